Context: an optimization exercise on an open-source flow, tuned for small area, a short achievable clock period and few clock cycles. The choices shown serve that exercise and are no tape-out recipe. At most, simulation tests tie the RTL to the original design; equivalence was not proved. Runs are listed by start time; runs that overlapped did not see each other's results, and the first one shown may already differ from the original design. Some runs may be left out. An edit can pass the tests and still lose a function that they never use. No functional check of the RTL was part of runs 3 and 6 to 11. Power is estimated from default activity; no workload was simulated.

`run.sh`:
```
#!/bin/bash
# synth_recipe.tcl (not shown) runs the flow's synth.tcl, then flattens the netlist and writes it again
# the make line also repeats each setting of config.mk as NAME=value (left out here)
make -C /OpenROAD-flow-scripts/flow DESIGN_CONFIG=/design/flow/config.mk WORK_HOME=/design/flow/orfs CLKGATE_MAP_FILE= SYNTH_SCRIPT=/design/flow/synth_recipe.tcl finish
```
`design.v`:
```
module ldp_crc_table (
    input  wire [7:0]  index,
    output reg  [15:0] value
);
    always @(*) begin
        case (index)
            8'h00: value = 16'h0000;
            8'h01: value = 16'h8005;
            8'h02: value = 16'h800F;
            8'h03: value = 16'h000A;
            8'h04: value = 16'h801B;
            8'h05: value = 16'h001E;
            8'h06: value = 16'h0014;
            8'h07: value = 16'h8011;
            8'h08: value = 16'h8033;
            8'h09: value = 16'h0036;
            8'h0A: value = 16'h003C;
            8'h0B: value = 16'h8039;
            8'h0C: value = 16'h0028;
            8'h0D: value = 16'h802D;
            8'h0E: value = 16'h8027;
            8'h0F: value = 16'h0022;
            8'h10: value = 16'h8063;
            8'h11: value = 16'h0066;
            8'h12: value = 16'h006C;
            8'h13: value = 16'h8069;
            8'h14: value = 16'h0078;
            8'h15: value = 16'h807D;
            8'h16: value = 16'h8077;
            8'h17: value = 16'h0072;
            8'h18: value = 16'h0050;
            8'h19: value = 16'h8055;
            8'h1A: value = 16'h805F;
            8'h1B: value = 16'h005A;
            8'h1C: value = 16'h804B;
            8'h1D: value = 16'h004E;
            8'h1E: value = 16'h0044;
            8'h1F: value = 16'h8041;
            8'h20: value = 16'h80C3;
            8'h21: value = 16'h00C6;
            8'h22: value = 16'h00CC;
            8'h23: value = 16'h80C9;
            8'h24: value = 16'h00D8;
            8'h25: value = 16'h80DD;
            8'h26: value = 16'h80D7;
            8'h27: value = 16'h00D2;
            8'h28: value = 16'h00F0;
            8'h29: value = 16'h80F5;
            8'h2A: value = 16'h80FF;
            8'h2B: value = 16'h00FA;
            8'h2C: value = 16'h80EB;
            8'h2D: value = 16'h00EE;
            8'h2E: value = 16'h00E4;
            8'h2F: value = 16'h80E1;
            8'h30: value = 16'h00A0;
            8'h31: value = 16'h80A5;
            8'h32: value = 16'h80AF;
            8'h33: value = 16'h00AA;
            8'h34: value = 16'h80BB;
            8'h35: value = 16'h00BE;
            8'h36: value = 16'h00B4;
            8'h37: value = 16'h80B1;
            8'h38: value = 16'h8093;
            8'h39: value = 16'h0096;
            8'h3A: value = 16'h009C;
            8'h3B: value = 16'h8099;
            8'h3C: value = 16'h0088;
            8'h3D: value = 16'h808D;
            8'h3E: value = 16'h8087;
            8'h3F: value = 16'h0082;
            8'h40: value = 16'h8183;
            8'h41: value = 16'h0186;
            8'h42: value = 16'h018C;
            8'h43: value = 16'h8189;
            8'h44: value = 16'h0198;
            8'h45: value = 16'h819D;
            8'h46: value = 16'h8197;
            8'h47: value = 16'h0192;
            8'h48: value = 16'h01B0;
            8'h49: value = 16'h81B5;
            8'h4A: value = 16'h81BF;
            8'h4B: value = 16'h01BA;
            8'h4C: value = 16'h81AB;
            8'h4D: value = 16'h01AE;
            8'h4E: value = 16'h01A4;
            8'h4F: value = 16'h81A1;
            8'h50: value = 16'h01E0;
            8'h51: value = 16'h81E5;
            8'h52: value = 16'h81EF;
            8'h53: value = 16'h01EA;
            8'h54: value = 16'h81FB;
            8'h55: value = 16'h01FE;
            8'h56: value = 16'h01F4;
            8'h57: value = 16'h81F1;
            8'h58: value = 16'h81D3;
            8'h59: value = 16'h01D6;
            8'h5A: value = 16'h01DC;
            8'h5B: value = 16'h81D9;
            8'h5C: value = 16'h01C8;
            8'h5D: value = 16'h81CD;
            8'h5E: value = 16'h81C7;
            8'h5F: value = 16'h01C2;
            8'h60: value = 16'h0140;
            8'h61: value = 16'h8145;
            8'h62: value = 16'h814F;
            8'h63: value = 16'h014A;
            8'h64: value = 16'h815B;
            8'h65: value = 16'h015E;
            8'h66: value = 16'h0154;
            8'h67: value = 16'h8151;
            8'h68: value = 16'h8173;
            8'h69: value = 16'h0176;
            8'h6A: value = 16'h017C;
            8'h6B: value = 16'h8179;
            8'h6C: value = 16'h0168;
            8'h6D: value = 16'h816D;
            8'h6E: value = 16'h8167;
            8'h6F: value = 16'h0162;
            8'h70: value = 16'h8123;
            8'h71: value = 16'h0126;
            8'h72: value = 16'h012C;
            8'h73: value = 16'h8129;
            8'h74: value = 16'h0138;
            8'h75: value = 16'h813D;
            8'h76: value = 16'h8137;
            8'h77: value = 16'h0132;
            8'h78: value = 16'h0110;
            8'h79: value = 16'h8115;
            8'h7A: value = 16'h811F;
            8'h7B: value = 16'h011A;
            8'h7C: value = 16'h810B;
            8'h7D: value = 16'h010E;
            8'h7E: value = 16'h0104;
            8'h7F: value = 16'h8101;
            8'h80: value = 16'h8303;
            8'h81: value = 16'h0306;
            8'h82: value = 16'h030C;
            8'h83: value = 16'h8309;
            8'h84: value = 16'h0318;
            8'h85: value = 16'h831D;
            8'h86: value = 16'h8317;
            8'h87: value = 16'h0312;
            8'h88: value = 16'h0330;
            8'h89: value = 16'h8335;
            8'h8A: value = 16'h833F;
            8'h8B: value = 16'h033A;
            8'h8C: value = 16'h832B;
            8'h8D: value = 16'h032E;
            8'h8E: value = 16'h0324;
            8'h8F: value = 16'h8321;
            8'h90: value = 16'h0360;
            8'h91: value = 16'h8365;
            8'h92: value = 16'h836F;
            8'h93: value = 16'h036A;
            8'h94: value = 16'h837B;
            8'h95: value = 16'h037E;
            8'h96: value = 16'h0374;
            8'h97: value = 16'h8371;
            8'h98: value = 16'h8353;
            8'h99: value = 16'h0356;
            8'h9A: value = 16'h035C;
            8'h9B: value = 16'h8359;
            8'h9C: value = 16'h0348;
            8'h9D: value = 16'h834D;
            8'h9E: value = 16'h8347;
            8'h9F: value = 16'h0342;
            8'hA0: value = 16'h03C0;
            8'hA1: value = 16'h83C5;
            8'hA2: value = 16'h83CF;
            8'hA3: value = 16'h03CA;
            8'hA4: value = 16'h83DB;
            8'hA5: value = 16'h03DE;
            8'hA6: value = 16'h03D4;
            8'hA7: value = 16'h83D1;
            8'hA8: value = 16'h83F3;
            8'hA9: value = 16'h03F6;
            8'hAA: value = 16'h03FC;
            8'hAB: value = 16'h83F9;
            8'hAC: value = 16'h03E8;
            8'hAD: value = 16'h83ED;
            8'hAE: value = 16'h83E7;
            8'hAF: value = 16'h03E2;
            8'hB0: value = 16'h83A3;
            8'hB1: value = 16'h03A6;
            8'hB2: value = 16'h03AC;
            8'hB3: value = 16'h83A9;
            8'hB4: value = 16'h03B8;
            8'hB5: value = 16'h83BD;
            8'hB6: value = 16'h83B7;
            8'hB7: value = 16'h03B2;
            8'hB8: value = 16'h0390;
            8'hB9: value = 16'h8395;
            8'hBA: value = 16'h839F;
            8'hBB: value = 16'h039A;
            8'hBC: value = 16'h838B;
            8'hBD: value = 16'h038E;
            8'hBE: value = 16'h0384;
            8'hBF: value = 16'h8381;
            8'hC0: value = 16'h0280;
            8'hC1: value = 16'h8285;
            8'hC2: value = 16'h828F;
            8'hC3: value = 16'h028A;
            8'hC4: value = 16'h829B;
            8'hC5: value = 16'h029E;
            8'hC6: value = 16'h0294;
            8'hC7: value = 16'h8291;
            8'hC8: value = 16'h82B3;
            8'hC9: value = 16'h02B6;
            8'hCA: value = 16'h02BC;
            8'hCB: value = 16'h82B9;
            8'hCC: value = 16'h02A8;
            8'hCD: value = 16'h82AD;
            8'hCE: value = 16'h82A7;
            8'hCF: value = 16'h02A2;
            8'hD0: value = 16'h82E3;
            8'hD1: value = 16'h02E6;
            8'hD2: value = 16'h02EC;
            8'hD3: value = 16'h82E9;
            8'hD4: value = 16'h02F8;
            8'hD5: value = 16'h82FD;
            8'hD6: value = 16'h82F7;
            8'hD7: value = 16'h02F2;
            8'hD8: value = 16'h02D0;
            8'hD9: value = 16'h82D5;
            8'hDA: value = 16'h82DF;
            8'hDB: value = 16'h02DA;
            8'hDC: value = 16'h82CB;
            8'hDD: value = 16'h02CE;
            8'hDE: value = 16'h02C4;
            8'hDF: value = 16'h82C1;
            8'hE0: value = 16'h8243;
            8'hE1: value = 16'h0246;
            8'hE2: value = 16'h024C;
            8'hE3: value = 16'h8249;
            8'hE4: value = 16'h0258;
            8'hE5: value = 16'h825D;
            8'hE6: value = 16'h8257;
            8'hE7: value = 16'h0252;
            8'hE8: value = 16'h0270;
            8'hE9: value = 16'h8275;
            8'hEA: value = 16'h827F;
            8'hEB: value = 16'h027A;
            8'hEC: value = 16'h826B;
            8'hED: value = 16'h026E;
            8'hEE: value = 16'h0264;
            8'hEF: value = 16'h8261;
            8'hF0: value = 16'h0220;
            8'hF1: value = 16'h8225;
            8'hF2: value = 16'h822F;
            8'hF3: value = 16'h022A;
            8'hF4: value = 16'h823B;
            8'hF5: value = 16'h023E;
            8'hF6: value = 16'h0234;
            8'hF7: value = 16'h8231;
            8'hF8: value = 16'h8213;
            8'hF9: value = 16'h0216;
            8'hFA: value = 16'h021C;
            8'hFB: value = 16'h8219;
            8'hFC: value = 16'h0208;
            8'hFD: value = 16'h820D;
            8'hFE: value = 16'h8207;
            8'hFF: value = 16'h0202;
            default: value = 16'h0000;
        endcase
    end
endmodule
module ldp_sentry #(
    parameter N = 4
) (
    input  wire [1:0] count,      
    input  wire [7:0] data,       
    output reg  [1:0] count_nx,   
    output reg        match       
);
    reg [7:0] expect_byte;
    reg [2:0] t;
    always @(*) begin
        case (count)
            2'd0:    expect_byte = 8'hFF;
            2'd1:    expect_byte = 8'hFF;
            2'd2:    expect_byte = 8'hFD;
            default: expect_byte = 8'h00;
        endcase
        if (data == expect_byte)
            t = {1'b0, count} + 3'd1;                
        else if (data == 8'hFF && count < 2'd3)
            t = {1'b0, count};                       
        else
            t = 3'd0;                                
        if (t == N) begin
            count_nx = 2'd0;
            match    = 1'b1;
        end else begin
            count_nx = t[1:0];
            match    = 1'b0;
        end
    end
endmodule
module ldp_fc #(
    parameter PBUF_SIZE = 64
) (
    input  wire        clk,
    input  wire        rst,           
    input  wire        cmd_valid,
    output wire        cmd_ready,
    input  wire [31:0] cmd,
    input  wire        rx_valid,
    output wire        rx_ready,
    input  wire [7:0]  rx_data,
    output wire        tx_valid,
    input  wire        tx_ready,
    output reg  [7:0]  tx_data,
    output wire        po_valid,
    input  wire        po_ready,
    output wire [7:0]  po_data,
    output wire        busy,
    output wire [10:0] stat,          
    output wire [15:0] crc,
    output wire [1:0]  s3,
    output wire [1:0]  s4,
    output wire [15:0] pwp,
    output wire [15:0] alen,
    output wire [15:0] idx,
    output wire [7:0]  rid,
    output wire [15:0] rlen,
    output wire [7:0]  rinst,
    output wire [7:0]  rerr,
    output wire [15:0] rem,
    output wire [15:0] rcrc,
    output wire [15:0] nlog
);
    localparam PW = $clog2(PBUF_SIZE + 1);
    localparam AW = $clog2(PBUF_SIZE);
    localparam OP_CRC_CLR  = 4'h1;
    localparam OP_CRC_LD   = 4'h2;
    localparam OP_CRC_ADV  = 4'h3;
    localparam OP_CRC_FOLD = 4'h4;
    localparam OP_S3_CLR   = 4'h5;
    localparam OP_S3_FEED  = 4'h6;
    localparam OP_S4_CLR   = 4'h7;
    localparam OP_S4_FEED  = 4'h8;
    localparam OP_PB_CLR   = 4'h9;
    localparam OP_PB_PUSH  = 4'hA;
    localparam OP_ASM      = 4'hB;
    localparam OP_HUNT     = 4'hC;
    localparam OP_PARSE    = 4'hD;
    localparam PH_IDLE   = 5'd0;
    localparam PH_A_SCAN = 5'd1;
    localparam PH_A_H0   = 5'd2;
    localparam PH_A_H1   = 5'd3;
    localparam PH_A_H2   = 5'd4;
    localparam PH_A_H3   = 5'd5;
    localparam PH_A_ID   = 5'd6;
    localparam PH_A_L0   = 5'd7;
    localparam PH_A_L1   = 5'd8;
    localparam PH_A_INST = 5'd9;
    localparam PH_A_PAR  = 5'd10;
    localparam PH_A_STF  = 5'd11;
    localparam PH_A_C0   = 5'd12;
    localparam PH_A_C1   = 5'd13;
    localparam PH_H_RX   = 5'd14;
    localparam PH_P_ID   = 5'd15;
    localparam PH_P_L0   = 5'd16;
    localparam PH_P_L1   = 5'd17;
    localparam PH_P_INST = 5'd18;
    localparam PH_P_ERR  = 5'd19;
    localparam PH_P_CHK  = 5'd20;
    localparam PH_P_RAW  = 5'd21;
    localparam PH_P_OUT  = 5'd22;
    localparam PH_P_C0   = 5'd23;
    localparam PH_P_C1   = 5'd24;
    localparam PH_P_FIN  = 5'd25;
    localparam PH_F_FOLD = 5'd26;
    localparam [7:0] K_NOT_STATUS = 8'h80;
    localparam [7:0] K_BAD_CRC    = 8'h81;
    localparam [7:0] K_BAD_LENGTH = 8'h82;
    reg [4:0]    ph;
    reg [15:0]   crc_r;
    reg [1:0]    s3_r, s4_r;
    reg [PW-1:0] pwp_r;
    reg [7:0]    pbuf [0:PBUF_SIZE-1];
    reg [15:0]   alen_r;
    reg [PW-1:0] idx_r;
    reg [PW-1:0] fidx;                
    reg [7:0]    rid_r, rinst_r, rerr_r;
    reg [15:0]   rlen_r, rem_r, rcrc_r, nlog_r;
    reg          skip;
    reg [7:0]    kind;
    reg          alert, match_f, cmderr;
    reg [7:0]    a_id, a_inst;        
    reg          p_ce;                
    reg [15:0]   p_cap;
    reg [7:0]    pbyte;               
    assign busy      = (ph != PH_IDLE);
    assign cmd_ready = (ph == PH_IDLE);
    assign stat      = {cmderr, match_f, alert, kind};
    assign crc       = crc_r;
    assign s3        = s3_r;
    assign s4        = s4_r;
    assign pwp       = {{(16-PW){1'b0}}, pwp_r};
    assign alen      = alen_r;
    assign idx       = {{(16-PW){1'b0}}, idx_r};
    assign rid       = rid_r;
    assign rlen      = rlen_r;
    assign rinst     = rinst_r;
    assign rerr      = rerr_r;
    assign rem       = rem_r;
    assign rcrc      = rcrc_r;
    assign nlog      = nlog_r;
    assign tx_valid = (ph >= PH_A_H0) && (ph <= PH_A_C1);
    assign rx_ready = (ph == PH_H_RX) || (ph == PH_P_ID) || (ph == PH_P_L0) ||
                      (ph == PH_P_L1) || (ph == PH_P_INST) || (ph == PH_P_ERR) ||
                      (ph == PH_P_RAW) || (ph == PH_P_C0) || (ph == PH_P_C1);
    assign po_valid = (ph == PH_P_OUT);
    assign po_data  = pbyte;
    wire tx_fire = tx_valid && tx_ready;
    wire rx_fire = rx_ready && rx_valid;
    wire po_fire = po_valid && po_ready;
    wire [AW-1:0] rd_addr = (ph == PH_F_FOLD) ? fidx[AW-1:0] : idx_r[AW-1:0];
    wire [7:0]    pb_rd   = pbuf[rd_addr];
    always @(*) begin
        case (ph)
            PH_A_H0:   tx_data = 8'hFF;
            PH_A_H1:   tx_data = 8'hFF;
            PH_A_H2:   tx_data = 8'hFD;
            PH_A_H3:   tx_data = 8'h00;
            PH_A_ID:   tx_data = a_id;
            PH_A_L0:   tx_data = alen_r[7:0];
            PH_A_L1:   tx_data = alen_r[15:8];
            PH_A_INST: tx_data = a_inst;
            PH_A_PAR:  tx_data = pb_rd;
            PH_A_STF:  tx_data = 8'hFD;
            PH_A_C0:   tx_data = crc_r[7:0];
            PH_A_C1:   tx_data = crc_r[15:8];
            default:   tx_data = 8'h00;
        endcase
    end
    wire [3:0]  op = cmd[31:28];
    reg         cmd_ok;
    always @(*) begin
        case (op)
            OP_CRC_CLR, OP_CRC_FOLD, OP_S3_CLR, OP_S4_CLR, OP_PB_CLR, OP_HUNT:
                cmd_ok = (cmd[27:0] == 28'd0);
            OP_CRC_ADV, OP_S3_FEED, OP_S4_FEED, OP_PB_PUSH:
                cmd_ok = (cmd[27:8] == 20'd0);
            OP_CRC_LD, OP_ASM:
                cmd_ok = (cmd[27:16] == 12'd0);
            OP_PARSE:
                cmd_ok = (cmd[27:17] == 11'd0);
            default:
                cmd_ok = 1'b0;
        endcase
    end
    wire cmd_fire = cmd_valid && cmd_ready;
    reg  [7:0]  crc_byte;
    wire [15:0] t_val;
    wire [15:0] crc_adv = {crc_r[7:0], 8'h00} ^ t_val;
    always @(*) begin
        case (ph)
            PH_IDLE:   crc_byte = cmd[7:0];
            PH_F_FOLD: crc_byte = pb_rd;
            PH_A_H0, PH_A_H1, PH_A_H2, PH_A_H3, PH_A_ID, PH_A_L0,
            PH_A_L1, PH_A_INST, PH_A_PAR, PH_A_STF:
                       crc_byte = tx_data;
            default:   crc_byte = rx_data;
        endcase
    end
    ldp_crc_table u_crc_table (
        .index (crc_r[15:8] ^ crc_byte),
        .value (t_val)
    );
    reg  [7:0] s3_byte;
    wire [1:0] s3_nx, s4_nx;
    wire       s3_m, s4_m;
    always @(*) begin
        case (ph)
            PH_IDLE:   s3_byte = cmd[7:0];
            PH_P_OUT:  s3_byte = pbyte;
            default:   s3_byte = pb_rd;           
        endcase
    end
    ldp_sentry #(.N(3)) u_s3 (
        .count    (s3_r),
        .data     (s3_byte),
        .count_nx (s3_nx),
        .match    (s3_m)
    );
    ldp_sentry #(.N(4)) u_s4 (
        .count    (s4_r),
        .data     ((ph == PH_IDLE) ? cmd[7:0] : rx_data),
        .count_nx (s4_nx),
        .match    (s4_m)
    );
    always @(posedge clk) begin
        if (!rst && cmd_fire && cmd_ok && op == OP_PB_PUSH && pwp_r != PBUF_SIZE)
            pbuf[pwp_r[AW-1:0]] <= cmd[7:0];
    end
    always @(posedge clk) begin
        if (rst) begin
            ph      <= PH_IDLE;
            crc_r   <= 16'h0000;
            s3_r    <= 2'd0;
            s4_r    <= 2'd0;
            pwp_r   <= {PW{1'b0}};
            alen_r  <= 16'h0000;
            idx_r   <= {PW{1'b0}};
            fidx    <= {PW{1'b0}};
            rid_r   <= 8'h00;
            rlen_r  <= 16'h0000;
            rinst_r <= 8'h00;
            rerr_r  <= 8'h00;
            rem_r   <= 16'h0000;
            rcrc_r  <= 16'h0000;
            nlog_r  <= 16'h0000;
            skip    <= 1'b0;
            kind    <= 8'h00;
            alert   <= 1'b0;
            match_f <= 1'b0;
            cmderr  <= 1'b0;
            a_id    <= 8'h00;
            a_inst  <= 8'h00;
            p_ce    <= 1'b0;
            p_cap   <= 16'h0000;
            pbyte   <= 8'h00;
        end else begin
            case (ph)
            PH_IDLE: if (cmd_fire) begin
                kind    <= 8'h00;
                alert   <= 1'b0;
                match_f <= 1'b0;
                cmderr  <= 1'b0;
                if (!cmd_ok) begin
                    cmderr <= 1'b1;
                end else begin
                    case (op)
                        OP_CRC_CLR:  crc_r <= 16'h0000;
                        OP_CRC_LD:   crc_r <= cmd[15:0];
                        OP_CRC_ADV:  crc_r <= crc_adv;
                        OP_CRC_FOLD: begin
                            fidx <= {PW{1'b0}};
                            if (pwp_r != 0)
                                ph <= PH_F_FOLD;
                        end
                        OP_S3_CLR:   s3_r <= 2'd0;
                        OP_S3_FEED: begin
                            s3_r    <= s3_nx;
                            match_f <= s3_m;
                        end
                        OP_S4_CLR:   s4_r <= 2'd0;
                        OP_S4_FEED: begin
                            s4_r    <= s4_nx;
                            match_f <= s4_m;
                        end
                        OP_PB_CLR:   pwp_r <= {PW{1'b0}};
                        OP_PB_PUSH: begin
                            if (pwp_r == PBUF_SIZE)
                                cmderr <= 1'b1;
                            else
                                pwp_r <= pwp_r + 1'b1;
                        end
                        OP_ASM: begin
                            a_id   <= cmd[15:8];
                            a_inst <= cmd[7:0];
                            crc_r  <= 16'h0000;
                            s3_r   <= 2'd0;
                            idx_r  <= {PW{1'b0}};
                            alen_r <= {{(16-PW){1'b0}}, pwp_r} + 16'd3;
                            ph     <= PH_A_SCAN;
                        end
                        OP_HUNT:     ph <= PH_H_RX;
                        OP_PARSE: begin
                            p_ce    <= cmd[16];
                            p_cap   <= cmd[15:0];
                            rid_r   <= 8'h00;
                            rlen_r  <= 16'h0000;
                            rinst_r <= 8'h00;
                            rerr_r  <= 8'h00;
                            rem_r   <= 16'h0000;
                            rcrc_r  <= 16'h0000;
                            nlog_r  <= 16'h0000;
                            skip    <= 1'b0;
                            crc_r   <= 16'h0E28;
                            s3_r    <= 2'd0;
                            ph      <= PH_P_ID;
                        end
                        default: ;
                    endcase
                end
            end
            PH_F_FOLD: begin
                crc_r <= crc_adv;
                fidx  <= fidx + 1'b1;
                if (fidx + 1'b1 == pwp_r)
                    ph <= PH_IDLE;
            end
            PH_A_SCAN: begin
                if (idx_r != pwp_r) begin
                    s3_r  <= s3_nx;
                    idx_r <= idx_r + 1'b1;
                    if (s3_m)
                        alen_r <= alen_r + 16'd1;
                end else begin
                    s3_r  <= 2'd0;
                    idx_r <= {PW{1'b0}};
                    ph    <= PH_A_H0;
                end
            end
            PH_A_H0, PH_A_H1, PH_A_H2, PH_A_H3, PH_A_ID, PH_A_L0, PH_A_L1:
                if (tx_fire) begin
                    crc_r <= crc_adv;
                    ph    <= ph + 5'd1;
                end
            PH_A_INST: if (tx_fire) begin
                crc_r <= crc_adv;
                ph    <= (pwp_r == 0) ? PH_A_C0 : PH_A_PAR;
            end
            PH_A_PAR: if (tx_fire) begin
                crc_r <= crc_adv;
                s3_r  <= s3_nx;
                idx_r <= idx_r + 1'b1;
                if (s3_m)
                    ph <= PH_A_STF;
                else if (idx_r + 1'b1 == pwp_r)
                    ph <= PH_A_C0;
            end
            PH_A_STF: if (tx_fire) begin
                crc_r <= crc_adv;
                ph    <= (idx_r == pwp_r) ? PH_A_C0 : PH_A_PAR;
            end
            PH_A_C0: if (tx_fire) ph <= PH_A_C1;
            PH_A_C1: if (tx_fire) ph <= PH_IDLE;
            PH_H_RX: if (rx_fire) begin
                s4_r <= s4_nx;
                if (s4_m) begin
                    match_f <= 1'b1;
                    ph      <= PH_IDLE;
                end
            end
            PH_P_ID: if (rx_fire) begin
                rid_r <= rx_data;
                crc_r <= crc_adv;
                ph    <= PH_P_L0;
            end
            PH_P_L0: if (rx_fire) begin
                rlen_r[7:0] <= rx_data;
                crc_r       <= crc_adv;
                ph          <= PH_P_L1;
            end
            PH_P_L1: if (rx_fire) begin
                rlen_r[15:8] <= rx_data;
                crc_r        <= crc_adv;
                ph           <= PH_P_INST;
            end
            PH_P_INST: if (rx_fire) begin
                rinst_r <= rx_data;
                crc_r   <= crc_adv;
                ph      <= PH_P_ERR;
            end
            PH_P_ERR: if (rx_fire) begin
                rerr_r <= rx_data;
                crc_r  <= crc_adv;
                ph     <= PH_P_CHK;
            end
            PH_P_CHK: begin
                if (rinst_r != 8'h55) begin
                    kind <= K_NOT_STATUS;
                    skip <= 1'b0;
                    ph   <= PH_IDLE;
                end else if (rlen_r < 16'd4) begin
                    kind <= K_BAD_LENGTH;
                    skip <= 1'b0;
                    ph   <= PH_IDLE;
                end else begin
                    rem_r <= rlen_r - 16'd4;
                    if (p_ce && (rlen_r - 16'd4) != p_cap) begin
                        kind <= K_BAD_LENGTH;
                        skip <= 1'b0;
                        ph   <= PH_IDLE;
                    end else if (rlen_r == 16'd4) begin
                        ph <= PH_P_C0;
                    end else begin
                        ph <= PH_P_RAW;
                    end
                end
            end
            PH_P_RAW: if (rx_fire) begin
                crc_r <= crc_adv;
                rem_r <= rem_r - 16'd1;
                if (skip) begin
                    skip <= 1'b0;
                    if (rem_r == 16'd1)
                        ph <= PH_P_C0;
                end else begin
                    pbyte <= rx_data;
                    ph    <= PH_P_OUT;
                end
            end
            PH_P_OUT: if (po_fire) begin
                nlog_r <= nlog_r + 16'd1;
                s3_r   <= s3_nx;
                if (rem_r == 16'd0) begin
                    skip <= 1'b0;
                    ph   <= PH_P_C0;
                end else begin
                    skip <= s3_m;
                    ph   <= PH_P_RAW;
                end
            end
            PH_P_C0: if (rx_fire) begin
                rcrc_r[7:0] <= rx_data;
                ph          <= PH_P_C1;
            end
            PH_P_C1: if (rx_fire) begin
                rcrc_r[15:8] <= rx_data;
                ph           <= PH_P_FIN;
            end
            PH_P_FIN: begin
                if (rcrc_r != crc_r) begin
                    kind <= K_BAD_CRC;
                end else if (rerr_r[6:0] != 7'd0) begin
                    kind  <= {1'b0, rerr_r[6:0]};
                    alert <= rerr_r[7];
                end
                ph <= PH_IDLE;
            end
            default: ph <= PH_IDLE;
            endcase
        end
    end
endmodule
```
`constraint.sdc`:
```
create_clock -name core_clock -period 10.0 [get_ports {clk}]
set_input_delay 2.0000 -clock core_clock [delete_from_list [all_inputs] [get_ports {clk}]]
set_output_delay 2.0000 -clock core_clock [all_outputs]
set_load 0.01 [all_outputs]
```
`config.mk`:
```
export PLATFORM = sky130hd
export DESIGN_NAME = ldp_fc
export DESIGN_NICKNAME = ldp_fc
export VERILOG_FILES = /design/flow/design.v
export SDC_FILE = /design/flow/constraint.sdc
export NUM_CORES = 4
export LEC_CHECK = 0
export CAP_MARGIN = 20
export CORE_MARGIN = 2
export CORE_UTILIZATION = 40
export SLEW_MARGIN = 20
```
==> out/qor.yml, run 1 <==
dr.pass1.iters: 6
worst_path_largest_cell_delay_ns: 1.05
cp.depth: 13
leakage_nw: 13.4
reg2reg_depth: 19
drv_cap: 0
grt_antenna_before_repair: 7
layout-drive-gt1-share: 0.0863
hold_viol_final: 0
initial_utilization: 0.402
vias: 28000
port_buffers: 215
grt_max_degree: 122
cts_setup_buffers: 0
overflow: 0
path_max_fanout: 35
finalCritPeriodShare: 0.875
vdd_drop_max_v: 0.000142
cp-start-kind: "flop"
dp_hpwl_mm: 86.3
dieHeight_um: 296
setup_tns_ns: 0
syn_area_sq_mm: 0.0341
cp_top_family: "simple AND/OR/NAND/NOR gates"
hold_path_class: "reg2reg"
die-area_sq_mm: 0.0875
cp-startpoint: "ph[0]$_SDFFE_PP0P_"
endpoint_kind: "output port"
clk_path_buf_depth: 3
cts-htree-levels: 3
worstSetupPathType: "reg2out"
yosys_register_bits: 715
wl_per_cell_um: 27.7
whs_ns: 0.456
cts.sinks: 715
fmax_mhz: 114
timing.reg2reg.setup_slack_ns: 2.50
yosysWarnings: 4
io_pins: 234
mostFrequentLayoutCells: "edfxtp_1, nand2_1, nor2_1"
cts.clk_slew.worst_paths_ns: 0.06
rows: 107
worstPathCellList: "inv_1 -> ha_1 -> nand4b_4 -> buf_4 -> or3_1 -> nand2_1 -> buf_4 -> a32oi_1 -> nand3_1 -> nand3_1 -> o21ai_0 -> o21bai_1 -> clkdlybuf4s50_1"
r2r-start: "ph[0]$_SDFFE_PP0P_"
synth-async-reset-ratio: 0
grt_usage: 0.284
drtAntennaViolNets: 0
fin_nets: 3462
r2r_end: "alen_r[13]$_SDFFE_PP0P_"
p_per_area_mw_per_mm2: 156
worstPathRequired_ns: 8.00
via_per_inst: 6.09
final_common_cell: "edfxtp_1"
setup_viol: 0
drc: 0
syn2layout_area_growth_pct: 17.2
outcome: "no timing/DRC/antenna violations"
worst_slew_pin_slew_ns: 1.35
place_congestion: 0.951
n_fill_cell: 7822
hold_buffers: 0
clk_latency_ns: 0.66
synth_ff_type: "edfxtp_1"
cts_tree: "built"
min_period_ns: 8.75
fin_skew_ns: 0.0416
relSlewSlack: 0.0912
path_buf_inv: 4
wl_mm: 127
grt_pass1_vias: 25800
cts-resized-gates: 0
cts_made_buffers: 80
yosysSeqAreaShare: 0.571
coreArea_sq_mm: 0.0847
drt_iter0_drc: 3954
grt_pass1_wl_mm: 182
synth.avg_cell_area_sq_um: 10.6
die_w_um: 296
cts-root-buf: "clkbuf_16"
grt_setup_unrepaired: "false"
yosysUniqueCellTypes: 84
synthCells: 3220
synth_edf_count: 512
drv_slew: 0
critPathSlowestCell: "o21ai_0"
endpoint: "tx_data[0]"
arrival_ns: 6.75
-- where the power goes --
| group | internal [mW] | total (mW) | switching (mW) |
|---|---|---|---|
| registers | 3.17 | 3.17 | 0.00323 |
| clock network | 1.65 | 2.89 | 1.25 |
| logic | 0.0479 | 0.171 | 0.123 |
-- sequential cells by signal, indices dropped and copies added (netlist names), 16 cells and up --
| signal | flops |
|---|---|
| rem_r | 16 |
| p_cap | 16 |
| nlog_r | 16 |
| crc_r | 16 |
| rcrc_r | 16 |
| rlen_r | 16 |
| pbuf | 512 |
| alen_r | 16 |
-- synthesized netlist by cell type (47+ instances only) --
cell type / n / area, sq um
edfxtp_1: 512 / 15400
dfxtp_1: 203 / 4060
buf_2: 47 / 235
mux2i_1: 152 / 1520
clkbuf_1: 121 / 454
nand3_1: 198 / 991
a21oi_1: 179 / 896
xnor2_1: 51 / 447
o21ai_0: 85 / 425
xor2_1: 65 / 569
nor3_1: 51 / 255
nor2_1: 321 / 1200
a22oi_1: 59 / 443
nand2_1: 472 / 1770
-- cell families after synthesis --
kind of cell | count (synthesis) | synth area share
AND/OR/NAND/NOR | 1293 | 0.173
flip-flops | 715 | 0.571
AO/OA/AOI/OAI | 606 | 0.116
buffers and inverters | 262 | 0.0345
multiplexers | 204 | 0.0666
XOR/XNOR | 118 | 0.0312
adder cells (fa/ha/maj) | 21 | 0.00771
other | 1 | 0.000110
-- worst reg2reg max path: cells and delay by family, from the launching register on --
kind,cells,cell delay (ns)
compound gates,6,2.13
fa+ha+maj,1,0.51
buf+inv,4,1.42
flops,1,0.34
mux,1,0.37
simple gates,7,2.63
-- metrics by stage --
| stage | total power [mW] | setup slack, ns | instances | utilization | cell area (sq um) |
|---|---|---|---|---|---|
| global placement | 3.40 | 2.37 | 4450 | 0.440 | 37300 |
| global route | 6.38 | 1.26 | 4600 | 0.471 | 39900 |
| CTS | 6.25 | 1.51 | 4595 | 0.471 | 39900 |
| finish | 6.24 | 1.25 | 4600 | 0.471 | 39900 |
| detailed placement | 3.40 | 2.23 | 4453 | 0.441 | 37300 |
| floorplan | 3.31 | 5.18 | 3237 | - | 34100 |
-- worst min-delay path by stage --
stage | to | start | cells after the start
2_1_floorplan | skip$_SDFFE_PP0P_ | skip$_SDFFE_PP0P_ | 2
3_3_place_gp | rid_r[0]$_SDFFE_PP0P_ | rid_r[0]$_SDFFE_PP0P_ | 2
3_5_place_dp | rid_r[1]$_SDFFE_PP0P_ | rid_r[1]$_SDFFE_PP0P_ | 2
4_1_cts | rid_r[7]$_SDFFE_PP0P_ | rid_r[7]$_SDFFE_PP0P_ | 2
5_1_grt | rid_r[7]$_SDFFE_PP0P_ | rid_r[7]$_SDFFE_PP0P_ | 2
6_report | rid_r[2]$_SDFFE_PP0P_ | rid_r[2]$_SDFFE_PP0P_ | 2
-- routing by layer --
layer | part of all wire | wire, um | global-route usage | up-vias
li1 | - | - | - | 12200
met1 | 0.42 | 53500 | 0.403 | 13900
met2 | 0.44 | 56600 | 0.432 | 1599
met3 | 0.095 | 12100 | 0.0557 | 279
met4 | 0.040 | 5120 | 0.100 | 8
met5 | 0.00036 | 46 | 0 | -
-- layout make-up --
class                   count  area [sq um]  share of cell area
diodes                      1          2.50           0.0000627
clock buffers             108          2180              0.0547
clock inverters            34           343             0.00859
inverters                  34           128             0.00320
multi-input cells        2260         13600               0.340
flip-flops and latches    715         19400               0.487
well taps                1144          1430              0.0359
repair buffers            304          2810              0.0703
Testbench counts, summed over its fixed seeds: cycles 21,713.
==> run 2: changes to the inputs <==
==> design.v (replaced) <==
module ldp_crc_table (
    input  wire [15:0] crc,
    input  wire [7:0]  data,
    output wire [15:0] value
);
    localparam [127:0] TB = {
        16'h8303, 16'h8183, 16'h80C3, 16'h8063,    
        16'h8033, 16'h801B, 16'h800F, 16'h8005     
    };
    wire [7:0] x = crc[15:8] ^ data;
    reg  [15:0] t;
    integer j;
    always @(*) begin
        t = 16'h0000;
        for (j = 0; j < 8; j = j + 1)
            if (x[j]) t = t ^ TB[16*j +: 16];
    end
    assign value = {crc[7:0], 8'h00} ^ t;
endmodule
module ldp_sentry #(
    parameter N = 4
) (
    input  wire [1:0] count,      
    input  wire       is_ff,      
    input  wire       is_fd,      
    input  wire       is_00,      
    output reg  [1:0] count_nx,   
    output reg        match       
);
    always @(*) begin
        count_nx = 2'd0;
        match    = 1'b0;
        case (count)
            2'd0: count_nx = is_ff ? 2'd1 : 2'd0;
            2'd1: count_nx = is_ff ? 2'd2 : 2'd0;
            2'd2: begin
                if (is_fd) begin
                    if (N == 3) match = 1'b1;
                    else        count_nx = 2'd3;
                end else if (is_ff)
                    count_nx = 2'd2;
            end
            default: begin
                if (is_00) match = 1'b1;
            end
        endcase
    end
endmodule
module ldp_fc #(
    parameter PBUF_SIZE = 64
) (
    input  wire        clk,
    input  wire        rst,           
    input  wire        cmd_valid,
    output wire        cmd_ready,
    input  wire [31:0] cmd,
    input  wire        rx_valid,
    output wire        rx_ready,
    input  wire [7:0]  rx_data,
    output wire        tx_valid,
    input  wire        tx_ready,
    output wire [7:0]  tx_data,
    output wire        po_valid,
    input  wire        po_ready,
    output wire [7:0]  po_data,
    output wire        busy,
    output wire [10:0] stat,          
    output wire [15:0] crc,
    output wire [1:0]  s3,
    output wire [1:0]  s4,
    output wire [15:0] pwp,
    output wire [15:0] alen,
    output wire [15:0] idx,
    output wire [7:0]  rid,
    output wire [15:0] rlen,
    output wire [7:0]  rinst,
    output wire [7:0]  rerr,
    output wire [15:0] rem,
    output wire [15:0] rcrc,
    output wire [15:0] nlog
);
    localparam OP_CRC_CLR  = 4'h1;
    localparam OP_CRC_LD   = 4'h2;
    localparam OP_CRC_ADV  = 4'h3;
    localparam OP_CRC_FOLD = 4'h4;
    localparam OP_S3_CLR   = 4'h5;
    localparam OP_S3_FEED  = 4'h6;
    localparam OP_S4_CLR   = 4'h7;
    localparam OP_S4_FEED  = 4'h8;
    localparam OP_PB_CLR   = 4'h9;
    localparam OP_PB_PUSH  = 4'hA;
    localparam OP_ASM      = 4'hB;
    localparam OP_HUNT     = 4'hC;
    localparam OP_PARSE    = 4'hD;
    localparam [3:0] S_IDLE  = 4'd0;
    localparam [3:0] S_DRAIN = 4'd1;    
    localparam [3:0] S_FOLD  = 4'd2;
    localparam [3:0] S_AH    = 4'd3;    
    localparam [3:0] S_AP    = 4'd4;    
    localparam [3:0] S_AC0   = 4'd5;
    localparam [3:0] S_AC1   = 4'd6;
    localparam [3:0] S_AW    = 4'd7;    
    localparam [3:0] S_HUNT  = 4'd8;
    localparam [3:0] S_PH    = 4'd9;    
    localparam [3:0] S_PR    = 4'd10;   
    localparam [3:0] S_PC0   = 4'd11;
    localparam [3:0] S_PC1   = 4'd12;
    localparam [3:0] S_PW    = 4'd13;   
    localparam [7:0] K_NOT_STATUS = 8'h80;
    localparam [7:0] K_BAD_CRC    = 8'h81;
    localparam [7:0] K_BAD_LENGTH = 8'h82;
    reg [3:0]   st;
    reg [2:0]   hc;                   
    reg [15:0]  crc_r;
    reg [1:0]   s3_r, s4_r;
    reg [6:0]   pwp_r;
    reg [7:0]   pbuf [0:PBUF_SIZE-1];
    reg [1:0]   ks;                   
    reg [4:0]   kc;                   
    reg [6:0]   alen_r;
    reg [6:0]   idx_r;
    reg [6:0]   ra;                   
    reg         sf;                   
    reg [7:0]   rid_r, rinst_r, rerr_r;
    reg [15:0]  rlen_r, rem_r, rcrc_r, nlog_r;
    reg         skip;
    reg [7:0]   kind;
    reg         alert, match_f, cmderr;
    reg [7:0]   a_id, a_inst;
    reg         p_ce;
    reg [7:0]   cb;                   
    reg         cb_crc;               
    reg         cb_wr;                
    reg         tx_v;
    reg [7:0]   tx_d;
    reg         q0_v, q1_v;           
    reg [7:0]   q0, q1;
    assign busy      = (st != S_IDLE);
    assign cmd_ready = (st == S_IDLE);
    assign stat      = {cmderr, match_f, alert, kind};
    assign crc       = crc_r;
    assign s3        = s3_r;
    assign s4        = s4_r;
    assign pwp       = {9'd0, pwp_r};
    assign alen      = {9'd0, alen_r};
    assign idx       = {9'd0, idx_r};
    assign rid       = rid_r;
    assign rlen      = rlen_r;
    assign rinst     = rinst_r;
    assign rerr      = rerr_r;
    assign rem       = rem_r;
    assign rcrc      = rcrc_r;
    assign nlog      = nlog_r;
    assign tx_valid = tx_v;
    assign tx_data  = tx_d;
    assign po_valid = q0_v;
    assign po_data  = q0;
    assign rx_ready = (st == S_HUNT) || (st == S_PH) || (st == S_PC0) ||
                      (st == S_PC1) || ((st == S_PR) && !q1_v);
    wire rx_fire = rx_ready && rx_valid;
    wire po_fire = q0_v && po_ready;
    wire load    = !tx_v || tx_ready;    
    wire [3:0]  op = cmd[31:28];
    reg         cmd_ok;
    always @(*) begin
        case (op)
            OP_CRC_CLR, OP_CRC_FOLD, OP_S3_CLR, OP_S4_CLR, OP_PB_CLR, OP_HUNT:
                cmd_ok = (cmd[27:0] == 28'd0);
            OP_CRC_ADV, OP_S3_FEED, OP_S4_FEED, OP_PB_PUSH:
                cmd_ok = (cmd[27:8] == 20'd0);
            OP_CRC_LD, OP_ASM:
                cmd_ok = (cmd[27:16] == 12'd0);
            OP_PARSE:
                cmd_ok = (cmd[27:17] == 11'd0);
            default:
                cmd_ok = 1'b0;
        endcase
    end
    wire cmd_fire = cmd_valid && (st == S_IDLE);
    wire go       = cmd_fire && cmd_ok;
    wire pb_full  = pwp_r[6];
    wire [15:0] crc_adv;
    ldp_crc_table u_crc (.crc(crc_r), .data(cb), .value(crc_adv));
    wire [15:0] crc_eff = cb_crc ? crc_adv : crc_r;
    genvar gi;
    generate
        for (gi = 0; gi < PBUF_SIZE; gi = gi + 1) begin : g_pb
            always @(posedge clk)
                if (cb_wr && pwp_r == gi + 1)
                    pbuf[gi] <= cb;
        end
    endgenerate
    wire [7:0] pb_rd = pbuf[ra[5:0]];
    wire [7:0] pb_0  = (cb_wr && pwp_r == 7'd1) ? cb : pbuf[0];
    function [2:0] flags(input [7:0] b);
        flags = {b == 8'hFF, b == 8'hFD, b == 8'h00};
    endfunction
    wire [2:0] f_cmd = flags(cmd[7:0]);
    wire [2:0] f_rx  = flags(rx_data);
    wire [2:0] f_pb  = flags(pb_rd);
    wire [2:0] f_cb  = flags(cb);
    wire [1:0] s3c_nx, s3r_nx, s3p_nx, s4c_nx, s4r_nx, ks_nx;
    wire       s3c_m, s3r_m, s3p_m, s4c_m, s4r_m, ks_m;
    ldp_sentry #(.N(3)) u_s3c (.count(s3_r), .is_ff(f_cmd[2]), .is_fd(f_cmd[1]), .is_00(f_cmd[0]),
                               .count_nx(s3c_nx), .match(s3c_m));
    ldp_sentry #(.N(3)) u_s3r (.count(s3_r), .is_ff(f_rx[2]), .is_fd(f_rx[1]), .is_00(f_rx[0]),
                               .count_nx(s3r_nx), .match(s3r_m));
    ldp_sentry #(.N(3)) u_s3p (.count(s3_r), .is_ff(f_pb[2]), .is_fd(f_pb[1]), .is_00(f_pb[0]),
                               .count_nx(s3p_nx), .match(s3p_m));
    ldp_sentry #(.N(4)) u_s4c (.count(s4_r), .is_ff(f_cmd[2]), .is_fd(f_cmd[1]), .is_00(f_cmd[0]),
                               .count_nx(s4c_nx), .match(s4c_m));
    ldp_sentry #(.N(4)) u_s4r (.count(s4_r), .is_ff(f_rx[2]), .is_fd(f_rx[1]), .is_00(f_rx[0]),
                               .count_nx(s4r_nx), .match(s4r_m));
    ldp_sentry #(.N(3)) u_ks  (.count(ks), .is_ff(f_cb[2]), .is_fd(f_cb[1]), .is_00(f_cb[0]),
                               .count_nx(ks_nx), .match(ks_m));
    reg [7:0] a_hdr;
    always @(*) begin
        case (hc)
            3'd0:    a_hdr = 8'hFF;
            3'd1:    a_hdr = 8'hFF;
            3'd2:    a_hdr = 8'hFD;
            3'd3:    a_hdr = 8'h00;
            3'd4:    a_hdr = a_id;
            3'd5:    a_hdr = {1'b0, alen_r};
            3'd6:    a_hdr = 8'h00;
            default: a_hdr = a_inst;
        endcase
    end
    wire [6:0]  ra_inc   = ra + 7'd1;
    wire [15:0] rlen_m4  = rlen_r - 16'd4;
    always @(posedge clk) begin
        if (rst) begin
            st      <= S_IDLE;
            hc      <= 3'd0;
            crc_r   <= 16'h0000;
            s3_r    <= 2'd0;
            s4_r    <= 2'd0;
            pwp_r   <= 7'd0;
            ks      <= 2'd0;
            kc      <= 5'd0;
            alen_r  <= 7'd0;
            idx_r   <= 7'd0;
            ra      <= 7'd0;
            sf      <= 1'b0;
            rid_r   <= 8'h00;
            rlen_r  <= 16'h0000;
            rinst_r <= 8'h00;
            rerr_r  <= 8'h00;
            rem_r   <= 16'h0000;
            rcrc_r  <= 16'h0000;
            nlog_r  <= 16'h0000;
            skip    <= 1'b0;
            kind    <= 8'h00;
            alert   <= 1'b0;
            match_f <= 1'b0;
            cmderr  <= 1'b0;
            p_ce    <= 1'b0;
            cb_crc  <= 1'b0;
            cb_wr   <= 1'b0;
            tx_v    <= 1'b0;
            q0_v    <= 1'b0;
            q1_v    <= 1'b0;
        end else begin
            cb_crc <= 1'b0;
            cb_wr  <= 1'b0;
            if (cb_crc)
                crc_r <= crc_adv;
            if (cb_wr) begin
                ks <= ks_nx;
                if (ks_m) kc <= kc + 5'd1;
            end
            if (po_fire) begin
                q0   <= q1;
                q0_v <= q1_v;
                q1_v <= 1'b0;
            end
            case (st)
            S_IDLE: if (cmd_fire) begin
                kind    <= 8'h00;
                alert   <= 1'b0;
                match_f <= 1'b0;
                cmderr  <= !cmd_ok;
                if (cmd_ok) begin
                    case (op)
                        OP_CRC_CLR:  crc_r <= 16'h0000;
                        OP_CRC_LD:   crc_r <= cmd[15:0];
                        OP_CRC_ADV: begin
                            cb     <= cmd[7:0];
                            cb_crc <= 1'b1;
                            st     <= S_DRAIN;
                        end
                        OP_CRC_FOLD: if (pwp_r != 7'd0) begin
                            cb     <= pb_0;
                            cb_crc <= 1'b1;
                            ra     <= 7'd1;
                            st     <= (pwp_r == 7'd1) ? S_DRAIN : S_FOLD;
                        end
                        OP_S3_CLR:   s3_r <= 2'd0;
                        OP_S3_FEED: begin
                            s3_r    <= s3c_nx;
                            match_f <= s3c_m;
                        end
                        OP_S4_CLR:   s4_r <= 2'd0;
                        OP_S4_FEED: begin
                            s4_r    <= s4c_nx;
                            match_f <= s4c_m;
                        end
                        OP_PB_CLR: begin
                            pwp_r <= 7'd0;
                            ks    <= 2'd0;
                            kc    <= 5'd0;
                        end
                        OP_PB_PUSH: begin
                            if (pb_full)
                                cmderr <= 1'b1;
                            else begin
                                pwp_r <= pwp_r + 7'd1;
                                cb    <= cmd[7:0];
                                cb_wr <= 1'b1;
                            end
                        end
                        OP_ASM: begin
                            a_id   <= cmd[15:8];
                            a_inst <= cmd[7:0];
                            crc_r  <= 16'h0000;
                            s3_r   <= 2'd0;
                            idx_r  <= pwp_r;
                            ra     <= 7'd0;
                            sf     <= 1'b0;
                            tx_d   <= 8'hFF;
                            tx_v   <= 1'b1;
                            cb     <= 8'hFF;
                            cb_crc <= 1'b1;
                            hc     <= 3'd1;
                            st     <= S_AH;
                        end
                        OP_HUNT:     st <= S_HUNT;
                        OP_PARSE: begin
                            p_ce   <= cmd[16];
                            rem_r  <= cmd[15:0];         
                            rcrc_r <= 16'h0000;
                            nlog_r <= 16'h0000;
                            skip   <= 1'b0;
                            crc_r  <= 16'h0E28;
                            s3_r   <= 2'd0;
                            hc     <= 3'd0;
                            st     <= S_PH;
                        end
                        default: ;
                    endcase
                end
            end
            S_DRAIN: st <= S_IDLE;
            S_FOLD: begin
                cb     <= pb_rd;
                cb_crc <= 1'b1;
                ra     <= ra_inc;
                if (ra_inc == pwp_r)
                    st <= S_DRAIN;
            end
            S_AH: begin
                if (hc == 3'd1)
                    alen_r <= pwp_r + {2'b00, kc} + 7'd3;
                if (load) begin
                    tx_d   <= a_hdr;
                    cb     <= a_hdr;
                    cb_crc <= 1'b1;
                    hc     <= hc + 3'd1;
                    if (hc == 3'd7)
                        st <= (pwp_r == 7'd0) ? S_AC0 : S_AP;
                end
            end
            S_AP: if (load) begin
                cb_crc <= 1'b1;
                if (sf) begin
                    tx_d <= 8'hFD;
                    cb   <= 8'hFD;
                    sf   <= 1'b0;
                    if (ra == pwp_r)
                        st <= S_AC0;
                end else begin
                    tx_d <= pb_rd;
                    cb   <= pb_rd;
                    s3_r <= s3p_nx;
                    ra   <= ra_inc;
                    if (s3p_m)
                        sf <= 1'b1;
                    else if (ra_inc == pwp_r)
                        st <= S_AC0;
                end
            end
            S_AC0: if (load) begin
                tx_d <= crc_eff[7:0];
                st   <= S_AC1;
            end
            S_AC1: if (load) begin
                tx_d <= crc_r[15:8];
                st   <= S_AW;
            end
            S_AW: if (load) begin
                tx_v <= 1'b0;
                st   <= S_IDLE;
            end
            S_HUNT: if (rx_fire) begin
                s4_r <= s4r_nx;
                if (s4r_m) begin
                    match_f <= 1'b1;
                    st      <= S_IDLE;
                end
            end
            S_PH: if (rx_fire) begin
                cb     <= rx_data;
                cb_crc <= 1'b1;
                hc     <= hc + 3'd1;
                case (hc)
                    3'd0: rid_r        <= rx_data;
                    3'd1: rlen_r[7:0]  <= rx_data;
                    3'd2: rlen_r[15:8] <= rx_data;
                    3'd3: rinst_r      <= rx_data;
                    default: begin
                        rerr_r <= rx_data;
                        if (rinst_r != 8'h55) begin
                            kind  <= K_NOT_STATUS;
                            rem_r <= 16'h0000;
                            st    <= S_DRAIN;
                        end else if (rlen_r < 16'd4) begin
                            kind  <= K_BAD_LENGTH;
                            rem_r <= 16'h0000;
                            st    <= S_DRAIN;
                        end else begin
                            rem_r <= rlen_m4;
                            if (p_ce && rlen_m4 != rem_r) begin
                                kind <= K_BAD_LENGTH;
                                st   <= S_DRAIN;
                            end else if (rlen_m4 == 16'd0)
                                st <= S_PC0;
                            else
                                st <= S_PR;
                        end
                    end
                endcase
            end
            S_PR: if (rx_fire) begin
                cb     <= rx_data;
                cb_crc <= 1'b1;
                rem_r  <= rem_r - 16'd1;
                if (skip) begin
                    skip <= 1'b0;
                end else begin
                    nlog_r <= nlog_r + 16'd1;
                    s3_r   <= s3r_nx;
                    skip   <= s3r_m;
                    if (!q0_v || (po_fire && !q1_v)) begin
                        q0   <= rx_data;
                        q0_v <= 1'b1;
                    end else if (po_fire) begin
                        q1   <= rx_data;
                        q1_v <= 1'b1;
                    end else begin
                        q1   <= rx_data;
                        q1_v <= 1'b1;
                    end
                end
                if (rem_r == 16'd1)
                    st <= S_PC0;
            end
            S_PC0: if (rx_fire) begin
                rcrc_r[7:0] <= rx_data;
                st          <= S_PC1;
            end
            S_PC1: if (rx_fire) begin
                rcrc_r[15:8] <= rx_data;
                if ({rx_data, rcrc_r[7:0]} != crc_r) begin
                    kind <= K_BAD_CRC;
                end else if (rerr_r[6:0] != 7'd0) begin
                    kind  <= {1'b0, rerr_r[6:0]};
                    alert <= rerr_r[7];
                end
                st <= (q0_v && !(po_fire && !q1_v)) ? S_PW : S_IDLE;
            end
            S_PW: if (!q0_v || (po_fire && !q1_v))
                st <= S_IDLE;
            default: st <= S_IDLE;
            endcase
        end
    end
endmodule
==> out/qor.yml, run 2 <==
yosysSeqAreaShare: 0.600  # +0.0289
coreArea_sq_mm: 0.0833  # -1.7%
drc: 0  # unchanged
synth_ff_type: "edfxtp_1"
pre_cts_ws_ns: 3.91  # +1.69 ns
hold_path_class: "reg2reg"
io_pins: 234  # unchanged
drtAntennaViolNets: 0  # unchanged
rows: 106  # -0.93%
fmax_mhz: 180  # +58%
min_period_ns: 5.54  # -3.20 ns
worst_slew_pin_slew_ns: 1.29  # -0.0547 ns
synth.avg_cell_area_sq_um: 11.4  # +7.3%
grt_pass1_vias: 26500  # +2.7%
fin_ws_ns: 4.46  # +3.20 ns
worstPathCellList: "buf_4 -> and3b_1 -> buf_4 -> o21ai_0 -> a32oi_1 -> a2111oi_1 -> and3_1 -> a2111oi_2 -> a2111oi_0 -> a31oi_1 -> or4_1 -> a21oi_1"
place_congestion: 0.991  # +4.1%
die-area_sq_mm: 0.0862  # -1.5%
cts-htree-levels: 3  # unchanged
grt_max_degree: 70  # -43%
cp_common_cell: "buf_4"
cts_tree: "built"
clk_latency_ns: 0.67  # about the same
syn2layout_area_growth_pct: 18.1
worst_path_largest_cell_delay_ns: 0.93  # -0.12 ns
wl_mm: 144  # +13%
initial_utilization: 0.403  # +0.000938
critPathSlowestCell: "a2111oi_1"
port_buffers: 206  # -4.2%
use_met1: 0.442  # +0.0383
synth_common_cells: "edfxtp_1, nor2_1, nand3_1"
mostFrequentLayoutCells: "edfxtp_1, nor2_1, nand3_1"
n_fill_cell: 7518  # -3.9%
arrival_ns: 6.10  # -0.65 ns
drv_cap: 0  # unchanged
diodes: 0  # -1
dp_hpwl_mm: 97.1  # +12%
synth_top_area_share: 0.494  # +0.0426
wl_per_cell_um: 33.5  # +21%
grt_setup_unrepaired: "false"
syn_area_sq_mm: 0.0336  # -1.5%
whs_ns: 0.458  # +0.00166 ns
yosysUniqueCellTypes: 89  # +6.0%
cts.sinks: 729  # +2.0%
worstSetupPathType: "reg2reg"
yosysWarnings: 5  # +1
register_area_sq_mm: 0.0201  # +3.5%
drv_slew: 0  # unchanged
cts_made_buffers: 82  # +2.5%
clk_path_buf_depth: 3  # unchanged
layout-drive-gt1-share: 0.101  # +0.0147
synth.most_common_cell: "edfxtp_1"
via_per_inst: 6.58  # +8.0%
synthTopCellsByArea: "edfxtp_1, dfxtp_1, nand3_1, nor2_1, mux2i_1"
use_met3: 0.0897  # +0.0340
dr.pass1.iters: 7  # +1
path_max_fanout: 40  # +14%
fin_area_sq_mm: 0.0396  # -0.75%
vias: 28200  # +0.66%
cts_setup_buffers: 0  # unchanged
relSlewSlack: 0.133  # +0.0416
cts-resized-gates: 0  # unchanged
multi_input_area_sq_mm: 0.0125  # -8.3%
yosys_register_bits: 729  # +2.0%
fin_nets: 3220  # -7.0%
synth_edf_count: 552  # +7.8%
path_buf_inv: 2  # -2
finalCritPeriodShare: 0.554  # -0.320
endpoint_kind: "flop"
synth_top_cell_by_area: "edfxtp_1"
setup_tns_ns: 0  # unchanged
cts-root-buf: "clkbuf_16"
synthCells: 2956  # -8.2%
drt_iter0_drc: 4961  # +25%
largest_register_ff_count: 512  # unchanged
busiest_layer: "met2"
grt_usage: 0.325  # +0.0410
cp-start-kind: "flop"
dpl_cell_area_sq_mm: 0.0370  # -0.98%
overflow: 0  # unchanged
die_w_um: 294  # -0.74%
final_common_cell: "edfxtp_1"
dieHeight_um: 294  # -0.74%
outcome: "no timing/DRC/antenna violations"
hold_viol_final: 0  # unchanged
hold_buffers: 0  # unchanged
cp_top_family: "compound AO/OA/AOI/OAI gates"
worstPathRequired_ns: 10.56  # +2.56 ns
setup_viol: 0  # unchanged
grt_pass1_wl_mm: 200  # +9.9%
cts.clk_slew.worst_paths_ns: 0.06  # about the same
synth-async-reset-ratio: 0  # unchanged
grt_antenna_before_repair: 3  # -4
fin_skew_ns: 0.0572  # +0.0157 ns
grt.met2_usage: 0.480  # +0.0480
## run 2: through the flow
| step | utilization | std cells |
|---|---|---|
| after global placement | 0.443 | 4135 |
| after global routing | 0.476 | 4288 |
| after detailed placement | 0.444 | 4139 |
| after CTS | 0.475 | 4288 |
| final | 0.476 | 4288 |
| after floorplan | - | 2982 |
## run 2: cells by family after synthesis
kind of cell	share of synthesized area
AND/OR/NAND/NOR	0.169
flip-flops	0.600
AO/OA/AOI/OAI	0.120
buffers and inverters	0.0378
XOR/XNOR	0.0316
multiplexers	0.0298
adder cells (fa/ha/maj)	0.0118
other	0.000112
## run 2: layer usage
metal / share of wire / vias up
li1: - / 11600
met1: 0.38 / 14000
met2: 0.43 / 2214
met3: 0.13 / 419
met4: 0.056 / 2
met5: 0.000056 / -
## run 2: path summary, 6_finish.rpt
check / startpoint / endpoint / slack, ns / cells after the start
hold / removal: rcrc_r[12]$_SDFFE_PP0P_ / rcrc_r[12]$_SDFFE_PP0P_ / 0.46 / 2
setup / recovery: ra[4]$_SDFFE_PP0P_ / s3_r[0]$_SDFFE_PP0P_ / 4.46 / 12
setup reg to reg: ra[4]$_SDFFE_PP0P_ / s3_r[0]$_SDFFE_PP0P_ / 4.46 / 12
hold reg to reg: rcrc_r[12]$_SDFFE_PP0P_ / rcrc_r[12]$_SDFFE_PP0P_ / 0.46 / 2
## run 2: layout make-up
| type | count | area share |
|---|---|---|
| clock buffers | 112 | 0.0576 |
| clock inverters | 37 | 0.00808 |
| inverters | 45 | 0.00426 |
| multi-input cells | 1965 | 0.314 |
| flip-flops and latches | 729 | 0.508 |
| well taps | 1080 | 0.0341 |
| repair buffers | 320 | 0.0737 |
## run 2: tightest hold or removal path, delay by kind of cell, from the launching register on
kind / cells / cell delay, ns
DFF: 1 / 0.31
and+or+nand+nor: 1 / 0.05
AOI/OAI and AO/OA: 1 / 0.05
Testbench counts for the RTL of run 2, summed over its fixed seeds: cycles 14,567.
Power of run 2 is not shown: the default activity estimate is doubtful for this run.
==> run 3: changes to the inputs <==
--- a/design.v
+++ b/design.v
@@ -107,4 +107,5 @@
     localparam [3:0] S_PC1   = 4'd12;
     localparam [3:0] S_PW    = 4'd13;   
+    localparam [3:0] S_PUSHW = 4'd14;   
     localparam [7:0] K_NOT_STATUS = 8'h80;
     localparam [7:0] K_BAD_CRC    = 8'h81;
@@ -115,10 +116,14 @@
     reg [1:0]   s3_r, s4_r;
     reg [6:0]   pwp_r;
-    reg [7:0]   pbuf [0:PBUF_SIZE-1];
+    reg [8*PBUF_SIZE-1:0] ring;       
+    reg [5:0]   ph;                   
+    reg [5:0]   rq;                   
+    reg         fin;                  
+    reg         busy_r, rxr;
     reg [1:0]   ks;                   
     reg [4:0]   kc;                   
     reg [6:0]   alen_r;
     reg [6:0]   idx_r;
-    reg [6:0]   ra;                   
+    reg [7:0]   pq;                   
     reg         sf;                   
     reg [7:0]   rid_r, rinst_r, rerr_r;
@@ -136,6 +141,6 @@
     reg         q0_v, q1_v;           
     reg [7:0]   q0, q1;
-    assign busy      = (st != S_IDLE);
-    assign cmd_ready = (st == S_IDLE);
+    assign busy      = busy_r;
+    assign cmd_ready = !busy_r;
     assign stat      = {cmderr, match_f, alert, kind};
     assign crc       = crc_r;
@@ -156,6 +161,5 @@
     assign po_valid = q0_v;
     assign po_data  = q0;
-    assign rx_ready = (st == S_HUNT) || (st == S_PH) || (st == S_PC0) ||
-                      (st == S_PC1) || ((st == S_PR) && !q1_v);
+    assign rx_ready = rxr;
     wire rx_fire = rx_ready && rx_valid;
     wire po_fire = q0_v && po_ready;
@@ -177,5 +181,5 @@
         endcase
     end
-    wire cmd_fire = cmd_valid && (st == S_IDLE);
+    wire cmd_fire = cmd_valid && !busy_r;
     wire go       = cmd_fire && cmd_ok;
     wire pb_full  = pwp_r[6];
@@ -183,14 +187,13 @@
     ldp_crc_table u_crc (.crc(crc_r), .data(cb), .value(crc_adv));
     wire [15:0] crc_eff = cb_crc ? crc_adv : crc_r;
-    genvar gi;
-    generate
-        for (gi = 0; gi < PBUF_SIZE; gi = gi + 1) begin : g_pb
-            always @(posedge clk)
-                if (cb_wr && pwp_r == gi + 1)
-                    pbuf[gi] <= cb;
-        end
-    endgenerate
-    wire [7:0] pb_rd = pbuf[ra[5:0]];
-    wire [7:0] pb_0  = (cb_wr && pwp_r == 7'd1) ? cb : pbuf[0];
+    wire wr_now = cb_wr && (ph == 6'd0 || pwp_r == 7'd1);
+    always @(posedge clk)
+        ring <= {ring[8*PBUF_SIZE-9:0], wr_now ? cb : ring[8*PBUF_SIZE-1 -: 8]};
+    wire [5:0] ph_nx = wr_now ? 6'd0 : ph + 6'd1;
+    wire [5:0] rp_0  = ph_nx + pwp_r[5:0] - 6'd1;    
+    wire [7:0] pb_rd = ring[8*rq +: 8];
+    wire       lastp = (rq + 6'd1 == ph);             
+    wire       lastf = (rq == ph);                    
+    wire push_ok_nx  = (pwp_r == 7'd0) || wr_now || (ph == 6'd63);
     function [2:0] flags(input [7:0] b);
         flags = {b == 8'hFF, b == 8'hFD, b == 8'h00};
@@ -198,5 +201,5 @@
     wire [2:0] f_cmd = flags(cmd[7:0]);
     wire [2:0] f_rx  = flags(rx_data);
-    wire [2:0] f_pb  = flags(pb_rd);
+    wire [2:0] f_pb  = flags(pq);
     wire [2:0] f_cb  = flags(cb);
     wire [1:0] s3c_nx, s3r_nx, s3p_nx, s4c_nx, s4r_nx, ks_nx;
@@ -227,9 +230,12 @@
         endcase
     end
-    wire [6:0]  ra_inc   = ra + 7'd1;
     wire [15:0] rlen_m4  = rlen_r - 16'd4;
+    reg [3:0] sn;           
+    reg       q0v_n, q1v_n;
     always @(posedge clk) begin
         if (rst) begin
             st      <= S_IDLE;
+            busy_r  <= 1'b0;
+            rxr     <= 1'b0;
             hc      <= 3'd0;
             crc_r   <= 16'h0000;
@@ -237,10 +243,11 @@
             s4_r    <= 2'd0;
             pwp_r   <= 7'd0;
+            ph      <= 6'd0;
             ks      <= 2'd0;
             kc      <= 5'd0;
             alen_r  <= 7'd0;
             idx_r   <= 7'd0;
-            ra      <= 7'd0;
             sf      <= 1'b0;
+            fin     <= 1'b0;
             rid_r   <= 8'h00;
             rlen_r  <= 16'h0000;
@@ -262,16 +269,22 @@
             q1_v    <= 1'b0;
         end else begin
+            sn = st;
             cb_crc <= 1'b0;
-            cb_wr  <= 1'b0;
+            if (wr_now)
+                cb_wr <= 1'b0;
+            ph <= ph_nx;
+            rq <= rq + 6'd1;
             if (cb_crc)
                 crc_r <= crc_adv;
-            if (cb_wr) begin
+            if (wr_now) begin
                 ks <= ks_nx;
                 if (ks_m) kc <= kc + 5'd1;
             end
+            q0v_n = q0_v;
+            q1v_n = q1_v;
             if (po_fire) begin
-                q0   <= q1;
-                q0_v <= q1_v;
-                q1_v <= 1'b0;
+                q0    <= q1;
+                q0v_n = q1_v;
+                q1v_n = 1'b0;
             end
             case (st)
@@ -288,11 +301,9 @@
                             cb     <= cmd[7:0];
                             cb_crc <= 1'b1;
-                            st     <= S_DRAIN;
+                            sn     = S_DRAIN;
                         end
                         OP_CRC_FOLD: if (pwp_r != 7'd0) begin
-                            cb     <= pb_0;
-                            cb_crc <= 1'b1;
-                            ra     <= 7'd1;
-                            st     <= (pwp_r == 7'd1) ? S_DRAIN : S_FOLD;
+                            rq     <= rp_0;
+                            sn     = S_FOLD;
                         end
                         OP_S3_CLR:   s3_r <= 2'd0;
@@ -318,4 +329,6 @@
                                 cb    <= cmd[7:0];
                                 cb_wr <= 1'b1;
+                                if (!push_ok_nx)
+                                    sn = S_PUSHW;
                             end
                         end
@@ -326,5 +339,5 @@
                             s3_r   <= 2'd0;
                             idx_r  <= pwp_r;
-                            ra     <= 7'd0;
+                            rq     <= rp_0;
                             sf     <= 1'b0;
                             tx_d   <= 8'hFF;
@@ -333,7 +346,7 @@
                             cb_crc <= 1'b1;
                             hc     <= 3'd1;
-                            st     <= S_AH;
+                            sn     = S_AH;
                         end
-                        OP_HUNT:     st <= S_HUNT;
+                        OP_HUNT:     sn = S_HUNT;
                         OP_PARSE: begin
                             p_ce   <= cmd[16];
@@ -345,5 +358,5 @@
                             s3_r   <= 2'd0;
                             hc     <= 3'd0;
-                            st     <= S_PH;
+                            sn     = S_PH;
                         end
                         default: ;
@@ -351,15 +364,21 @@
                 end
             end
-            S_DRAIN: st <= S_IDLE;
+            S_DRAIN: sn = S_IDLE;
+            S_PUSHW: if (wr_now)
+                sn = S_IDLE;
             S_FOLD: begin
                 cb     <= pb_rd;
                 cb_crc <= 1'b1;
-                ra     <= ra_inc;
-                if (ra_inc == pwp_r)
-                    st <= S_DRAIN;
+                rq     <= rq;
+                if (lastf)
+                    sn = S_DRAIN;
             end
             S_AH: begin
                 if (hc == 3'd1)
                     alen_r <= pwp_r + {2'b00, kc} + 7'd3;
+                if (hc == 3'd1 && load) begin
+                    pq     <= pb_rd;             
+                    rq     <= rq;
+                end
                 if (load) begin
                     tx_d   <= a_hdr;
@@ -368,5 +387,5 @@
                     hc     <= hc + 3'd1;
                     if (hc == 3'd7)
-                        st <= (pwp_r == 7'd0) ? S_AC0 : S_AP;
+                        sn = (pwp_r == 7'd0) ? S_AC0 : S_AP;
                 end
             end
@@ -377,28 +396,30 @@
                     cb   <= 8'hFD;
                     sf   <= 1'b0;
-                    if (ra == pwp_r)
-                        st <= S_AC0;
+                    if (fin)
+                        sn = S_AC0;
                 end else begin
-                    tx_d <= pb_rd;
-                    cb   <= pb_rd;
+                    tx_d <= pq;
+                    cb   <= pq;
                     s3_r <= s3p_nx;
-                    ra   <= ra_inc;
+                    pq   <= pb_rd;
+                    rq   <= rq;
+                    fin  <= lastp;
                     if (s3p_m)
                         sf <= 1'b1;
-                    else if (ra_inc == pwp_r)
-                        st <= S_AC0;
+                    else if (lastp)
+                        sn = S_AC0;
                 end
             end
             S_AC0: if (load) begin
                 tx_d <= crc_eff[7:0];
-                st   <= S_AC1;
+                sn   = S_AC1;
             end
             S_AC1: if (load) begin
                 tx_d <= crc_r[15:8];
-                st   <= S_AW;
+                sn   = S_AW;
             end
             S_AW: if (load) begin
                 tx_v <= 1'b0;
-                st   <= S_IDLE;
+                sn   = S_IDLE;
             end
             S_HUNT: if (rx_fire) begin
@@ -406,5 +427,5 @@
                 if (s4r_m) begin
                     match_f <= 1'b1;
-                    st      <= S_IDLE;
+                    sn      = S_IDLE;
                 end
             end
@@ -423,18 +444,18 @@
                             kind  <= K_NOT_STATUS;
                             rem_r <= 16'h0000;
-                            st    <= S_DRAIN;
+                            sn    = S_DRAIN;
                         end else if (rlen_r < 16'd4) begin
                             kind  <= K_BAD_LENGTH;
                             rem_r <= 16'h0000;
-                            st    <= S_DRAIN;
+                            sn    = S_DRAIN;
                         end else begin
                             rem_r <= rlen_m4;
                             if (p_ce && rlen_m4 != rem_r) begin
                                 kind <= K_BAD_LENGTH;
-                                st   <= S_DRAIN;
+                                sn   = S_DRAIN;
                             end else if (rlen_m4 == 16'd0)
-                                st <= S_PC0;
+                                sn = S_PC0;
                             else
-                                st <= S_PR;
+                                sn = S_PR;
                         end
                     end
@@ -451,21 +472,18 @@
                     s3_r   <= s3r_nx;
                     skip   <= s3r_m;
-                    if (!q0_v || (po_fire && !q1_v)) begin
-                        q0   <= rx_data;
-                        q0_v <= 1'b1;
-                    end else if (po_fire) begin
-                        q1   <= rx_data;
-                        q1_v <= 1'b1;
+                    if (!q0v_n) begin
+                        q0    <= rx_data;
+                        q0v_n = 1'b1;
                     end else begin
-                        q1   <= rx_data;
-                        q1_v <= 1'b1;
+                        q1    <= rx_data;
+                        q1v_n = 1'b1;
                     end
                 end
                 if (rem_r == 16'd1)
-                    st <= S_PC0;
+                    sn = S_PC0;
             end
             S_PC0: if (rx_fire) begin
                 rcrc_r[7:0] <= rx_data;
-                st          <= S_PC1;
+                sn          = S_PC1;
             end
             S_PC1: if (rx_fire) begin
@@ -477,10 +495,16 @@
                     alert <= rerr_r[7];
                 end
-                st <= (q0_v && !(po_fire && !q1_v)) ? S_PW : S_IDLE;
+                sn = q0v_n ? S_PW : S_IDLE;
             end
-            S_PW: if (!q0_v || (po_fire && !q1_v))
-                st <= S_IDLE;
-            default: st <= S_IDLE;
+            S_PW: if (!q0v_n)
+                sn = S_IDLE;
+            default: sn = S_IDLE;
             endcase
+            st     <= sn;
+            q0_v   <= q0v_n;
+            q1_v   <= q1v_n;
+            busy_r <= (sn != S_IDLE);
+            rxr    <= (sn == S_HUNT) || (sn == S_PH) || (sn == S_PC0) ||
+                      (sn == S_PC1) || ((sn == S_PR) && !q1v_n);
         end
     end
--- a/config.mk
+++ b/config.mk
@@ -6,6 +6,8 @@
 export NUM_CORES = 4
 export LEC_CHECK = 0
+export ABC_CLOCK_PERIOD_IN_PS = 4000
 export CAP_MARGIN = 20
 export CORE_MARGIN = 2
 export CORE_UTILIZATION = 40
+export SETUP_SLACK_MARGIN = 5
 export SLEW_MARGIN = 20
==> out/qor.yml, run 3 <==
outcome: "no timing/DRC/antenna violations"
synth.most_common_cell: "dfxtp_1"
drc: 0  # unchanged
path_max_fanout: 12  # -70%
port_buffers: 206  # unchanged
drtAntennaViolNets: 0  # unchanged
initial_utilization: 0.403  # +0.000407
final_common_cell: "dfxtp_1"
finalCritPeriodShare: 0.496  # -0.0583
wl_per_cell_um: 21.8  # -35%
p_per_area_mw_per_mm2: 183
mostFrequentLayoutCells: "dfxtp_1, nor2_1, clkdlybuf4s50_1"
grt_pass1_vias: 19800  # -25%
largest_register_ff_count: 512  # unchanged
n_fill_cell: 6218  # -17%
hold_path_class: "reg2reg"
cts_tree: "built"
cts.sinks: 745  # +2.2%
synth.avg_cell_area_sq_um: 11.6  # +2.2%
vdd_drop_max_v: 0.000119
vias: 19800  # -30%
synth_top_cell_by_area: "dfxtp_1"
dieHeight_um: 269  # -8.2%
cts-root-buf: "clkbuf_16"
cp-startpoint: "cmd[9]"
dr.pass1.iters: 6  # -1
min_period_ns: 4.96  # -0.583 ns
die-area_sq_mm: 0.0726  # -16%
yosys_register_bits: 745  # +2.2%
hold_buffers: 0  # unchanged
hold_viol_final: 0  # unchanged
worstPathRequired_ns: 10.54  # -0.02 ns
synth_common_cells: "dfxtp_1, nor2_1, nand2_1"
worstPathCellList: "clkdlybuf4s50_1 -> nor4_4 -> a21oi_2 -> a2111o_1 -> a211oi_4 -> a31oi_1 -> buf_4 -> or4_4 -> or3_1 -> a21oi_1"
fmax_mhz: 202  # +12%
synth-async-reset-ratio: 0  # unchanged
drt_iter0_drc: 1735  # -65%
wl_mm: 78.4  # -45%
endpoint_kind: "flop"
grt_pass1_wl_mm: 120  # -40%
grt_max_degree: 110  # +57%
diodes: 0  # unchanged
via_per_inst: 5.50  # -16%
grt_antenna_before_repair: 3  # unchanged
grt_setup_unrepaired: "true"
setup_viol: 0  # unchanged
layout-drive-gt1-share: 0.140  # +0.0389
cts-htree-levels: 3  # unchanged
overflow: 0  # unchanged
worstSetupPathType: "in2reg"
setup_tns_ns: 0  # unchanged
rows: 97  # -8.5%
critPathSlowestCell: "clkdlybuf4s50_1"
cts.clk_slew.worst_paths_ns: 0.06  # about the same
fin_skew_ns: 0.0265  # -0.0307 ns
relSlewSlack: 0.316  # +0.183
drv_slew: 0  # unchanged
clk_path_buf_depth: 3  # unchanged
coreArea_sq_mm: 0.0699  # -16%
dp_hpwl_mm: 54.6  # -44%
worst_slew_pin_slew_ns: 1.02  # -0.275 ns
cts_made_buffers: 77  # -6.1%
cp_top_family: "simple AND/OR/NAND/NOR gates"
worst_path_largest_cell_delay_ns: 0.66  # -0.27 ns
clk_latency_ns: 0.63  # -0.04 ns
fin_nets: 2685  # -17%
synth_ff_type: "dfxtp_1"
synth_top_area_share: 0.485  # -0.00899
whs_ns: 0.333  # -0.125 ns
arrival_ns: 5.50  # -0.60 ns
path_buf_inv: 2  # unchanged
syn_area_sq_mm: 0.0282  # -16%
leakage_nw: 12.3
syn2layout_area_growth_pct: 19.6
yosysUniqueCellTypes: 88  # -1.1%
min-delay-start: "ring[472]$_DFF_P_"
yosysWarnings: 4  # -1
synthCells: 2429  # -18%
synthTopCellsByArea: "dfxtp_1, mux4_2, edfxtp_1, nor2_1, a21oi_1"
yosysSeqAreaShare: 0.551  # -0.0486
synth_edf_count: 62  # -89%
grt_usage: 0.212  # -0.113
io_pins: 234  # unchanged
cp-start-kind: "input pin"
r2r-start: "rq[1]$_DFFE_PP_"
totalPowerFinal_mw: 6.16
die_w_um: 269  # -8.2%
drv_cap: 0  # unchanged
place_congestion: 0.927  # -6.4%
## run 3: per-stage QoR
stage	cell area (sq um)	setup WS, ns	cells	utilization
floorplan	28300	5.12	2455	-
global placement	31000	3.47	3459	0.444
detailed placement	31000	3.27	3459	0.444
CTS	33600	5.00	3598	0.481
global route	33700	4.97	3599	0.482
finish	33700	5.04	3599	0.482
## run 3: power breakdown
part	internal, mW	switching, mW	total [mW]
Sequential	3.02	0.0151	3.03
Combinational	0.105	0.161	0.266
Clock	1.67	1.19	2.86
Total	4.79	1.36	6.16
## run 3: routing by layer
metal  vias to the layer above  share of wire  GRT usage  wire length [um]
li1                       9107              -          -                 -
met1                      9722           0.44      0.287             34400
met2                       762           0.45      0.334             35400
met3                       187          0.066     0.0393              5190
met4                         2          0.043     0.0904              3370
met5                         -        0.00010          0                 8
## run 3: worst paths after layout
check,to,slack [ns],depth (start not counted)
min reg2reg,ring[480]$_DFF_P_,0.33,0
max reg2reg,cb[3]$_DFFE_PP_,5.46,7
min,ring[480]$_DFF_P_,0.33,0
max,nlog_r[11]$_SDFFE_PP0P_,5.04,10
## run 3: worst reg2reg max path: stages, from the launching register on
cell	delay (ns)
edfxtp_1	0.94
buf_4	0.74
buf_4	0.88
mux4_2	0.48
mux4_2	0.49
mux4_2	0.56
nand2_1	0.09
nand4_1	0.10
## run 3: repair_timing
| item | 4_1_cts | 5_1_grt |
|---|---|---|
| setup buffers | 1 | 0 |
| hold endpoints to repair | 0 | 0 |
| setup endpoints to repair | 129 | 34 |
| resized for setup | 14 | 19 |
| pin swaps | 1 | 0 |
## run 3: final cells by class
type / count / area [sq um] / share of cell area
Clock buffer: 105 / 2230 / 0.0661
Tap cell: 940 / 1180 / 0.0349
Sequential cell: 745 / 15500 / 0.461
Clock inverter: 33 / 315 / 0.00935
Timing Repair Buffer: 241 / 2350 / 0.0698
Multi-Input combinational cell: 1482 / 11900 / 0.353
Inverter: 53 / 199 / 0.00590
## run 3: cell families after synthesis
kind of cell	count (synthesis)	synth area share
flip-flops	745	0.551
XOR/XNOR	107	0.0337
other	1	0.000133
buffers and inverters	228	0.0350
AND/OR/NAND/NOR	695	0.120
AO/OA/AOI/OAI	389	0.0877
adder cells (fa/ha/maj)	39	0.0178
multiplexers	225	0.155
==> run 4: changes to the inputs <==
==> design.v (replaced) <==
module ldp_crc_table (
    input  wire [15:0] crc,
    input  wire [7:0]  data,
    output wire [15:0] value
);
    localparam [127:0] TB = {
        16'h8303, 16'h8183, 16'h80C3, 16'h8063,    
        16'h8033, 16'h801B, 16'h800F, 16'h8005     
    };
    wire [7:0] x = crc[15:8] ^ data;
    reg  [15:0] t;
    integer j;
    always @(*) begin
        t = 16'h0000;
        for (j = 0; j < 8; j = j + 1)
            if (x[j]) t = t ^ TB[16*j +: 16];
    end
    assign value = {crc[7:0], 8'h00} ^ t;
endmodule
module ldp_sentry #(
    parameter N = 4
) (
    input  wire [1:0] count,      
    input  wire       is_ff,      
    input  wire       is_fd,      
    input  wire       is_00,      
    output reg  [1:0] count_nx,   
    output reg        match       
);
    always @(*) begin
        count_nx = 2'd0;
        match    = 1'b0;
        case (count)
            2'd0: count_nx = is_ff ? 2'd1 : 2'd0;
            2'd1: count_nx = is_ff ? 2'd2 : 2'd0;
            2'd2: begin
                if (is_fd) begin
                    if (N == 3) match = 1'b1;
                    else        count_nx = 2'd3;
                end else if (is_ff)
                    count_nx = 2'd2;
            end
            default: begin
                if (is_00) match = 1'b1;
            end
        endcase
    end
endmodule
module ldp_fc #(
    parameter PBUF_SIZE = 64
) (
    input  wire        clk,
    input  wire        rst,           
    input  wire        cmd_valid,
    output wire        cmd_ready,
    input  wire [31:0] cmd,
    input  wire        rx_valid,
    output wire        rx_ready,
    input  wire [7:0]  rx_data,
    output wire        tx_valid,
    input  wire        tx_ready,
    output wire [7:0]  tx_data,
    output wire        po_valid,
    input  wire        po_ready,
    output wire [7:0]  po_data,
    output wire        busy,
    output wire [10:0] stat,          
    output wire [15:0] crc,
    output wire [1:0]  s3,
    output wire [1:0]  s4,
    output wire [15:0] pwp,
    output wire [15:0] alen,
    output wire [15:0] idx,
    output wire [7:0]  rid,
    output wire [15:0] rlen,
    output wire [7:0]  rinst,
    output wire [7:0]  rerr,
    output wire [15:0] rem,
    output wire [15:0] rcrc,
    output wire [15:0] nlog
);
    localparam TS = 2;
    localparam OP_CRC_CLR  = 4'h1;
    localparam OP_CRC_LD   = 4'h2;
    localparam OP_CRC_ADV  = 4'h3;
    localparam OP_CRC_FOLD = 4'h4;
    localparam OP_S3_CLR   = 4'h5;
    localparam OP_S3_FEED  = 4'h6;
    localparam OP_S4_CLR   = 4'h7;
    localparam OP_S4_FEED  = 4'h8;
    localparam OP_PB_CLR   = 4'h9;
    localparam OP_PB_PUSH  = 4'hA;
    localparam OP_ASM      = 4'hB;
    localparam OP_HUNT     = 4'hC;
    localparam OP_PARSE    = 4'hD;
    localparam [3:0] S_IDLE  = 4'd0;
    localparam [3:0] S_X     = 4'd1;    
    localparam [3:0] S_DRAIN = 4'd2;    
    localparam [3:0] S_PUSHW = 4'd3;    
    localparam [3:0] S_FOLD  = 4'd4;
    localparam [3:0] S_AH    = 4'd5;    
    localparam [3:0] S_AP    = 4'd6;    
    localparam [3:0] S_AC0   = 4'd7;
    localparam [3:0] S_AC1   = 4'd8;
    localparam [3:0] S_AW    = 4'd9;    
    localparam [3:0] S_HUNT  = 4'd10;
    localparam [3:0] S_PH    = 4'd11;   
    localparam [3:0] S_PR    = 4'd12;   
    localparam [3:0] S_PC0   = 4'd13;
    localparam [3:0] S_PC1   = 4'd14;
    localparam [3:0] S_PW    = 4'd15;   
    localparam [1:0] X_LD  = 2'd0;
    localparam [1:0] X_ADV = 2'd1;
    localparam [1:0] X_S3  = 2'd2;
    localparam [1:0] X_S4  = 2'd3;
    localparam [7:0] K_NOT_STATUS = 8'h80;
    localparam [7:0] K_BAD_CRC    = 8'h81;
    localparam [7:0] K_BAD_LENGTH = 8'h82;
    reg [3:0]   st;
    reg         busy_r, rxr, first;
    reg [1:0]   xop;
    reg [16:0]  cq;                   
    reg [2:0]   hc;                   
    reg [15:0]  crc_r;
    reg [1:0]   s3_r, s4_r;
    reg [6:0]   pwp_r;
    reg [8*PBUF_SIZE-1:0] ring;       
    reg [5:0]   ph;                   
    reg [5:0]   rq;                   
    reg [1:0]   ks;                   
    reg [4:0]   kc;                   
    reg [6:0]   alen_r;
    reg [6:0]   idx_r;
    reg [7:0]   pq;                   
    reg         pv, pl;               
    reg         fdone;                
    reg         sf, fin;              
    reg [7:0]   rid_r, rinst_r, rerr_r;
    reg [15:0]  rlen_r, rem_r, rcrc_r, nlog_r;
    reg         pf_bad, pf_cap, pf_zero;
    reg         skip;
    reg [7:0]   kind;
    reg         alert, match_f, cmderr;
    reg [7:0]   cb;                   
    reg         cb_crc;               
    reg         cb_wr;                
    reg         tx_v;
    reg [7:0]   tx_d;
    reg         q0_v, q1_v;           
    reg [7:0]   q0, q1;
    assign busy      = busy_r;
    assign cmd_ready = !busy_r;
    assign stat      = {cmderr, match_f, alert, kind};
    assign crc       = crc_r;
    assign s3        = s3_r;
    assign s4        = s4_r;
    assign pwp       = {9'd0, pwp_r};
    assign alen      = {9'd0, alen_r};
    assign idx       = {9'd0, idx_r};
    assign rid       = rid_r;
    assign rlen      = rlen_r;
    assign rinst     = rinst_r;
    assign rerr      = rerr_r;
    assign rem       = rem_r;
    assign rcrc      = rcrc_r;
    assign nlog      = nlog_r;
    assign tx_valid  = tx_v;
    assign tx_data   = tx_d;
    assign po_valid  = q0_v;
    assign po_data   = q0;
    assign rx_ready  = rxr;
    wire rx_fire = rxr && rx_valid;
    wire po_fire = q0_v && po_ready;
    wire load    = !tx_v || tx_ready;    
    wire [3:0] op     = cmd[31:28];
    wire       z27_17 = (cmd[27:17] == 11'd0);
    wire       z16    = !cmd[16];
    wire       z15_8  = (cmd[15:8] == 8'd0);
    wire       z7_0   = (cmd[7:0] == 8'd0);
    reg        cmd_ok;
    always @(*) begin
        case (op)
            OP_CRC_CLR, OP_CRC_FOLD, OP_S3_CLR, OP_S4_CLR, OP_PB_CLR, OP_HUNT:
                cmd_ok = z27_17 && z16 && z15_8 && z7_0;
            OP_CRC_ADV, OP_S3_FEED, OP_S4_FEED, OP_PB_PUSH:
                cmd_ok = z27_17 && z16 && z15_8;
            OP_CRC_LD, OP_ASM:
                cmd_ok = z27_17 && z16;
            OP_PARSE:
                cmd_ok = z27_17;
            default:
                cmd_ok = 1'b0;
        endcase
    end
    wire cmd_fire = cmd_valid && !busy_r;
    wire pb_full  = pwp_r[6];
    wire [15:0] crc_adv;
    ldp_crc_table u_crc (.crc(crc_r), .data(cb), .value(crc_adv));
    wire [15:0] crc_eff = cb_crc ? crc_adv : crc_r;
    wire wr_now = cb_wr && (ph == 6'd0 || pwp_r == 7'd1);
    always @(posedge clk)
        ring <= {ring[8*PBUF_SIZE-9:0], wr_now ? cq[7:0] : ring[8*PBUF_SIZE-1 -: 8]};
    wire [5:0] ph_nx = wr_now ? 6'd0 : ph + 6'd1;
    wire [5:0] rp_0  = ph_nx + pwp_r[5:0] - 6'd1;    
    wire       push_ok_nx = (pwp_r == 7'd0) || wr_now || (ph == 6'd63);
    wire       hit   = &rq[TS-1:0];
    wire [5:0] tap_s = {rq[5:TS], {TS{1'b1}}};
    wire [7:0] tap_b = ring[8*tap_s +: 8];
    wire       rq_last = (rq == ph);                  
    function [2:0] flags(input [7:0] b);
        flags = {b == 8'hFF, b == 8'hFD, b == 8'h00};
    endfunction
    wire [2:0] f_cq = flags(cq[7:0]);
    wire [2:0] f_rx = flags(rx_data);
    wire [2:0] f_pq = flags(pq);
    wire [1:0] s3c_nx, s3r_nx, s3p_nx, s4c_nx, s4r_nx, ks_nx;
    wire       s3c_m, s3r_m, s3p_m, s4c_m, s4r_m, ks_m;
    ldp_sentry #(.N(3)) u_s3c (.count(s3_r), .is_ff(f_cq[2]), .is_fd(f_cq[1]), .is_00(f_cq[0]),
                               .count_nx(s3c_nx), .match(s3c_m));
    ldp_sentry #(.N(3)) u_s3r (.count(s3_r), .is_ff(f_rx[2]), .is_fd(f_rx[1]), .is_00(f_rx[0]),
                               .count_nx(s3r_nx), .match(s3r_m));
    ldp_sentry #(.N(3)) u_s3p (.count(s3_r), .is_ff(f_pq[2]), .is_fd(f_pq[1]), .is_00(f_pq[0]),
                               .count_nx(s3p_nx), .match(s3p_m));
    ldp_sentry #(.N(4)) u_s4c (.count(s4_r), .is_ff(f_cq[2]), .is_fd(f_cq[1]), .is_00(f_cq[0]),
                               .count_nx(s4c_nx), .match(s4c_m));
    ldp_sentry #(.N(4)) u_s4r (.count(s4_r), .is_ff(f_rx[2]), .is_fd(f_rx[1]), .is_00(f_rx[0]),
                               .count_nx(s4r_nx), .match(s4r_m));
    ldp_sentry #(.N(3)) u_ks  (.count(ks), .is_ff(f_cq[2]), .is_fd(f_cq[1]), .is_00(f_cq[0]),
                               .count_nx(ks_nx), .match(ks_m));
    reg [7:0] a_hdr;
    always @(*) begin
        case (hc)
            3'd1:    a_hdr = 8'hFF;
            3'd2:    a_hdr = 8'hFD;
            3'd3:    a_hdr = 8'h00;
            3'd4:    a_hdr = cq[15:8];           
            3'd5:    a_hdr = {1'b0, alen_r};
            3'd6:    a_hdr = 8'h00;
            default: a_hdr = cq[7:0];            
        endcase
    end
    wire [15:0] rlen_m4 = rlen_r - 16'd4;
    wire in_asm  = (st == S_AH) || (st == S_AP);
    wire consume = (st == S_AP) && load && !sf && pv;
    wire fetch   = in_asm && hit && !fdone && (!pv || consume);
    reg [3:0] sn;           
    reg       q0v_n, q1v_n;
    always @(posedge clk) begin
        if (rst) begin
            st      <= S_IDLE;
            busy_r  <= 1'b0;
            rxr     <= 1'b0;
            first   <= 1'b0;
            crc_r   <= 16'h0000;
            s3_r    <= 2'd0;
            s4_r    <= 2'd0;
            pwp_r   <= 7'd0;
            ph      <= 6'd0;
            ks      <= 2'd0;
            kc      <= 5'd0;
            alen_r  <= 7'd0;
            idx_r   <= 7'd0;
            rid_r   <= 8'h00;
            rlen_r  <= 16'h0000;
            rinst_r <= 8'h00;
            rerr_r  <= 8'h00;
            rem_r   <= 16'h0000;
            rcrc_r  <= 16'h0000;
            nlog_r  <= 16'h0000;
            kind    <= 8'h00;
            alert   <= 1'b0;
            match_f <= 1'b0;
            cmderr  <= 1'b0;
            cb_crc  <= 1'b0;
            cb_wr   <= 1'b0;
            tx_v    <= 1'b0;
            q0_v    <= 1'b0;
            q1_v    <= 1'b0;
        end else begin
            sn = st;
            first <= cmd_fire;
            cb_crc <= 1'b0;
            if (cb_crc)
                crc_r <= crc_adv;
            if (wr_now) begin
                cb_wr <= 1'b0;
                ks    <= ks_nx;
                if (ks_m) kc <= kc + 5'd1;
            end
            ph <= ph_nx;
            if (fetch) begin
                pq    <= tap_b;
                pv    <= 1'b1;
                pl    <= rq_last;
                fdone <= rq_last;
            end else begin
                rq <= rq + 6'd1;
                if (consume)
                    pv <= 1'b0;
            end
            q0v_n = q0_v;
            q1v_n = q1_v;
            if (po_fire) begin
                q0    <= q1;
                q0v_n = q1_v;
                q1v_n = 1'b0;
            end
            case (st)
            S_IDLE: begin
                cq    <= cmd[16:0];
                hc    <= 3'd1;
                pv    <= 1'b0;
                fdone <= 1'b0;
                sf    <= 1'b0;
                skip  <= 1'b0;
                if (cmd_fire) begin
                    kind    <= 8'h00;
                    alert   <= 1'b0;
                    match_f <= 1'b0;
                    cmderr  <= !cmd_ok || (op == OP_PB_PUSH && pb_full);
                    if (cmd_ok) begin
                        case (op)
                            OP_CRC_CLR:  crc_r <= 16'h0000;
                            OP_CRC_LD:  begin xop <= X_LD;  sn = S_X; end
                            OP_CRC_ADV: begin xop <= X_ADV; sn = S_X; end
                            OP_S3_FEED: begin xop <= X_S3;  sn = S_X; end
                            OP_S4_FEED: begin xop <= X_S4;  sn = S_X; end
                            OP_CRC_FOLD: if (pwp_r != 7'd0) begin
                                rq <= rp_0;
                                sn = S_FOLD;
                            end
                            OP_S3_CLR:   s3_r <= 2'd0;
                            OP_S4_CLR:   s4_r <= 2'd0;
                            OP_PB_CLR: begin
                                pwp_r <= 7'd0;
                                ks    <= 2'd0;
                                kc    <= 5'd0;
                            end
                            OP_PB_PUSH: if (!pb_full) begin
                                pwp_r <= pwp_r + 7'd1;
                                cb_wr <= 1'b1;
                                if (!push_ok_nx)
                                    sn = S_PUSHW;
                            end
                            OP_ASM: begin
                                tx_d <= 8'hFF;
                                tx_v <= 1'b1;
                                rq   <= rp_0;
                                sn   = S_AH;
                            end
                            OP_HUNT:     sn = S_HUNT;
                            OP_PARSE:    sn = S_PH;
                            default: ;
                        endcase
                    end
                end
            end
            S_X: begin
                sn = S_IDLE;
                case (xop)
                    X_LD:  crc_r <= cq[15:0];
                    X_ADV: begin
                        cb     <= cq[7:0];
                        cb_crc <= 1'b1;
                        sn     = S_DRAIN;
                    end
                    X_S3: begin
                        s3_r    <= s3c_nx;
                        match_f <= s3c_m;
                    end
                    default: begin
                        s4_r    <= s4c_nx;
                        match_f <= s4c_m;
                    end
                endcase
            end
            S_DRAIN: sn = S_IDLE;
            S_PUSHW: if (wr_now)
                sn = S_IDLE;
            S_FOLD: if (hit) begin
                rq     <= rq;
                cb     <= tap_b;
                cb_crc <= 1'b1;
                if (rq_last)
                    sn = S_DRAIN;
            end
            S_AH: begin
                if (first) begin
                    crc_r  <= 16'h0202;           
                    s3_r   <= 2'd0;
                    idx_r  <= pwp_r;
                end
                if (hc == 3'd1)
                    alen_r <= pwp_r + {2'b00, kc} + 7'd3;
                if (load) begin
                    tx_d   <= a_hdr;
                    cb     <= a_hdr;
                    cb_crc <= 1'b1;
                    hc     <= hc + 3'd1;
                    if (hc == 3'd7)
                        sn = (pwp_r == 7'd0) ? S_AC0 : S_AP;
                end
            end
            S_AP: if (load) begin
                if (sf) begin
                    tx_d   <= 8'hFD;
                    tx_v   <= 1'b1;
                    cb     <= 8'hFD;
                    cb_crc <= 1'b1;
                    sf     <= 1'b0;
                    if (fin)
                        sn = S_AC0;
                end else if (pv) begin
                    tx_d   <= pq;
                    tx_v   <= 1'b1;
                    cb     <= pq;
                    cb_crc <= 1'b1;
                    s3_r   <= s3p_nx;
                    fin    <= pl;
                    if (s3p_m)
                        sf <= 1'b1;
                    else if (pl)
                        sn = S_AC0;
                end else
                    tx_v <= 1'b0;
            end
            S_AC0: if (load) begin
                tx_d <= crc_eff[7:0];
                tx_v <= 1'b1;
                sn   = S_AC1;
            end
            S_AC1: if (load) begin
                tx_d <= crc_r[15:8];
                sn   = S_AW;
            end
            S_AW: if (load) begin
                tx_v <= 1'b0;
                sn   = S_IDLE;
            end
            S_HUNT: if (rx_fire) begin
                s4_r <= s4r_nx;
                if (s4r_m) begin
                    match_f <= 1'b1;
                    sn      = S_IDLE;
                end
            end
            S_PH: begin
                if (first) begin
                    crc_r  <= 16'h0E28;
                    s3_r   <= 2'd0;
                    rcrc_r <= 16'h0000;
                    nlog_r <= 16'h0000;
                end
                pf_bad  <= (rlen_r < 16'd4);
                pf_cap  <= cq[16] && (rlen_m4 != cq[15:0]);
                pf_zero <= (rlen_r == 16'd4);
                if (rx_fire) begin
                    cb     <= rx_data;
                    cb_crc <= 1'b1;
                    hc     <= hc + 3'd1;
                    case (hc)
                        3'd1: rid_r        <= rx_data;
                        3'd2: rlen_r[7:0]  <= rx_data;
                        3'd3: rlen_r[15:8] <= rx_data;
                        3'd4: rinst_r      <= rx_data;
                        default: begin
                            rerr_r <= rx_data;
                            if (rinst_r != 8'h55) begin
                                kind  <= K_NOT_STATUS;
                                rem_r <= 16'h0000;
                                sn    = S_DRAIN;
                            end else if (pf_bad) begin
                                kind  <= K_BAD_LENGTH;
                                rem_r <= 16'h0000;
                                sn    = S_DRAIN;
                            end else begin
                                rem_r <= rlen_m4;
                                if (pf_cap) begin
                                    kind <= K_BAD_LENGTH;
                                    sn   = S_DRAIN;
                                end else if (pf_zero)
                                    sn = S_PC0;
                                else
                                    sn = S_PR;
                            end
                        end
                    endcase
                end
            end
            S_PR: if (rx_fire) begin
                cb     <= rx_data;
                cb_crc <= 1'b1;
                rem_r  <= rem_r - 16'd1;
                if (skip) begin
                    skip <= 1'b0;
                end else begin
                    nlog_r <= nlog_r + 16'd1;
                    s3_r   <= s3r_nx;
                    skip   <= s3r_m;
                    if (!q0v_n) begin
                        q0    <= rx_data;
                        q0v_n = 1'b1;
                    end else begin
                        q1    <= rx_data;
                        q1v_n = 1'b1;
                    end
                end
                if (rem_r == 16'd1)
                    sn = S_PC0;
            end
            S_PC0: if (rx_fire) begin
                rcrc_r[7:0] <= rx_data;
                sn          = S_PC1;
            end
            S_PC1: if (rx_fire) begin
                rcrc_r[15:8] <= rx_data;
                if ({rx_data, rcrc_r[7:0]} != crc_r) begin
                    kind <= K_BAD_CRC;
                end else if (rerr_r[6:0] != 7'd0) begin
                    kind  <= {1'b0, rerr_r[6:0]};
                    alert <= rerr_r[7];
                end
                sn = q0v_n ? S_PW : S_IDLE;
            end
            default: if (!q0v_n)         
                sn = S_IDLE;
            endcase
            st     <= sn;
            q0_v   <= q0v_n;
            q1_v   <= q1v_n;
            busy_r <= (sn != S_IDLE);
            rxr    <= (sn == S_HUNT) || (sn == S_PH) || (sn == S_PC0) ||
                      (sn == S_PC1) || ((sn == S_PR) && !q1v_n);
        end
    end
endmodule
==> out/qor.yml, run 4 <==
drt_iter0_drc: 1509  # -13%
drv_cap: 0  # unchanged
synth.most_common_cell: "dfxtp_1"
synth_comb_area_leader: "simple AND/OR/NAND/NOR gates"
p_per_area_mw_per_mm2: 205  # +12%
muxShareOfSynthArea: 0.0622  # -0.0924
pre_cts_ws_ns: 4.22  # +0.950 ns
die-area_sq_mm: 0.0647  # -11%
hold_viol_final: 0  # unchanged
grt_usage: 0.203  # -0.00888
path_max_fanout: 8  # -4
syn2layout_area_growth_pct: 21.9
fin_ws_ns: 5.19  # +0.148 ns
utilization: 0.495  # +0.0124
dieHeight_um: 254  # -5.6%
synth-xor-area-share: 0.0405  # +0.00681
fin_area_sq_mm: 0.0306  # -9.3%
initial_utilization: 0.406  # +0.00254
fmax_mhz: 208  # +3.1%
dpl_cell_area_sq_mm: 0.0278  # -10%
arrival_ns: 5.06  # -0.44 ns
coreArea_sq_mm: 0.0618  # -12%
fin_skew_ns: 0.0259  # -0.000672 ns
synth-async-reset-ratio: 0  # unchanged
relSlewSlack: 0.321  # +0.00525
drc: 0  # unchanged
cts_setup_buffers: 0  # -1
worstSetupPathType: "in2reg"
path_buf_inv: 2  # unchanged
place_congestion: 0.944  # +1.8%
synth_ff_type: "dfxtp_1"
worst_slew_pin_slew_ns: 1.01  # -0.00266 ns
wl_per_cell_um: 20.3  # -6.6%
yosysWarnings: 4  # unchanged
vdd_drop_max_v: 0.000125  # +5.4%
cp_common_cell: "nor4_2"
grt_max_degree: 91  # -17%
dp_hpwl_mm: 46.6  # -15%
clk_latency_ns: 0.63  # about the same
largestRegisters: "ring: 512 flops, cq: 17 flops"
io_pins: 234  # unchanged
critPathSlowestCell: "nor4_2"
worstPathRequired_ns: 10.25  # -0.29 ns
mostFrequentLayoutCells: "dfxtp_1, nor2_1, clkdlybuf4s50_1"
die_w_um: 254  # -5.6%
worstPathCellList: "clkdlybuf4s50_1 -> nor4_2 -> a31oi_1 -> o211ai_1 -> a22oi_1 -> buf_4 -> o21ai_0 -> nand2_1 -> nor4_2"
worst_path_largest_cell_delay_ns: 0.74  # +0.08 ns
synth_common_cells: "dfxtp_1, nor2_1, nand2_1"
synthCells: 2168  # -11%
setup_viol: 0  # unchanged
cts-root-buf: "clkbuf_16"
largest_register_ff_count: 512  # unchanged
syn_area_sq_mm: 0.0251  # -11%
synth_fa_ha_area_frac: 0.0200  # +0.00221
finalCritPeriodShare: 0.481  # -0.0148
final_common_cell: "dfxtp_1"
drv_slew: 0  # unchanged
rows: 91  # -6.2%
leakage_nw: 11.6  # -6.0%
cp-start-kind: "input pin"
min_period_ns: 4.81  # -0.148 ns
hold_buffers: 0  # unchanged
cts_made_buffers: 75  # -2.6%
cts-resized-gates: 1  # -13
synthTopCellsByArea: "dfxtp_1, edfxtp_1, mux4_2, nor2_1, a21oi_1"
hold_path_class: "reg2reg"
wl_mm: 66.5  # -15%
yosysUniqueCellTypes: 92  # +4.5%
clk_path_buf_depth: 3  # unchanged
synth.avg_cell_area_sq_um: 11.6  # -0.29%
grt_antenna_before_repair: 0  # -3
synth_top_cell_by_area: "dfxtp_1"
cp_top_family: "simple AND/OR/NAND/NOR gates"
final_cells: 3271  # -9.1%
overflow: 0  # unchanged
synth_top_area_share: 0.540  # +0.0552
fin_nets: 2456  # -8.5%
synthSimpleGateAreaFrac: 0.122  # +0.00212
cts-htree-levels: 3  # unchanged
layout-drive-gt1-share: 0.0962  # -0.0437
synth_compound_area_frac: 0.0897  # +0.00201
vias: 16900  # -14%
yosys_register_bits: 754  # +1.2%
grt_pass1_wl_mm: 99.8  # -17%
via_per_inst: 5.17  # -5.9%
drtAntennaViolNets: 0  # unchanged
grt_pass1_vias: 16400  # -17%
port_buffers: 206  # unchanged
outcome: "no timing/DRC/antenna violations"
dr.pass1.iters: 5  # -1
endpoint_kind: "flop"
synth_edf_count: 77  # +24%
yosysSeqAreaShare: 0.632  # +0.0813
grt_setup_unrepaired: "false"
cts_tree: "built"
dp_cells: 3130  # -9.5%
setup_tns_ns: 0  # unchanged
cts.clk_slew.worst_paths_ns: 0.06  # about the same
cts.sinks: 754  # +1.2%
run 4: kinds of logic (layout without fill, tap and decap cells):
family,count (synthesis),after routing
simple gates,628,628
flops,754,754
fa+ha+maj,39,39
mux,105,105
compound gates,351,351
xor+xnor,113,113
buf+inv,177,416
other cells,1,28
run 4: per-layer routing:
layer | part of all wire | up-vias | GRT usage
met5 | 0 | - | 0
met4 | 0.038 | 0 | 0.0847
met3 | 0.072 | 145 | 0.0458
met2 | 0.45 | 639 | 0.320
met1 | 0.44 | 8169 | 0.270
li1 | - | 7959 | -
run 4: where the power goes:
group | internal, mW | leakage, nW | total [mW] | switching (mW)
Combinational | 0.0736 | 4.07 | 0.179 | 0.106
Clock | 1.79 | 1.35 | 3.00 | 1.21
Sequential | 3.07 | 6.18 | 3.10 | 0.0346
Total | 4.93 | 11.6 | 6.28 | 1.35
run 4: cell type report:
cell class / instances / area (sq um)
inverter: 44 / 165
tap: 837 / 1050
clock buffer: 104 / 2250
multi-input combinational: 1263 / 8510
fill: 5442 / 31200
timing repair buffer: 233 / 2270
sequential: 754 / 15900
clock inverter: 35 / 470
antenna: 1 / 2.50
run 4: worst paths after layout:
path	start	to	slack [ns]	cells past startpoint
min reg2reg	ring[128]$_DFF_P_	ring[136]$_DFF_P_	0.31	0
max reg2reg	ph[0]$_SDFF_PP0_	rq[5]$_DFFE_PP_	6.47	15
max	cmd[1]	tx_d[2]$_DFFE_PP_	5.19	9
min	ring[128]$_DFF_P_	ring[136]$_DFF_P_	0.31	0
run 4: per-stage QoR:
step           power [mW]  hold slack, ns
5_1_grt              6.47           0.325
6_report             6.28           0.315
2_1_floorplan        3.27           0.310
3_3_place_gp         3.34           0.310
4_1_cts              6.34           0.314
3_5_place_dp         3.35           0.312
Testbench counts for the RTL of run 4, summed over its fixed seeds: cycles 14,893.
==> run 5: changes to the inputs <==
--- a/config.mk
+++ b/config.mk
@@ -10,4 +10,5 @@
 export CORE_MARGIN = 2
 export CORE_UTILIZATION = 40
+export CTS_BUF_LIST = sky130_fd_sc_hd__clkbuf_4 sky130_fd_sc_hd__clkbuf_8
 export SETUP_SLACK_MARGIN = 5
 export SLEW_MARGIN = 20
==> out/qor.yml, run 5 <==
cp-start-kind: "input pin"
grt_setup_unrepaired: "false"
outcome: "no timing/DRC/antenna violations"
grt_pass1_vias: 16600  # +1.7%
r2r_end: "rq[5]$_DFFE_PP_"
fin_area_sq_mm: 0.0303  # -0.82%
drv_slew: 0  # unchanged
wl_mm: 66.9  # +0.46%
yosysUniqueCellTypes: 92  # unchanged
synth-async-reset-ratio: 0  # unchanged
synthCells: 2168  # unchanged
final_common_cell: "dfxtp_1"
vias: 17100  # +1.3%
drv_cap: 0  # unchanged
min_period_ns: 4.72  # -0.0956 ns
grt.met2_usage: 0.322  # +0.00202
yosys_register_bits: 754  # unchanged
synth_ff_type: "dfxtp_1"
fin_nets: 2494  # +1.5%
cp-startpoint: "cmd[1]"
clk_path_buf_depth: 3  # unchanged
worstPathRequired_ns: 10.34  # +0.09 ns
overflow: 0  # unchanged
cts.sinks: 754  # unchanged
worstPathCellList: "clkdlybuf4s50_1 -> nor4_2 -> a31oi_1 -> o211ai_1 -> a22oi_1 -> buf_4 -> o21ai_0 -> nand2_1 -> nor4_2"
cts.clk_slew.worst_paths_ns: 0.06  # about the same
r2r-start: "ph[0]$_SDFF_PP0_"
cts_made_buffers: 113  # +51%
grt_max_degree: 91  # unchanged
cp_common_cell: "nor4_2"
syn_area_sq_mm: 0.0251  # unchanged
whs_ns: 0.305  # -0.00911 ns
synth_edf_count: 77  # unchanged
endpoint: "tx_d[5]$_DFFE_PP_"
reg2reg_depth: 15  # unchanged
dp_cells: 3130  # unchanged
busiest_layer: "met2"
use_met3: 0.0452  # -0.000612
hold_viol_final: 0  # unchanged
cp_top_family: "simple AND/OR/NAND/NOR gates"
dieHeight_um: 254  # unchanged
dr.pass1.iters: 6  # +1
setup_viol: 0  # unchanged
place_congestion: 0.944  # unchanged
fmax_mhz: 212  # +2.0%
cp.depth: 9  # unchanged
worst_path_largest_cell_delay_ns: 0.74  # about the same
n_fill_cell: 5500  # +1.1%
register_area_sq_mm: 0.0159  # unchanged
layout-drive-gt1-share: 0.121  # +0.0246
worstSetupPathType: "in2reg"
multi_input_area_sq_mm: 0.00851  # unchanged
vdd_drop_max_v: 0.000112  # -10%
final_cells: 3338  # +2.0%
cts_setup_buffers: 0  # unchanged
relSlewSlack: 0.309  # -0.0113
leakage_nw: 11.6  # -0.25%
coreArea_sq_mm: 0.0618  # unchanged
arrival_ns: 5.06  # about the same
synth_common_cells: "dfxtp_1, nor2_1, nand2_1"
dpl_cell_area_sq_mm: 0.0278  # unchanged
p_per_area_mw_per_mm2: 196  # -4.7%
synth.avg_cell_area_sq_um: 11.6  # unchanged
use_met1: 0.270  # about the same
totalPowerFinal_mw: 5.94  # -5.4%
grt_antenna_before_repair: 0  # unchanged
grt_pass1_wl_mm: 101  # +0.84%
setup_tns_ns: 0  # unchanged
finalCritPeriodShare: 0.472  # -0.00956
hold_path_class: "reg2reg"
synth_top_cell_by_area: "dfxtp_1"
fin_skew_ns: 0.0482  # +0.0223 ns
path_max_fanout: 8  # unchanged
yosysWarnings: 4  # unchanged
yosysSeqAreaShare: 0.632  # unchanged
critPathSlowestCell: "nor4_2"
largestRegisters: "ring: 512 flops, cq: 17 flops"
drt_iter0_drc: 1511  # +0.13%
synth.most_common_cell: "dfxtp_1"
mostFrequentLayoutCells: "dfxtp_1, nor2_1, clkdlybuf4s50_1"
via_per_inst: 5.13  # -0.74%
die_w_um: 254  # unchanged
synthTopCellsByArea: "dfxtp_1, edfxtp_1, mux4_2, nor2_1, a21oi_1"
rows: 91  # unchanged
cts_tree: "built"
clk_latency_ns: 0.73  # +0.10 ns
timing.reg2reg.setup_slack_ns: 6.47  # about the same
grt_usage: 0.204  # +0.00127
endpoint_kind: "flop"
dp_hpwl_mm: 46.6  # unchanged
path_buf_inv: 2  # unchanged
port_buffers: 206  # unchanged
drtAntennaViolNets: 0  # unchanged
worst_slew_pin_slew_ns: 1.03  # +0.0168 ns
initial_utilization: 0.406  # unchanged
synth_top_area_share: 0.540  # unchanged
largest_register_ff_count: 512  # unchanged
wl_per_cell_um: 20.0  # -1.6%
cts-htree-levels: 3  # unchanged
syn2layout_area_growth_pct: 20.9
drc: 0  # unchanged
io_pins: 234  # unchanged
cts-root-buf: "clkbuf_8"
die-area_sq_mm: 0.0647  # unchanged
[run 5: cell types whose count changed in the layout (fill, tap and decap cells not counted), sizes merged]
cell	delta
clkinvlp	-1
inv	-6
clkbuf	+68
clkinv	+9
bufinv	-3
[run 5: per-stage QoR]
step	worst slack, ns	utilization
after floorplan	5.46	-
after global placement	4.25	0.450
after detailed placement	4.22	0.450
after CTS	5.01	0.490
after global routing	5.11	0.491
final	5.28	0.491
[run 5: logic make-up (layout without fill, tap and decap cells)]
kind of cell	after synthesis	count (layout)	share of synthesized area
flip-flops	754	754	0.632
AO/OA/AOI/OAI	351	351	0.0897
other	1	28	0.000149
multiplexers	105	105	0.0622
AND/OR/NAND/NOR	628	628	0.122
adder cells (fa/ha/maj)	39	39	0.0200
XOR/XNOR	113	113	0.0405
buffers and inverters	177	483	0.0329
[run 5: final cells by class]
| type | count | area share |
|---|---|---|
| clock buffer | 172 | 0.0708 |
| timing repair buffer | 233 | 0.0747 |
| sequential | 754 | 0.523 |
| tap | 837 | 0.0345 |
| multi-input combinational | 1263 | 0.281 |
| inverter | 44 | 0.00545 |
| clock inverter | 34 | 0.0106 |
| antenna | 1 | 0.0000825 |
[run 5: what timing repair did]
item	CTS	global route
endpoints found under the setup margin	0	8
endpoints found under the hold margin	0	0
gates resized for setup	0	1
hold buffers	0	0
[run 5: how the worst min path moves through the flow]
| stage | from | endpoint | cells past startpoint |
|---|---|---|---|
| 2_1_floorplan | ring[96]$_DFF_P_ | ring[104]$_DFF_P_ | 0 |
| 3_3_place_gp | ring[6]$_DFF_P_ | ring[14]$_DFF_P_ | 0 |
| 3_5_place_dp | ring[370]$_DFF_P_ | ring[378]$_DFF_P_ | 0 |
| 4_1_cts | ring[128]$_DFF_P_ | ring[136]$_DFF_P_ | 0 |
| 5_1_grt | ring[128]$_DFF_P_ | ring[136]$_DFF_P_ | 0 |
| 6_report | ring[118]$_DFF_P_ | ring[126]$_DFF_P_ | 0 |
[run 5: routing by layer]
| layer | share of wire | routed length (um) | up-vias |
|---|---|---|---|
| met4 | 0.038 | 2540 | 0 |
| met5 | 0 | 0 | - |
| li1 | - | - | 8045 |
| met1 | 0.44 | 29300 | 8230 |
| met3 | 0.075 | 5000 | 157 |
| met2 | 0.45 | 30100 | 699 |
[run 5: report_power, final]
| group | total [mW] | switching [mW] | internal, mW |
|---|---|---|---|
| Sequential | 3.10 | 0.0349 | 3.07 |
| Clock | 2.66 | 1.17 | 1.49 |
| Combinational | 0.179 | 0.105 | 0.0736 |
| Total | 5.94 | 1.31 | 4.63 |
[run 5: worst register-to-register path, delay by kind of cell, from the launching register on]
kind	cells	cell delay, ns
AOI/OAI and AO/OA	4	0.79
xor gates and xnor gates	2	0.27
adders and majority gates	4	0.91
buffers and inverters	2	0.13
DFF	1	0.35
and+or+nand+nor	3	0.94
==> run 6: changes to the inputs <==
--- a/design.v
+++ b/design.v
@@ -110,8 +110,11 @@
     localparam [3:0] S_PC1   = 4'd14;
     localparam [3:0] S_PW    = 4'd15;   
-    localparam [1:0] X_LD  = 2'd0;
-    localparam [1:0] X_ADV = 2'd1;
-    localparam [1:0] X_S3  = 2'd2;
-    localparam [1:0] X_S4  = 2'd3;
+    localparam [2:0] X_LD   = 3'd0;
+    localparam [2:0] X_ADV  = 3'd1;
+    localparam [2:0] X_S3   = 3'd2;
+    localparam [2:0] X_S4   = 3'd3;
+    localparam [2:0] X_CCLR = 3'd4;
+    localparam [2:0] X_S3C  = 3'd5;
+    localparam [2:0] X_S4C  = 3'd6;
     localparam [7:0] K_NOT_STATUS = 8'h80;
     localparam [7:0] K_BAD_CRC    = 8'h81;
@@ -119,5 +122,6 @@
     reg [3:0]   st;
     reg         busy_r, rxr, first;
-    reg [1:0]   xop;
+    reg [2:0]   xop;
+    reg         kclr;                 
     reg [16:0]  cq;                   
     reg [2:0]   hc;                   
@@ -272,4 +276,5 @@
             match_f <= 1'b0;
             cmderr  <= 1'b0;
+            kclr    <= 1'b0;
             cb_crc  <= 1'b0;
             cb_wr   <= 1'b0;
@@ -283,4 +288,5 @@
             if (cb_crc)
                 crc_r <= crc_adv;
+            kclr <= 1'b0;
             if (wr_now) begin
                 cb_wr <= 1'b0;
@@ -288,4 +294,8 @@
                 if (ks_m) kc <= kc + 5'd1;
             end
+            if (kclr) begin
+                ks <= 2'd0;
+                kc <= 5'd0;
+            end
             ph <= ph_nx;
             if (fetch) begin
@@ -309,4 +319,6 @@
             S_IDLE: begin
                 cq    <= cmd[16:0];
+                tx_d  <= 8'hFF;                  
+                rq    <= rp_0;                   
                 hc    <= 3'd1;
                 pv    <= 1'b0;
@@ -321,19 +333,16 @@
                     if (cmd_ok) begin
                         case (op)
-                            OP_CRC_CLR:  crc_r <= 16'h0000;
+                            OP_CRC_CLR: begin xop <= X_CCLR; sn = S_X; end
+                            OP_S3_CLR:  begin xop <= X_S3C; sn = S_X; end
+                            OP_S4_CLR:  begin xop <= X_S4C; sn = S_X; end
                             OP_CRC_LD:  begin xop <= X_LD;  sn = S_X; end
                             OP_CRC_ADV: begin xop <= X_ADV; sn = S_X; end
                             OP_S3_FEED: begin xop <= X_S3;  sn = S_X; end
                             OP_S4_FEED: begin xop <= X_S4;  sn = S_X; end
-                            OP_CRC_FOLD: if (pwp_r != 7'd0) begin
-                                rq <= rp_0;
+                            OP_CRC_FOLD: if (pwp_r != 7'd0)
                                 sn = S_FOLD;
-                            end
-                            OP_S3_CLR:   s3_r <= 2'd0;
-                            OP_S4_CLR:   s4_r <= 2'd0;
                             OP_PB_CLR: begin
                                 pwp_r <= 7'd0;
-                                ks    <= 2'd0;
-                                kc    <= 5'd0;
+                                kclr  <= 1'b1;
                             end
                             OP_PB_PUSH: if (!pb_full) begin
@@ -344,7 +353,5 @@
                             end
                             OP_ASM: begin
-                                tx_d <= 8'hFF;
                                 tx_v <= 1'b1;
-                                rq   <= rp_0;
                                 sn   = S_AH;
                             end
@@ -369,8 +376,11 @@
                         match_f <= s3c_m;
                     end
-                    default: begin
+                    X_S4: begin
                         s4_r    <= s4c_nx;
                         match_f <= s4c_m;
                     end
+                    X_CCLR:  crc_r <= 16'h0000;
+                    X_S3C:   s3_r  <= 2'd0;
+                    default: s4_r  <= 2'd0;
                 endcase
             end
==> flow/run.sh (new file) <==
#!/bin/bash
set -euo pipefail
sed 's/SETUP_SLACK_MARGIN=[0-9.]*/SETUP_SLACK_MARGIN=6.0/' standard.sh > standard_tight.sh
bash standard_tight.sh > standard_tight.log 2>&1
==> standard.sh (new file) <==
#!/bin/bash
# synth_recipe.tcl (not shown) runs the flow's synth.tcl, then flattens the netlist and writes it again
# the make line also repeats each setting of config.mk as NAME=value (left out here)
make -C /OpenROAD-flow-scripts/flow DESIGN_CONFIG=/design/flow/config.mk WORK_HOME=/design/flow/orfs CLKGATE_MAP_FILE= SYNTH_SCRIPT=/design/flow/synth_recipe.tcl "${@:-finish}"
removed: run.sh
==> out/qor.yml, run 6 <==
coreArea_sq_mm: 0.0627  # +1.5%
drc: 0  # unchanged
cts.sinks: 756  # +0.27%
n_fill_cell: 5586  # +1.6%
arrival_ns: 4.57  # -0.49 ns
vias: 17300  # +0.86%
relSlewSlack: 0.243  # -0.0664
cts-htree-levels: 3  # unchanged
grt_pass1_wl_mm: 99.6  # -1.0%
overflow: 0  # unchanged
synthSimpleGateAreaFrac: 0.124  # +0.00193
yosys_register_bits: 756  # +0.27%
p_per_area_mw_per_mm2: 200  # +1.9%
critPathSlowestCell: "clkdlybuf4s50_1"
fin_nets: 2495  # +0.040%
synth_common_cells: "dfxtp_1, nor2_1, nand2_1"
seq_power_share: 0.509  # -0.013
yosysUniqueCellTypes: 98  # +6.5%
synth_compound_area_frac: 0.0859  # -0.00382
dp_cells: 3135  # +0.16%
initial_utilization: 0.402  # -0.00343
port_buffers: 206  # unchanged
outcome: "no timing/DRC/antenna violations"
worstPathRequired_ns: 10.54  # +0.20 ns
setup_viol: 0  # unchanged
worstSetupPathType: "in2reg"
worst_slew_pin_slew_ns: 1.13  # +0.0965 ns
dp_hpwl_mm: 46.8  # +0.55%
hold_buffers: 0  # unchanged
dieHeight_um: 255  # +0.30%
final_cells: 3356  # +0.54%
synth-xor-area-share: 0.0413  # +0.000794
cts.clk_slew.worst_paths_ns: 0.07  # about the same
path_max_fanout: 12  # +4
synth-async-reset-ratio: 0  # unchanged
dr.pass1.iters: 7  # +1
min_period_ns: 4.03  # -0.689 ns
setup_tns_ns: 0  # unchanged
io_pins: 234  # unchanged
switching_share: 0.221  # about the same
wl_per_cell_um: 19.9  # -0.75%
synth_top_area_share: 0.538  # -0.00250
largest_register_ff_count: 512  # unchanged
fin_skew_ns: 0.0509  # +0.00277 ns
endpoint_kind: "flop"
comb_power_share: 0.037  # +0.007
synth.avg_cell_area_sq_um: 11.6  # +0.43%
synth_edf_count: 78  # +1.3%
layout-drive-gt1-share: 0.136  # +0.0151
muxShareOfSynthArea: 0.0615  # -0.000726
place_congestion: 0.911  # -3.5%
mostFrequentLayoutCells: "dfxtp_1, clkdlybuf4s50_1, nor2_1"
die_w_um: 255  # +0.30%
vdd_drop_max_v: 0.000110  # -1.7%
synthCells: 2172  # +0.18%
grt_usage: 0.202  # -0.00273
via_per_inst: 5.15  # +0.32%
hold_viol_final: 0  # unchanged
finalCritPeriodShare: 0.403  # -0.0689
synth_fa_ha_area_frac: 0.0199  # -0.000122
pre_cts_ws_ns: 5.04  # +0.826 ns
grt_setup_unrepaired: "true"
leakage_nw: 11.7  # +0.98%
rows: 92  # +1.1%
clock_power_share: 0.454  # +0.006
totalPowerFinal_mw: 6.11  # +2.9%
clk_path_buf_depth: 3  # unchanged
synth_top_cell_by_area: "dfxtp_1"
synth_ff_type: "dfxtp_1"
syn_area_sq_mm: 0.0252  # +0.61%
largestRegisters: "ring: 512 flops, cq: 17 flops"
drv_cap: 0  # unchanged
grt_max_degree: 89  # -2.2%
cts-root-buf: "clkbuf_8"
final_common_cell: "dfxtp_1"
whs_ns: 0.293  # -0.0124 ns
grt_pass1_vias: 16600  # -0.23%
cts_tree: "built"
p_switching_mw: 1.35  # +3.0%
synthTopCellsByArea: "dfxtp_1, edfxtp_1, mux4_2, nor2_1, nand2_1"
clk_latency_ns: 0.74  # about the same
fin_ws_ns: 5.97  # +0.689 ns
drv_slew: 0  # unchanged
worstPathCellList: "clkdlybuf4s50_1 -> nor3_1 -> nor4_2 -> a31oi_1 -> or4_4 -> o211ai_1 -> o21a_1 -> o41ai_2"
die-area_sq_mm: 0.0651  # +0.60%
fmax_mhz: 248  # +17%
synth_comb_area_leader: "simple AND/OR/NAND/NOR gates"
hold_path_class: "reg2reg"
worst_path_largest_cell_delay_ns: 0.76  # +0.02 ns
yosysWarnings: 4  # unchanged
intPower_mw: 4.76  # +2.9%
synth.most_common_cell: "dfxtp_1"
drtAntennaViolNets: 0  # unchanged
cts_made_buffers: 115  # +1.8%
drt_iter0_drc: 1370  # -9.3%
yosysSeqAreaShare: 0.631  # -0.00187
syn2layout_area_growth_pct: 21.3
cp-start-kind: "input pin"
grt_antenna_before_repair: 0  # unchanged
wl_mm: 66.7  # -0.22%
-- run 6: cell types whose count changed after synthesis, moves of 10 or more --
cell	before	now
o21ai_0	85	95
buf_2	27	16
nor2_1	208	195
or3_1	4	15
nand4_1	25	14
a21oi_1	120	109
-- run 6: worst paths after layout --
check,endpoint,slack [ns],cells past startpoint,from
worst max-delay path,rxr$_SDFF_PP0_,5.97,8,cmd[31]
worst min-delay path,ring[427]$_DFF_P_,0.29,0,ring[419]$_DFF_P_
worst max register to register,rq[5]$_DFFE_PP_,6.40,17,pwp_r[1]$_SDFFE_PP0P_
worst min register to register,ring[427]$_DFF_P_,0.29,0,ring[419]$_DFF_P_
-- run 6: repair_timing --
item,4_1_cts,5_1_grt
pin swaps,1,1
endpoints found under the setup margin,27,26
resized for setup,6,15
setup buffers,1,2
-- run 6: cell families after synthesis --
group / after synthesis
AOI/OAI and AO/OA: 347
xor gates and xnor gates: 115
adders and majority gates: 39
buffers and inverters: 183
DFF: 756
muxes: 104
other: 1
and+or+nand+nor: 627
-- run 6: routing by layer --
metal,track usage,share of wire
met5,0,0
met4,0.0760,0.028
met3,0.0425,0.077
met2,0.310,0.44
met1,0.280,0.45
-- run 6: worst max-delay path: cells and delay by family --
family,cells,cell delay [ns]
and+or+nand+nor,3,1.07
buffers and inverters,1,0.76
AOI/OAI and AO/OA,4,0.73
-- run 6: power groups by stage --
stage,Clock [mW],Sequential [mW],Combinational [mW]
final,2.77,3.11,0.225
after global routing,2.98,3.11,0.245
after CTS,2.85,3.11,0.227
after detailed placement,0,3.18,0.225
after global placement,0,3.18,0.222
after floorplan,0,3.15,0.160
-- run 6: layout make-up --
cell class,count,area (sq um),share of cell area
Antenna cell,1,2.50,0.0000817
Multi-Input combinational cell,1259,8580,0.280
Inverter,50,188,0.00613
Tap cell,846,1060,0.0346
Timing Repair Buffer,228,2250,0.0735
Clock buffer,188,2330,0.0761
Clock inverter,28,293,0.00956
Sequential cell,756,15900,0.520
-- run 6: stage by stage --
step | util | cell area, sq um
after detailed placement | 0.444 | 27900
after global routing | 0.488 | 30600
after floorplan | - | 25300
final | 0.488 | 30600
after global placement | 0.444 | 27900
after CTS | 0.487 | 30500
==> run 7: changes to the inputs <==
==> flow/run.sh (replaced) <==
#!/bin/bash
set -euo pipefail
sed 's/SETUP_SLACK_MARGIN=[0-9.]*/SETUP_SLACK_MARGIN=6.5/' standard.sh > standard_tight.sh
bash standard_tight.sh > standard_tight.log 2>&1
==> out/qor.yml, run 7 <==
worst_slew_pin_slew_ns: 1.02  # -0.106 ns
grt_antenna_before_repair: 8  # +8
synth_top_cell_by_area: "dfxtp_1"
intPower_mw: 4.79  # +0.68%
overflow: 0  # unchanged
diodes: 0  # -1
initial_utilization: 0.402  # unchanged
fin_skew_ns: 0.0523  # +0.00132 ns
synth_fa_ha_area_frac: 0.0199  # unchanged
dieHeight_um: 255  # unchanged
largest_register_ff_count: 512  # unchanged
min_period_ns: 3.55  # -0.478 ns
muxShareOfSynthArea: 0.0615  # unchanged
clk_path_buf_depth: 3  # unchanged
syn_area_sq_mm: 0.0252  # unchanged
r2r-start: "pwp_r[3]$_SDFFE_PP0P_"
clk_latency_ns: 0.73  # about the same
vias: 17300  # +0.28%
seq_power_share: 0.505  # -0.004
setup_viol: 0  # unchanged
cts.sinks: 756  # unchanged
cp_top_family: "compound AO/OA/AOI/OAI gates"
worstSetupPathType: "in2reg"
utilization: 0.493  # +0.00473
syn2layout_area_growth_pct: 22.5
grt_pass1_wl_mm: 100  # +0.69%
n_fill_cell: 5614  # +0.50%
wl_mm: 67.0  # +0.42%
die_w_um: 255  # unchanged
cts-root-buf: "clkbuf_8"
worstPathRequired_ns: 10.57  # +0.03 ns
comb_power_share: 0.034  # -0.003
grt_max_degree: 97  # +9.0%
endpoint_kind: "flop"
yosys_register_bits: 756  # unchanged
synthTopCellsByArea: "dfxtp_1, edfxtp_1, mux4_2, nor2_1, nand2_1"
hold_viol_final: 0  # unchanged
cts_tree: "built"
yosysWarnings: 4  # unchanged
synth_common_cells: "dfxtp_1, nor2_1, nand2_1"
fmax_mhz: 282  # +13%
hold_buffers: 0  # unchanged
min-delay-start: "ring[245]$_DFF_P_"
hold_path_depth: 0  # unchanged
drtAntennaViolNets: 0  # unchanged
p_per_area_mw_per_mm2: 200  # about the same
clock_power_share: 0.460  # +0.006
hold_path_class: "reg2reg"
drv_slew: 0  # unchanged
drc: 0  # unchanged
totalPowerFinal_mw: 6.17  # +0.95%
reg2reg_depth: 17  # unchanged
layout-drive-gt1-share: 0.185  # +0.0492
vdd_drop_max_v: 0.000114  # +3.3%
synth_compound_area_frac: 0.0859  # unchanged
r2r_end: "rq[5]$_DFFE_PP_"
wl_per_cell_um: 19.9  # -0.12%
cp-start-kind: "input pin"
worst_path_largest_cell_delay_ns: 0.41  # -0.35 ns
cts.clk_slew.worst_paths_ns: 0.06  # about the same
leakage_nw: 12.6  # +8.2%
arrival_ns: 4.12  # -0.45 ns
synthSimpleGateAreaFrac: 0.124  # unchanged
die-area_sq_mm: 0.0651  # unchanged
path_max_fanout: 13  # +1
p_switching_mw: 1.38  # +1.9%
cts-htree-levels: 3  # unchanged
synth_edf_count: 78  # unchanged
synth_top_area_share: 0.538  # unchanged
drv_cap: 0  # unchanged
place_congestion: 0.898  # -1.5%
finalCritPeriodShare: 0.355  # -0.0478
outcome: "no timing/DRC/antenna violations"
synthCells: 2172  # unchanged
worstPathCellList: "clkdlybuf4s50_1 -> buf_6 -> nor4_2 -> a31oi_1 -> a21oi_1 -> o2111ai_1 -> a211oi_2 -> buf_4 -> o41ai_2"
dr.pass1.iters: 5  # -2
dp_hpwl_mm: 46.0  # -1.7%
synth_ff_type: "dfxtp_1"
synth-async-reset-ratio: 0  # unchanged
port_buffers: 206  # unchanged
grt_usage: 0.203  # +0.000825
path_buf_inv: 3  # +2
fin_nets: 2516  # +0.84%
drt_iter0_drc: 1529  # +12%
timing.reg2reg.setup_slack_ns: 6.89  # +0.49 ns
yosysSeqAreaShare: 0.631  # unchanged
grt_pass1_vias: 16900  # +1.9%
synth-xor-area-share: 0.0413  # unchanged
grt_setup_unrepaired: "true"
setup_tns_ns: 0  # unchanged
coreArea_sq_mm: 0.0627  # unchanged
via_per_inst: 5.14  # -0.26%
synth.most_common_cell: "dfxtp_1"
largestRegisters: "ring: 512 flops, cq: 17 flops"
final_common_cell: "dfxtp_1"
io_pins: 234  # unchanged
synth.avg_cell_area_sq_um: 11.6  # unchanged
switching_share: 0.223  # +0.00213
mostFrequentLayoutCells: "dfxtp_1, nor2_1, nand2_1"
min_to: "ring[253]$_DFF_P_"
cts_made_buffers: 113  # -1.7%
relSlewSlack: 0.319  # +0.0756
yosysUniqueCellTypes: 98  # unchanged
rows: 92  # unchanged
critPathSlowestCell: "clkdlybuf4s50_1"
synth_comb_area_leader: "simple AND/OR/NAND/NOR gates"
## run 7: power by group through the flow
stage          combinational [mW]  sequential, mW  clock (mW)
2_1_floorplan               0.163            3.15           0
3_3_place_gp                0.208            3.19           0
3_5_place_dp                0.212            3.19           0
4_1_cts                     0.212            3.12        2.91
5_1_grt                     0.231            3.12        3.04
6_report                    0.212            3.12        2.84
## run 7: cell families (layout without fill, tap and decap cells)
group | after synthesis | count (layout)
multiplexers | 104 | 104
buffers and inverters | 183 | 513
XOR/XNOR | 115 | 115
AO/OA/AOI/OAI | 347 | 347
adder cells (fa/ha/maj) | 39 | 39
other | 1 | 27
AND/OR/NAND/NOR | 627 | 627
flip-flops | 756 | 756
## run 7: cell type report
| class | count | area (sq um) | area share |
|---|---|---|---|
| Sequential cell | 756 | 16100 | 0.519 |
| Clock inverter | 39 | 465 | 0.0151 |
| Multi-Input combinational cell | 1259 | 8730 | 0.282 |
| Clock buffer | 173 | 2200 | 0.0711 |
| Inverter | 50 | 188 | 0.00607 |
| Tap cell | 846 | 1060 | 0.0342 |
| Timing Repair Buffer | 251 | 2230 | 0.0720 |
## run 7: worst max path at each step
stage	endpoint	slack (ns)	depth (start not counted)	start
after floorplan	rxr$_SDFF_PP0_	6.37	8	cmd[31]
after global placement	rem_r[10]$_SDFFE_PP0P_	5.20	8	rx_valid
after detailed placement	rxr$_SDFF_PP0_	5.07	7	rx_valid
after CTS	rxr$_SDFF_PP0_	6.36	9	cmd[7]
after global routing	rxr$_SDFF_PP0_	6.43	8	cmd[19]
final	rxr$_SDFF_PP0_	6.45	9	rx_data[3]
## run 7: timing repair
item / in CTS / in global routing
endpoints found under the hold margin: 0 / 0
setup buffers: 15 / 13
gates resized for setup: 313 / 51
endpoints found under the setup margin: 269 / 91
pin swaps: 12 / 15
## run 7: per-stage QoR
step	setup slack, ns	hold WS, ns	instance area, sq um	std cells
2_1_floorplan	6.37	0.310	25400	2198
5_1_grt	6.43	0.303	30900	3374
3_5_place_dp	5.07	0.312	27900	3134
6_report	6.45	0.294	30900	3374
3_3_place_gp	5.20	0.310	27900	3134
4_1_cts	6.36	0.272	30700	3361
## run 7: routing by layer
metal / track usage / wire [um]
met2: 0.313 / 29800
met3: 0.0391 / 5220
met5: 0 / 0
met1: 0.279 / 29800
met4: 0.0840 / 2100
==> run 8: changes to the inputs <==
--- a/design.v
+++ b/design.v
@@ -124,4 +124,5 @@
     reg [2:0]   xop;
     reg         kclr;                 
+    reg [15:0]  fcrc;                 
     reg [16:0]  cq;                   
     reg [2:0]   hc;                   
@@ -136,8 +137,7 @@
     reg [6:0]   alen_r;
     reg [6:0]   idx_r;
-    reg [7:0]   pq;                   
-    reg         pv, pl;               
+    reg         tp, tl;               
     reg         fdone;                
-    reg         sf, fin;              
+    reg         fin;                  
     reg [7:0]   rid_r, rinst_r, rerr_r;
     reg [15:0]  rlen_r, rem_r, rcrc_r, nlog_r;
@@ -200,5 +200,6 @@
     wire pb_full  = pwp_r[6];
     wire [15:0] crc_adv;
-    ldp_crc_table u_crc (.crc(crc_r), .data(cb), .value(crc_adv));
+    ldp_crc_table u_crc (.crc(cb_wr ? fcrc : crc_r), .data(cb_wr ? cq[7:0] : cb),
+                         .value(crc_adv));
     wire [15:0] crc_eff = cb_crc ? crc_adv : crc_r;
     wire wr_now = cb_wr && (ph == 6'd0 || pwp_r == 7'd1);
@@ -217,5 +218,5 @@
     wire [2:0] f_cq = flags(cq[7:0]);
     wire [2:0] f_rx = flags(rx_data);
-    wire [2:0] f_pq = flags(pq);
+    wire [2:0] f_pq = flags(tx_d);
     wire [1:0] s3c_nx, s3r_nx, s3p_nx, s4c_nx, s4r_nx, ks_nx;
     wire       s3c_m, s3r_m, s3p_m, s4c_m, s4r_m, ks_m;
@@ -245,7 +246,6 @@
     end
     wire [15:0] rlen_m4 = rlen_r - 16'd4;
-    wire in_asm  = (st == S_AH) || (st == S_AP);
-    wire consume = (st == S_AP) && load && !sf && pv;
-    wire fetch   = in_asm && hit && !fdone && (!pv || consume);
+    wire need_p  = !(tp && (s3p_m || tl));
+    wire fetch   = (st == S_AP) && load && need_p && hit && !fdone;
     reg [3:0] sn;           
     reg       q0v_n, q1v_n;
@@ -277,4 +277,5 @@
             cmderr  <= 1'b0;
             kclr    <= 1'b0;
+            fcrc    <= 16'h0000;
             cb_crc  <= 1'b0;
             cb_wr   <= 1'b0;
@@ -291,22 +292,16 @@
             if (wr_now) begin
                 cb_wr <= 1'b0;
+                fcrc  <= crc_adv;
                 ks    <= ks_nx;
                 if (ks_m) kc <= kc + 5'd1;
             end
             if (kclr) begin
+                fcrc <= 16'h0000;
                 ks <= 2'd0;
                 kc <= 5'd0;
             end
             ph <= ph_nx;
-            if (fetch) begin
-                pq    <= tap_b;
-                pv    <= 1'b1;
-                pl    <= rq_last;
-                fdone <= rq_last;
-            end else begin
+            if (!fetch)
                 rq <= rq + 6'd1;
-                if (consume)
-                    pv <= 1'b0;
-            end
             q0v_n = q0_v;
             q1v_n = q1_v;
@@ -322,7 +317,6 @@
                 rq    <= rp_0;                   
                 hc    <= 3'd1;
-                pv    <= 1'b0;
+                tp    <= 1'b0;
                 fdone <= 1'b0;
-                sf    <= 1'b0;
                 skip  <= 1'b0;
                 if (cmd_fire) begin
@@ -388,5 +382,8 @@
             S_PUSHW: if (wr_now)
                 sn = S_IDLE;
-            S_FOLD: if (hit) begin
+            S_FOLD: if (first && crc_r == 16'h0000) begin
+                crc_r <= fcrc;
+                sn    = S_IDLE;
+            end else if (hit) begin
                 rq     <= rq;
                 cb     <= tap_b;
@@ -408,4 +405,5 @@
                     cb_crc <= 1'b1;
                     hc     <= hc + 3'd1;
+                    fin    <= 1'b0;
                     if (hc == 3'd7)
                         sn = (pwp_r == 7'd0) ? S_AC0 : S_AP;
@@ -413,23 +411,28 @@
             end
             S_AP: if (load) begin
-                if (sf) begin
+                if (tp)
+                    s3_r <= s3p_nx;
+                tp <= 1'b0;
+                if (tp && s3p_m) begin
                     tx_d   <= 8'hFD;
                     tx_v   <= 1'b1;
                     cb     <= 8'hFD;
                     cb_crc <= 1'b1;
-                    sf     <= 1'b0;
-                    if (fin)
-                        sn = S_AC0;
-                end else if (pv) begin
-                    tx_d   <= pq;
+                    fin    <= tl;
+                end else if (tp && tl) begin
+                    tx_d <= crc_eff[7:0];
+                    sn   = S_AC1;
+                end else if (fin) begin
+                    tx_d <= crc_eff[7:0];
+                    tx_v <= 1'b1;
+                    sn   = S_AC1;
+                end else if (fetch) begin
+                    tx_d   <= tap_b;
                     tx_v   <= 1'b1;
-                    cb     <= pq;
+                    cb     <= tap_b;
                     cb_crc <= 1'b1;
-                    s3_r   <= s3p_nx;
-                    fin    <= pl;
-                    if (s3p_m)
-                        sf <= 1'b1;
-                    else if (pl)
-                        sn = S_AC0;
+                    tp     <= 1'b1;
+                    tl     <= rq_last;
+                    fdone  <= rq_last;
                 end else
                     tx_v <= 1'b0;
==> flow/run.sh (replaced) <==
#!/bin/bash
set -euo pipefail
sed 's/SETUP_SLACK_MARGIN=[0-9.]*/SETUP_SLACK_MARGIN=7.0/' standard.sh > standard_tight.sh
bash standard_tight.sh > standard_tight.log 2>&1
==> out/qor.yml, run 8 <==
outcome: "no timing/DRC/antenna violations"
utilization: 0.542  # +0.0490
cp-start-kind: "flop"
synthTopCellsByArea: "dfxtp_1, edfxtp_1, mux4_2, nor2_1, mux2i_1"
synthSimpleGateAreaFrac: 0.124  # -0.000156
cts.sinks: 763  # +0.93%
synth_top_cell_by_area: "dfxtp_1"
syn_area_sq_mm: 0.0255  # +1.1%
dr.pass1.iters: 5  # unchanged
endpoint_kind: "output port"
synth_fa_ha_area_frac: 0.0197  # -0.000214
synth-async-reset-ratio: 0  # unchanged
dp_cells: 3208  # +2.4%
whs_ns: 0.303  # +0.00873 ns
synth_edf_count: 69  # -12%
critPathSlowestCell: "edfxtp_1"
cts-root-buf: "clkbuf_8"
worstPathCellList: "buf_6"
clk_path_buf_depth: 3  # unchanged
clock_power_share: 0.452  # -0.008
largestRegisters: "ring: 512 flops, cq: 17 flops"
met1_length_mm: 33.3  # +12%
initial_utilization: 0.404  # +0.00214
worstSetupPathType: "reg2out"
synth_common_cells: "dfxtp_1, nor2_1, nand2_1"
register_area_sq_mm: 0.0163  # +1.7%
synth.avg_cell_area_sq_um: 11.3  # -2.4%
leakage_nw: 13.8  # +9.1%
clk_latency_ns: 0.75  # +0.02 ns
synthCells: 2249  # +3.5%
intPower_mw: 4.78  # -0.23%
dp_hpwl_mm: 48.4  # +5.1%
rows: 92  # unchanged
drt_iter0_drc: 1628  # +6.5%
wl_met2_mm: 34.7  # +16%
die_w_um: 257  # +0.53%
synth_compound_area_frac: 0.0901  # +0.00423
grt_usage: 0.229  # +0.0262
dpl_cell_area_sq_mm: 0.0286  # +2.6%
synth_top_area_share: 0.545  # +0.00678
synth-xor-area-share: 0.0419  # +0.000537
cts_made_buffers: 114  # +0.88%
path_max_fanout: 3  # -10
largest_register_ff_count: 512  # unchanged
arrival_ns: 1.34  # -2.78 ns
relSlewSlack: 0.252  # -0.0669
vias: 19000  # +9.8%
fmax_mhz: 300  # +6.4%
r2r-start: "st[3]$_SDFF_PP0_"
fin_nets: 2789  # +11%
layout-drive-gt1-share: 0.352  # +0.167
yosysWarnings: 4  # unchanged
p_per_area_mw_per_mm2: 180  # -9.6%
p_switching_mw: 1.39  # +0.71%
cp-startpoint: "tx_d[0]$_DFFE_PP_"
cts.clk_slew.worst_paths_ns: 0.06  # about the same
n_fill_cell: 5393  # -3.9%
io_pins: 234  # unchanged
finalCritPeriodShare: 0.334  # -0.0215
cts-htree-levels: 3  # unchanged
seq_power_share: 0.505  # about the same
grt_max_degree: 64  # -34%
min_to: "ring[236]$_DFF_P_"
reg2reg_depth: 9  # -8
fin_area_sq_mm: 0.0342  # +11%
muxShareOfSynthArea: 0.0636  # +0.00218
grt_pass1_wl_mm: 116  # +15%
final_cells: 3647  # +8.1%
r2r_end: "rxr$_SDFF_PP0_"
hold_path_class: "reg2reg"
hold_path_depth: 0  # unchanged
mostFrequentLayoutCells: "dfxtp_1, buf_4, nor2_1"
grt_setup_unrepaired: "true"
yosysUniqueCellTypes: 81  # -17%
place_congestion: 0.934  # +4.0%
drtAntennaViolNets: 0  # unchanged
drv_cap: 0  # unchanged
syn2layout_area_growth_pct: 34.0
setup_tns_ns: 0  # unchanged
top_layer_used: "met4"
min_period_ns: 3.34  # -0.215 ns
wl_mm: 76.7  # +14%
cp_top_family: "flip-flops"
synth_ff_type: "dfxtp_1"
grt_pass1_vias: 18800  # +11%
port_buffers: 206  # unchanged
grt_antenna_before_repair: 1  # -7
worst_slew_pin_slew_ns: 1.11  # +0.0930 ns
die-area_sq_mm: 0.0658  # +1.1%
final_common_cell: "dfxtp_1"
wl_met3_mm: 6.28  # +20%
path_buf_inv: 1  # -2
drc: 0  # unchanged
comb_power_share: 0.043  # +0.009
synth_comb_area_leader: "simple AND/OR/NAND/NOR gates"
wl_per_cell_um: 21.0  # +5.9%
multi_input_area_sq_mm: 0.00972  # +11%
synth.most_common_cell: "dfxtp_1"
vdd_drop_max_v: 0.000111  # -3.0%
yosysSeqAreaShare: 0.626  # -0.00481
yosys_register_bits: 763  # +0.93%
dieHeight_um: 257  # +0.53%
overflow: 0  # unchanged
via_per_inst: 5.22  # +1.6%
timing.reg2reg.setup_slack_ns: 6.81  # -0.08 ns
hold_buffers: 0  # unchanged
hold_viol_final: 0  # unchanged
fin_skew_ns: 0.0388  # -0.0134 ns
worst_path_largest_cell_delay_ns: 0.43  # +0.02 ns
setup_viol: 0  # unchanged
drv_slew: 0  # unchanged
cts_tree: "built"
worstPathRequired_ns: 8.00  # -2.57 ns
coreArea_sq_mm: 0.0631  # +0.55%
switching_share: 0.225  # +0.00163
min-delay-start: "ring[228]$_DFF_P_"
[run 8: changes by cell type after synthesis, sizes merged, moves of 12 or more]
cell,delta
nor2,+22
xor2,+21
o21ai,-17
dfxtp,+16
a21oi,+15
mux2i,+14
xnor2,-12
[run 8: power groups by stage]
stage / clock network, mW / logic [mW] / registers, mW
2_1_floorplan: 0 / 0.168 / 3.17
3_3_place_gp: 0 / 0.211 / 3.21
3_5_place_dp: 0 / 0.214 / 3.21
4_1_cts: 2.85 / 0.251 / 3.11
5_1_grt: 2.98 / 0.287 / 3.11
6_report: 2.79 / 0.267 / 3.11
[run 8: kinds of logic after synthesis]
family | Yosys count
fa+ha+maj | 39
buf+inv | 193
simple gates | 657
flops | 763
compound gates | 362
other cells | 1
xor+xnor | 122
mux | 112
[run 8: layout make-up]
type                            count  area share
Sequential cell                   763       0.478
Clock inverter                     34      0.0109
Multi-Input combinational cell   1319       0.284
Tap cell                          846      0.0310
Clock buffer                      177      0.0650
Inverter                           51     0.00589
Timing Repair Buffer              455       0.125
Antenna cell                        2    0.000146
[run 8: metal layers]
| layer | vias to the layer above | track usage |
|---|---|---|
| li1 | 8795 | - |
| met1 | 9277 | 0.311 |
| met2 | 818 | 0.358 |
| met3 | 132 | 0.0502 |
| met4 | 0 | 0.0828 |
| met5 | - | 0 |
[run 8: how the worst max path moves through the flow]
stage / to / slack, ns / cells after the start
2_1_floorplan: rxr$_SDFF_PP0_ / 6.20 / 9
3_3_place_gp: rxr$_SDFF_PP0_ / 4.96 / 9
3_5_place_dp: rxr$_SDFF_PP0_ / 4.88 / 9
4_1_cts: tx_data[0] / 6.61 / 1
5_1_grt: tx_data[0] / 6.63 / 1
6_report: tx_data[0] / 6.66 / 1
[run 8: per-stage QoR]
| stage | worst slack, ns | total power [mW] |
|---|---|---|
| detailed placement | 4.88 | 3.42 |
| global placement | 4.96 | 3.42 |
| global route | 6.63 | 6.38 |
| CTS | 6.61 | 6.22 |
| finish | 6.66 | 6.17 |
| floorplan | 6.20 | 3.34 |
[run 8: worst register-to-register path, cell delays in order, from the launching register on]
cell       delay (ns)
dfxtp_1          0.32
buf_4            0.24
nor2b_2          0.43
nand2_1          0.38
a2111o_1         0.63
o21ai_2          0.28
nand4bb_1        0.22
a21oi_2          0.07
or3_1            0.37
and4_1           0.15
[run 8: what timing repair did]
item	CTS	global route
resized for setup	1281	80
cloned	1	0
pin swaps	59	59
setup endpoints to repair	318	251
setup buffers	186	39
==> run 9: changes to the inputs <==
==> flow/run.sh (replaced) <==
#!/bin/bash
set -euo pipefail
sed 's/SETUP_SLACK_MARGIN=[0-9.]*/SETUP_SLACK_MARGIN=7.5/' standard.sh > standard_tight.sh
bash standard_tight.sh > standard_tight.log 2>&1
==> out/qor.yml, run 9 <==
min_to: "ring[361]$_DFF_P_"
fin_ws_ns: 6.65  # -0.0112 ns
endpoint_kind: "output port"
vias: 19900  # +4.7%
reg2reg_depth: 9  # unchanged
yosys_register_bits: 763  # unchanged
drv_slew: 0  # unchanged
die-area_sq_mm: 0.0658  # unchanged
yosysUniqueCellTypes: 81  # unchanged
grt_max_degree: 45  # -30%
synth_ff_type: "dfxtp_1"
overflow: 0  # unchanged
path_buf_inv: 1  # unchanged
place_congestion: 0.932  # -0.20%
cts-htree-levels: 3  # unchanged
min_period_ns: 3.35  # +0.0112 ns
synth_top_cell_by_area: "dfxtp_1"
rows: 92  # unchanged
worst_slew_pin_slew_ns: 1.07  # -0.0472 ns
arrival_ns: 1.35  # about the same
grt_antenna_before_repair: 2  # +1
cp-start-kind: "flop"
yosysSeqAreaShare: 0.626  # unchanged
relSlewSlack: 0.284  # +0.0317
fmax_mhz: 299  # -0.34%
syn_area_sq_mm: 0.0255  # unchanged
drtAntennaViolNets: 0  # unchanged
hold_path_depth: 0  # unchanged
vdd_drop_max_v: 0.000122  # +10%
setup_tns_ns: 0  # unchanged
setup_viol: 0  # unchanged
cts.sinks: 763  # unchanged
p_switching_mw: 1.44  # +3.8%
pre_cts_ws_ns: 4.74  # -0.140 ns
drt_iter0_drc: 1647  # +1.2%
cts_tree: "built"
synth.avg_cell_area_sq_um: 11.3  # unchanged
initial_utilization: 0.404  # unchanged
clk_latency_ns: 0.75  # about the same
layout-drive-gt1-share: 0.440  # +0.0882
dr.pass1.iters: 8  # +3
port_buffers: 206  # unchanged
worstSetupPathType: "reg2out"
mostFrequentLayoutCells: "dfxtp_1, buf_4, buf_6"
synth-async-reset-ratio: 0  # unchanged
synth_edf_count: 69  # unchanged
hold_buffers: 0  # unchanged
largestRegisters: "ring: 512 flops, cq: 17 flops"
largest_register_ff_count: 512  # unchanged
fin_nets: 2912  # +4.4%
switching_share: 0.232  # +0.00736
r2r_end: "rxr$_SDFF_PP0_"
hold_path_class: "reg2reg"
wl_per_cell_um: 21.8  # +3.7%
via_per_inst: 5.28  # +1.3%
grt_setup_unrepaired: "true"
wl_mm: 82.2  # +7.2%
synthTopCellsByArea: "dfxtp_1, edfxtp_1, mux4_2, nor2_1, mux2i_1"
cts_made_buffers: 114  # unchanged
yosysWarnings: 4  # unchanged
clock_power_share: 0.442  # -0.010
cp_top_family: "flip-flops"
cp-startpoint: "tx_d[4]$_DFFE_PP_"
dp_hpwl_mm: 49.3  # +1.8%
p_per_area_mw_per_mm2: 168  # -6.8%
seq_power_share: 0.500  # -0.005
min-delay-start: "ring[353]$_DFF_P_"
drc: 0  # unchanged
cts-root-buf: "clkbuf_8"
critPathSlowestCell: "edfxtp_1"
worstPathCellList: "buf_6"
io_pins: 234  # unchanged
worst_path_largest_cell_delay_ns: 0.45  # +0.02 ns
comb_power_share: 0.058  # +0.015
syn2layout_area_growth_pct: 44.4
drv_cap: 0  # unchanged
dieHeight_um: 257  # unchanged
fin_skew_ns: 0.0495  # +0.0107 ns
synth.most_common_cell: "dfxtp_1"
cts.clk_slew.worst_paths_ns: 0.06  # about the same
grt_pass1_vias: 19400  # +2.9%
grt_pass1_wl_mm: 119  # +3.0%
outcome: "no timing/DRC/antenna violations"
utilization: 0.584  # +0.0421
finalCritPeriodShare: 0.335  # +0.00112
grt_usage: 0.235  # +0.00616
intPower_mw: 4.76  # -0.47%
hold_viol_final: 0  # unchanged
coreArea_sq_mm: 0.0631  # unchanged
final_common_cell: "dfxtp_1"
r2r-start: "st[0]$_SDFF_PP0_"
leakage_nw: 14.8  # +7.4%
synth_top_area_share: 0.545  # unchanged
clk_path_buf_depth: 3  # unchanged
path_max_fanout: 3  # unchanged
timing.reg2reg.setup_slack_ns: 6.86  # +0.05 ns
synthCells: 2249  # unchanged
die_w_um: 257  # unchanged
synth_common_cells: "dfxtp_1, nor2_1, nand2_1"
worstPathRequired_ns: 8.00  # about the same
run 9: cells by family after synthesis:
kind of cell	share of synthesized area
buffers and inverters	0.0349
AOI/OAI and AO/OA	0.0901
adders and majority gates	0.0197
and+or+nand+nor	0.124
xor gates and xnor gates	0.0419
DFF	0.626
muxes	0.0636
other	0.000147
run 9: per-stage QoR:
stage | std cells | power (mW) | hold WS, ns | area [sq um]
floorplan | 2275 | 3.36 | 0.310 | 26900
global placement | 3211 | 3.43 | 0.310 | 29000
detailed placement | 3211 | 3.44 | 0.312 | 29000
CTS | 3690 | 6.21 | 0.304 | 35500
global route | 3771 | 6.41 | 0.302 | 36800
finish | 3771 | 6.20 | 0.316 | 36800
run 9: how the worst max path moves through the flow:
stage	depth (start not counted)	to
final	1	tx_data[4]
after CTS	1	po_data[4]
after detailed placement	9	rxr$_SDFF_PP0_
after global routing	1	po_data[4]
after floorplan	9	rxr$_SDFF_PP0_
after global placement	9	rxr$_SDFF_PP0_
run 9: power groups by stage:
stage,Clock [mW],Sequential [mW],Combinational [mW]
3_3_place_gp,0,3.20,0.232
3_5_place_dp,0,3.20,0.235
6_report,2.74,3.10,0.359
2_1_floorplan,0,3.17,0.188
5_1_grt,2.94,3.10,0.377
4_1_cts,2.80,3.11,0.307
run 9: final cells by class:
cell class / count / area [sq um]
Fill cell: 5069 / 26200
Antenna cell: 1 / 2.50
Sequential cell: 763 / 16300
Multi-Input combinational cell: 1324 / 10800
Clock inverter: 20 / 244
Inverter: 51 / 208
Timing Repair Buffer: 573 / 5800
Tap cell: 846 / 1060
Clock buffer: 193 / 2340
run 9: repair_timing:
| action | CTS | global route |
|---|---|---|
| resized for setup | 1463 | 158 |
| endpoints found under the hold margin | 0 | 0 |
| pin swaps | 124 | 83 |
| endpoints found under the setup margin | 428 | 388 |
| setup buffers | 258 | 74 |
| cloned | 8 | 6 |
run 9: metal layers:
layer,global-route usage,vias to the layer above,share of wire
li1,-,9038,-
met1,0.309,9778,0.42
met3,0.0459,196,0.074
met5,0,-,0
met2,0.377,904,0.46
met4,0.103,0,0.041
==> run 10: changes to the inputs <==
==> flow/run.sh (replaced) <==
#!/bin/bash
set -euo pipefail
sed 's/SETUP_SLACK_MARGIN=[0-9.]*/SETUP_SLACK_MARGIN=6.5/' standard.sh > standard_tight.sh
bash standard_tight.sh > standard_tight.log 2>&1
==> out/qor.yml, run 10 <==
worstPathCellList: "clkdlybuf4s15_2 -> nor4_4 -> a31oi_4 -> a211o_1 -> nor4_2 -> nand4b_1 -> a21oi_2 -> o21ai_0 -> and4_1"
dp_hpwl_mm: 48.1  # -2.4%
path_buf_inv: 1  # unchanged
port_buffers: 206  # unchanged
grt_usage: 0.210  # -0.0246
yosys_register_bits: 763  # unchanged
cts.clk_slew.worst_paths_ns: 0.07  # about the same
arrival_ns: 4.12  # +2.77 ns
synth_top_area_share: 0.545  # unchanged
clk_path_buf_depth: 3  # unchanged
dr.pass1.iters: 8  # unchanged
synth.avg_cell_area_sq_um: 11.3  # unchanged
die_w_um: 257  # unchanged
largestRegisters: "ring: 512 flops, cq: 17 flops"
dieHeight_um: 257  # unchanged
leakage_nw: 13.0  # -12%
via_per_inst: 5.22  # -1.1%
die-area_sq_mm: 0.0658  # unchanged
wl_per_cell_um: 20.5  # -6.1%
cts-root-buf: "clkbuf_8"
yosysSeqAreaShare: 0.626  # unchanged
min_period_ns: 3.49  # +0.141 ns
synth-async-reset-ratio: 0  # unchanged
met1_length_mm: 31.9  # -8.0%
cp_top_family: "simple AND/OR/NAND/NOR gates"
n_fill_cell: 5726  # +13%
drv_slew: 0  # unchanged
worst_path_largest_cell_delay_ns: 0.38  # -0.07 ns
grt_pass1_vias: 17700  # -8.5%
synth_edf_count: 69  # unchanged
worst_slew_pin_slew_ns: 1.05  # -0.0161 ns
cts_made_buffers: 114  # unchanged
io_pins: 234  # unchanged
path_max_fanout: 13  # +10
rows: 92  # unchanged
intPower_mw: 4.76  # about the same
overflow: 0  # unchanged
finalCritPeriodShare: 0.349  # +0.0141
outcome: "no timing/DRC/antenna violations"
vdd_drop_max_v: 0.000111  # -9.2%
hold_viol_final: 0  # unchanged
cts_tree: "built"
drv_cap: 0  # unchanged
initial_utilization: 0.404  # unchanged
clock_power_share: 0.452  # +0.010
p_switching_mw: 1.36  # -5.6%
grt_setup_unrepaired: "true"
p_per_area_mw_per_mm2: 193  # +15%
whs_ns: 0.304  # -0.0121 ns
fin_nets: 2613  # -10%
fmax_mhz: 287  # -4.1%
setup_viol: 0  # unchanged
drt_iter0_drc: 1541  # -6.4%
utilization: 0.503  # -0.0811
wl_met2_mm: 31.7  # -17%
hold_path_class: "reg2reg"
place_congestion: 0.945  # +1.4%
grt_pass1_wl_mm: 108  # -9.7%
wl_mm: 71.2  # -13%
synth.most_common_cell: "dfxtp_1"
drc: 0  # unchanged
multi_input_area_sq_mm: 0.00921  # -15%
synthCells: 2249  # unchanged
synth_ff_type: "dfxtp_1"
worstSetupPathType: "in2reg"
clk_latency_ns: 0.74  # about the same
largest_register_ff_count: 512  # unchanged
register_area_sq_mm: 0.0161  # -1.4%
cp-start-kind: "input pin"
yosysUniqueCellTypes: 81  # unchanged
coreArea_sq_mm: 0.0631  # unchanged
syn_area_sq_mm: 0.0255  # unchanged
final_common_cell: "dfxtp_1"
layout-drive-gt1-share: 0.189  # -0.251
drtAntennaViolNets: 0  # unchanged
cts-htree-levels: 3  # unchanged
vias: 18200  # -8.8%
switching_share: 0.222  # -0.0101
seq_power_share: 0.510  # +0.010
endpoint_kind: "flop"
worstPathRequired_ns: 10.63  # +2.63 ns
grt_max_degree: 64  # +42%
synth_top_cell_by_area: "dfxtp_1"
comb_power_share: 0.038  # -0.020
relSlewSlack: 0.294  # +0.0108
critPathSlowestCell: "clkdlybuf4s15_2"
mostFrequentLayoutCells: "dfxtp_1, nor2_1, nand2_1"
synth_common_cells: "dfxtp_1, nor2_1, nand2_1"
syn2layout_area_growth_pct: 24.3
synthTopCellsByArea: "dfxtp_1, edfxtp_1, mux4_2, nor2_1, mux2i_1"
setup_tns_ns: 0  # unchanged
yosysWarnings: 4  # unchanged
grt_antenna_before_repair: 2  # unchanged
cts.sinks: 763  # unchanged
top_layer_used: "met4"
wl_met3_mm: 5.38  # -12%
fin_skew_ns: 0.0461  # -0.00341 ns
==> run 10: cell counts after synthesis <==
No cell type changed its count.
==> run 10: per-stage QoR <==
step                worst slack [ns]  cells  cell area (sq um)  power, mW
finish                          6.51   3477              31700       6.12
detailed placement              4.74   3210              28400       3.41
CTS                             6.39   3450              31300       6.18
global route                    6.47   3476              31700       6.35
floorplan                       6.20   2275              25800       3.33
global placement                4.92   3210              28400       3.41
==> run 10: cells by family after synthesis <==
group / after synthesis / synth area share
and+or+nand+nor: 657 / 0.124
xor gates and xnor gates: 122 / 0.0419
adders and majority gates: 39 / 0.0197
buffers and inverters: 193 / 0.0349
DFF: 763 / 0.626
AOI/OAI and AO/OA: 362 / 0.0901
other: 1 / 0.000147
muxes: 112 / 0.0636
==> run 10: power by group through the flow <==
| stage | Sequential (mW) | Clock (mW) | Combinational [mW] |
|---|---|---|---|
| floorplan | 3.17 | 0 | 0.160 |
| detailed placement | 3.21 | 0 | 0.208 |
| global route | 3.12 | 2.98 | 0.249 |
| finish | 3.12 | 2.77 | 0.231 |
| CTS | 3.12 | 2.84 | 0.221 |
| global placement | 3.21 | 0 | 0.205 |
==> run 10: final timing paths <==
kind | startpoint | cells after the start | endpoint | slack [ns]
setup / recovery | rx_data[6] | 9 | rxr$_SDFF_PP0_ | 6.51
setup reg to reg | st[2]$_SDFF_PP0_ | 9 | rxr$_SDFF_PP0_ | 6.61
hold / removal | ring[135]$_DFF_P_ | 0 | ring[143]$_DFF_P_ | 0.30
hold reg to reg | ring[135]$_DFF_P_ | 0 | ring[143]$_DFF_P_ | 0.30
==> run 10: layout make-up <==
type | count | area share
Sequential cell | 763 | 0.508
Clock inverter | 33 | 0.0120
Inverter | 51 | 0.00623
Antenna cell | 3 | 0.000237
Timing Repair Buffer | 278 | 0.0797
Clock buffer | 183 | 0.0697
Multi-Input combinational cell | 1320 | 0.290
Tap cell | 846 | 0.0334
==> run 10: what timing repair did <==
item / 4_1_cts / 5_1_grt
resized for setup: 369 / 79
setup buffers: 24 / 21
endpoints found under the setup margin: 283 / 36
cloned: 0 / 2
pin swaps: 12 / 29
hold buffers: 0 / 0
==> run 10: metal layers <==
metal	track usage	vias to the layer above
met5	0	-
met3	0.0429	119
met2	0.323	760
met4	0.0856	0
li1	-	8449
met1	0.289	8831
==> run 10: worst register-to-register path, stage by stage, from the launching register on <==
cell and delay, ns:
dfxtp_1 0.31, buf_4 0.31, nor2b_2 0.52, nand2_1 0.40, a2111o_1 0.63, o21ai_2 0.27
nand4bb_1 0.21, a21oi_1 0.09, or3_1 0.39, and4_1 0.17
==> run 11: changes to the inputs <==
==> flow/run.sh (replaced) <==
#!/bin/bash
set -euo pipefail
sed 's/SETUP_SLACK_MARGIN=[0-9.]*/SETUP_SLACK_MARGIN=6.7/' standard.sh > standard_tight.sh
bash standard_tight.sh > standard_tight.log 2>&1
==> out/qor.yml, run 11 <==
outcome: "no timing/DRC/antenna violations"
port_buffers: 206  # unchanged
worst_path_largest_cell_delay_ns: 0.46  # +0.08 ns
layout-drive-gt1-share: 0.304  # +0.115
die_w_um: 257  # unchanged
grt_pass1_wl_mm: 115  # +7.2%
worstSetupPathType: "reg2out"
largestRegisters: "ring: 512 flops, cq: 17 flops"
syn_area_sq_mm: 0.0255  # unchanged
clk_latency_ns: 0.77  # +0.03 ns
setup_tns_ns: 0  # unchanged
n_fill_cell: 5635  # -1.6%
timing.reg2reg.setup_slack_ns: 6.80  # +0.19 ns
coreArea_sq_mm: 0.0631  # unchanged
synth_common_cells: "dfxtp_1, nor2_1, nand2_1"
p_per_area_mw_per_mm2: 191  # -1.2%
drtAntennaViolNets: 0  # unchanged
r2r-start: "st[1]$_SDFF_PP0_"
hold_path_class: "reg2reg"
dieHeight_um: 257  # unchanged
reg2reg_depth: 9  # unchanged
critPathSlowestCell: "edfxtp_1"
wl_per_cell_um: 21.1  # +2.9%
synth_ff_type: "dfxtp_1"
min_to: "ring[382]$_DFF_P_"
dr.pass1.iters: 6  # -2
drv_cap: 0  # unchanged
clk_path_buf_depth: 3  # unchanged
grt_usage: 0.227  # +0.0167
vias: 18700  # +3.0%
wl_mm: 75.4  # +5.9%
path_max_fanout: 2  # -11
vdd_drop_max_v: 0.000127  # +15%
cts_made_buffers: 114  # unchanged
yosysWarnings: 4  # unchanged
dp_cells: 3209  # -0.031%
overflow: 0  # unchanged
cp-start-kind: "flop"
cts-root-buf: "clkbuf_8"
largest_register_ff_count: 512  # unchanged
yosysSeqAreaShare: 0.626  # unchanged
drv_slew: 0  # unchanged
syn2layout_area_growth_pct: 27.2
min_period_ns: 3.41  # -0.0812 ns
fmax_mhz: 294  # +2.4%
fin_nets: 2719  # +4.1%
leakage_nw: 13.2  # +2.1%
synthTopCellsByArea: "dfxtp_1, edfxtp_1, mux4_2, nor2_1, mux2i_1"
r2r_end: "rxr$_SDFF_PP0_"
drt_iter0_drc: 1359  # -12%
setup_viol: 0  # unchanged
finalCritPeriodShare: 0.341  # -0.00812
synth.most_common_cell: "dfxtp_1"
cts.sinks: 763  # unchanged
arrival_ns: 1.41  # -2.71 ns
path_buf_inv: 1  # unchanged
initial_utilization: 0.404  # unchanged
grt_max_degree: 60  # -6.3%
final_cells: 3577  # +2.9%
final_common_cell: "dfxtp_1"
grt_pass1_vias: 18600  # +5.0%
cts-htree-levels: 3  # unchanged
yosysUniqueCellTypes: 81  # unchanged
synth_top_area_share: 0.545  # unchanged
cts.clk_slew.worst_paths_ns: 0.07  # about the same
hold_path_depth: 0  # unchanged
synth_edf_count: 69  # unchanged
die-area_sq_mm: 0.0658  # unchanged
grt_setup_unrepaired: "true"
endpoint_kind: "output port"
grt_antenna_before_repair: 1  # -1
mostFrequentLayoutCells: "dfxtp_1, nor2_1, buf_4"
synth.avg_cell_area_sq_um: 11.3  # unchanged
synth_top_cell_by_area: "dfxtp_1"
rows: 92  # unchanged
worst_slew_pin_slew_ns: 1.10  # +0.0533 ns
synth-async-reset-ratio: 0  # unchanged
io_pins: 234  # unchanged
min-delay-start: "ring[374]$_DFF_P_"
hold_viol_final: 0  # unchanged
relSlewSlack: 0.259  # -0.0358
via_per_inst: 5.23  # +0.13%
synthCells: 2249  # unchanged
cts_tree: "built"
yosys_register_bits: 763  # unchanged
worstPathRequired_ns: 8.00  # -2.63 ns
whs_ns: 0.297  # -0.00632 ns
worstPathCellList: "buf_6"
cp-startpoint: "tx_d[1]$_DFFE_PP_"
place_congestion: 0.943  # -0.24%
cp_top_family: "flip-flops"
drc: 0  # unchanged
fin_skew_ns: 0.0621  # +0.0160 ns
dp_hpwl_mm: 48.7  # +1.2%
[run 11: cell counts after synthesis]
No cell type changed its count.
[run 11: what timing repair did]
action,4_1_cts,5_1_grt
setup endpoints to repair,280,83
resized for setup,1006,66
setup buffers,138,16
cloned,1,0
pin swaps,31,33
hold buffers,0,0
[run 11: cell families after synthesis]
family	count (synthesis)	share of synthesized area
compound gates	362	0.0901
xor+xnor	122	0.0419
fa+ha+maj	39	0.0197
buf+inv	193	0.0349
flops	763	0.626
mux	112	0.0636
other cells	1	0.000147
simple gates	657	0.124
[run 11: worst max path at each step]
| stage | end | slack, ns | cells past startpoint |
|---|---|---|---|
| after floorplan | rxr$_SDFF_PP0_ | 6.20 | 9 |
| after global placement | rxr$_SDFF_PP0_ | 4.95 | 9 |
| after detailed placement | rem_r[8]$_SDFFE_PP0P_ | 4.91 | 7 |
| after CTS | tx_data[1] | 6.56 | 1 |
| after global routing | rxr$_SDFF_PP0_ | 6.54 | 11 |
| final | tx_data[1] | 6.59 | 1 |
[run 11: report_power, final]
part | switching [mW] | internal (mW) | leakage [nW]
clock network | 1.22 | 1.62 | 1.41
logic | 0.137 | 0.0941 | 5.51
registers | 0.0312 | 3.08 | 6.31
total | 1.39 | 4.79 | 13.2
[run 11: layer usage]
layer / part of all wire / routed length (um) / global-route usage / vias up
li1: - / - / - / 8663
met1: 0.44 / 33400 / 0.313 / 9073
met2: 0.44 / 33000 / 0.341 / 800
met3: 0.081 / 6130 / 0.0520 / 170
met4: 0.038 / 2900 / 0.0969 / 0
met5: 0 / 0 / 0 / -
[run 11: area by class of cell]
class	instances	area [sq um]	area share
timing repair buffer	385	2910	0.0897
antenna	2	5.00	0.000154
clock buffer	181	2230	0.0687
inverter	51	200	0.00617
sequential	763	16300	0.503
clock inverter	30	435	0.0134
multi-input combinational	1319	9300	0.287
tap	846	1060	0.0326
[run 11: through the flow]
| step | utilization | setup slack (ns) | power, mW | instance area [sq um] |
|---|---|---|---|---|
| 6_report | 0.514 | 6.59 | 6.18 | 32400 |
| 5_1_grt | 0.514 | 6.54 | 6.41 | 32400 |
| 4_1_cts | 0.510 | 6.56 | 6.24 | 32200 |
| 3_5_place_dp | 0.451 | 4.91 | 3.42 | 28500 |
| 3_3_place_gp | 0.451 | 4.95 | 3.41 | 28500 |
| 2_1_floorplan | - | 6.20 | 3.33 | 25900 |
==> run 12: changes to the inputs <==
--- a/design.v
+++ b/design.v
@@ -110,11 +110,4 @@
     localparam [3:0] S_PC1   = 4'd14;
     localparam [3:0] S_PW    = 4'd15;   
-    localparam [2:0] X_LD   = 3'd0;
-    localparam [2:0] X_ADV  = 3'd1;
-    localparam [2:0] X_S3   = 3'd2;
-    localparam [2:0] X_S4   = 3'd3;
-    localparam [2:0] X_CCLR = 3'd4;
-    localparam [2:0] X_S3C  = 3'd5;
-    localparam [2:0] X_S4C  = 3'd6;
     localparam [7:0] K_NOT_STATUS = 8'h80;
     localparam [7:0] K_BAD_CRC    = 8'h81;
@@ -122,5 +115,5 @@
     reg [3:0]   st;
     reg         busy_r, rxr, first;
-    reg [2:0]   xop;
+    reg [3:0]   xop;                  
     reg         kclr;                 
     reg [15:0]  fcrc;                 
@@ -134,5 +127,5 @@
     reg [5:0]   rq;                   
     reg [1:0]   ks;                   
-    reg [4:0]   kc;                   
+    reg [6:0]   at;                   
     reg [6:0]   alen_r;
     reg [6:0]   idx_r;
@@ -146,5 +139,4 @@
     reg [7:0]   kind;
     reg         alert, match_f, cmderr;
-    reg [7:0]   cb;                   
     reg         cb_crc;               
     reg         cb_wr;                
@@ -200,5 +192,5 @@
     wire pb_full  = pwp_r[6];
     wire [15:0] crc_adv;
-    ldp_crc_table u_crc (.crc(cb_wr ? fcrc : crc_r), .data(cb_wr ? cq[7:0] : cb),
+    ldp_crc_table u_crc (.crc(cb_wr ? fcrc : crc_r), .data(cb_wr ? cq[7:0] : tx_d),
                          .value(crc_adv));
     wire [15:0] crc_eff = cb_crc ? crc_adv : crc_r;
@@ -262,5 +254,5 @@
             ph      <= 6'd0;
             ks      <= 2'd0;
-            kc      <= 5'd0;
+            at      <= 7'd3;
             alen_r  <= 7'd0;
             idx_r   <= 7'd0;
@@ -294,10 +286,10 @@
                 fcrc  <= crc_adv;
                 ks    <= ks_nx;
-                if (ks_m) kc <= kc + 5'd1;
+                at    <= at + (ks_m ? 7'd2 : 7'd1);
             end
             if (kclr) begin
                 fcrc <= 16'h0000;
                 ks <= 2'd0;
-                kc <= 5'd0;
+                at <= 7'd3;
             end
             ph <= ph_nx;
@@ -314,4 +306,5 @@
             S_IDLE: begin
                 cq    <= cmd[16:0];
+                xop   <= op;
                 tx_d  <= 8'hFF;                  
                 rq    <= rp_0;                   
@@ -327,11 +320,7 @@
                     if (cmd_ok) begin
                         case (op)
-                            OP_CRC_CLR: begin xop <= X_CCLR; sn = S_X; end
-                            OP_S3_CLR:  begin xop <= X_S3C; sn = S_X; end
-                            OP_S4_CLR:  begin xop <= X_S4C; sn = S_X; end
-                            OP_CRC_LD:  begin xop <= X_LD;  sn = S_X; end
-                            OP_CRC_ADV: begin xop <= X_ADV; sn = S_X; end
-                            OP_S3_FEED: begin xop <= X_S3;  sn = S_X; end
-                            OP_S4_FEED: begin xop <= X_S4;  sn = S_X; end
+                            OP_CRC_CLR, OP_CRC_LD, OP_CRC_ADV, OP_S3_FEED, OP_S4_FEED,
+                            OP_S3_CLR, OP_S4_CLR:
+                                sn = S_X;
                             OP_CRC_FOLD: if (pwp_r != 7'd0)
                                 sn = S_FOLD;
@@ -360,20 +349,20 @@
                 sn = S_IDLE;
                 case (xop)
-                    X_LD:  crc_r <= cq[15:0];
-                    X_ADV: begin
-                        cb     <= cq[7:0];
+                    OP_CRC_LD:  crc_r <= cq[15:0];
+                    OP_CRC_ADV: begin
+                        tx_d   <= cq[7:0];
                         cb_crc <= 1'b1;
                         sn     = S_DRAIN;
                     end
-                    X_S3: begin
+                    OP_S3_FEED: begin
                         s3_r    <= s3c_nx;
                         match_f <= s3c_m;
                     end
-                    X_S4: begin
+                    OP_S4_FEED: begin
                         s4_r    <= s4c_nx;
                         match_f <= s4c_m;
                     end
-                    X_CCLR:  crc_r <= 16'h0000;
-                    X_S3C:   s3_r  <= 2'd0;
+                    OP_CRC_CLR:  crc_r <= 16'h0000;
+                    OP_S3_CLR:   s3_r  <= 2'd0;
                     default: s4_r  <= 2'd0;
                 endcase
@@ -387,5 +376,5 @@
             end else if (hit) begin
                 rq     <= rq;
-                cb     <= tap_b;
+                tx_d   <= tap_b;
                 cb_crc <= 1'b1;
                 if (rq_last)
@@ -399,8 +388,7 @@
                 end
                 if (hc == 3'd1)
-                    alen_r <= pwp_r + {2'b00, kc} + 7'd3;
+                    alen_r <= at;
                 if (load) begin
                     tx_d   <= a_hdr;
-                    cb     <= a_hdr;
                     cb_crc <= 1'b1;
                     hc     <= hc + 3'd1;
@@ -417,5 +405,4 @@
                     tx_d   <= 8'hFD;
                     tx_v   <= 1'b1;
-                    cb     <= 8'hFD;
                     cb_crc <= 1'b1;
                     fin    <= tl;
@@ -430,5 +417,4 @@
                     tx_d   <= tap_b;
                     tx_v   <= 1'b1;
-                    cb     <= tap_b;
                     cb_crc <= 1'b1;
                     tp     <= 1'b1;
@@ -469,5 +455,5 @@
                 pf_zero <= (rlen_r == 16'd4);
                 if (rx_fire) begin
-                    cb     <= rx_data;
+                    tx_d   <= rx_data;
                     cb_crc <= 1'b1;
                     hc     <= hc + 3'd1;
@@ -502,5 +488,5 @@
             end
             S_PR: if (rx_fire) begin
-                cb     <= rx_data;
+                tx_d   <= rx_data;
                 cb_crc <= 1'b1;
                 rem_r  <= rem_r - 16'd1;
==> out/qor.yml, run 12 <==
synth.avg_cell_area_sq_um: 11.1  # -2.1%
grt_usage: 0.222  # -0.00537
yosysSeqAreaShare: 0.621  # -0.00478
initial_utilization: 0.404  # -0.000493
synth-async-reset-ratio: 0  # unchanged
yosysWarnings: 4  # unchanged
cts-htree-levels: 3  # unchanged
wl_mm: 74.6  # -1.1%
dieHeight_um: 256  # -0.15%
syn2layout_area_growth_pct: 25.0
worst_path_largest_cell_delay_ns: 0.48  # +0.02 ns
timing.reg2reg.setup_slack_ns: 6.79  # about the same
grt_setup_unrepaired: "true"
place_congestion: 0.946  # +0.35%
min-delay-start: "ring[399]$_DFF_P_"
comb_power_share: 0.042  # +0.005
whs_ns: 0.306  # +0.00861 ns
p_per_area_mw_per_mm2: 189  # -0.56%
hold_buffers: 0  # unchanged
worstPathCellList: "clkdlybuf4s50_1 -> nor3_2 -> nand3_2 -> o21a_4 -> nor4_4 -> nand2_4 -> buf_6 -> or3_4 -> a21oi_2"
largest_register_ff_count: 512  # unchanged
syn_area_sq_mm: 0.0254  # -0.30%
leakage_nw: 13.0  # -1.8%
worst_slew_pin_slew_ns: 1.11  # +0.00321 ns
hold_path_class: "reg2reg"
synth_top_cell_by_area: "dfxtp_1"
grt_pass1_vias: 18400  # -1.0%
fin_nets: 2732  # +0.48%
grt_antenna_before_repair: 0  # -1
synth.most_common_cell: "dfxtp_1"
die_w_um: 256  # -0.15%
reg2reg_depth: 9  # unchanged
setup_viol: 0  # unchanged
drtAntennaViolNets: 0  # unchanged
dp_hpwl_mm: 48.6  # -0.19%
synthTopCellsByArea: "dfxtp_1, edfxtp_1, mux4_2, nor2_1, mux2i_1"
die-area_sq_mm: 0.0656  # -0.30%
port_buffers: 206  # unchanged
finalCritPeriodShare: 0.357  # +0.0165
min_period_ns: 3.57  # +0.165 ns
final_common_cell: "dfxtp_1"
drt_iter0_drc: 1836  # +35%
path_max_fanout: 4  # +2
cts-root-buf: "clkbuf_8"
cts_tree: "built"
outcome: "no timing/DRC/antenna violations"
diodes: 0  # -2
endpoint_kind: "flop"
cp-startpoint: "cmd[9]"
switching_share: 0.225  # +0.000632
cts_made_buffers: 114  # unchanged
rows: 92  # unchanged
layout-drive-gt1-share: 0.299  # -0.00490
synth_ff_type: "dfxtp_1"
n_fill_cell: 5685  # +0.89%
synth_edf_count: 62  # -10%
coreArea_sq_mm: 0.0630  # -0.18%
hold_viol_final: 0  # unchanged
largestRegisters: "ring: 512 flops, cq: 17 flops"
drv_slew: 0  # unchanged
io_pins: 234  # unchanged
fin_skew_ns: 0.0341  # -0.0280 ns
worstPathRequired_ns: 10.65  # +2.65 ns
mostFrequentLayoutCells: "dfxtp_1, nor2_1, nand2_1"
seq_power_share: 0.511  # +0.008
r2r_end: "pwp_r[4]$_SDFFE_PP0P_"
critPathSlowestCell: "clkdlybuf4s50_1"
wl_per_cell_um: 20.8  # -1.5%
min_to: "ring[407]$_DFF_P_"
p_switching_mw: 1.36  # -2.2%
utilization: 0.505  # -0.00921
synth_common_cells: "dfxtp_1, nor2_1, nand2_1"
arrival_ns: 4.22  # +2.81 ns
cts.sinks: 758  # -0.66%
overflow: 0  # unchanged
vias: 18700  # -0.18%
dr.pass1.iters: 9  # +3
synthCells: 2291  # +1.9%
worstSetupPathType: "in2reg"
drv_cap: 0  # unchanged
yosys_register_bits: 758  # -0.66%
grt_max_degree: 94  # +57%
grt_pass1_wl_mm: 112  # -2.6%
hold_path_depth: 0  # unchanged
fmax_mhz: 280  # -4.6%
cts.clk_slew.worst_paths_ns: 0.06  # about the same
vdd_drop_max_v: 0.0000982  # -23%
via_per_inst: 5.20  # -0.63%
drc: 0  # unchanged
yosysUniqueCellTypes: 84  # +3.7%
synth_top_area_share: 0.548  # +0.00323
clk_latency_ns: 0.73  # -0.04 ns
clk_path_buf_depth: 3  # unchanged
r2r-start: "st[1]$_SDFF_PP0_"
intPower_mw: 4.67  # -2.6%
relSlewSlack: 0.259  # +0.000267
clock_power_share: 0.447  # -0.012
setup_tns_ns: 0  # unchanged
cp-start-kind: "input pin"
-- run 12: cell types whose count changed after synthesis, sizes merged, moves of 6 or more --
cell    before  now
ha          37   28
xnor2       52   42
and2         7   13
nor4        36   27
edfxtp      69   62
buf         69   55
nor2       225  236
nand3       65   72
clkbuf      73   89
o21ai       83   93
nand2      167  194
a22o         0    8
-- run 12: cells by family after synthesis --
| kind of cell | synth area share |
|---|---|
| multiplexers | 0.0645 |
| XOR/XNOR | 0.0415 |
| AO/OA/AOI/OAI | 0.0925 |
| AND/OR/NAND/NOR | 0.130 |
| buffers and inverters | 0.0349 |
| other | 0.000147 |
| adder cells (fa/ha/maj) | 0.0153 |
| flip-flops | 0.621 |
-- run 12: layout make-up --
cell class | instances | area (sq um) | share of cell area
Sequential cell | 758 | 16100 | 0.507
Multi-Input combinational cell | 1365 | 9380 | 0.295
Timing Repair Buffer | 366 | 2570 | 0.0810
Clock buffer | 176 | 2150 | 0.0677
Tap cell | 846 | 1060 | 0.0333
Clock inverter | 31 | 323 | 0.0101
Inverter | 51 | 193 | 0.00606
-- run 12: power groups by stage --
stage          sequential [mW]  clock, mW  combinational [mW]
2_1_floorplan             3.15          0               0.169
3_3_place_gp              3.17          0               0.233
3_5_place_dp              3.17          0               0.234
4_1_cts                   3.08       2.76               0.243
5_1_grt                   3.08       2.89               0.277
6_report                  3.08       2.69               0.255
-- run 12: worst max path at each step --
stage                                        to  slack, ns
final                     pwp_r[4]$_SDFFE_PP0P_       6.43
after global routing      pwp_r[4]$_SDFFE_PP0P_       6.42
after CTS                 pwp_r[5]$_SDFFE_PP0P_       6.34
after detailed placement   kind[3]$_SDFFE_PP0P_       4.72
after global placement     kind[4]$_SDFFE_PP0P_       4.90
after floorplan           pwp_r[5]$_SDFFE_PP0P_       5.98
-- run 12: stage by stage --
stage / cells / cell area, sq um / setup slack [ns] / total power [mW]
after global placement: 3248 / 28300 / 4.90 / 3.40
after global routing: 3593 / 31800 / 6.42 / 6.25
after CTS: 3564 / 31400 / 6.34 / 6.08
after floorplan: 2317 / 25800 / 5.98 / 3.32
after detailed placement: 3248 / 28300 / 4.72 / 3.40
final: 3593 / 31800 / 6.43 / 6.03
-- run 12: what timing repair did --
item / 4_1_cts / 5_1_grt
resized for setup: 1013 / 63
pin swaps: 29 / 26
cloned: 1 / 0
setup buffers: 108 / 29
endpoints found under the setup margin: 283 / 83
-- run 12: routing by layer --
metal	wire, um	global-route usage	up-vias	share of wire
li1	-	-	8696	-
met1	31600	0.288	8975	0.42
met2	33500	0.348	819	0.45
met3	5870	0.0467	182	0.079
met4	3600	0.115	0	0.048
met5	0	0	-	0
-- run 12: critical path: cells and delay by family --
family,cells,cell delay (ns)
and+or+nand+nor,5,1.15
buffers and inverters,2,0.64
AOI/OAI and AO/OA,2,0.43
Testbench counts for the RTL of run 12, summed over its fixed seeds: cycles 14,027.
==> run 13: changes to the inputs <==
--- a/config.mk
+++ b/config.mk
@@ -9,5 +9,5 @@
 export CAP_MARGIN = 20
 export CORE_MARGIN = 2
-export CORE_UTILIZATION = 40
+export CORE_UTILIZATION = 55
 export CTS_BUF_LIST = sky130_fd_sc_hd__clkbuf_4 sky130_fd_sc_hd__clkbuf_8
 export SETUP_SLACK_MARGIN = 5
==> out/qor.yml, run 13 <==
layout-drive-gt1-share: 0.294  # -0.00478
worstSetupPathType: "in2reg"
endpoint_kind: "flop"
drc: 0  # unchanged
synth.avg_cell_area_sq_um: 11.1  # unchanged
cts_made_buffers: 111  # -2.6%
drv_slew: 0  # unchanged
clk_latency_ns: 0.74  # about the same
busiest_layer: "met2"
final_cells: 3362  # -6.4%
synth_top_cell_by_area: "dfxtp_1"
place_congestion: 0.974  # +2.9%
dp_cells: 3006  # -7.5%
fin_nets: 2742  # +0.37%
fmax_mhz: 275  # -1.8%
cts-htree-levels: 3  # unchanged
p_per_area_mw_per_mm2: 192  # +1.2%
cts.sinks: 758  # unchanged
synth_common_cells: "dfxtp_1, nor2_1, nand2_1"
largest_register_ff_count: 512  # unchanged
dp_hpwl_mm: 46.6  # -4.0%
drt_iter0_drc: 1833  # -0.16%
hold_path_class: "reg2reg"
cts_tree: "built"
cts-root-buf: "clkbuf_8"
relSlewSlack: 0.188  # -0.0709
grt_pass1_wl_mm: 108  # -4.0%
worst_path_largest_cell_delay_ns: 0.63  # +0.15 ns
io_pins: 234  # unchanged
finalCritPeriodShare: 0.364  # +0.00669
drtAntennaViolNets: 0  # unchanged
p_switching_mw: 1.37  # +0.80%
leakage_nw: 13.0  # about the same
setup_tns_ns: 0  # unchanged
worstPathRequired_ns: 10.65  # about the same
comb_power_share: 0.043  # about the same
vias: 18900  # +1.3%
hold_buffers: 0  # unchanged
dieHeight_um: 219  # -14%
totalPowerFinal_mw: 6.04  # +0.31%
fin_area_sq_mm: 0.0315  # -0.87%
fin_skew_ns: 0.0366  # +0.00249 ns
coreArea_sq_mm: 0.0455  # -28%
seq_power_share: 0.509  # -0.002
synthCells: 2291  # unchanged
die_w_um: 219  # -14%
outcome: "no timing/DRC/antenna violations"
synthTopCellsByArea: "dfxtp_1, edfxtp_1, mux4_2, nor2_1, mux2i_1"
synth_top_area_share: 0.548  # unchanged
use_met3: 0.0737  # +0.0271
switching_share: 0.226  # +0.00111
worstPathCellList: "buf_6 -> or4_4 -> o31ai_4 -> a211oi_2 -> o21a_2 -> nor4_4 -> nand2_4 -> buf_6 -> or3_4 -> a21oi_2"
min_period_ns: 3.64  # +0.0669 ns
utilization: 0.693  # +0.188
dpl_cell_area_sq_mm: 0.0280  # -1.0%
path_buf_inv: 2  # unchanged
mostFrequentLayoutCells: "dfxtp_1, nor2_1, nand2_1"
dr.pass1.iters: 6  # -3
syn_area_sq_mm: 0.0254  # unchanged
yosys_register_bits: 758  # unchanged
drv_cap: 0  # unchanged
synth_edf_count: 62  # unchanged
intPower_mw: 4.68  # +0.17%
fin_ws_ns: 6.36  # -0.0669 ns
setup_viol: 0  # unchanged
grt_antenna_before_repair: 3  # +3
cp-start-kind: "input pin"
worst_slew_pin_slew_ns: 1.21  # +0.106 ns
use_met1: 0.396  # +0.108
die-area_sq_mm: 0.0480  # -27%
path_max_fanout: 4  # unchanged
initial_utilization: 0.559  # +0.155
yosysWarnings: 4  # unchanged
vdd_drop_max_v: 0.000182  # +85%
cp_top_family: "simple AND/OR/NAND/NOR gates"
wl_per_cell_um: 21.5  # +3.7%
syn2layout_area_growth_pct: 23.9
whs_ns: 0.314  # +0.00807 ns
grt_usage: 0.298  # +0.0765
clock_power_share: 0.448  # about the same
synth.most_common_cell: "dfxtp_1"
yosysUniqueCellTypes: 84  # unchanged
grt_setup_unrepaired: "true"
cts.clk_slew.worst_paths_ns: 0.06  # about the same
synth-async-reset-ratio: 0  # unchanged
cp_common_cell: "buf_6"
grt_max_degree: 84  # -11%
overflow: 0  # unchanged
grt_pass1_vias: 18200  # -1.1%
grt.met2_usage: 0.455  # +0.106
pre_cts_ws_ns: 5.03  # +0.315 ns
clk_path_buf_depth: 3  # unchanged
rows: 78  # -15%
wl_mm: 72.4  # -2.9%
hold_viol_final: 0  # unchanged
arrival_ns: 4.29  # +0.07 ns
critPathSlowestCell: "or4_4"
final_common_cell: "dfxtp_1"
synth_ff_type: "dfxtp_1"
via_per_inst: 5.62  # +8.2%
largestRegisters: "ring: 512 flops, cq: 17 flops"
port_buffers: 206  # unchanged
yosysSeqAreaShare: 0.621  # unchanged
-- run 13: cell counts after synthesis --
No cell type changed its count.
-- run 13: logic make-up (layout without fill, tap and decap cells) --
group | count (synthesis) | count (layout) | share of synthesized area
compound gates | 373 | 373 | 0.0925
xor+xnor | 118 | 118 | 0.0415
fa+ha+maj | 30 | 30 | 0.0153
buf+inv | 195 | 639 | 0.0349
flops | 758 | 758 | 0.621
mux | 114 | 114 | 0.0645
other cells | 1 | 28 | 0.000147
simple gates | 702 | 702 | 0.130
-- run 13: worst register-to-register path, cell delays in order (launching register included) --
cell and delay, ns:
dfxtp_1 0.31, buf_4 0.23, or2_2 0.40, nor3_2 0.78, nand2_1 0.26, nor4_4 0.44, nand2_4 0.11, buf_6 0.14
or3_4 0.33, a21oi_2 0.13
-- run 13: power by group through the flow --
stage | sequential (mW) | combinational [mW] | clock, mW
2_1_floorplan | 3.15 | 0.169 | 0
3_3_place_gp | 3.17 | 0.225 | 0
3_5_place_dp | 3.17 | 0.227 | 0
4_1_cts | 3.08 | 0.246 | 2.75
5_1_grt | 3.08 | 0.279 | 2.89
6_report | 3.08 | 0.260 | 2.71
-- run 13: path summary, 6_finish.rpt --
kind                      from                    end  slack [ns]  depth (start not counted)
max reg2reg   st[1]$_SDFF_PP0_  pwp_r[4]$_SDFFE_PP0P_        6.79                          9
min          ring[338]$_DFF_P_      ring[346]$_DFF_P_        0.31                          0
min reg2reg  ring[338]$_DFF_P_      ring[346]$_DFF_P_        0.31                          0
max                     cmd[2]  pwp_r[4]$_SDFFE_PP0P_        6.36                         10
-- run 13: layout make-up --
cell class	instances	area, sq um
clock inverters	40	397
inverters	51	193
well taps	600	751
repair buffers	380	2670
multi-input cells	1364	9260
clock buffers	168	2140
flip-flops and latches	758	16100
fillers	3462	14000
diodes	1	2.50
-- run 13: layer usage --
metal | vias up | routed length, um
met2 | 881 | 32100
met1 | 9119 | 30100
li1 | 8714 | -
met5 | - | 11
met4 | 2 | 3410
met3 | 192 | 6770
-- run 13: repair_timing --
action / CTS / global route
pin swaps: 24 / 23
cloned: 0 / 0
endpoints found under the setup margin: 347 / 72
gates resized for setup: 975 / 51
endpoints found under the hold margin: 0 / 0
setup buffers: 120 / 27
==> run 14: changes to the inputs <==
--- a/config.mk
+++ b/config.mk
@@ -9,6 +9,6 @@
 export CAP_MARGIN = 20
 export CORE_MARGIN = 2
-export CORE_UTILIZATION = 55
-export CTS_BUF_LIST = sky130_fd_sc_hd__clkbuf_4 sky130_fd_sc_hd__clkbuf_8
+export CORE_UTILIZATION = 40
+export CTS_BUF_LIST = sky130_fd_sc_hd__clkbuf_4
 export SETUP_SLACK_MARGIN = 5
 export SLEW_MARGIN = 20
==> out/qor.yml, run 14 <==
outcome: "no timing/DRC/antenna violations"
synthTopCellsByArea: "dfxtp_1, edfxtp_1, mux4_2, nor2_1, mux2i_1"
endpoint_kind: "output port"
synthCells: 2291  # unchanged
syn2layout_area_growth_pct: 28.2
min_period_ns: 3.67  # +0.0338 ns
final_cells: 3757  # +12%
hold_buffers: 0  # unchanged
multi_input_area_sq_mm: 0.00917  # -0.91%
finalCritPeriodShare: 0.367  # +0.00338
leakage_nw: 13.3  # +2.4%
die-area_sq_mm: 0.0656  # +37%
grt_usage: 0.226  # -0.0724
dr.pass1.iters: 8  # +2
cp-start-kind: "flop"
yosysSeqAreaShare: 0.621  # unchanged
arrival_ns: 1.67  # -2.62 ns
cts_made_buffers: 187  # +68%
met1_length_mm: 31.1  # +3.1%
hold_path_class: "reg2reg"
wl_met2_mm: 34.2  # +6.7%
rows: 92  # +18%
yosysUniqueCellTypes: 84  # unchanged
hold_path_depth: 0  # unchanged
mostFrequentLayoutCells: "dfxtp_1, clkbuf_4, nor2_1"
relSlewSlack: 0.236  # +0.0484
vias: 19300  # +2.3%
fmax_mhz: 272  # -0.92%
reg2reg_depth: 10  # +1
wl_met3_mm: 6.20  # -8.4%
fin_ws_ns: 6.33  # -0.0338 ns
vdd_drop_max_v: 0.0000862  # -53%
dp_cells: 3248  # +8.1%
synth.avg_cell_area_sq_um: 11.1  # unchanged
worst_path_largest_cell_delay_ns: 0.48  # -0.15 ns
grt_antenna_before_repair: 2  # -1
cp_top_family: "flip-flops"
worstPathRequired_ns: 8.00  # -2.65 ns
setup_viol: 0  # unchanged
drt_iter0_drc: 1632  # -11%
yosysWarnings: 4  # unchanged
grt_pass1_wl_mm: 114  # +5.5%
clk_latency_ns: 1.02  # +0.28 ns
fin_skew_ns: 0.0505  # +0.0139 ns
synth_edf_count: 62  # unchanged
largest_register_ff_count: 512  # unchanged
synth.most_common_cell: "dfxtp_1"
yosys_register_bits: 758  # unchanged
n_fill_cell: 5676  # +64%
grt_pass1_vias: 19300  # +5.9%
top_layer_used: "met4"
clk_path_buf_depth: 3  # unchanged
synth_common_cells: "dfxtp_1, nor2_1, nand2_1"
synth_ff_type: "dfxtp_1"
wl_per_cell_um: 20.0  # -6.9%
register_area_sq_mm: 0.0162  # +0.26%
initial_utilization: 0.404  # -0.155
path_buf_inv: 1  # -1
dieHeight_um: 256  # +17%
die_w_um: 256  # +17%
place_congestion: 0.946  # -2.9%
port_buffers: 206  # unchanged
worst_slew_pin_slew_ns: 1.14  # -0.0723 ns
cts-htree-levels: 4  # +1
path_max_fanout: 2  # -2
grt_max_degree: 94  # +12%
synth_top_area_share: 0.548  # unchanged
drtAntennaViolNets: 0  # unchanged
worstPathCellList: "buf_6"
syn_area_sq_mm: 0.0254  # unchanged
dp_hpwl_mm: 48.6  # +4.2%
setup_tns_ns: 0  # unchanged
fin_nets: 2848  # +3.9%
critPathSlowestCell: "edfxtp_1"
largestRegisters: "ring: 512 flops, cq: 17 flops"
wl_mm: 75.3  # +4.0%
cts.clk_slew.worst_paths_ns: 0.07  # about the same
cts.sinks: 758  # unchanged
hold_viol_final: 0  # unchanged
coreArea_sq_mm: 0.0630  # +38%
cts_tree: "built"
drv_slew: 0  # unchanged
overflow: 0  # unchanged
synth-async-reset-ratio: 0  # unchanged
synth_top_cell_by_area: "dfxtp_1"
drc: 0  # unchanged
layout-drive-gt1-share: 0.328  # +0.0341
p_per_area_mw_per_mm2: 178  # -6.9%
final_common_cell: "dfxtp_1"
grt_setup_unrepaired: "true"
via_per_inst: 5.15  # -8.5%
io_pins: 234  # unchanged
cts-root-buf: "clkbuf_4"
worstSetupPathType: "reg2out"
cp.depth: 1  # -9
pre_cts_ws_ns: 4.72  # -0.315 ns
drv_cap: 0  # unchanged
run 14: cell counts after synthesis:
No cell type changed its count.
run 14: metrics by stage:
| stage | power, mW | hold WS, ns | cell area (sq um) | utilization |
|---|---|---|---|---|
| after floorplan | 3.32 | 0.310 | 25800 | - |
| after global routing | 6.09 | 0.305 | 32600 | 0.518 |
| after CTS | 5.90 | 0.282 | 32300 | 0.513 |
| final | 5.82 | 0.276 | 32600 | 0.518 |
| after global placement | 3.40 | 0.310 | 28300 | 0.449 |
| after detailed placement | 3.40 | 0.312 | 28300 | 0.449 |
run 14: what timing repair did:
action / 4_1_cts / 5_1_grt
gates cloned: 1 / 0
pin swaps: 13 / 21
setup endpoints to repair: 204 / 202
setup buffers: 145 / 35
resized for setup: 1117 / 58
run 14: final cells by class:
cell class,count,share of cell area
Timing Repair Buffer,409,0.113
Clock buffer,273,0.0629
Sequential cell,758,0.496
Antenna cell,4,0.000307
Inverter,51,0.00591
Tap cell,846,0.0325
Multi-Input combinational cell,1365,0.281
Clock inverter,51,0.00871
run 14: power breakdown:
group	internal (mW)	switching (mW)	total, mW	leakage (nW)
clock network	1.28	1.21	2.50	1.40
registers	3.06	0.0204	3.08	6.27
logic	0.0954	0.151	0.246	5.64
run 14: path summary, 6_finish.rpt:
path                           from           endpoint  slack [ns]
hold / removal    ring[204]$_DFF_P_  ring[212]$_DFF_P_        0.28
setup / recovery  tx_d[2]$_DFFE_PP_         tx_data[2]        6.33
hold reg to reg   ring[204]$_DFF_P_  ring[212]$_DFF_P_        0.28
setup reg to reg  tx_d[5]$_DFFE_PP_  tx_d[0]$_DFFE_PP_        6.76
run 14: metal layers:
metal  vias to the layer above  GRT usage
met5                         -          0
met4                         0      0.123
met3                       206     0.0655
met2                       847      0.354
met1                      9260      0.280
li1                       9023          -
run 14: cells by family after synthesis:
logic type / share of synthesized area
other: 0.000147
XOR/XNOR: 0.0415
flip-flops: 0.621
AO/OA/AOI/OAI: 0.0925
AND/OR/NAND/NOR: 0.130
adder cells (fa/ha/maj): 0.0153
multiplexers: 0.0645
buffers and inverters: 0.0349
==> run 15: changes to the inputs <==
--- a/config.mk
+++ b/config.mk
@@ -7,8 +7,8 @@
 export LEC_CHECK = 0
 export ABC_CLOCK_PERIOD_IN_PS = 4000
-export CAP_MARGIN = 20
+export CAP_MARGIN = 0
 export CORE_MARGIN = 2
 export CORE_UTILIZATION = 40
-export CTS_BUF_LIST = sky130_fd_sc_hd__clkbuf_4
+export CTS_BUF_LIST = sky130_fd_sc_hd__clkbuf_4 sky130_fd_sc_hd__clkbuf_8
 export SETUP_SLACK_MARGIN = 5
-export SLEW_MARGIN = 20
+export SLEW_MARGIN = 0
==> out/qor.yml, run 15 <==
synth-xor-area-share: 0.0415  # unchanged
synth_edf_count: 62  # unchanged
grt_antenna_before_repair: 0  # -2
die_w_um: 256  # unchanged
synth_fa_ha_area_frac: 0.0153  # unchanged
endpoint_kind: "flop"
synth_compound_area_frac: 0.0925  # unchanged
synth_top_area_share: 0.548  # unchanged
hold_buffers: 0  # unchanged
hold_viol_final: 0  # unchanged
drv_slew: 0  # unchanged
dp_hpwl_mm: 48.6  # unchanged
fin_skew_ns: 0.0341  # -0.0164 ns
worst_path_largest_cell_delay_ns: 0.48  # about the same
final_common_cell: "dfxtp_1"
outcome: "no timing/DRC/antenna violations"
setup_tns_ns: 0  # unchanged
port_buffers: 206  # unchanged
dr.pass1.iters: 9  # +1
wl_per_cell_um: 20.8  # +3.6%
hold_path_class: "reg2reg"
largest_register_ff_count: 512  # unchanged
path_max_fanout: 4  # +2
yosysSeqAreaShare: 0.621  # unchanged
dieHeight_um: 256  # unchanged
die-area_sq_mm: 0.0656  # unchanged
leakage_nw: 13.0  # -2.4%
fmax_mhz: 280  # +2.8%
cts_tree: "built"
worstPathCellList: "clkdlybuf4s50_1 -> nor3_2 -> nand3_2 -> o21a_4 -> nor4_4 -> nand2_4 -> buf_6 -> or3_4 -> a21oi_2"
io_pins: 234  # unchanged
setup_viol: 0  # unchanged
grt_pass1_wl_mm: 112  # -1.3%
place_congestion: 0.946  # unchanged
worst_slew_pin_slew_ns: 1.11  # -0.0337 ns
syn_area_sq_mm: 0.0254  # unchanged
yosysUniqueCellTypes: 84  # unchanged
synth_common_cells: "dfxtp_1, nor2_1, nand2_1"
yosysWarnings: 4  # unchanged
drc: 0  # unchanged
coreArea_sq_mm: 0.0630  # unchanged
relSlewSlack: 0.259  # +0.0225
grt_pass1_vias: 18400  # -4.5%
critPathSlowestCell: "clkdlybuf4s50_1"
finalCritPeriodShare: 0.357  # -0.0101
synth_comb_area_leader: "simple AND/OR/NAND/NOR gates"
p_per_area_mw_per_mm2: 189  # +6.2%
synthTopCellsByArea: "dfxtp_1, edfxtp_1, mux4_2, nor2_1, mux2i_1"
cts-root-buf: "clkbuf_8"
drt_iter0_drc: 1836  # +13%
initial_utilization: 0.404  # unchanged
arrival_ns: 4.22  # +2.55 ns
drtAntennaViolNets: 0  # unchanged
vias: 18700  # -3.4%
cts_made_buffers: 114  # -39%
muxShareOfSynthArea: 0.0645  # unchanged
mostFrequentLayoutCells: "dfxtp_1, nor2_1, nand2_1"
cts-htree-levels: 3  # -1
via_per_inst: 5.20  # +0.97%
clk_latency_ns: 0.73  # -0.29 ns
grt_usage: 0.222  # -0.00406
clk_path_buf_depth: 3  # unchanged
synth.most_common_cell: "dfxtp_1"
register_area_sq_mm: 0.0161  # -0.21%
worstSetupPathType: "in2reg"
n_fill_cell: 5685  # +0.16%
synth.avg_cell_area_sq_um: 11.1  # unchanged
worstPathRequired_ns: 10.65  # +2.65 ns
multi_input_area_sq_mm: 0.00938  # +2.2%
yosys_register_bits: 758  # unchanged
grt_max_degree: 94  # unchanged
synthSimpleGateAreaFrac: 0.130  # unchanged
synth_top_cell_by_area: "dfxtp_1"
vdd_drop_max_v: 0.0000982  # +14%
diodes: 0  # -4
cp-start-kind: "input pin"
synthCells: 2291  # unchanged
drv_cap: 0  # unchanged
min_period_ns: 3.57  # -0.101 ns
largestRegisters: "ring: 512 flops, cq: 17 flops"
grt_setup_unrepaired: "true"
totalPowerFinal_mw: 6.03  # +3.6%
cts.clk_slew.worst_paths_ns: 0.06  # about the same
fin_nets: 2732  # -4.1%
wl_mm: 74.6  # -0.97%
synth_ff_type: "dfxtp_1"
rows: 92  # unchanged
cts.sinks: 758  # unchanged
syn2layout_area_growth_pct: 25.0
synth-async-reset-ratio: 0  # unchanged
overflow: 0  # unchanged
layout-drive-gt1-share: 0.299  # -0.0293
## run 15: final timing paths
kind	from	end	cells after the start	slack (ns)
setup / recovery	cmd[9]	pwp_r[4]$_SDFFE_PP0P_	9	6.43
hold / removal	ring[399]$_DFF_P_	ring[407]$_DFF_P_	0	0.31
setup reg to reg	st[1]$_SDFF_PP0_	pwp_r[4]$_SDFFE_PP0P_	9	6.79
hold reg to reg	ring[399]$_DFF_P_	ring[407]$_DFF_P_	0	0.31
## run 15: stage by stage
step	setup slack (ns)	hold slack (ns)	instance area, sq um	std cells	utilization
floorplan	5.98	0.310	25800	2317	-
global placement	4.90	0.310	28300	3248	0.449
detailed placement	4.72	0.312	28300	3248	0.449
CTS	6.34	0.315	31400	3564	0.498
global route	6.42	0.314	31800	3593	0.505
finish	6.43	0.306	31800	3593	0.505
## run 15: where the power goes
part           total, mW  internal, mW  switching [mW]
Clock               2.69          1.51            1.18
Sequential          3.08          3.06          0.0204
Combinational      0.255         0.101           0.153
## run 15: metal layers
metal  GRT usage  vias up  routed length [um]
met2       0.348      819               33500
met1       0.288     8975               31600
met3      0.0467      182                5870
li1            -     8696                   -
met4       0.115        0                3600
met5           0        -                   0
## run 15: critical path: cells and delay by family
family | cells | cell delay [ns]
compound gates | 2 | 0.43
buf+inv | 2 | 0.64
simple gates | 5 | 1.15
## run 15: timing repair
action,CTS,global route
setup buffers,108,29
endpoints found under the setup margin,283,83
gates resized for setup,1013,63
gates cloned,1,0
pin swaps,29,26
## run 15: cell type report
cell class,instances,area share
sequential,758,0.507
multi-input combinational,1365,0.295
timing repair buffer,366,0.0810
clock buffer,176,0.0677
tap,846,0.0333
clock inverter,31,0.0101
inverter,51,0.00606
## run 15: kinds of logic (layout without fill, tap and decap cells)
family | after synthesis | count (layout)
AND/OR/NAND/NOR | 702 | 702
AO/OA/AOI/OAI | 373 | 374
other | 1 | 27
XOR/XNOR | 118 | 118
multiplexers | 114 | 114
flip-flops | 758 | 758
adder cells (fa/ha/maj) | 30 | 30
buffers and inverters | 195 | 624
==> run 16: changes to the inputs <==
==> flow/run.sh (replaced) <==
#!/bin/bash
set -euo pipefail
export CTS_ARGS='-sink_clustering_enable -repair_clock_nets -buf_list {sky130_fd_sc_hd__clkbuf_4 sky130_fd_sc_hd__clkbuf_8} -dont_use_dummy_load'
sed 's/SETUP_SLACK_MARGIN=[0-9.]*/SETUP_SLACK_MARGIN=6.7/' standard.sh > standard_tight.sh
bash standard_tight.sh > standard_tight.log 2>&1
--- a/config.mk
+++ b/config.mk
@@ -7,8 +7,8 @@
 export LEC_CHECK = 0
 export ABC_CLOCK_PERIOD_IN_PS = 4000
-export CAP_MARGIN = 0
+export CAP_MARGIN = 20
 export CORE_MARGIN = 2
 export CORE_UTILIZATION = 40
 export CTS_BUF_LIST = sky130_fd_sc_hd__clkbuf_4 sky130_fd_sc_hd__clkbuf_8
 export SETUP_SLACK_MARGIN = 5
-export SLEW_MARGIN = 0
+export SLEW_MARGIN = 20
==> out/qor.yml, run 16 <==
p_per_area_mw_per_mm2: 173  # -8.6%
setup_tns_ns: 0  # unchanged
die-area_sq_mm: 0.0656  # unchanged
r2r-start: "tx_d[7]$_DFFE_PP_"
endpoint_kind: "flop"
cp-startpoint: "cmd[9]"
drtAntennaViolNets: 0  # unchanged
grt_usage: 0.218  # -0.00340
grt_pass1_vias: 18000  # -2.2%
fin_nets: 2701  # -1.1%
cts.clk_slew.worst_paths_ns: 0.06  # about the same
port_buffers: 206  # unchanged
wl_mm: 73.4  # -1.7%
vias: 18500  # -1.2%
r2r_end: "tx_d[0]$_DFFE_PP_"
hold_viol_final: 0  # unchanged
cts-root-buf: "clkbuf_8"
setup_viol: 0  # unchanged
cp.depth: 9  # unchanged
yosysWarnings: 4  # unchanged
cp_top_family: "simple AND/OR/NAND/NOR gates"
endpoint: "pwp_r[4]$_SDFFE_PP0P_"
via_per_inst: 5.32  # +2.3%
fin_ws_ns: 6.39  # -0.0412 ns
grt_antenna_before_repair: 1  # +1
grt_pass1_wl_mm: 110  # -1.7%
cp-start-kind: "input pin"
vdd_drop_max_v: 0.0000992  # +1.1%
hold_buffers: 0  # unchanged
path_max_fanout: 4  # unchanged
relSlewSlack: 0.241  # -0.0177
drc: 0  # unchanged
path_buf_inv: 2  # unchanged
worst_slew_pin_slew_ns: 1.13  # +0.0264 ns
mostFrequentLayoutCells: "dfxtp_1, nor2_1, nand2_1"
grt_max_degree: 94  # unchanged
fmax_mhz: 277  # -1.1%
syn2layout_area_growth_pct: 21.5
outcome: "no timing/DRC/antenna violations"
clk_path_buf_depth: 3  # unchanged
dieHeight_um: 256  # unchanged
synthCells: 2291  # unchanged
dr.pass1.iters: 5  # -4
largest_register_ff_count: 512  # unchanged
final_common_cell: "dfxtp_1"
yosys_register_bits: 758  # unchanged
totalPowerFinal_mw: 5.36  # -11%
io_pins: 234  # unchanged
reg2reg_depth: 9  # unchanged
dpl_cell_area_sq_mm: 0.0283  # unchanged
dp_hpwl_mm: 48.6  # unchanged
worst_path_largest_cell_delay_ns: 0.48  # about the same
finalCritPeriodShare: 0.361  # +0.00412
synth_edf_count: 62  # unchanged
hold_path_class: "reg2reg"
drv_cap: 0  # unchanged
grt_setup_unrepaired: "true"
fin_area_sq_mm: 0.0309  # -2.8%
syn_area_sq_mm: 0.0254  # unchanged
coreArea_sq_mm: 0.0630  # unchanged
largestRegisters: "ring: 512 flops, cq: 17 flops"
synth_top_area_share: 0.548  # unchanged
cts-htree-levels: 3  # unchanged
drv_slew: 0  # unchanged
pre_cts_ws_ns: 4.72  # unchanged
overflow: 0  # unchanged
leakage_nw: 12.2  # -5.9%
cts_made_buffers: 114  # unchanged
cts.sinks: 758  # unchanged
synth-async-reset-ratio: 0  # unchanged
critPathSlowestCell: "clkdlybuf4s50_1"
worstPathRequired_ns: 10.60  # -0.05 ns
min_period_ns: 3.61  # +0.0412 ns
worstPathCellList: "clkdlybuf4s50_1 -> nor3_2 -> nand3_2 -> o21a_4 -> nor4_4 -> nand2_4 -> buf_6 -> or3_4 -> a21oi_2"
wl_per_cell_um: 21.1  # +1.8%
yosysSeqAreaShare: 0.621  # unchanged
arrival_ns: 4.21  # about the same
synth_ff_type: "dfxtp_1"
yosysUniqueCellTypes: 84  # unchanged
die_w_um: 256  # unchanged
synth.most_common_cell: "dfxtp_1"
drt_iter0_drc: 1825  # -0.60%
place_congestion: 0.946  # unchanged
utilization: 0.491  # -0.0140
rows: 92  # unchanged
fin_skew_ns: 0.0509  # +0.0168 ns
synth_top_cell_by_area: "dfxtp_1"
clk_latency_ns: 0.70  # -0.03 ns
synthTopCellsByArea: "dfxtp_1, edfxtp_1, mux4_2, nor2_1, mux2i_1"
cts_tree: "built"
synth.avg_cell_area_sq_um: 11.1  # unchanged
timing.reg2reg.setup_slack_ns: 6.84  # +0.05 ns
synth_common_cells: "dfxtp_1, nor2_1, nand2_1"
initial_utilization: 0.404  # unchanged
worstSetupPathType: "in2reg"
layout-drive-gt1-share: 0.255  # -0.0438
[run 16: area by class of cell]
cell class	count	area [sq um]
Tap cell	846	1060
Antenna cell	2	5.00
Sequential cell	758	16100
Clock buffer	114	1570
Fill cell	5751	32000
Timing Repair Buffer	335	2650
Multi-Input combinational cell	1365	9340
Inverter	51	193
[run 16: routing by layer]
metal  GRT usage  vias to the layer above  wire, um
met4       0.114                        0      3590
met1       0.284                     8926     31400
met3      0.0460                      173      5460
met5           0                        -         0
met2       0.342                      805     32900
li1            -                     8546         -
[run 16: cells by family after synthesis]
family                   after synthesis  synth area share
flip-flops                           758             0.621
AND/OR/NAND/NOR                      702             0.130
other                                  1          0.000147
adder cells (fa/ha/maj)               30            0.0153
multiplexers                         114            0.0645
AO/OA/AOI/OAI                        373            0.0925
buffers and inverters                195            0.0349
XOR/XNOR                             118            0.0415
[run 16: what timing repair did]
item | 4_1_cts | 5_1_grt
cloned | 1 | 0
pin swaps | 18 | 29
setup endpoints to repair | 291 | 86
gates resized for setup | 864 | 92
setup buffers | 83 | 23
[run 16: worst register-to-register path: stages (launching register included)]
cell      delay [ns]
edfxtp_1        0.45
buf_4           0.19
nand4_1         0.16
nor3_1          0.07
o21ai_0         0.76
buf_4           0.29
a21o_1          0.12
a21oi_1         0.06
a211oi_1        0.60
o211ai_1        0.18
[run 16: worst min-delay path by stage]
stage	startpoint	to	slack, ns	depth (start not counted)
after floorplan	ring[96]$_DFF_P_	ring[104]$_DFF_P_	0.31	0
after global placement	ring[482]$_DFF_P_	ring[490]$_DFF_P_	0.31	0
after detailed placement	ring[196]$_DFF_P_	ring[204]$_DFF_P_	0.31	0
after CTS	ring[260]$_DFF_P_	ring[268]$_DFF_P_	0.30	0
after global routing	ring[465]$_DFF_P_	ring[473]$_DFF_P_	0.30	0
final	ring[260]$_DFF_P_	ring[268]$_DFF_P_	0.30	0
[run 16: per-stage QoR]
stage                     instances  hold WS, ns
final                          3471        0.298
after global routing           3469        0.300
after CTS                      3446        0.298
after detailed placement       3248        0.312
after global placement         3248        0.310
after floorplan                2317        0.310
[run 16: power by group]
group	switching (mW)	leakage, nW	internal, mW
clock	1.03	0.820	0.998
combinational	0.153	5.14	0.0974
sequential	0.0201	6.26	3.06
total	1.20	12.2	4.16
==> run 17: changes to the inputs <==
==> flow/run.sh (replaced) <==
#!/bin/bash
set -euo pipefail
export CTS_ARGS='-sink_clustering_enable -repair_clock_nets -buf_list {sky130_fd_sc_hd__clkbuf_4 sky130_fd_sc_hd__clkbuf_8} -dont_use_dummy_load'
sed 's/SETUP_SLACK_MARGIN=[0-9.]*/SETUP_SLACK_MARGIN=6.9/' standard.sh > standard_tight.sh
bash standard_tight.sh > standard_tight.log 2>&1
==> out/qor.yml, run 17 <==
outcome: "no timing/DRC/antenna violations"
dr.pass1.iters: 6  # +1
synthCells: 2291  # unchanged
initial_utilization: 0.404  # unchanged
vdd_drop_max_v: 0.000111  # +12%
hold_path_depth: 0  # unchanged
grt_usage: 0.226  # +0.00736
layout-drive-gt1-share: 0.319  # +0.0641
cp-start-kind: "input pin"
largestRegisters: "ring: 512 flops, cq: 17 flops"
dieHeight_um: 256  # unchanged
switching_share: 0.224  # about the same
grt_pass1_wl_mm: 114  # +3.2%
cts_made_buffers: 113  # -0.88%
arrival_ns: 4.33  # +0.12 ns
cts.sinks: 758  # unchanged
fin_nets: 2826  # +4.6%
yosysSeqAreaShare: 0.621  # unchanged
leakage_nw: 13.2  # +7.9%
clk_path_buf_depth: 3  # unchanged
cts_tree: "built"
r2r-start: "st[1]$_SDFF_PP0_"
syn_area_sq_mm: 0.0254  # unchanged
p_switching_mw: 1.20  # +0.32%
timing.reg2reg.setup_slack_ns: 6.88  # +0.04 ns
cp-startpoint: "cmd[6]"
wl_mm: 76.4  # +4.1%
synth.most_common_cell: "dfxtp_1"
seq_power_share: 0.575  # about the same
cts-root-buf: "clkbuf_8"
n_fill_cell: 5492  # -4.5%
final_common_cell: "dfxtp_1"
largest_register_ff_count: 512  # unchanged
yosysWarnings: 4  # unchanged
finalCritPeriodShare: 0.370  # +0.00885
synthTopCellsByArea: "dfxtp_1, edfxtp_1, mux4_2, nor2_1, mux2i_1"
worstSetupPathType: "in2reg"
dpl_cell_area_sq_mm: 0.0285  # +0.66%
wl_per_cell_um: 21.2  # +0.51%
path_max_fanout: 5  # +1
utilization: 0.524  # +0.0325
pre_cts_ws_ns: 4.78  # +0.0588 ns
min_period_ns: 3.70  # +0.0885 ns
comb_power_share: 0.051  # +0.004
dp_hpwl_mm: 49.3  # +1.4%
min-delay-start: "ring[330]$_DFF_P_"
die-area_sq_mm: 0.0656  # unchanged
syn2layout_area_growth_pct: 29.6
endpoint_kind: "flop"
coreArea_sq_mm: 0.0630  # unchanged
clock_power_share: 0.373  # -0.005
synth-async-reset-ratio: 0  # unchanged
die_w_um: 256  # unchanged
endpoint: "pwp_r[5]$_SDFFE_PP0P_"
setup_tns_ns: 0  # unchanged
synth_edf_count: 62  # unchanged
relSlewSlack: 0.341  # +0.0997
hold_buffers: 0  # unchanged
intPower_mw: 4.17  # +0.21%
r2r_end: "pwp_r[5]$_SDFFE_PP0P_"
clk_latency_ns: 0.70  # about the same
cts-htree-levels: 3  # unchanged
port_buffers: 206  # unchanged
yosys_register_bits: 758  # unchanged
fmax_mhz: 270  # -2.4%
mostFrequentLayoutCells: "dfxtp_1, buf_4, nor2_1"
drt_iter0_drc: 1645  # -9.9%
worstPathRequired_ns: 10.63  # +0.03 ns
fin_skew_ns: 0.0556  # +0.00471 ns
hold_viol_final: 0  # unchanged
synth_top_area_share: 0.548  # unchanged
via_per_inst: 5.30  # -0.32%
drv_slew: 0  # unchanged
yosysUniqueCellTypes: 84  # unchanged
rows: 92  # unchanged
cts.clk_slew.worst_paths_ns: 0.06  # about the same
grt_antenna_before_repair: 0  # -1
setup_viol: 0  # unchanged
grt_max_degree: 59  # -37%
overflow: 0  # unchanged
synth_top_cell_by_area: "dfxtp_1"
hold_path_class: "reg2reg"
fin_area_sq_mm: 0.0330  # +6.6%
worst_slew_pin_slew_ns: 0.985  # -0.148 ns
grt_pass1_vias: 18800  # +4.2%
drv_cap: 0  # unchanged
drtAntennaViolNets: 0  # unchanged
fin_ws_ns: 6.30  # -0.0885 ns
p_per_area_mw_per_mm2: 163  # -6.0%
synth_ff_type: "dfxtp_1"
synth.avg_cell_area_sq_um: 11.1  # unchanged
reg2reg_depth: 8  # -1
place_congestion: 0.962  # +1.7%
vias: 19100  # +3.3%
drc: 0  # unchanged
synth_common_cells: "dfxtp_1, nor2_1, nand2_1"
io_pins: 234  # unchanged
grt_setup_unrepaired: "true"
[run 17: cell counts after synthesis]
No cell type changed its count.
[run 17: what timing repair did]
action / CTS / global route
pin swaps: 35 / 44
gates resized for setup: 1209 / 72
setup buffers: 184 / 41
hold endpoints to repair: 0 / 0
cloned: 2 / 2
endpoints found under the setup margin: 332 / 216
[run 17: area by class of cell]
type                       count  area, sq um  share of cell area
multi-input combinational   1364         9590               0.291
timing repair buffer         462         4390               0.133
sequential                   758        16200               0.491
antenna                        2         5.00            0.000152
inverter                      51          196             0.00596
tap                          846         1060              0.0321
clock buffer                 113         1560              0.0472
[run 17: per-layer routing]
layer / vias to the layer above / wire length [um] / track usage / share of wire
met5: - / 126 / 0 / 0.0016
met4: 2 / 3920 / 0.118 / 0.051
met3: 184 / 5520 / 0.0476 / 0.072
met2: 823 / 34800 / 0.359 / 0.45
met1: 9250 / 32100 / 0.289 / 0.42
li1: 8794 / - / - / -
[run 17: worst max-delay path, cell delays in order]
cell and delay (ns):
buf_6 0.09, or4_4 0.63, nor4_4 0.29, a211oi_2 0.09
o21a_2 0.23, nor4_4 0.22, nand2_4 0.11, or4_4 0.50
a21oi_2 0.14
[run 17: cells by family (layout without fill, tap and decap cells)]
kind of cell               count (synthesis)  in the layout  share of synthesized area
and+or+nand+nor                          702            702                      0.130
buffers and inverters                    195            626                     0.0349
other                                      1             29                   0.000147
muxes                                    114            114                     0.0645
adders and majority gates                 30             30                     0.0153
xor gates and xnor gates                 118            118                     0.0415
AOI/OAI and AO/OA                        373            373                     0.0925
DFF                                      758            758                      0.621
[run 17: power groups by stage]
stage / combinational [mW] / clock [mW] / sequential, mW
3_5_place_dp: 0.228 / 0 / 3.18
5_1_grt: 0.297 / 2.19 / 3.09
4_1_cts: 0.256 / 2.06 / 3.09
6_report: 0.276 / 2.01 / 3.09
3_3_place_gp: 0.223 / 0 / 3.18
2_1_floorplan: 0.172 / 0 / 3.15
[run 17: how the worst min path moves through the flow]
stage | slack, ns | end
after floorplan | 0.31 | ring[104]$_DFF_P_
after global placement | 0.31 | ring[497]$_DFF_P_
after detailed placement | 0.31 | ring[156]$_DFF_P_
after CTS | 0.28 | ring[305]$_DFF_P_
after global routing | 0.29 | ring[305]$_DFF_P_
final | 0.28 | ring[338]$_DFF_P_
[run 17: metrics by stage]
stage / total power [mW] / hold slack [ns] / cells
after detailed placement: 3.41 / 0.312 / 3252
after global routing: 5.58 / 0.290 / 3594
after global placement: 3.40 / 0.310 / 3251
after CTS: 5.41 / 0.279 / 3551
final: 5.37 / 0.281 / 3596
after floorplan: 3.32 / 0.310 / 2317
==> run 18: changes to the inputs <==
==> flow/run.sh (replaced) <==
#!/bin/bash
# The standard layout, with these changes to how it is made:
#  * every input and output port is buffered as usual, with buf_2 cells;
#  * clock tree synthesis does not add dummy loads (its other arguments are
#    the standard ones: sink clustering, clock-net repair, the buffer list).
# Clock period, constraints and every other step are the standard ones.
set -euo pipefail
export BUFFER_PORTS_ARGS='-inputs -outputs -buffer_cell sky130_fd_sc_hd__buf_2'
export CTS_ARGS='-sink_clustering_enable -repair_clock_nets -buf_list {sky130_fd_sc_hd__clkbuf_4 sky130_fd_sc_hd__clkbuf_8} -dont_use_dummy_load'
sed 's/SETUP_SLACK_MARGIN=[0-9.]*/SETUP_SLACK_MARGIN=6.7/' standard.sh > standard_tight.sh
bash standard_tight.sh > standard_tight.log 2>&1
==> out/qor.yml, run 18 <==
yosysSeqAreaShare: 0.621  # unchanged
timing.reg2reg.setup_slack_ns: 6.86  # -0.02 ns
fin_nets: 2649  # -6.3%
grt_max_degree: 91  # +54%
rows: 92  # unchanged
hold_viol_final: 0  # unchanged
yosysUniqueCellTypes: 84  # unchanged
synth_top_area_share: 0.548  # unchanged
dieHeight_um: 256  # unchanged
drv_cap: 0  # unchanged
worst_slew_pin_slew_ns: 1.04  # +0.0509 ns
synth_comb_area_leader: "simple AND/OR/NAND/NOR gates"
p_switching_mw: 1.19  # -1.2%
vdd_drop_max_v: 0.000118  # +6.7%
synthCells: 2291  # unchanged
yosys_register_bits: 758  # unchanged
io_pins: 234  # unchanged
drtAntennaViolNets: 0  # unchanged
drv_slew: 0  # unchanged
wl_mm: 71.6  # -6.2%
synth_edf_count: 62  # unchanged
hold_path_class: "reg2reg"
r2r_end: "rq[5]$_DFFE_PP_"
coreArea_sq_mm: 0.0630  # unchanged
hold_path_depth: 0  # unchanged
intPower_mw: 4.17  # about the same
port_buffers: 206  # unchanged
fin_skew_ns: 0.0573  # +0.00168 ns
dp_cells: 3251  # -0.031%
final_common_cell: "dfxtp_1"
layout-drive-gt1-share: 0.227  # -0.0920
grt_antenna_before_repair: 4  # +4
syn_area_sq_mm: 0.0254  # unchanged
mostFrequentLayoutCells: "dfxtp_1, nor2_1, buf_2"
cts.clk_slew.worst_paths_ns: 0.07  # about the same
n_fill_cell: 5746  # +4.6%
worstPathRequired_ns: 10.59  # -0.04 ns
worstSetupPathType: "in2reg"
final_cells: 3418  # -4.9%
synthTopCellsByArea: "dfxtp_1, edfxtp_1, mux4_2, nor2_1, mux2i_1"
grt_pass1_vias: 18000  # -4.4%
largestRegisters: "ring: 512 flops, cq: 17 flops"
synthSimpleGateAreaFrac: 0.130  # unchanged
overflow: 0  # unchanged
wl_per_cell_um: 21.0  # -1.3%
cts-htree-levels: 3  # unchanged
hold_buffers: 0  # unchanged
endpoint_kind: "flop"
leakage_nw: 11.9  # -9.5%
die-area_sq_mm: 0.0656  # unchanged
synth_common_cells: "dfxtp_1, nor2_1, nand2_1"
path_max_fanout: 5  # unchanged
fmax_mhz: 279  # +3.4%
yosysWarnings: 4  # unchanged
relSlewSlack: 0.309  # -0.0315
r2r-start: "pwp_r[1]$_SDFFE_PP0P_"
grt_usage: 0.213  # -0.0128
synth_compound_area_frac: 0.0925  # unchanged
arrival_ns: 4.17  # -0.16 ns
comb_power_share: 0.046  # -0.005
cts_tree: "built"
cts-root-buf: "clkbuf_8"
setup_viol: 0  # unchanged
register_area_sq_mm: 0.0159  # -1.6%
synth_fa_ha_area_frac: 0.0153  # unchanged
synth.most_common_cell: "dfxtp_1"
endpoint: "pwp_r[4]$_SDFFE_PP0P_"
met1_length_mm: 30.6  # -4.6%
cp-startpoint: "cmd[1]"
vias: 18200  # -4.4%
syn2layout_area_growth_pct: 16.9
synth_top_cell_by_area: "dfxtp_1"
grt_pass1_wl_mm: 108  # -5.3%
dp_hpwl_mm: 48.8  # -0.99%
clk_latency_ns: 0.70  # about the same
drt_iter0_drc: 1754  # +6.6%
synth-xor-area-share: 0.0415  # unchanged
cp-start-kind: "input pin"
cts_made_buffers: 114  # +0.88%
top_layer_used: "met5"
clock_power_share: 0.376  # +0.003
min_period_ns: 3.58  # -0.123 ns
largest_register_ff_count: 512  # unchanged
fin_area_sq_mm: 0.0297  # -9.8%
wl_met2_mm: 32.6  # -6.2%
synth_ff_type: "dfxtp_1"
finalCritPeriodShare: 0.358  # -0.0123
cts.sinks: 758  # unchanged
multi_input_area_sq_mm: 0.00920  # -4.1%
place_congestion: 0.952  # -1.0%
synth.avg_cell_area_sq_um: 11.1  # unchanged
muxShareOfSynthArea: 0.0645  # unchanged
outcome: "no timing/DRC/antenna violations"
die_w_um: 256  # unchanged
grt_setup_unrepaired: "true"
reg2reg_depth: 19  # +11
p_per_area_mw_per_mm2: 180  # +11%
synth-async-reset-ratio: 0  # unchanged
seq_power_share: 0.578  # +0.003
setup_tns_ns: 0  # unchanged
wl_met3_mm: 5.31  # -3.7%
clk_path_buf_depth: 3  # unchanged
dpl_cell_area_sq_mm: 0.0273  # -4.2%
initial_utilization: 0.404  # unchanged
via_per_inst: 5.33  # +0.54%
switching_share: 0.222  # -0.00203
dr.pass1.iters: 8  # +2
drc: 0  # unchanged
## run 18: cell counts after synthesis
Identical to the previous run, type by type.
## run 18: repair_timing
| action | in CTS | in global routing |
|---|---|---|
| pin swaps | 17 | 16 |
| gates resized for setup | 129 | 46 |
| setup endpoints to repair | 115 | 64 |
| setup buffers | 29 | 20 |
| gates cloned | 1 | 1 |
## run 18: cell type report
class | instances | share of cell area
Tap cell | 846 | 0.0356
Inverter | 51 | 0.00660
Antenna cell | 1 | 0.0000841
Timing Repair Buffer | 284 | 0.0605
Sequential cell | 758 | 0.535
Clock buffer | 114 | 0.0527
Multi-Input combinational cell | 1364 | 0.309
## run 18: worst min-delay path by stage
stage / slack [ns] / to / start
detailed placement: 0.31 / ring[154]$_DFF_P_ / ring[146]$_DFF_P_
CTS: 0.25 / ring[479]$_DFF_P_ / ring[471]$_DFF_P_
floorplan: 0.31 / ring[104]$_DFF_P_ / ring[96]$_DFF_P_
global route: 0.28 / ring[479]$_DFF_P_ / ring[471]$_DFF_P_
global placement: 0.31 / ring[404]$_DFF_P_ / ring[396]$_DFF_P_
finish: 0.27 / ring[479]$_DFF_P_ / ring[471]$_DFF_P_
## run 18: cells by family (layout without fill, tap and decap cells)
logic type	count (synthesis)	count (layout)
XOR/XNOR	118	118
buffers and inverters	195	449
adder cells (fa/ha/maj)	30	30
flip-flops	758	758
AO/OA/AOI/OAI	373	373
multiplexers	114	114
other	1	28
AND/OR/NAND/NOR	702	702
## run 18: per-layer routing
layer  vias to the layer above  GRT usage
li1                       8435          -
met1                      8808      0.278
met2                       806      0.336
met3                       156     0.0424
met4                         2      0.108
met5                         -          0
## run 18: power groups by stage
stage / clock (mW) / combinational, mW / sequential [mW]
floorplan: 0 / 0.169 / 3.15
global placement: 0 / 0.222 / 3.17
detailed placement: 0 / 0.225 / 3.17
CTS: 2.07 / 0.235 / 3.10
global route: 2.20 / 0.268 / 3.09
finish: 2.01 / 0.249 / 3.10
## run 18: worst max-delay path, stage by stage
cell and delay [ns]:
buf_6 0.09, or4_4 0.59, o31ai_4 0.24, a211oi_2 0.09, o21a_2 0.23, nor4_4 0.22, nand2_4 0.09, buf_6 0.14
or3_1 0.30, a21oi_1 0.16
## run 18: metrics by stage
stage	power [mW]	hold slack, ns	utilization	setup WS, ns
after global routing	5.56	0.278	0.472	6.36
final	5.35	0.269	0.472	6.42
after detailed placement	3.40	0.312	0.433	5.50
after global placement	3.39	0.310	0.433	5.55
after CTS	5.41	0.254	0.467	6.40
after floorplan	3.32	0.310	-	5.98
==> run 19: changes to the inputs <==
==> flow/run.sh (replaced) <==
#!/bin/bash
# The standard layout, with these changes to how it is made:
#  * every input and output port is buffered as usual, with buf_1 cells;
#  * clock tree synthesis does not add dummy loads (its other arguments are
#    the standard ones: sink clustering, clock-net repair, the buffer list).
# Clock period, constraints and every other step are the standard ones.
set -euo pipefail
export BUFFER_PORTS_ARGS='-inputs -outputs -buffer_cell sky130_fd_sc_hd__buf_1'
export CTS_ARGS='-sink_clustering_enable -repair_clock_nets -buf_list {sky130_fd_sc_hd__clkbuf_4 sky130_fd_sc_hd__clkbuf_8} -dont_use_dummy_load'
sed 's/SETUP_SLACK_MARGIN=[0-9.]*/SETUP_SLACK_MARGIN=7.0/' standard.sh > standard_tight.sh
bash standard_tight.sh > standard_tight.log 2>&1
==> out/qor.yml, run 19 <==
fin_area_sq_mm: 0.0327  # +9.8%
setup_tns_ns: 0  # unchanged
grt_pass1_wl_mm: 115  # +6.4%
setup_viol: 0  # unchanged
layout-drive-gt1-share: 0.318  # +0.0909
worst_path_largest_cell_delay_ns: 0.60  # about the same
dr.pass1.iters: 7  # -1
wl_per_cell_um: 21.6  # +3.1%
io_pins: 234  # unchanged
synth_ff_type: "dfxtp_1"
synth_common_cells: "dfxtp_1, nor2_1, nand2_1"
arrival_ns: 4.27  # +0.10 ns
vias: 19200  # +5.2%
yosysUniqueCellTypes: 84  # unchanged
r2r-start: "rem_r[9]$_SDFFE_PP0P_"
syn2layout_area_growth_pct: 28.4
grt_max_degree: 86  # -5.5%
hold_path_depth: 0  # unchanged
synth-async-reset-ratio: 0  # unchanged
wl_mm: 77.8  # +8.5%
totalPowerFinal_mw: 5.39  # +0.66%
leakage_nw: 13.0  # +9.2%
worst_slew_pin_slew_ns: 0.868  # -0.168 ns
worstPathCellList: "buf_8 -> or4_4 -> o31ai_2 -> a211oi_1 -> o21a_2 -> nor4_4 -> buf_4 -> nand2_4 -> or4_4 -> a21oi_2"
vdd_drop_max_v: 0.0000908  # -23%
wl_met3_mm: 5.70  # +7.3%
synth_edf_count: 62  # unchanged
overflow: 0  # unchanged
fin_nets: 2829  # +6.8%
n_fill_cell: 5482  # -4.6%
syn_area_sq_mm: 0.0254  # unchanged
dpl_cell_area_sq_mm: 0.0272  # -0.12%
path_buf_inv: 2  # unchanged
clk_path_buf_depth: 3  # unchanged
synthTopCellsByArea: "dfxtp_1, edfxtp_1, mux4_2, nor2_1, mux2i_1"
register_area_sq_mm: 0.0161  # +1.4%
grt_setup_unrepaired: "true"
top_layer_used: "met4"
dp_hpwl_mm: 48.4  # -0.71%
largest_register_ff_count: 512  # unchanged
drv_slew: 0  # unchanged
cts.sinks: 758  # unchanged
hold_viol_final: 0  # unchanged
met1_length_mm: 32.1  # +5.0%
cts-htree-levels: 3  # unchanged
worstSetupPathType: "in2reg"
fmax_mhz: 273  # -2.5%
grt_pass1_vias: 19100  # +6.6%
clk_latency_ns: 0.72  # +0.02 ns
p_per_area_mw_per_mm2: 165  # -8.4%
timing.reg2reg.setup_slack_ns: 6.88  # +0.02 ns
hold_buffers: 0  # unchanged
port_buffers: 206  # unchanged
yosysSeqAreaShare: 0.621  # unchanged
die_w_um: 256  # unchanged
mostFrequentLayoutCells: "dfxtp_1, buf_4, nor2_1"
drtAntennaViolNets: 0  # unchanged
coreArea_sq_mm: 0.0630  # unchanged
finalCritPeriodShare: 0.367  # +0.00899
min-delay-start: "ring[464]$_DFF_P_"
outcome: "no timing/DRC/antenna violations"
wl_met2_mm: 35.9  # +10%
via_per_inst: 5.33  # about the same
grt_antenna_before_repair: 0  # -4
place_congestion: 0.979  # +2.8%
rows: 92  # unchanged
relSlewSlack: 0.418  # +0.109
fin_ws_ns: 6.33  # -0.0899 ns
synth_top_area_share: 0.548  # unchanged
cts_tree: "built"
drt_iter0_drc: 1692  # -3.5%
r2r_end: "rxr$_SDFF_PP0_"
reg2reg_depth: 9  # -10
min_to: "ring[472]$_DFF_P_"
final_common_cell: "dfxtp_1"
synth.most_common_cell: "dfxtp_1"
yosysWarnings: 4  # unchanged
die-area_sq_mm: 0.0656  # unchanged
worstPathRequired_ns: 10.60  # about the same
hold_path_class: "reg2reg"
dieHeight_um: 256  # unchanged
cts.clk_slew.worst_paths_ns: 0.06  # about the same
cp_top_family: "simple AND/OR/NAND/NOR gates"
grt_usage: 0.225  # +0.0127
path_max_fanout: 5  # unchanged
largestRegisters: "ring: 512 flops, cq: 17 flops"
multi_input_area_sq_mm: 0.00960  # +4.3%
synth_top_cell_by_area: "dfxtp_1"
yosys_register_bits: 758  # unchanged
cp_common_cell: "or4_4"
pre_cts_ws_ns: 5.21  # -0.281 ns
drv_cap: 0  # unchanged
synthCells: 2291  # unchanged
critPathSlowestCell: "or4_4"
cp-start-kind: "input pin"
fin_skew_ns: 0.0919  # +0.0346 ns
min_period_ns: 3.67  # +0.0899 ns
cp.depth: 10  # unchanged
synth.avg_cell_area_sq_um: 11.1  # unchanged
cts_made_buffers: 114  # unchanged
initial_utilization: 0.404  # unchanged
endpoint_kind: "flop"
cts-root-buf: "clkbuf_8"
drc: 0  # unchanged
==> run 19: final cells by class <==
cell class / instances / area share
inverters: 51 / 0.00601
well taps: 846 / 0.0324
diodes: 1 / 0.0000766
repair buffers: 463 / 0.126
clock buffers: 114 / 0.0480
multi-input cells: 1365 / 0.294
flip-flops and latches: 758 / 0.494
==> run 19: power by group <==
group	internal, mW	total [mW]	switching [mW]
Combinational	0.114	0.280	0.166
Sequential	3.06	3.08	0.0201
Clock	0.998	2.03	1.03
Total	4.17	5.39	1.22
==> run 19: how the worst max path moves through the flow <==
| stage | slack [ns] | start | to |
|---|---|---|---|
| after floorplan | 5.98 | cmd[1] | pwp_r[5]$_SDFFE_PP0P_ |
| after global placement | 5.29 | rx_data[6] | kind[2]$_SDFFE_PP0P_ |
| after detailed placement | 5.21 | rx_data[7] | kind[3]$_SDFFE_PP0P_ |
| after CTS | 6.37 | cmd[3] | pwp_r[5]$_SDFFE_PP0P_ |
| after global routing | 6.27 | cmd[1] | pwp_r[5]$_SDFFE_PP0P_ |
| final | 6.33 | cmd[1] | pwp_r[5]$_SDFFE_PP0P_ |
==> run 19: cell families after synthesis <==
| family | share of synthesized area |
|---|---|
| simple gates | 0.130 |
| fa+ha+maj | 0.0153 |
| buf+inv | 0.0349 |
| other cells | 0.000147 |
| mux | 0.0645 |
| flops | 0.621 |
| compound gates | 0.0925 |
| xor+xnor | 0.0415 |
==> run 19: per-stage QoR <==
step                      instances  hold WS [ns]  utilization
after floorplan                2317         0.310            -
after global placement         3254         0.310        0.433
after detailed placement       3254         0.312        0.433
after CTS                      3542         0.281        0.506
after global routing           3597         0.298        0.519
final                          3598         0.282        0.519
==> run 19: layer usage <==
layer,vias up,GRT usage
li1,8783,-
met1,9305,0.283
met2,848,0.363
met3,225,0.0483
met4,0,0.123
met5,-,0
==> run 19: timing repair <==
action | CTS | global route
setup buffers | 173 | 51
setup endpoints to repair | 324 | 250
gates cloned | 1 | 3
pin swaps | 25 | 40
resized for setup | 593 | 89
==> run 20: changes to the inputs <==
--- a/flow/run.sh
+++ b/flow/run.sh
@@ -8,4 +8,4 @@
 export BUFFER_PORTS_ARGS='-inputs -outputs -buffer_cell sky130_fd_sc_hd__buf_1'
 export CTS_ARGS='-sink_clustering_enable -repair_clock_nets -buf_list {sky130_fd_sc_hd__clkbuf_4 sky130_fd_sc_hd__clkbuf_8} -dont_use_dummy_load'
-sed 's/SETUP_SLACK_MARGIN=[0-9.]*/SETUP_SLACK_MARGIN=7.0/' standard.sh > standard_tight.sh
+sed 's/SETUP_SLACK_MARGIN=[0-9.]*/SETUP_SLACK_MARGIN=6.7/' standard.sh > standard_tight.sh
 bash standard_tight.sh > standard_tight.log 2>&1
==> out/qor.yml, run 20 <==
leakage_nw: 11.4  # -12%
relSlewSlack: 0.268  # -0.150
port_buffers: 206  # unchanged
reg2reg_depth: 17  # +8
synth_common_cells: "dfxtp_1, nor2_1, nand2_1"
hold_viol_final: 0  # unchanged
totalPowerFinal_mw: 5.35  # -0.76%
coreArea_sq_mm: 0.0630  # unchanged
r2r_end: "rq[5]$_DFFE_PP_"
largest_register_ff_count: 512  # unchanged
layout-drive-gt1-share: 0.180  # -0.139
dp_cells: 3250  # -0.12%
vias: 18200  # -5.1%
cp-start-kind: "input pin"
overflow: 0  # unchanged
dp_hpwl_mm: 48.3  # -0.23%
register_area_sq_mm: 0.0160  # -1.1%
fmax_mhz: 281  # +3.2%
cp-startpoint: "rx_valid"
drtAntennaViolNets: 0  # unchanged
r2r-start: "pwp_r[5]$_SDFFE_PP0P_"
path_max_fanout: 7  # +2
grt_antenna_before_repair: 3  # +3
dr.pass1.iters: 6  # -1
synth-async-reset-ratio: 0  # unchanged
syn_area_sq_mm: 0.0254  # unchanged
yosys_register_bits: 758  # unchanged
final_cells: 3417  # -5.0%
worst_slew_pin_slew_ns: 1.09  # +0.225 ns
cts.clk_slew.worst_paths_ns: 0.06  # about the same
worstPathCellList: "buf_1 -> nand2_1 -> nor2_1 -> nand4_1 -> nand4_1 -> a221oi_1 -> a21bo_4 -> o311ai_1 -> nor3_2"
synth_top_cell_by_area: "dfxtp_1"
timing.reg2reg.setup_slack_ns: 6.71  # -0.17 ns
min-delay-start: "ring[457]$_DFF_P_"
via_per_inst: 5.32  # -0.12%
worstPathRequired_ns: 10.56  # -0.04 ns
cts_tree: "built"
cts_made_buffers: 114  # unchanged
synth_ff_type: "dfxtp_1"
synth_edf_count: 62  # unchanged
hold_path_class: "reg2reg"
outcome: "no timing/DRC/antenna violations"
initial_utilization: 0.404  # unchanged
p_per_area_mw_per_mm2: 181  # +9.8%
yosysUniqueCellTypes: 84  # unchanged
mostFrequentLayoutCells: "dfxtp_1, nor2_1, nand2_1"
io_pins: 234  # unchanged
setup_tns_ns: 0  # unchanged
grt_pass1_wl_mm: 108  # -5.7%
grt_max_degree: 94  # +9.3%
worstSetupPathType: "in2reg"
worst_path_largest_cell_delay_ns: 0.37  # -0.23 ns
synthTopCellsByArea: "dfxtp_1, edfxtp_1, mux4_2, nor2_1, mux2i_1"
endpoint: "rxr$_SDFF_PP0_"
n_fill_cell: 5824  # +6.2%
whs_ns: 0.297  # +0.0148 ns
final_common_cell: "dfxtp_1"
multi_input_area_sq_mm: 0.00919  # -4.3%
drc: 0  # unchanged
wl_mm: 71.3  # -8.2%
die-area_sq_mm: 0.0656  # unchanged
hold_buffers: 0  # unchanged
critPathSlowestCell: "o311ai_1"
cts-root-buf: "clkbuf_8"
cts-htree-levels: 3  # unchanged
fin_skew_ns: 0.0495  # -0.0424 ns
syn2layout_area_growth_pct: 16.1
wl_per_cell_um: 20.9  # -3.4%
cts.sinks: 758  # unchanged
setup_viol: 0  # unchanged
drv_cap: 0  # unchanged
endpoint_kind: "flop"
drt_iter0_drc: 1698  # +0.35%
largestRegisters: "ring: 512 flops, cq: 17 flops"
min_period_ns: 3.56  # -0.113 ns
clk_latency_ns: 0.70  # -0.02 ns
yosysWarnings: 4  # unchanged
dieHeight_um: 256  # unchanged
die_w_um: 256  # unchanged
clk_path_buf_depth: 3  # unchanged
grt_usage: 0.213  # -0.0125
cp_common_cell: "nand4_1"
synth.most_common_cell: "dfxtp_1"
grt_setup_unrepaired: "true"
synth.avg_cell_area_sq_um: 11.1  # unchanged
arrival_ns: 4.11  # -0.16 ns
place_congestion: 0.950  # -3.0%
synthCells: 2291  # unchanged
fin_nets: 2646  # -6.5%
grt_pass1_vias: 17700  # -7.4%
rows: 92  # unchanged
vdd_drop_max_v: 0.000105  # +16%
yosysSeqAreaShare: 0.621  # unchanged
synth_top_area_share: 0.548  # unchanged
finalCritPeriodShare: 0.356  # -0.0113
drv_slew: 0  # unchanged
utilization: 0.469  # -0.0497
==> run 20: changes by cell type in the layout (fill, tap and decap cells not counted), sizes merged <==
cell / previous run / this run
diode: 1 / 3
clkbuf: 121 / 119
buf: 455 / 275
nor2: 237 / 236
==> run 20: worst max-delay path: cells and delay by family <==
kind,cells,cell delay (ns)
and+or+nand+nor,5,1.00
buffers and inverters,1,0.11
AOI/OAI and AO/OA,3,1.00
==> run 20: repair_timing <==
action | 4_1_cts | 5_1_grt
setup buffers | 38 | 11
pin swaps | 13 | 8
cloned | 1 | 0
resized for setup | 213 | 45
endpoints found under the setup margin | 140 | 78
==> run 20: cells by family (layout without fill, tap and decap cells) <==
kind of cell               count (synthesis)  count (layout)  synth area share
DFF                                      758             758             0.621
AOI/OAI and AO/OA                        373             373            0.0925
adders and majority gates                 30              30            0.0153
and+or+nand+nor                          702             702             0.130
other                                      1              30          0.000147
muxes                                    114             114            0.0645
xor gates and xnor gates                 118             118            0.0415
buffers and inverters                    195             446            0.0349
==> run 20: worst min path at each step <==
stage / endpoint / slack (ns) / cells after the start
floorplan: ring[104]$_DFF_P_ / 0.31 / 0
global placement: ring[510]$_DFF_P_ / 0.31 / 0
detailed placement: ring[266]$_DFF_P_ / 0.31 / 0
CTS: ring[465]$_DFF_P_ / 0.28 / 0
global route: ring[153]$_DFF_P_ / 0.29 / 0
finish: ring[465]$_DFF_P_ / 0.30 / 0
==> run 20: per-stage QoR <==
step | worst slack (ns) | cell area [sq um]
final | 6.44 | 29500
after global routing | 6.42 | 29500
after CTS | 6.42 | 29300
after detailed placement | 5.10 | 27000
after global placement | 5.23 | 27000
after floorplan | 5.98 | 25800
==> run 20: area by class of cell <==
class | count | area share
antenna | 3 | 0.000254
clock buffer | 114 | 0.0531
inverter | 51 | 0.00652
multi-input combinational | 1364 | 0.311
sequential | 758 | 0.540
tap | 846 | 0.0358
timing repair buffer | 281 | 0.0532
==> run 20: per-layer routing <==
metal | GRT usage | routed length, um
met5 | 0 | 0
met4 | 0.111 | 3440
met3 | 0.0509 | 5470
met2 | 0.325 | 31600
met1 | 0.281 | 30800
==> run 20: power by group <==
group	switching, mW	internal (mW)	leakage [nW]
Sequential	0.0217	3.07	6.22
Clock	1.02	0.997	0.820
Combinational	0.151	0.0846	4.38
Total	1.19	4.16	11.4
==> run 21: changes to the inputs <==
--- a/flow/run.sh
+++ b/flow/run.sh
@@ -8,4 +8,4 @@
 export BUFFER_PORTS_ARGS='-inputs -outputs -buffer_cell sky130_fd_sc_hd__buf_1'
 export CTS_ARGS='-sink_clustering_enable -repair_clock_nets -buf_list {sky130_fd_sc_hd__clkbuf_4 sky130_fd_sc_hd__clkbuf_8} -dont_use_dummy_load'
-sed 's/SETUP_SLACK_MARGIN=[0-9.]*/SETUP_SLACK_MARGIN=6.7/' standard.sh > standard_tight.sh
+sed 's/SETUP_SLACK_MARGIN=[0-9.]*/SETUP_SLACK_MARGIN=6.5/' standard.sh > standard_tight.sh
 bash standard_tight.sh > standard_tight.log 2>&1
==> out/qor.yml, run 21 <==
fmax_mhz: 283  # +0.49%
synth_top_cell_by_area: "dfxtp_1"
n_fill_cell: 5909  # +1.5%
synthTopCellsByArea: "dfxtp_1, edfxtp_1, mux4_2, nor2_1, mux2i_1"
setup_tns_ns: 0  # unchanged
synth_common_cells: "dfxtp_1, nor2_1, nand2_1"
pre_cts_ws_ns: 5.36  # +0.264 ns
cts.clk_slew.worst_paths_ns: 0.06  # about the same
synth_ff_type: "dfxtp_1"
synth_top_area_share: 0.548  # unchanged
syn_area_sq_mm: 0.0254  # unchanged
dr.pass1.iters: 6  # unchanged
cp-start-kind: "input pin"
final_cells: 3376  # -1.2%
finalCritPeriodShare: 0.354  # -0.00174
clk_latency_ns: 0.71  # about the same
utilization: 0.457  # -0.0121
drt_iter0_drc: 1615  # -4.9%
yosys_register_bits: 758  # unchanged
cts-htree-levels: 3  # unchanged
die-area_sq_mm: 0.0656  # unchanged
synthCells: 2291  # unchanged
cts_made_buffers: 113  # -0.88%
endpoint_kind: "flop"
hold_viol_final: 0  # unchanged
wl_per_cell_um: 20.8  # -0.19%
synth_edf_count: 62  # unchanged
rows: 92  # unchanged
fin_area_sq_mm: 0.0288  # -2.6%
yosysWarnings: 4  # unchanged
worstSetupPathType: "in2reg"
fin_ws_ns: 6.46  # +0.0174 ns
cts.sinks: 758  # unchanged
grt_pass1_wl_mm: 107  # -1.4%
grt_usage: 0.209  # -0.00369
vdd_drop_max_v: 0.0000955  # -8.9%
worstPathRequired_ns: 10.63  # +0.07 ns
overflow: 0  # unchanged
leakage_nw: 10.8  # -5.1%
synth.avg_cell_area_sq_um: 11.1  # unchanged
place_congestion: 0.965  # +1.6%
largest_register_ff_count: 512  # unchanged
clk_path_buf_depth: 3  # unchanged
via_per_inst: 5.34  # +0.38%
dp_hpwl_mm: 48.4  # +0.21%
dpl_cell_area_sq_mm: 0.0269  # -0.30%
die_w_um: 256  # unchanged
grt_pass1_vias: 17500  # -1.2%
arrival_ns: 4.17  # +0.06 ns
grt_setup_unrepaired: "true"
wl_mm: 70.4  # -1.4%
vias: 18000  # -0.83%
fin_skew_ns: 0.0807  # +0.0312 ns
worst_slew_pin_slew_ns: 1.07  # -0.0241 ns
diodes: 0  # -3
synth-async-reset-ratio: 0  # unchanged
port_buffers: 206  # unchanged
drtAntennaViolNets: 0  # unchanged
whs_ns: 0.274  # -0.0227 ns
min_period_ns: 3.54  # -0.0174 ns
grt_antenna_before_repair: 1  # -2
totalPowerFinal_mw: 5.32  # -0.48%
dieHeight_um: 256  # unchanged
largestRegisters: "ring: 512 flops, cq: 17 flops"
coreArea_sq_mm: 0.0630  # unchanged
hold_path_class: "reg2reg"
drc: 0  # unchanged
cts-root-buf: "clkbuf_8"
yosysSeqAreaShare: 0.621  # unchanged
initial_utilization: 0.404  # unchanged
p_per_area_mw_per_mm2: 185  # +2.1%
setup_viol: 0  # unchanged
final_common_cell: "dfxtp_1"
synth.most_common_cell: "dfxtp_1"
relSlewSlack: 0.285  # +0.0165
outcome: "no timing/DRC/antenna violations"
layout-drive-gt1-share: 0.108  # -0.0716
grt_max_degree: 62  # -34%
path_max_fanout: 13  # +6
io_pins: 234  # unchanged
drv_slew: 0  # unchanged
dp_cells: 3252  # +0.062%
yosysUniqueCellTypes: 84  # unchanged
fin_nets: 2608  # -1.4%
cts_tree: "built"
syn2layout_area_growth_pct: 13.1
drv_cap: 0  # unchanged
mostFrequentLayoutCells: "dfxtp_1, nor2_1, nand2_1"
run 21: cell counts after synthesis:
Identical to the previous run, type by type.
run 21: final cells by class:
class                   instances  area, sq um  share of cell area
clock buffers                 113         1560              0.0540
flip-flops and latches        758        15800               0.549
multi-input cells            1364         9040               0.314
repair buffers                244         1120              0.0390
inverters                      51          191             0.00665
well taps                     846         1060              0.0368
run 21: worst max-delay path, cell delays in order:
cell and delay (ns):
buf_2 0.22, or4_4 0.56, nor2_4 0.17, a41oi_2 0.17, a211o_1 0.30, nor4_4 0.19
o21ai_2 0.13, o211a_1 0.24, nor3_1 0.19
run 21: timing repair:
| item | in CTS | in global routing |
|---|---|---|
| gates cloned | 0 | 1 |
| hold buffers | 0 | 0 |
| pin swaps | 5 | 11 |
| gates resized for setup | 36 | 30 |
| endpoints found under the setup margin | 46 | 47 |
| setup buffers | 6 | 4 |
run 21: cell families (layout without fill, tap and decap cells):
group,after synthesis,after routing,synth area share
compound gates,373,373,0.0925
xor+xnor,118,118,0.0415
fa+ha+maj,30,30,0.0153
buf+inv,195,408,0.0349
flops,758,758,0.621
mux,114,114,0.0645
other cells,1,27,0.000147
simple gates,702,702,0.130
run 21: path summary, 6_finish.rpt:
kind	from	end	slack [ns]	cells past startpoint
worst max register to register	hc[0]$_SDFFCE_PP1P_	tx_d[0]$_DFFE_PP_	6.57	9
worst max-delay path	rx_data[0]	rxr$_SDFF_PP0_	6.46	9
worst min register to register	ring[13]$_DFF_P_	ring[21]$_DFF_P_	0.27	0
worst min-delay path	ring[13]$_DFF_P_	ring[21]$_DFF_P_	0.27	0
run 21: power by group:
group	internal, mW	switching (mW)	total, mW
clock	0.989	1.01	2.00
combinational	0.0765	0.133	0.209
sequential	3.08	0.0357	3.12
total	4.15	1.18	5.32
run 21: routing by layer:
metal | share of wire | track usage | wire length [um]
met5 | 0 | 0 | 0
met1 | 0.42 | 0.266 | 29400
met3 | 0.078 | 0.0513 | 5500
met4 | 0.041 | 0.0963 | 2890
met2 | 0.46 | 0.336 | 32600
==> run 22: changes to the inputs <==
--- a/flow/run.sh
+++ b/flow/run.sh
@@ -8,4 +8,4 @@
 export BUFFER_PORTS_ARGS='-inputs -outputs -buffer_cell sky130_fd_sc_hd__buf_1'
 export CTS_ARGS='-sink_clustering_enable -repair_clock_nets -buf_list {sky130_fd_sc_hd__clkbuf_4 sky130_fd_sc_hd__clkbuf_8} -dont_use_dummy_load'
-sed 's/SETUP_SLACK_MARGIN=[0-9.]*/SETUP_SLACK_MARGIN=6.5/' standard.sh > standard_tight.sh
+sed 's/SETUP_SLACK_MARGIN=[0-9.]*/SETUP_SLACK_MARGIN=6.2/' standard.sh > standard_tight.sh
 bash standard_tight.sh > standard_tight.log 2>&1
==> out/qor.yml, run 22 <==
outcome: "no timing/DRC/antenna violations"
synthCells: 2291  # unchanged
yosys_register_bits: 758  # unchanged
synthTopCellsByArea: "dfxtp_1, edfxtp_1, mux4_2, nor2_1, mux2i_1"
worstPathCellList: "buf_1 -> or4_4 -> o31ai_2 -> a211oi_1 -> o21a_2 -> nor4_4 -> buf_4 -> nand2_4 -> or4_1 -> a21oi_1"
clk_path_buf_depth: 3  # unchanged
cts.clk_slew.worst_paths_ns: 0.06  # about the same
synth_top_cell_by_area: "dfxtp_1"
synth_top_area_share: 0.548  # unchanged
timing.reg2reg.setup_slack_ns: 6.43  # -0.14 ns
vdd_drop_max_v: 0.0000959  # +0.35%
grt_antenna_before_repair: 0  # -1
p_per_area_mw_per_mm2: 187  # +0.84%
grt_pass1_wl_mm: 105  # -1.3%
grt_usage: 0.206  # -0.00287
min_to: "ring[170]$_DFF_P_"
grt.met2_usage: 0.326  # -0.0109
synth.most_common_cell: "dfxtp_1"
use_met3: 0.0508  # -0.000494
fin_ws_ns: 6.23  # -0.233 ns
dieHeight_um: 256  # unchanged
setup_viol: 0  # unchanged
diodes: 0  # unchanged
mostFrequentLayoutCells: "dfxtp_1, nor2_1, buf_1"
drv_cap: 0  # unchanged
register_area_sq_mm: 0.0158  # about the same
r2r-start: "rq[2]$_DFFE_PP_"
wl_mm: 69.3  # -1.5%
final_common_cell: "dfxtp_1"
hold_buffers: 0  # unchanged
n_fill_cell: 5881  # -0.47%
fmax_mhz: 265  # -6.2%
syn2layout_area_growth_pct: 12.5
overflow: 0  # unchanged
grt_max_degree: 70  # +13%
worst_path_largest_cell_delay_ns: 0.59  # +0.03 ns
pre_cts_ws_ns: 5.22  # -0.139 ns
synth-async-reset-ratio: 0  # unchanged
grt_setup_unrepaired: "true"
largestRegisters: "ring: 512 flops, cq: 17 flops"
io_pins: 234  # unchanged
busiest_layer: "met2"
yosysUniqueCellTypes: 84  # unchanged
largest_register_ff_count: 512  # unchanged
dr.pass1.iters: 8  # +2
r2r_end: "tx_d[0]$_DFFE_PP_"
drv_slew: 0  # unchanged
drtAntennaViolNets: 0  # unchanged
worst_slew_pin_slew_ns: 1.14  # +0.0686 ns
cts.sinks: 758  # unchanged
grt_pass1_vias: 17600  # +0.59%
cp-startpoint: "cmd[1]"
coreArea_sq_mm: 0.0630  # unchanged
yosysSeqAreaShare: 0.621  # unchanged
fin_skew_ns: 0.0590  # -0.0217 ns
port_buffers: 206  # unchanged
syn_area_sq_mm: 0.0254  # unchanged
reg2reg_depth: 6  # -3
worstSetupPathType: "in2reg"
critPathSlowestCell: "or4_4"
arrival_ns: 4.39  # +0.22 ns
initial_utilization: 0.404  # unchanged
hold_path_class: "reg2reg"
yosysWarnings: 4  # unchanged
cts-root-buf: "clkbuf_8"
cts-htree-levels: 3  # unchanged
die_w_um: 256  # unchanged
synth_ff_type: "dfxtp_1"
layout-drive-gt1-share: 0.0942  # -0.0137
path_max_fanout: 8  # -5
synth_edf_count: 62  # unchanged
leakage_nw: 10.8  # -0.51%
drt_iter0_drc: 2030  # +26%
worstPathRequired_ns: 10.62  # about the same
min-delay-start: "ring[162]$_DFF_P_"
place_congestion: 0.933  # -3.3%
rows: 92  # unchanged
cts_made_buffers: 114  # +0.88%
hold_viol_final: 0  # unchanged
synth_common_cells: "dfxtp_1, nor2_1, nand2_1"
die-area_sq_mm: 0.0656  # unchanged
finalCritPeriodShare: 0.377  # +0.0233
clk_latency_ns: 0.71  # about the same
synth.avg_cell_area_sq_um: 11.1  # unchanged
fin_nets: 2605  # -0.12%
via_per_inst: 5.32  # -0.29%
dp_hpwl_mm: 47.9  # -1.0%
min_period_ns: 3.77  # +0.233 ns
drc: 0  # unchanged
use_met1: 0.258  # -0.00749
hold_path_depth: 0  # unchanged
vias: 18000  # -0.38%
setup_tns_ns: 0  # unchanged
endpoint_kind: "flop"
relSlewSlack: 0.238  # -0.0463
wl_per_cell_um: 20.6  # -1.4%
cts_tree: "built"
cp-start-kind: "input pin"
multi_input_area_sq_mm: 0.00894  # -1.1%
[run 22: cell counts after synthesis]
No cell type changed its count.
[run 22: cells by family (layout without fill, tap and decap cells)]
| logic type | Yosys count | after routing | synth area share |
|---|---|---|---|
| compound gates | 373 | 373 | 0.0925 |
| xor+xnor | 118 | 118 | 0.0415 |
| fa+ha+maj | 30 | 30 | 0.0153 |
| buf+inv | 195 | 405 | 0.0349 |
| flops | 758 | 758 | 0.621 |
| mux | 114 | 114 | 0.0645 |
| other cells | 1 | 27 | 0.000147 |
| simple gates | 702 | 702 | 0.130 |
[run 22: per-stage QoR]
step                 util  cell area [sq um]  power, mW  std cells  hold WS [ns]
global placement    0.427              26900       3.38       3252         0.310
detailed placement  0.427              26900       3.39       3252         0.312
global route        0.455              28600       5.55       3373         0.266
CTS                 0.453              28500       5.41       3368         0.270
finish              0.455              28600       5.34       3373         0.277
floorplan               -              25500       3.32       2317         0.310
[run 22: area by class of cell]
class | instances | share of cell area
inverter | 51 | 0.00669
tap | 846 | 0.0370
timing repair buffer | 240 | 0.0375
clock buffer | 114 | 0.0548
multi-input combinational | 1364 | 0.312
sequential | 758 | 0.552
[run 22: where the power goes]
part	internal (mW)	switching, mW	leakage (nW)	total (mW)
Sequential	3.08	0.0324	6.18	3.11
Combinational	0.0764	0.131	3.79	0.208
Clock	0.998	1.02	0.820	2.02
Total	4.16	1.18	10.8	5.34
[run 22: worst max-delay path, delay by kind of cell]
family,cells,cell delay (ns)
compound gates,4,0.76
buf+inv,2,0.26
simple gates,4,1.36
[run 22: timing repair]
action	in CTS	in global routing
gates resized for setup	4	21
pin swaps	1	2
setup buffers	2	3
endpoints found under the setup margin	13	12
cloned	0	1
[run 22: layer usage]
| layer | routed length [um] | vias up |
|---|---|---|
| li1 | - | 8329 |
| met2 | 31600 | 762 |
| met4 | 3650 | 0 |
| met3 | 5470 | 180 |
| met1 | 28600 | 8686 |
| met5 | 0 | - |
[run 22: worst max path at each step]
stage | end | slack, ns
detailed placement | rxr$_SDFF_PP0_ | 5.22
CTS | rxr$_SDFF_PP0_ | 6.05
global placement | rxr$_SDFF_PP0_ | 5.28
finish | pwp_r[5]$_SDFFE_PP0P_ | 6.23
global route | rxr$_SDFF_PP0_ | 6.14
floorplan | pwp_r[5]$_SDFFE_PP0P_ | 5.98
==> run 23: changes to the inputs <==
--- a/flow/run.sh
+++ b/flow/run.sh
@@ -8,4 +8,4 @@
 export BUFFER_PORTS_ARGS='-inputs -outputs -buffer_cell sky130_fd_sc_hd__buf_1'
 export CTS_ARGS='-sink_clustering_enable -repair_clock_nets -buf_list {sky130_fd_sc_hd__clkbuf_4 sky130_fd_sc_hd__clkbuf_8} -dont_use_dummy_load'
-sed 's/SETUP_SLACK_MARGIN=[0-9.]*/SETUP_SLACK_MARGIN=6.2/' standard.sh > standard_tight.sh
+sed 's/SETUP_SLACK_MARGIN=[0-9.]*/SETUP_SLACK_MARGIN=6.5/' standard.sh > standard_tight.sh
 bash standard_tight.sh > standard_tight.log 2>&1
--- a/config.mk
+++ b/config.mk
@@ -6,5 +6,4 @@
 export NUM_CORES = 4
 export LEC_CHECK = 0
-export ABC_CLOCK_PERIOD_IN_PS = 4000
 export CAP_MARGIN = 20
 export CORE_MARGIN = 2
==> out/qor.yml, run 23 <==
worst_slew_pin_slew_ns: 1.07  # -0.0686 ns
clk_latency_ns: 0.71  # about the same
drc: 0  # unchanged
synthTopCellsByArea: "dfxtp_1, edfxtp_1, mux4_2, nor2_1, mux2i_1"
path_max_fanout: 13  # +5
vdd_drop_max_v: 0.0000955  # -0.35%
largestRegisters: "ring: 512 flops, cq: 17 flops"
grt_max_degree: 62  # -11%
finalCritPeriodShare: 0.354  # -0.0233
vias: 18000  # +0.38%
dieHeight_um: 256  # unchanged
cts_tree: "built"
initial_utilization: 0.404  # unchanged
worstSetupPathType: "in2reg"
whs_ns: 0.274  # -0.00280 ns
mostFrequentLayoutCells: "dfxtp_1, nor2_1, nand2_1"
cts.clk_slew.worst_paths_ns: 0.06  # about the same
final_cells: 3376  # +0.089%
die-area_sq_mm: 0.0656  # unchanged
dpl_cell_area_sq_mm: 0.0269  # about the same
outcome: "no timing/DRC/antenna violations"
worstPathRequired_ns: 10.63  # about the same
synth.avg_cell_area_sq_um: 11.1  # unchanged
pre_cts_ws_ns: 5.36  # +0.139 ns
top_layer_used: "met4"
final_common_cell: "dfxtp_1"
arrival_ns: 4.17  # -0.22 ns
via_per_inst: 5.34  # +0.29%
dp_cells: 3252  # unchanged
path_buf_inv: 1  # -1
drt_iter0_drc: 1615  # -20%
hold_path_class: "reg2reg"
wl_met2_mm: 32.6  # +3.0%
yosysSeqAreaShare: 0.621  # unchanged
synth_edf_count: 62  # unchanged
cp_top_family: "simple AND/OR/NAND/NOR gates"
yosysUniqueCellTypes: 84  # unchanged
worst_path_largest_cell_delay_ns: 0.56  # -0.03 ns
synthCells: 2291  # unchanged
grt_antenna_before_repair: 1  # +1
rows: 92  # unchanged
dr.pass1.iters: 6  # -2
relSlewSlack: 0.285  # +0.0463
largest_register_ff_count: 512  # unchanged
setup_viol: 0  # unchanged
die_w_um: 256  # unchanged
syn_area_sq_mm: 0.0254  # unchanged
met1_length_mm: 29.4  # +2.8%
synth-async-reset-ratio: 0  # unchanged
yosys_register_bits: 758  # unchanged
synth_common_cells: "dfxtp_1, nor2_1, nand2_1"
fin_skew_ns: 0.0807  # +0.0217 ns
fin_area_sq_mm: 0.0288  # +0.55%
overflow: 0  # unchanged
port_buffers: 206  # unchanged
worstPathCellList: "buf_2 -> or4_4 -> nor2_4 -> a41oi_2 -> a211o_1 -> nor4_4 -> o21ai_2 -> o211a_1 -> nor3_1"
hold_viol_final: 0  # unchanged
place_congestion: 0.965  # +3.4%
clk_path_buf_depth: 3  # unchanged
drtAntennaViolNets: 0  # unchanged
fin_nets: 2608  # +0.12%
synth_top_cell_by_area: "dfxtp_1"
wl_met3_mm: 5.50  # +0.62%
grt_pass1_vias: 17500  # -0.59%
endpoint_kind: "flop"
syn2layout_area_growth_pct: 13.1
p_per_area_mw_per_mm2: 185  # -0.83%
synth_top_area_share: 0.548  # unchanged
leakage_nw: 10.8  # +0.51%
yosysWarnings: 4  # unchanged
synth.most_common_cell: "dfxtp_1"
dp_hpwl_mm: 48.4  # +1.0%
coreArea_sq_mm: 0.0630  # unchanged
layout-drive-gt1-share: 0.108  # +0.0137
min_period_ns: 3.54  # -0.233 ns
cts-htree-levels: 3  # unchanged
setup_tns_ns: 0  # unchanged
cp-start-kind: "input pin"
cts_made_buffers: 113  # -0.88%
grt_pass1_wl_mm: 107  # +1.3%
diodes: 0  # unchanged
critPathSlowestCell: "or4_4"
wl_per_cell_um: 20.8  # +1.4%
hold_buffers: 0  # unchanged
fmax_mhz: 283  # +6.6%
grt_setup_unrepaired: "true"
drv_cap: 0  # unchanged
fin_ws_ns: 6.46  # +0.233 ns
wl_mm: 70.4  # +1.5%
cts.sinks: 758  # unchanged
cts-root-buf: "clkbuf_8"
synth_ff_type: "dfxtp_1"
grt_usage: 0.209  # +0.00287
drv_slew: 0  # unchanged
io_pins: 234  # unchanged
==> run 23: cell count changes in the layout (fill, tap and decap cells not counted), sizes merged <==
cell | previous run | this run
buf | 229 | 237
clkbuf | 125 | 120
==> run 23: cell families after synthesis <==
| group | share of synthesized area |
|---|---|
| adders and majority gates | 0.0153 |
| and+or+nand+nor | 0.130 |
| muxes | 0.0645 |
| buffers and inverters | 0.0349 |
| other | 0.000147 |
| DFF | 0.621 |
| AOI/OAI and AO/OA | 0.0925 |
| xor gates and xnor gates | 0.0415 |
==> run 23: where the power goes <==
group / leakage, nW / internal [mW] / switching, mW
registers: 6.18 / 3.08 / 0.0357
clock network: 0.812 / 0.989 / 1.01
logic: 3.84 / 0.0765 / 0.133
==> run 23: worst register-to-register path: stages, from the launching register on <==
cell and delay, ns:
edfxtp_1 0.44, inv_1 0.12, ha_1 0.32, nand2_1 0.30, nand3_1 0.42, o21ai_0 0.30, o21ai_1 0.40, nor2_1 0.15
a2111oi_0 0.54, o211ai_1 0.16
==> run 23: final timing paths <==
| path | from | endpoint | slack (ns) | cells after the start |
|---|---|---|---|---|
| worst min-delay path | ring[13]$_DFF_P_ | ring[21]$_DFF_P_ | 0.27 | 0 |
| worst max register to register | hc[0]$_SDFFCE_PP1P_ | tx_d[0]$_DFFE_PP_ | 6.57 | 9 |
| worst max-delay path | rx_data[0] | rxr$_SDFF_PP0_ | 6.46 | 9 |
| worst min register to register | ring[13]$_DFF_P_ | ring[21]$_DFF_P_ | 0.27 | 0 |
==> run 23: area by class of cell <==
cell class,instances,area (sq um)
Fill cell,5909,34200
Clock buffer,113,1560
Timing Repair Buffer,244,1120
Inverter,51,191
Multi-Input combinational cell,1364,9040
Sequential cell,758,15800
Tap cell,846,1060
==> run 23: repair_timing <==
| item | 4_1_cts | 5_1_grt |
|---|---|---|
| setup buffers | 6 | 4 |
| resized for setup | 36 | 30 |
| pin swaps | 5 | 11 |
| endpoints found under the setup margin | 46 | 47 |
| gates cloned | 0 | 1 |
==> run 23: through the flow <==
step                power, mW   util
floorplan                3.32      -
global placement         3.38  0.428
detailed placement       3.39  0.428
CTS                      5.39  0.455
global route             5.54  0.457
finish                   5.32  0.457
==> run 23: layer usage <==
layer / vias up / global-route usage
met5: - / 0
met3: 176 / 0.0513
met2: 822 / 0.336
li1: 8339 / -
met1: 8688 / 0.266
met4: 0 / 0.0963
==> run 24: changes to the inputs <==
--- a/config.mk
+++ b/config.mk
@@ -6,4 +6,5 @@
 export NUM_CORES = 4
 export LEC_CHECK = 0
+export ABC_CLOCK_PERIOD_IN_PS = 2500
 export CAP_MARGIN = 20
 export CORE_MARGIN = 2
==> out/qor.yml, run 24 <==
min_to: "ring[21]$_DFF_P_"
r2r_end: "tx_d[0]$_DFFE_PP_"
dp_cells: 3252  # unchanged
diodes: 0  # unchanged
register_area_sq_mm: 0.0158  # unchanged
wl_per_cell_um: 20.8  # unchanged
n_fill_cell: 5909  # unchanged
grt_pass1_vias: 17500  # unchanged
arrival_ns: 4.17  # about the same
p_per_area_mw_per_mm2: 185  # unchanged
yosysWarnings: 4  # unchanged
die-area_sq_mm: 0.0656  # unchanged
largest_register_ff_count: 512  # unchanged
yosysSeqAreaShare: 0.621  # unchanged
fin_nets: 2608  # unchanged
vdd_drop_max_v: 0.0000955  # unchanged
port_buffers: 206  # unchanged
whs_ns: 0.274  # unchanged
reg2reg_depth: 9  # unchanged
path_max_fanout: 13  # unchanged
largestRegisters: "ring: 512 flops, cq: 17 flops"
worstPathRequired_ns: 10.63  # about the same
cp-start-kind: "input pin"
drtAntennaViolNets: 0  # unchanged
syn2layout_area_growth_pct: 13.1  # unchanged
grt_antenna_before_repair: 1  # unchanged
fmax_mhz: 283  # unchanged
dp_hpwl_mm: 48.4  # unchanged
timing.reg2reg.setup_slack_ns: 6.57  # about the same
dieHeight_um: 256  # unchanged
drt_iter0_drc: 1615  # unchanged
rows: 92  # unchanged
relSlewSlack: 0.285  # unchanged
place_congestion: 0.965  # unchanged
totalPowerFinal_mw: 5.32  # unchanged
synth_edf_count: 62  # unchanged
overflow: 0  # unchanged
dr.pass1.iters: 6  # unchanged
cts-htree-levels: 3  # unchanged
min_period_ns: 3.54  # unchanged
layout-drive-gt1-share: 0.108  # unchanged
setup_viol: 0  # unchanged
coreArea_sq_mm: 0.0630  # unchanged
worst_slew_pin_slew_ns: 1.07  # unchanged
synth.avg_cell_area_sq_um: 11.1  # unchanged
grt_max_degree: 62  # unchanged
fin_skew_ns: 0.0807  # unchanged
hold_buffers: 0  # unchanged
synth_top_area_share: 0.548  # unchanged
drc: 0  # unchanged
min-delay-start: "ring[13]$_DFF_P_"
final_common_cell: "dfxtp_1"
initial_utilization: 0.404  # unchanged
clk_path_buf_depth: 3  # unchanged
yosys_register_bits: 758  # unchanged
cts.clk_slew.worst_paths_ns: 0.06  # about the same
die_w_um: 256  # unchanged
cts_made_buffers: 113  # unchanged
drv_slew: 0  # unchanged
synth_top_cell_by_area: "dfxtp_1"
cts_tree: "built"
via_per_inst: 5.34  # unchanged
synthCells: 2291  # unchanged
synth_ff_type: "dfxtp_1"
cts-root-buf: "clkbuf_8"
grt_setup_unrepaired: "true"
synth.most_common_cell: "dfxtp_1"
hold_path_class: "reg2reg"
clk_latency_ns: 0.71  # about the same
drv_cap: 0  # unchanged
mostFrequentLayoutCells: "dfxtp_1, nor2_1, nand2_1"
synth_common_cells: "dfxtp_1, nor2_1, nand2_1"
synthTopCellsByArea: "dfxtp_1, edfxtp_1, mux4_2, nor2_1, mux2i_1"
leakage_nw: 10.8  # unchanged
cts.sinks: 758  # unchanged
wl_mm: 70.4  # unchanged
outcome: "no timing/DRC/antenna violations"
worstSetupPathType: "in2reg"
endpoint_kind: "flop"
r2r-start: "hc[0]$_SDFFCE_PP1P_"
grt_pass1_wl_mm: 107  # unchanged
multi_input_area_sq_mm: 0.00904  # unchanged
vias: 18000  # unchanged
io_pins: 234  # unchanged
setup_tns_ns: 0  # unchanged
hold_viol_final: 0  # unchanged
yosysUniqueCellTypes: 84  # unchanged
finalCritPeriodShare: 0.354  # unchanged
grt_usage: 0.209  # unchanged
final_cells: 3376  # unchanged
synth-async-reset-ratio: 0  # unchanged
hold_path_depth: 0  # unchanged
syn_area_sq_mm: 0.0254  # unchanged
==> run 24: cell counts after synthesis <==
Identical to the previous run, type by type.
==> run 24: critical path: stages <==
cell	delay, ns
buf_2	0.22
or4_4	0.56
nor2_4	0.17
a41oi_2	0.17
a211o_1	0.30
nor4_4	0.19
o21ai_2	0.13
o211a_1	0.24
nor3_1	0.19
==> run 24: cell type report <==
type                            count  share of cell area
Inverter                           51             0.00665
Clock buffer                      113              0.0540
Tap cell                          846              0.0368
Timing Repair Buffer              244              0.0390
Multi-Input combinational cell   1364               0.314
Sequential cell                   758               0.549
==> run 24: how the worst max path moves through the flow <==
stage | from | to | slack, ns
2_1_floorplan | cmd[1] | pwp_r[5]$_SDFFE_PP0P_ | 5.98
3_3_place_gp | rx_data[6] | kind[3]$_SDFFE_PP0P_ | 5.43
3_5_place_dp | rx_data[3] | rxr$_SDFF_PP0_ | 5.36
4_1_cts | cmd[5] | pwp_r[5]$_SDFFE_PP0P_ | 6.46
5_1_grt | hc[0]$_SDFFCE_PP1P_ | tx_d[0]$_DFFE_PP_ | 6.39
6_report | rx_data[0] | rxr$_SDFF_PP0_ | 6.46
==> run 24: logic make-up after synthesis <==
kind of cell / Yosys count / share of synthesized area
compound gates: 373 / 0.0925
xor+xnor: 118 / 0.0415
fa+ha+maj: 30 / 0.0153
buf+inv: 195 / 0.0349
flops: 758 / 0.621
mux: 114 / 0.0645
other cells: 1 / 0.000147
simple gates: 702 / 0.130
==> run 24: routing by layer <==
layer	global-route usage	vias to the layer above	routed length [um]
met5	0	-	0
met4	0.0963	0	2890
met3	0.0513	176	5500
met2	0.336	822	32600
met1	0.266	8688	29400
li1	-	8339	-
==> run 24: through the flow <==
step	util	setup WS (ns)	instance area, sq um
floorplan	-	5.98	25600
global placement	0.428	5.43	26900
detailed placement	0.428	5.36	26900
CTS	0.455	6.46	28600
global route	0.457	6.39	28800
finish	0.457	6.46	28800
==> run 24: what timing repair did <==
action                     CTS  global route
gates resized for setup     36            30
setup endpoints to repair   46            47
gates cloned                 0             1
pin swaps                    5            11
setup buffers                6             4
==> run 24: where the power goes <==
group          leakage (nW)  switching, mW  internal, mW
Combinational          3.84          0.133        0.0765
Sequential             6.18         0.0357          3.08
Clock                 0.812           1.01         0.989
==> run 25: changes to the inputs <==
--- a/flow/run.sh
+++ b/flow/run.sh
@@ -8,4 +8,4 @@
 export BUFFER_PORTS_ARGS='-inputs -outputs -buffer_cell sky130_fd_sc_hd__buf_1'
 export CTS_ARGS='-sink_clustering_enable -repair_clock_nets -buf_list {sky130_fd_sc_hd__clkbuf_4 sky130_fd_sc_hd__clkbuf_8} -dont_use_dummy_load'
-sed 's/SETUP_SLACK_MARGIN=[0-9.]*/SETUP_SLACK_MARGIN=6.5/' standard.sh > standard_tight.sh
+sed 's/SETUP_SLACK_MARGIN=[0-9.]*/SETUP_SLACK_MARGIN=6.4/' standard.sh > standard_tight.sh
 bash standard_tight.sh > standard_tight.log 2>&1
--- a/config.mk
+++ b/config.mk
@@ -6,5 +6,5 @@
 export NUM_CORES = 4
 export LEC_CHECK = 0
-export ABC_CLOCK_PERIOD_IN_PS = 2500
+export ABC_CLOCK_PERIOD_IN_PS = 4000
 export CAP_MARGIN = 20
 export CORE_MARGIN = 2
==> out/qor.yml, run 25 <==
synth_common_cells: "dfxtp_1, nor2_1, nand2_1"
path_max_fanout: 7  # -6
grt_setup_unrepaired: "true"
hold_path_depth: 0  # unchanged
synth-async-reset-ratio: 0  # unchanged
coreArea_sq_mm: 0.0630  # unchanged
worstPathRequired_ns: 10.60  # -0.03 ns
fin_skew_ns: 0.0369  # -0.0437 ns
yosysWarnings: 4  # unchanged
synth_comb_area_leader: "simple AND/OR/NAND/NOR gates"
synthCells: 2291  # unchanged
port_buffers: 206  # unchanged
dr.pass1.iters: 7  # +1
reg2reg_depth: 18  # +9
min_period_ns: 3.74  # +0.204 ns
synth_ff_type: "dfxtp_1"
hold_buffers: 0  # unchanged
yosysUniqueCellTypes: 84  # unchanged
clk_latency_ns: 0.68  # -0.03 ns
wl_mm: 69.7  # -0.89%
synth.avg_cell_area_sq_um: 11.1  # unchanged
cts_tree: "built"
final_common_cell: "dfxtp_1"
synthSimpleGateAreaFrac: 0.130  # unchanged
dieHeight_um: 256  # unchanged
rows: 92  # unchanged
vias: 18000  # -0.14%
dp_hpwl_mm: 48.4  # about the same
dpl_cell_area_sq_mm: 0.0269  # about the same
wl_met2_mm: 31.5  # -3.3%
arrival_ns: 4.34  # +0.17 ns
via_per_inst: 5.33  # -0.23%
die_w_um: 256  # unchanged
cts-htree-levels: 3  # unchanged
synth_compound_area_frac: 0.0925  # unchanged
muxShareOfSynthArea: 0.0645  # unchanged
totalPowerFinal_mw: 5.32  # about the same
endpoint_kind: "flop"
clk_path_buf_depth: 3  # unchanged
setup_tns_ns: 0  # unchanged
mostFrequentLayoutCells: "dfxtp_1, nor2_1, buf_1"
place_congestion: 0.960  # -0.55%
setup_viol: 0  # unchanged
die-area_sq_mm: 0.0656  # unchanged
wl_met3_mm: 5.20  # -5.4%
grt_pass1_vias: 17700  # +1.2%
yosys_register_bits: 758  # unchanged
cp-start-kind: "input pin"
met1_length_mm: 29.4  # +0.19%
worstSetupPathType: "in2reg"
fmax_mhz: 267  # -5.5%
layout-drive-gt1-share: 0.102  # -0.00601
synthTopCellsByArea: "dfxtp_1, edfxtp_1, mux4_2, nor2_1, mux2i_1"
grt_pass1_wl_mm: 106  # -0.67%
finalCritPeriodShare: 0.374  # +0.0204
relSlewSlack: 0.229  # -0.0555
synth.most_common_cell: "dfxtp_1"
wl_per_cell_um: 20.6  # -0.98%
synth-xor-area-share: 0.0415  # unchanged
synth_edf_count: 62  # unchanged
drtAntennaViolNets: 0  # unchanged
final_cells: 3379  # +0.089%
leakage_nw: 10.8  # -0.16%
grt_usage: 0.208  # -0.00118
synth_top_area_share: 0.548  # unchanged
syn2layout_area_growth_pct: 12.8
drc: 0  # unchanged
worst_slew_pin_slew_ns: 1.16  # +0.0872 ns
vdd_drop_max_v: 0.0000949  # -0.66%
outcome: "no timing/DRC/antenna violations"
dp_cells: 3255  # +0.092%
syn_area_sq_mm: 0.0254  # unchanged
largest_register_ff_count: 512  # unchanged
cts-root-buf: "clkbuf_8"
hold_viol_final: 0  # unchanged
synth_top_cell_by_area: "dfxtp_1"
fin_area_sq_mm: 0.0287  # -0.27%
yosysSeqAreaShare: 0.621  # unchanged
largestRegisters: "ring: 512 flops, cq: 17 flops"
cts.sinks: 758  # unchanged
initial_utilization: 0.404  # unchanged
io_pins: 234  # unchanged
overflow: 0  # unchanged
drv_cap: 0  # unchanged
p_per_area_mw_per_mm2: 185  # +0.19%
grt_antenna_before_repair: 1  # unchanged
drv_slew: 0  # unchanged
cts_made_buffers: 112  # -0.88%
drt_iter0_drc: 1728  # +7.0%
synth_fa_ha_area_frac: 0.0153  # unchanged
grt_max_degree: 100  # +61%
hold_path_class: "reg2reg"
cts.clk_slew.worst_paths_ns: 0.06  # about the same
top_layer_used: "met4"
fin_nets: 2610  # +0.077%
## run 25: metrics by stage
step | setup slack, ns | hold slack, ns | utilization
after floorplan | 5.98 | 0.310 | -
after global placement | 5.38 | 0.310 | 0.428
after detailed placement | 5.24 | 0.312 | 0.428
after CTS | 6.40 | 0.296 | 0.454
after global routing | 6.21 | 0.298 | 0.456
final | 6.26 | 0.298 | 0.456
## run 25: final timing paths
| path | startpoint | endpoint | slack, ns |
|---|---|---|---|
| setup reg to reg | pwp_r[1]$_SDFFE_PP0P_ | rq[5]$_DFFE_PP_ | 6.52 |
| setup / recovery | cmd[16] | pwp_r[5]$_SDFFE_PP0P_ | 6.26 |
| hold reg to reg | ring[484]$_DFF_P_ | ring[492]$_DFF_P_ | 0.30 |
| hold / removal | ring[484]$_DFF_P_ | ring[492]$_DFF_P_ | 0.30 |
## run 25: layer usage
| metal | global-route usage | vias to the layer above |
|---|---|---|
| met5 | 0 | - |
| met4 | 0.117 | 0 |
| li1 | - | 8338 |
| met1 | 0.265 | 8727 |
| met2 | 0.327 | 740 |
| met3 | 0.0471 | 195 |
## run 25: report_power, final
| part | switching, mW | internal (mW) |
|---|---|---|
| Clock | 1.01 | 0.981 |
| Combinational | 0.143 | 0.0774 |
| Sequential | 0.0239 | 3.08 |
## run 25: layout make-up
type	instances	area, sq um
sequential	758	15800
inverter	51	193
antenna	1	2.50
fill	5870	34300
multi-input combinational	1364	9000
tap	846	1060
timing repair buffer	247	1110
clock buffer	112	1540
## run 25: timing repair
item,in CTS,in global routing
pin swaps,2,3
setup endpoints to repair,43,27
setup buffers,3,8
resized for setup,25,22
cloned,0,0
## run 25: cell families after synthesis
group / Yosys count
DFF: 758
buffers and inverters: 195
muxes: 114
AOI/OAI and AO/OA: 373
xor gates and xnor gates: 118
adders and majority gates: 30
and+or+nand+nor: 702
other: 1
## run 25: worst max-delay path: stages
cell     delay [ns]
buf_1          0.24
nor4_1         0.44
nand3_2        0.28
o21a_2         0.30
nor4_4         0.26
buf_4          0.18
nand2_4        0.08
or4_4          0.44
a21oi_2        0.13
==> run 26: changes to the inputs <==
--- a/flow/run.sh
+++ b/flow/run.sh
@@ -8,4 +8,4 @@
 export BUFFER_PORTS_ARGS='-inputs -outputs -buffer_cell sky130_fd_sc_hd__buf_1'
 export CTS_ARGS='-sink_clustering_enable -repair_clock_nets -buf_list {sky130_fd_sc_hd__clkbuf_4 sky130_fd_sc_hd__clkbuf_8} -dont_use_dummy_load'
-sed 's/SETUP_SLACK_MARGIN=[0-9.]*/SETUP_SLACK_MARGIN=6.4/' standard.sh > standard_tight.sh
+sed 's/SETUP_SLACK_MARGIN=[0-9.]*/SETUP_SLACK_MARGIN=6.6/' standard.sh > standard_tight.sh
 bash standard_tight.sh > standard_tight.log 2>&1
==> out/qor.yml, run 26 <==
clk_latency_ns: 0.74  # +0.06 ns
synthCells: 2291  # unchanged
fin_ws_ns: 6.43  # +0.176 ns
hold_viol_final: 0  # unchanged
path_max_fanout: 5  # -2
layout-drive-gt1-share: 0.133  # +0.0308
vias: 18100  # +0.69%
largestRegisters: "ring: 512 flops, cq: 17 flops"
yosys_register_bits: 758  # unchanged
pre_cts_ws_ns: 5.22  # -0.0240 ns
grt_max_degree: 93  # -7.0%
fin_skew_ns: 0.0990  # +0.0621 ns
outcome: "no timing/DRC/antenna violations"
clk_path_buf_depth: 3  # unchanged
cts.clk_slew.worst_paths_ns: 0.06  # about the same
yosysWarnings: 4  # unchanged
synth-async-reset-ratio: 0  # unchanged
dp_hpwl_mm: 47.7  # -1.4%
hold_path_class: "reg2reg"
cp-start-kind: "input pin"
via_per_inst: 5.32  # -0.22%
dieHeight_um: 256  # unchanged
wl_mm: 69.8  # +0.14%
die_w_um: 256  # unchanged
drv_cap: 0  # unchanged
grt_antenna_before_repair: 0  # -1
fmax_mhz: 280  # +4.9%
synth_common_cells: "dfxtp_1, nor2_1, nand2_1"
min_period_ns: 3.57  # -0.176 ns
drtAntennaViolNets: 0  # unchanged
cts-htree-levels: 3  # unchanged
port_buffers: 206  # unchanged
grt_pass1_vias: 17800  # +0.20%
worstSetupPathType: "in2reg"
synth.avg_cell_area_sq_um: 11.1  # unchanged
endpoint_kind: "flop"
synth_ff_type: "dfxtp_1"
dr.pass1.iters: 6  # -1
p_per_area_mw_per_mm2: 183  # -1.2%
relSlewSlack: 0.246  # +0.0172
cts.sinks: 758  # unchanged
yosysUniqueCellTypes: 84  # unchanged
vdd_drop_max_v: 0.000119  # +25%
yosysSeqAreaShare: 0.621  # unchanged
largest_register_ff_count: 512  # unchanged
synth_top_area_share: 0.548  # unchanged
io_pins: 234  # unchanged
drv_slew: 0  # unchanged
arrival_ns: 4.22  # -0.12 ns
synth_edf_count: 62  # unchanged
leakage_nw: 11.1  # +2.1%
rows: 92  # unchanged
synthTopCellsByArea: "dfxtp_1, edfxtp_1, mux4_2, nor2_1, mux2i_1"
final_common_cell: "dfxtp_1"
initial_utilization: 0.404  # unchanged
synth_top_cell_by_area: "dfxtp_1"
overflow: 0  # unchanged
place_congestion: 0.971  # +1.2%
n_fill_cell: 5822  # -0.82%
mostFrequentLayoutCells: "dfxtp_1, nor2_1, nand2_1"
cts_made_buffers: 113  # +0.89%
wl_per_cell_um: 20.5  # -0.77%
fin_nets: 2641  # +1.2%
setup_tns_ns: 0  # unchanged
worst_slew_pin_slew_ns: 1.13  # -0.0305 ns
cts_tree: "built"
syn_area_sq_mm: 0.0254  # unchanged
grt_usage: 0.209  # +0.000921
drc: 0  # unchanged
grt_setup_unrepaired: "true"
drt_iter0_drc: 1736  # +0.46%
die-area_sq_mm: 0.0656  # unchanged
worstPathRequired_ns: 10.66  # +0.06 ns
finalCritPeriodShare: 0.357  # -0.0176
coreArea_sq_mm: 0.0630  # unchanged
setup_viol: 0  # unchanged
synth.most_common_cell: "dfxtp_1"
grt_pass1_wl_mm: 106  # +0.38%
cts-root-buf: "clkbuf_8"
syn2layout_area_growth_pct: 14.6
## run 26: cell counts after synthesis
Identical to the previous run, type by type.
## run 26: what timing repair did
| item | in CTS | in global routing |
|---|---|---|
| setup buffers | 28 | 13 |
| pin swaps | 4 | 3 |
| hold buffers | 0 | 0 |
| setup endpoints to repair | 81 | 63 |
| gates cloned | 1 | 0 |
| hold endpoints to repair | 0 | 0 |
| resized for setup | 62 | 31 |
## run 26: path summary, 6_finish.rpt
path,startpoint,end,slack (ns),depth (start not counted)
setup / recovery,cmd[5],pwp_r[4]$_SDFFE_PP0P_,6.43,10
setup reg to reg,pwp_r[1]$_SDFFE_PP0P_,rq[5]$_DFFE_PP_,6.66,18
hold / removal,ring[465]$_DFF_P_,ring[473]$_DFF_P_,0.26,0
hold reg to reg,ring[465]$_DFF_P_,ring[473]$_DFF_P_,0.26,0
## run 26: power breakdown
group | internal, mW | switching [mW] | total (mW)
sequential | 3.08 | 0.0184 | 3.10
clock | 0.989 | 1.01 | 2.00
combinational | 0.0838 | 0.154 | 0.238
## run 26: cells by family (layout without fill, tap and decap cells)
group / after synthesis / in the layout / share of synthesized area
flops: 758 / 758 / 0.621
simple gates: 702 / 702 / 0.130
compound gates: 373 / 373 / 0.0925
buf+inv: 195 / 441 / 0.0349
xor+xnor: 118 / 118 / 0.0415
mux: 114 / 114 / 0.0645
fa+ha+maj: 30 / 30 / 0.0153
other cells: 1 / 28 / 0.000147
## run 26: critical path: stages
cell and delay, ns:
buf_6 0.09, or4_4 0.62, nor4_2 0.24, a211oi_1 0.08, o21a_2 0.24, nor4_4 0.24
nand2_4 0.11, buf_4 0.16, or3_1 0.30, a21oi_1 0.13
## run 26: per-stage QoR
stage | hold slack, ns | cells | utilization | total power [mW] | area [sq um]
CTS | 0.243 | 3396 | 0.459 | 5.40 | 28900
global route | 0.246 | 3409 | 0.463 | 5.55 | 29100
detailed placement | 0.312 | 3254 | 0.429 | 3.39 | 27000
finish | 0.257 | 3410 | 0.463 | 5.34 | 29100
floorplan | 0.310 | 2317 | - | 3.32 | 25700
global placement | 0.310 | 3254 | 0.429 | 3.39 | 27000
## run 26: area by class of cell
class,instances,area [sq um],share of cell area
flip-flops and latches,758,15800,0.544
multi-input cells,1364,9090,0.312
clock buffers,113,1560,0.0534
repair buffers,277,1400,0.0479
well taps,846,1060,0.0363
inverters,51,191,0.00657
diodes,1,2.50,0.0000859
## run 26: per-layer routing
metal / wire length, um / share of wire / vias up / global-route usage
met5: 0 / 0 / - / 0
met3: 4790 / 0.069 / 203 / 0.0451
met2: 31300 / 0.45 / 731 / 0.326
met4: 3460 / 0.050 / 0 / 0.110
li1: - / - / 8401 / -
met1: 30300 / 0.43 / 8790 / 0.272

[separate check: timing with driven ports]
The results above use ideal ports. As a check the final layouts listed here were re-extracted and re-timed, cells and wires unchanged. Step 1 sets driving cells, clkbuf_16 on the clock port and buf_2 on the other inputs (assumed; they add their load-dependent delay and slew). Step 2, shift: input delay + t, output delay - t, t = (earliest + latest rising clock arrival at the registers) / 2. This alone moves slack from input paths to output paths. Three values: ideal, step 1, step 2; two values: the first two.
run	t, ns	setup slack, ns	hold slack, ns	worst register clock-pin slew, ns
run 1	0.706	1.252 / 1.182 / 1.888	0.456 / 0.456 / 0.456	0.06 / 0.06
run 2	0.712	4.456 / 4.456 / 3.934	0.458 / 0.458 / 0.458	0.06 / 0.06
run 3	0.675	5.039 / 5.070 / 4.394	0.333 / 0.333 / 0.333	0.07 / 0.07
run 4	0.677	5.187 / 5.219 / 4.542	0.315 / 0.315 / 0.315	0.07 / 0.07
run 5	0.754	5.283 / 5.310 / 4.555	0.305 / 0.305 / 0.305	0.07 / 0.07
run 6	0.772	5.972 / 5.993 / 5.221	0.293 / 0.293 / 0.293	0.07 / 0.07
run 7	0.760	6.450 / 6.475 / 5.715	0.294 / 0.294 / 0.294	0.07 / 0.07
run 8	0.784	6.665 / 6.611 / 5.914	0.303 / 0.303 / 0.303	0.07 / 0.07
run 9	0.788	6.653 / 6.592 / 5.979	0.316 / 0.316 / 0.316	0.07 / 0.07
run 10	0.774	6.512 / 6.490 / 5.768	0.304 / 0.304 / 0.304	0.07 / 0.07
run 11	0.792	6.593 / 6.540 / 5.866	0.297 / 0.297 / 0.297	0.07 / 0.07
run 12	0.764	6.428 / 6.435 / 5.670	0.306 / 0.306 / 0.306	0.08 / 0.08
run 13	0.774	6.361 / 6.384 / 5.609	0.314 / 0.314 / 0.314	0.07 / 0.07
run 14	1.058	6.327 / 6.271 / 5.683	0.276 / 0.276 / 0.276	0.07 / 0.07
run 15	0.764	6.428 / 6.435 / 5.670	0.306 / 0.306 / 0.306	0.08 / 0.08
run 16	0.733	6.387 / 6.394 / 5.661	0.298 / 0.298 / 0.298	0.07 / 0.07
run 17	0.733	6.298 / 6.327 / 5.594	0.281 / 0.281 / 0.281	0.07 / 0.07
run 18	0.724	6.421 / 6.433 / 5.710	0.269 / 0.269 / 0.269	0.07 / 0.07
run 19	0.732	6.331 / 6.317 / 5.585	0.282 / 0.282 / 0.282	0.06 / 0.06
run 20	0.726	6.445 / 6.445 / 5.719	0.297 / 0.297 / 0.297	0.06 / 0.06
run 21	0.728	6.462 / 6.484 / 5.767	0.274 / 0.274 / 0.274	0.07 / 0.07
run 22	0.731	6.229 / 6.260 / 5.529	0.277 / 0.277 / 0.277	0.07 / 0.07
run 23	0.728	6.462 / 6.484 / 5.767	0.274 / 0.274 / 0.274	0.07 / 0.07
run 24	0.728	6.462 / 6.484 / 5.767	0.274 / 0.274 / 0.274	0.07 / 0.07
run 25	0.722	6.258 / 6.285 / 5.563	0.298 / 0.298 / 0.298	0.06 / 0.06
run 26	0.754	6.434 / 6.457 / 5.704	0.257 / 0.257 / 0.257	0.06 / 0.06
After both steps setup and hold are still met in every run listed.
